Context: an optimization exercise on an open-source flow, tuned for small area, a short achievable clock period and few clock cycles. The choices shown serve that exercise and are no tape-out recipe.
At most, simulation tests tie the RTL to the original design; equivalence was not proved.
Runs are listed by start time; runs that overlapped did not see each other's results, and the first one shown may already differ from the original design.
Some runs may be left out. An edit can pass the tests and still lose a function that they never use.
The RTL of runs 11 to 15 was laid out without a check of its function.
Power figures rest on the tool's default switching activity, not on a simulated workload.

$ cat flow/run.sh
#!/bin/bash
# synth_recipe.tcl (not shown) runs the flow's synth.tcl, then flattens the netlist and writes it again
# the make line also repeats each setting of config.mk as NAME=value (left out here)
make -C /OpenROAD-flow-scripts/flow DESIGN_CONFIG=/design/flow/config.mk WORK_HOME=/design/flow/orfs CLKGATE_MAP_FILE= SYNTH_SCRIPT=/design/flow/synth_recipe.tcl finish
$ cat flow/config.mk
export PLATFORM = sky130hd
export DESIGN_NAME = pzip_decompressor
export DESIGN_NICKNAME = pzip_decompressor
export VERILOG_FILES = /design/flow/design.v
export SDC_FILE = /design/flow/constraint.sdc
export NUM_CORES = 4
export LEC_CHECK = 0
export CAP_MARGIN = 20
export CORE_MARGIN = 2
export CORE_UTILIZATION = 40
export SLEW_MARGIN = 20
$ cat flow/constraint.sdc
create_clock -name core_clock -period 15.0 [get_ports {clk}]
set_input_delay 3.0000 -clock core_clock [delete_from_list [all_inputs] [get_ports {clk}]]
set_output_delay 3.0000 -clock core_clock [all_outputs]
set_load 0.01 [all_outputs]
$ cat flow/design.v
module pzip_decompressor (
    input  wire       clk,
    input  wire       rst,
    input  wire       in_valid,
    output wire       in_ready,
    input  wire [7:0] in_data,
    input  wire       in_last,
    output wire       out_valid,
    input  wire       out_ready,
    output wire [7:0] out_data,
    output reg        done,
    output reg        err
);
    localparam [3:0] S_HAS      = 4'd0,    
                     S_TLEN     = 4'd1,    
                     S_TBYTE    = 4'd2,    
                     S_TAG      = 4'd3,    
                     S_RLE_C    = 4'd4,    
                     S_RLE_B    = 4'd5,    
                     S_RLE_OUT  = 4'd6,    
                     S_RAW      = 4'd7,    
                     S_D_FIRST  = 4'd8,    
                     S_D_DELTA  = 4'd9,    
                     S_D_CODE   = 4'd10,   
                     S_D_UNPACK = 4'd11,   
                     S_POUT     = 4'd12,   
                     S_FIN      = 4'd13,   
                     S_DRAIN    = 4'd14;   
    reg  [3:0]  state;
    reg  [15:0] bbuf;
    reg  [4:0]  bcnt;
    reg         last_seen;
    reg  [3:0]  idx;
    reg  [3:0]  tlen;
    reg  [7:0]  trail [0:14];
    reg  [7:0]  run_cnt;
    reg  [7:0]  run_val;
    reg  [2:0]  dbits;
    reg  [7:0]  prev;
    reg  [7:0]  sorted [0:8];
    reg  [3:0]  order  [0:8];
    reg  [31:0] code;
    reg         err_r;
    reg  [3:0]  rd_n;
    always @(*) begin
        case (state)
            S_HAS:     rd_n = 4'd1;
            S_TLEN:    rd_n = 4'd4;
            S_TBYTE:   rd_n = 4'd8;
            S_TAG:     rd_n = 4'd3;
            S_RLE_C:   rd_n = 4'd8;
            S_RLE_B:   rd_n = 4'd8;
            S_RAW:     rd_n = 4'd8;
            S_D_FIRST: rd_n = 4'd8;
            S_D_DELTA: rd_n = {1'b0, dbits};
            S_D_CODE:  rd_n = 4'd8;
            default:   rd_n = 4'd0;
        endcase
    end
    wire        rd_ok     = ({1'b0, rd_n} <= bcnt);
    wire        rd_fire   = (rd_n != 4'd0) && rd_ok;
    wire        truncated = (rd_n != 4'd0) && !rd_ok && last_seen;
    wire [7:0]  rd_val    = bbuf[15:8] >> (4'd8 - rd_n);
    assign in_ready = !last_seen && ((state == S_DRAIN) || (bcnt <= 5'd8));
    wire        accept   = in_valid && in_ready;
    wire [4:0]  used      = rd_fire ? {1'b0, rd_n} : 5'd0;
    wire [4:0]  cnt_after = bcnt - used;
    wire [15:0] shifted   = bbuf << used;
    wire [15:0] inserted  = {in_data, 8'h00} >> cnt_after;
    wire [31:0] code_div  = code / 32'd10;
    wire [3:0]  digit     = code - code_div * 32'd10;
    wire [8:0]  dsum      = {1'b0, prev} + {1'b0, rd_val};
    assign out_valid = (state == S_RLE_OUT) || (state == S_POUT) ||
                       ((state == S_FIN) && (idx != tlen));
    assign out_data  = (state == S_RLE_OUT) ? run_val :
                       (state == S_POUT)    ? sorted[order[idx]] :
                                              trail[idx];
    wire        out_fire = out_valid && out_ready;
    integer i;
    always @(posedge clk) begin
        if (rst) begin
            state     <= S_HAS;
            bbuf      <= 16'd0;
            bcnt      <= 5'd0;
            last_seen <= 1'b0;
            idx       <= 4'd0;
            tlen      <= 4'd0;
            err_r     <= 1'b0;
            done      <= 1'b0;
            err       <= 1'b0;
        end else begin
            done <= 1'b0;
            if (state != S_DRAIN) begin
                bbuf <= accept ? (shifted | inserted) : shifted;
                bcnt <= accept ? (cnt_after + 5'd8) : cnt_after;
            end
            if (accept && in_last)
                last_seen <= 1'b1;
            if (truncated) begin
                err_r <= 1'b1;
                state <= S_DRAIN;
            end else begin
                case (state)
                    S_HAS: if (rd_fire) begin
                        tlen <= 4'd0;
                        state <= rd_val[0] ? S_TLEN : S_TAG;
                    end
                    S_TLEN: if (rd_fire) begin
                        tlen  <= rd_val[3:0];
                        idx   <= 4'd0;
                        state <= (rd_val[3:0] == 4'd0) ? S_TAG : S_TBYTE;
                    end
                    S_TBYTE: if (rd_fire) begin
                        trail[idx] <= rd_val;
                        idx <= idx + 4'd1;
                        if (idx == tlen - 4'd1)
                            state <= S_TAG;
                    end
                    S_TAG: if (rd_fire) begin
                        idx <= 4'd0;
                        case (rd_val[2:0])
                            3'd7: state <= S_FIN;
                            3'd0: state <= S_RLE_C;
                            3'd1: state <= S_RAW;
                            default: begin
                                dbits <= rd_val[2:0] - 3'd2;
                                state <= S_D_FIRST;
                            end
                        endcase
                    end
                    S_RLE_C: if (rd_fire) begin
                        run_cnt <= rd_val;
                        state   <= S_RLE_B;
                    end
                    S_RLE_B: if (rd_fire) begin
                        run_val <= rd_val;
                        state   <= (run_cnt == 8'd0) ? S_TAG : S_RLE_OUT;
                    end
                    S_RLE_OUT: if (out_fire) begin
                        run_cnt <= run_cnt - 8'd1;
                        if (run_cnt == 8'd1)
                            state <= S_TAG;
                    end
                    S_RAW: if (rd_fire) begin
                        sorted[idx] <= rd_val;
                        order[idx]  <= idx;
                        idx <= idx + 4'd1;
                        if (idx == 4'd8) begin
                            idx   <= 4'd0;
                            state <= S_POUT;
                        end
                    end
                    S_D_FIRST: if (rd_fire) begin
                        sorted[0] <= rd_val;
                        prev      <= rd_val;
                        idx       <= 4'd1;
                        state     <= S_D_DELTA;
                    end
                    S_D_DELTA: if (rd_fire || dbits == 3'd0) begin
                        if (dbits != 3'd0 && dsum[8]) begin
                            err_r <= 1'b1;
                            state <= S_DRAIN;
                        end else begin
                            sorted[idx] <= (dbits == 3'd0) ? prev : dsum[7:0];
                            prev        <= (dbits == 3'd0) ? prev : dsum[7:0];
                            idx <= idx + 4'd1;
                            if (idx == 4'd8) begin
                                idx   <= 4'd0;
                                state <= S_D_CODE;
                            end
                        end
                    end
                    S_D_CODE: if (rd_fire) begin
                        code <= {code[23:0], rd_val};
                        idx  <= idx + 4'd1;
                        if (idx == 4'd3) begin
                            idx   <= 4'd0;
                            state <= S_D_UNPACK;
                        end
                    end
                    S_D_UNPACK: begin
                        if (digit == 4'd0) begin
                            err_r <= 1'b1;
                            state <= S_DRAIN;
                        end else begin
                            order[idx] <= digit - 4'd1;
                            code <= code_div;
                            idx  <= idx + 4'd1;
                            if (idx == 4'd8) begin
                                idx   <= 4'd0;
                                state <= S_POUT;
                            end
                        end
                    end
                    S_POUT: if (out_fire) begin
                        idx <= idx + 4'd1;
                        if (idx == 4'd8) begin
                            idx   <= 4'd0;
                            state <= S_TAG;
                        end
                    end
                    S_FIN: begin
                        if (idx == tlen)
                            state <= S_DRAIN;
                        else if (out_fire)
                            idx <= idx + 4'd1;
                    end
                    S_DRAIN: begin
                        if (last_seen || (accept && in_last)) begin
                            done      <= 1'b1;
                            err       <= err_r;
                            err_r     <= 1'b0;
                            last_seen <= 1'b0;
                            bbuf      <= 16'd0;
                            bcnt      <= 5'd0;
                            idx       <= 4'd0;
                            state     <= S_HAS;
                        end
                    end
                    default: state <= S_HAS;
                endcase
            end
        end
    end
endmodule
==> flow_summary.ini, run 1 <==
[floorplanning]
ios = 25
core_um2 = 52550
die_height_um = 234.6
rows = 84
die_area_um2 = 55050
start_util = 0.4049
die_w_um = 234.6

[status]
status = no timing/DRC/antenna violations

[yosys]
synth-main-ff-cell = edfxtp_1
ys_async_sr_fraction = 0
ys_ff_latch = 328
synth_top_area_frac = 0.4051
synth_nets = 2155
synth.area.top_cells = edfxtp_1, mux4_2, nor2_1
synth_area_um2 = 21280
synth_cells = 2111
synth_area_per_cell_um2 = 10.08
synth_edf_count = 287
synth_top_area_cell = edfxtp_1
synth_seq_area_share = 0.4436
yosysMostFrequentCell = edfxtp_1
synth_common_cells = edfxtp_1, nor2_1, nand2_1
ys_warn_count = 1
yosysUniqueCellTypes = 121

[clock_tree]
cts_sinks = 328
cts_buffer_depth = 3
numCtsBuffers = 36
clock-root-buffer = clkbuf_16
cts_hold_buf = 0
h-tree-depth = 2
path_clk_slew_ns = 0.06
cts_tree = done
clock_latency_ns = 0.54

[global_routing]
met2_usage = 0.3230
grt_pass1_vias = 16449
use_met3 = 0.02773
grt_overflow = 0
antenna_found_initial = 0
grt_util_met1 = 0.2898
grt_pass1_wl_um = 91780
grt_max_degree = 49
grt-busiest-layer = met2
track_usage = 0.2018

[setup_path]
worstPathRequired_ns = 15.23
crit_arrival_ns = 14.36
r2r_start = code[31]
critPathMaxFanout = 21
end_kind = register
cp_slowest_stage_delay_ns = 0.50
critPathLaunchType = register
startpoint = code[31]
cp_slowest_cell = edfxtp_1
crit_path_frequent_cell = buf_4
rr_worst_depth = 53
critPathKind = reg2reg

[power]
p_leak_nw = 8.057
powerDensity_nw_per_um2 = 150.0
peakVddDrop_mv = 0.1181

[finish]
area_growth_pct = 10.97
drive_gt1_frac = 0.1383
stdcell_count = 2807
diodes = 0
fin_nets = 2138
fillCellCount = 4921

[sta]
period_needed_ns = 14.13
finalCritPeriodShare = 0.9422
fin_ws_ns = 0.8663
setup_viol = 0
worst_pin_slew_ns = 1.079
slew_viol_final = 0
max_freq_mhz = 70.75
tns_ns = 0
max_slew_margin = 0.2787
hold_viol = 0
fin_skew_ns = 0.01598

[worst_hold_path]
holdPathStages = 2
hp-class = reg2reg
hp-start = err

[route]
firstDrtPassIters = 5
wl_um = 58540
drtIter0Drc = 1585
post-route-drc-count = 0
drtAntennaViolNets = 0
via_count = 17430
viasPerCell = 6.209
wl_per_cell_um = 20.86

[job]
drv_cap = 0

[placed_design]
place_ws_ns = 0.3598
hpwl_um = 39600
gp_congestion = 0.9164
dp_cells = 2720
io_buffers = 24
-- stage by stage --
step	hold slack (ns)	utilization	instance area, um2	total power [W]
2_1_floorplan	0.4439	-	21280	0.002259
3_3_place_gp	0.4459	0.4209	22120	0.002659
3_5_place_dp	0.4544	0.4209	22120	0.002677
4_1_cts	0.4618	0.4423	23240	0.003539
5_1_grt	0.4899	0.4493	23610	0.003764
6_report	0.4556	0.4493	23610	0.003541
-- power breakdown --
| part | internal, W | switching [W] |
|---|---|---|
| sequential | 0.00109 | 0.0000415 |
| combinational | 0.000579 | 0.000970 |
| clock | 0.000494 | 0.000363 |
| total | 0.00217 | 0.00137 |
-- per-layer routing --
metal  wire length, um  part of all wire
met4              1237             0.021
met5                 0                 0
met2             27510              0.47
met3              3488             0.060
met1             26310              0.45
-- worst paths after layout --
path            endpoint  slack (ns)
max          order[8][3]        0.87
min                  err        0.46
max reg2reg  order[8][3]        0.87
min reg2reg          err        0.46
-- cell usage in the layout, fill, tap and decap left out, drive strengths merged, types with 22 or more instances in the layout --
cell type / netlist / final
xnor2: 29 / 29
clkdlybuf4s50: 0 / 24
nor3: 71 / 71
nor2b: 28 / 28
a21oi: 143 / 143
and2: 23 / 23
a211oi: 55 / 55
a22oi: 21 / 22
nor4: 24 / 25
nand2: 183 / 183
buf: 42 / 68
clkbuf: 109 / 50
inv: 55 / 58
dfxtp: 41 / 41
mux2i: 80 / 80
nor2: 228 / 229
nand3: 55 / 55
mux4: 52 / 52
edfxtp: 287 / 287
a31oi: 24 / 24
o211ai: 37 / 37
ha: 28 / 28
o21ai: 127 / 127
-- registers in the layout (all words and copies together) (netlist names), named ones only --
signal and flops:
last_seen 1, order 36, run_val 8, bbuf 16
dbits 3, done 1, idx 4, err_r 1
code 32, state 4, run_cnt 8, prev 8
tlen 4, sorted 72, trail 120, err 1
bcnt 5
-- worst max-delay path: cells and delay by family (launching register included) --
kind | cells | cell delay [ns]
buffers and inverters | 5 | 0.88
AOI/OAI and AO/OA | 26 | 6.85
xor gates and xnor gates | 2 | 0.40
adders and majority gates | 3 | 0.79
and+or+nand+nor | 15 | 3.75
DFF | 1 | 0.50
muxes | 2 | 0.62
-- logic make-up after synthesis --
logic type,after synthesis,share of synthesized area
buf+inv,214,0.04163
flops,328,0.4436
compound gates,632,0.2149
fa+ha+maj,35,0.02129
mux,139,0.09656
simple gates,719,0.1638
xor+xnor,44,0.01811
-- cell type report --
cell class	count	area [um2]	share of cell area
timing repair buffer	92	763.2	0.03232
clock inverter	13	155.1	0.006571
sequential	328	9442	0.3999
clock buffer	50	973.4	0.04123
multi-input combinational	1573	11180	0.4735
tap	688	860.8	0.03646
inverter	63	236.5	0.01002
-- what timing repair did --
action | in CTS | in global routing
resized for setup | 0 | 31
setup endpoints to repair | 0 | 116
setup buffers | 0 | 20
Testbench counts, summed over its fixed seeds: cycles 108,553.
==> inputs of run 2 (changes only) <==
==> flow/design.v (replaced) <==
module pzip_decompressor (
    input  wire       clk,
    input  wire       rst,
    input  wire       in_valid,
    output wire       in_ready,
    input  wire [7:0] in_data,
    input  wire       in_last,
    output wire       out_valid,
    input  wire       out_ready,
    output wire [7:0] out_data,
    output reg        done,
    output reg        err
);
    localparam [3:0] S_HAS    = 4'd0,    
                     S_TBYTE  = 4'd1,    
                     S_TAG    = 4'd2,    
                     S_RLE_C  = 4'd3,    
                     S_RLE_B  = 4'd4,    
                     S_RLE    = 4'd5,    
                     S_RAW    = 4'd6,    
                     S_D_S0   = 4'd7,    
                     S_D_LO   = 4'd8,    
                     S_D_HI   = 4'd9,    
                     S_D_CODE = 4'd10,   
                     S_POUT   = 4'd11,   
                     S_FIN    = 4'd12,   
                     S_DRAIN  = 4'd13;   
    reg  [3:0]  state;
    reg  [23:0] bbuf;
    reg  [4:0]  bcnt;
    reg         last_seen;
    reg  [3:0]  idx;
    reg  [3:0]  tlen;
    reg  [3:0]  nshift;           
    reg  [7:0]  trail [0:14];
    reg  [7:0]  run_cnt;
    reg  [2:0]  dbits;
    reg  [7:0]  s [0:8];           
    reg  [35:0] bcd;               
    reg         err_r;
    wire [39:0] ext = {bbuf, 16'h0000};
    wire [15:0] win = ext[bcnt +: 16];
    function [35:0] dabble8;
        input [35:0] b;
        input [7:0]  x;
        integer k, j;
        reg [35:0] t;
        begin
            t = b;
            for (k = 7; k >= 0; k = k - 1) begin
                for (j = 0; j < 9; j = j + 1)
                    if (t[4*j +: 4] >= 4'd5) t[4*j +: 4] = t[4*j +: 4] + 4'd3;
                t = {t[34:0], x[k]};
            end
            dabble8 = t;
        end
    endfunction
    wire [35:0] bcd_next = dabble8((idx[1:0] == 2'd0) ? 36'd0 : bcd, win[15:8]);
    reg any_zero;
    integer z;
    always @(*) begin
        any_zero = 1'b0;
        for (z = 0; z < 9; z = z + 1)
            if (bcd[4*z +: 4] == 4'd0) any_zero = 1'b1;
    end
    wire [3:0] digit = bcd[idx*4 +: 4];
    reg  [7:0] perm_byte;
    always @(*) begin
        case (digit)
            4'd1: perm_byte = s[0];
            4'd2: perm_byte = s[1];
            4'd3: perm_byte = s[2];
            4'd4: perm_byte = s[3];
            4'd5: perm_byte = s[4];
            4'd6: perm_byte = s[5];
            4'd7: perm_byte = s[6];
            4'd8: perm_byte = s[7];
            default: perm_byte = s[8];
        endcase
    end
    reg [3:0] d0, d1, d2, d3;
    always @(*) begin
        case (dbits)
            3'd1: begin d0 = {3'b0, win[15]};    d1 = {3'b0, win[14]};
                        d2 = {3'b0, win[13]};    d3 = {3'b0, win[12]}; end
            3'd2: begin d0 = {2'b0, win[15:14]}; d1 = {2'b0, win[13:12]};
                        d2 = {2'b0, win[11:10]}; d3 = {2'b0, win[9:8]}; end
            3'd3: begin d0 = {1'b0, win[15:13]}; d1 = {1'b0, win[12:10]};
                        d2 = {1'b0, win[9:7]};   d3 = {1'b0, win[6:4]}; end
            3'd4: begin d0 = win[15:12]; d1 = win[11:8];
                        d2 = win[7:4];   d3 = win[3:0]; end
            default: begin d0 = 4'd0; d1 = 4'd0; d2 = 4'd0; d3 = 4'd0; end
        endcase
    end
    wire [7:0] prev = (state == S_D_LO) ? s[0] : s[4];
    wire [4:0] p2   = d0 + d1;
    wire [5:0] p3   = p2 + d2;
    wire [5:0] p4   = p2 + (d2 + d3);
    wire [8:0] sum1 = prev + d0;
    wire [8:0] sum2 = prev + p2;
    wire [8:0] sum3 = prev + p3;
    wire [8:0] sum4 = prev + p4;
    reg  [4:0] need;       
    always @(*) begin
        case (state)
            S_HAS:    need = 5'd5;
            S_TAG:    need = 5'd3;
            S_TBYTE, S_RLE_C, S_RLE_B, S_RAW, S_D_S0, S_D_CODE:
                      need = 5'd8;
            S_D_LO, S_D_HI:
                      need = {dbits, 2'b00};
            default:  need = 5'd0;
        endcase
    end
    wire have = (bcnt >= need);
    wire starved = !have && last_seen;
    assign out_valid = (state == S_RLE) ||
                       ((state == S_RAW) && have) ||
                       ((state == S_POUT) && !any_zero) ||
                       ((state == S_FIN) && (nshift == 4'd15));
    assign out_data  = (state == S_RLE)  ? s[0] :
                       (state == S_RAW)  ? win[15:8] :
                       (state == S_POUT) ? perm_byte : trail[0];
    wire   out_fire  = out_valid && out_ready;
    assign in_ready = !last_seen && (bcnt <= 5'd16);
    wire   accept   = in_valid && in_ready;
    wire rec_end = out_fire && (((state == S_RLE) && (run_cnt == 8'd1)) ||
                                ((state == S_POUT) && (idx == 4'd8)));
    wire tag_go  = ((state == S_TAG) || rec_end) && (bcnt >= 5'd3);
    wire [2:0] tag = win[15:13];
    wire wide    = (bcnt >= 5'd11);
    reg  [4:0] used;
    always @(*) begin
        used = 5'd0;
        if (tag_go)
            used = ((tag == 3'd0 || tag >= 3'd2) && wide) ? 5'd11 : 5'd3;
        else case (state)
            S_HAS:    if (have) used = win[15] ? 5'd5 : 5'd1;
            S_TBYTE, S_RLE_C, S_RLE_B, S_D_S0, S_D_CODE:
                      if (have) used = 5'd8;
            S_RAW:    if (out_fire) used = 5'd8;
            S_D_LO, S_D_HI:
                      if (have) used = need;
            default:  used = 5'd0;
        endcase
    end
    wire tr_pad   = (state != S_HAS) && (state != S_TBYTE) && (nshift != 4'd15);
    wire tr_wr    = (state == S_TBYTE) && have;
    wire tr_shift = tr_wr || tr_pad || ((state == S_FIN) && out_fire);
    integer i;
    always @(posedge clk) begin
        if (tr_shift) begin
            for (i = 0; i < 14; i = i + 1) trail[i] <= trail[i+1];
            trail[14] <= win[15:8];
        end
    end
    always @(posedge clk) begin
        if (rst) begin
            state     <= S_HAS;
            bcnt      <= 5'd0;
            last_seen <= 1'b0;
            idx       <= 4'd0;
            tlen      <= 4'd0;
            nshift    <= 4'd0;
            err_r     <= 1'b0;
            done      <= 1'b0;
            err       <= 1'b0;
        end else begin
            done <= 1'b0;
            if (accept) bbuf <= {bbuf[15:0], in_data};
            bcnt <= bcnt - used + (accept ? 5'd8 : 5'd0);
            if (accept && in_last) last_seen <= 1'b1;
            if (tr_wr || tr_pad) nshift <= nshift + 4'd1;
            if (tag_go) begin
                idx <= 4'd0;
                case (tag)
                    3'd7: begin
                        if (tlen != 4'd0) state <= S_FIN;
                        else if (last_seen) begin
                            done      <= 1'b1;
                            err       <= 1'b0;
                            last_seen <= 1'b0;
                            bcnt      <= 5'd0;
                            nshift    <= 4'd0;
                            state     <= S_HAS;
                        end else begin
                            bcnt  <= 5'd0;
                            state <= S_DRAIN;
                        end
                    end
                    3'd0: begin
                        run_cnt <= win[12:5];
                        state   <= wide ? S_RLE_B : S_RLE_C;
                    end
                    3'd1: state <= S_RAW;
                    default: begin
                        dbits <= tag - 3'd2;
                        s[0]  <= win[12:5];
                        state <= wide ? S_D_LO : S_D_S0;
                    end
                endcase
            end else if (starved && (state == S_TAG || state == S_HAS || state == S_TBYTE ||
                                     state == S_RLE_C || state == S_RLE_B || state == S_RAW ||
                                     state == S_D_S0 || state == S_D_LO || state == S_D_HI ||
                                     state == S_D_CODE)) begin
                err_r <= 1'b1;
                bcnt  <= 5'd0;
                state <= S_DRAIN;
            end else begin
                case (state)
                    S_HAS: if (have) begin
                        tlen <= win[14:11];
                        idx  <= 4'd0;
                        state <= (win[15] && win[14:11] != 4'd0) ? S_TBYTE : S_TAG;
                        if (!win[15]) tlen <= 4'd0;
                    end
                    S_TBYTE: if (have) begin
                        idx <= idx + 4'd1;
                        if (idx == tlen - 4'd1) state <= S_TAG;
                    end
                    S_RLE_C: if (have) begin
                        run_cnt <= win[15:8];
                        state   <= S_RLE_B;
                    end
                    S_RLE_B: if (have) begin
                        s[0]  <= win[15:8];
                        state <= (run_cnt == 8'd0) ? S_TAG : S_RLE;
                    end
                    S_RLE: if (out_fire) begin
                        run_cnt <= run_cnt - 8'd1;
                        if (run_cnt == 8'd1) state <= S_TAG;
                    end
                    S_RAW: if (out_fire) begin
                        idx <= idx + 4'd1;
                        if (idx == 4'd8) state <= S_TAG;
                    end
                    S_D_S0: if (have) begin
                        s[0]  <= win[15:8];
                        state <= S_D_LO;
                    end
                    S_D_LO, S_D_HI: if (have) begin
                        if (sum4[8]) begin
                            err_r <= 1'b1;
                            bcnt  <= 5'd0;
                            state <= S_DRAIN;
                        end else begin
                            if (state == S_D_LO) begin
                                s[1] <= sum1[7:0]; s[2] <= sum2[7:0];
                                s[3] <= sum3[7:0]; s[4] <= sum4[7:0];
                                state <= S_D_HI;
                            end else begin
                                s[5] <= sum1[7:0]; s[6] <= sum2[7:0];
                                s[7] <= sum3[7:0]; s[8] <= sum4[7:0];
                                idx   <= 4'd0;
                                state <= S_D_CODE;
                            end
                        end
                    end
                    S_D_CODE: if (have) begin
                        bcd <= bcd_next;
                        idx <= idx + 4'd1;
                        if (idx == 4'd3) begin
                            idx   <= 4'd0;
                            state <= S_POUT;
                        end
                    end
                    S_POUT: begin
                        if (any_zero) begin
                            err_r <= 1'b1;
                            bcnt  <= 5'd0;
                            state <= S_DRAIN;
                        end else if (out_fire) begin
                            idx <= idx + 4'd1;
                            if (idx == 4'd8) state <= S_TAG;
                        end
                    end
                    S_FIN: if (out_fire) begin
                        tlen <= tlen - 4'd1;
                        if (tlen == 4'd1) begin
                            if (last_seen) begin
                                done      <= 1'b1;
                                err       <= 1'b0;
                                last_seen <= 1'b0;
                                bcnt      <= 5'd0;
                                nshift    <= 4'd0;
                                state     <= S_HAS;
                            end else begin
                                bcnt  <= 5'd0;
                                state <= S_DRAIN;
                            end
                        end
                    end
                    S_DRAIN: begin
                        bcnt <= 5'd0;
                        if (last_seen || (accept && in_last)) begin
                            done      <= 1'b1;
                            err       <= err_r;
                            err_r     <= 1'b0;
                            last_seen <= 1'b0;
                            nshift    <= 4'd0;
                            state     <= S_HAS;
                        end
                    end
                    S_TAG: ;
                    default: state <= S_HAS;
                endcase
            end
        end
    end
endmodule
==> flow_summary.ini, run 2 <==
[finish]
multi_input_area_um2 = 15170
final_common_cell = nor2_1
largestRegisters = trail (120), s (72), bcd (36)
register_area_um2 = 8399
fillCellCount = 5838
fin_nets = 2814
mostFrequentLayoutCells = nor2_1, edfxtp_1, nand2_1
drive_gt1_frac = 0.1108
largest-register = trail
area_growth_pct = 8.226
stdcell_count = 3517
largest_reg_flops = 120
final_area_um2 = 26730

[yosys]
synth_area_per_cell_um2 = 8.986
synth_area_um2 = 24700
synth_cells = 2749
synth_seq_area_share = 0.3400
yosysMostFrequentCell = nor2_1
synth_common_cells = nor2_1, edfxtp_1, nand2_1
synth_top_area_frac = 0.3197
synth_fa_ha_area_frac = 0.06205
ys_ff_latch = 288
synth_comb_area_leader = compound AO/OA/AOI/OAI gates
synth_edf_count = 263
synth_top_area_cell = edfxtp_1
yosysUniqueCellTypes = 132
synth_xor_area_frac = 0.03617
synth-simple-area-share = 0.1703
synth_compound_area_frac = 0.2668
synth.area.top_cells = edfxtp_1, ha_1, a21oi_1
ys_warn_count = 3
synth_nets = 2863
synth_mux_area_frac = 0.07598
ys_async_sr_fraction = 0
synth-main-ff-cell = edfxtp_1

[sta]
tns_ns = 0
fin_ws_ns = 5.748
slew_viol_final = 0
fin_skew_ns = 0.01619
finalCritPeriodShare = 0.6168
hold_viol = 0
worst_pin_slew_ns = 1.201
setup_viol = 0
max_freq_mhz = 108.1
grt_setup_unrepaired = false
period_needed_ns = 9.252
max_slew_margin = 0.1961

[power]
p_comb_frac = 0.615
clkPwrFrac = 0.136
p_leak_nw = 9.465
p_switching_w = 0.002735
p_seq_frac = 0.249
p_sw_frac = 0.4639
powerDensity_nw_per_um2 = 220.5
power.internal_w = 0.003160
peakVddDrop_mv = 0.1477

[clock_tree]
post_cts_resized = 0
cts_hold_buf = 0
cts_tree = done
h-tree-depth = 2
clock-root-buffer = clkbuf_16
numCtsBuffers = 35
clock_latency_ns = 0.55
cts_buffer_depth = 3
cts_setup_buffers = 0
cts_sinks = 288
path_clk_slew_ns = 0.06

[global_routing]
grt_pass1_wl_um = 106500
track_usage = 0.2028
antenna_found_initial = 1
grt_pass1_vias = 20298
grt_max_degree = 87
grt_overflow = 0

[setup_path]
cp_num_buf_inv = 4
critPathMaxFanout = 86
critPathKind = reg2reg
cp_slowest_stage_delay_ns = 0.85
cp_top_family = compound AO/OA/AOI/OAI gates
end_kind = register
critPathLaunchType = register
crit_arrival_ns = 9.56
cp_slowest_cell = dfxtp_1
worstSetupPathDepth = 32
rr_worst_depth = 32
worstPathRequired_ns = 15.30

[floorplanning]
ios = 25
die_height_um = 252.5
core_um2 = 61370
start_util = 0.4025
die_w_um = 252.5
rows = 91
die_area_um2 = 63760

[route]
firstDrtPassIters = 6
wl_um = 66110
via_count = 21511
wl_per_cell_um = 18.80
drtIter0Drc = 1987
drtAntennaViolNets = 0
post-route-drc-count = 0
viasPerCell = 6.116

[job]
drv_cap = 0

[placed_design]
dp_cells = 3452
place_ws_ns = 5.917
dpl_cell_area_um2 = 25620
hpwl_um = 48430
io_buffers = 24
gp_congestion = 0.8963

[worst_hold_path]
hp-class = reg2reg
holdPathStages = 0

[status]
status = no timing/DRC/antenna violations
==> run 2: changes by cell type in the layout (fill, tap and decap cells not counted), moves of 24 or more <==
cell	delta
o22ai_1	+33
o21ai_0	+66
buf_4	-29
edfxtp_1	-24
inv_1	+74
nand2_1	+25
nor2_1	+50
mux2_2	+41
a21oi_1	+65
ha_1	+54
mux4_2	-34
==> run 2: worst register-to-register path, delay by kind of cell, from the launching register on <==
family	cells	cell delay, ns
buf+inv	4	1.24
mux	1	0.35
compound gates	11	2.67
fa+ha+maj	7	1.85
simple gates	9	2.06
flops	1	0.85
==> run 2: final cells by class <==
type | count | area share
Antenna cell | 1 | 0.00009361
Clock buffer | 46 | 0.03580
Clock inverter | 17 | 0.005336
Inverter | 141 | 0.01989
Multi-Input combinational cell | 2170 | 0.5673
Sequential cell | 288 | 0.3142
Tap cell | 790 | 0.03697
Timing Repair Buffer | 64 | 0.02041
==> run 2: logic make-up after synthesis <==
logic type	count (synthesis)
AOI/OAI and AO/OA	942
buffers and inverters	291
and+or+nand+nor	866
muxes	158
xor gates and xnor gates	90
DFF	288
adders and majority gates	114
==> run 2: worst paths after layout <==
check                                  from           to  slack, ns
worst max register to register       idx[0]      bcd[12]       5.75
worst min register to register  trail[8][1]  trail[7][1]       0.41
worst max-delay path                 idx[0]      bcd[12]       5.75
worst min-delay path            trail[8][1]  trail[7][1]       0.41
==> run 2: power groups by stage <==
stage          sequential (W)  combinational (W)  clock [W]
3_3_place_gp          0.00148            0.00345          0
3_5_place_dp          0.00148            0.00356          0
4_1_cts               0.00147            0.00358   0.000823
2_1_floorplan         0.00150            0.00275          0
5_1_grt               0.00150            0.00400   0.000854
6_report              0.00147            0.00362   0.000804
==> run 2: metrics by stage <==
stage | power [W] | hold slack (ns) | util
2_1_floorplan | 0.004251 | 0.4003 | -
3_3_place_gp | 0.004929 | 0.4004 | 0.4173
3_5_place_dp | 0.005043 | 0.4045 | 0.4175
4_1_cts | 0.005872 | 0.4146 | 0.4354
5_1_grt | 0.006345 | 0.4232 | 0.4356
6_report | 0.005895 | 0.4131 | 0.4356
==> run 2: routing by layer <==
layer	vias to the layer above	routed length (um)	track usage
li1	10361	-	-
met1	10352	29920	0.2742
met2	682	30910	0.3381
met3	116	3461	0.02420
met4	0	1812	0.06441
met5	-	0	0
Testbench counts for the RTL of run 2, summed over its fixed seeds: cycles 55,722.
==> inputs of run 3 (changes only) <==
--- a/flow/design.v
+++ b/flow/design.v
@@ -42,2 +42,11 @@
     wire [15:0] win = ext[bcnt +: 16];
+    function [3:0] add3;
+        input [3:0] d;
+        begin
+            add3[3] = d[3] | (d[2] & (d[1] | d[0]));
+            add3[2] = (d[3] & d[0]) | (d[2] & ~d[1] & ~d[0]);
+            add3[1] = (~d[3] & ~d[2] & d[1]) | (d[2] & d[1] & d[0]) | (d[3] & ~d[0]);
+            add3[0] = (~d[3] & ~d[2] & d[0]) | (d[2] & d[1] & ~d[0]) | (d[3] & ~d[0]);
+        end
+    endfunction
     function [35:0] dabble8;
@@ -51,3 +60,3 @@
                 for (j = 0; j < 9; j = j + 1)
-                    if (t[4*j +: 4] >= 4'd5) t[4*j +: 4] = t[4*j +: 4] + 4'd3;
+                    t[4*j +: 4] = add3(t[4*j +: 4]);
                 t = {t[34:0], x[k]};
@@ -57,3 +66,4 @@
     endfunction
-    wire [35:0] bcd_next = dabble8((idx[1:0] == 2'd0) ? 36'd0 : bcd, win[15:8]);
+    reg         first;             
+    wire [35:0] bcd_next = dabble8(first ? 36'd0 : bcd, win[15:8]);
     reg any_zero;
@@ -254,2 +264,3 @@
                                 idx   <= 4'd0;
+                                first <= 1'b1;
                                 state <= S_D_CODE;
@@ -259,3 +270,4 @@
                     S_D_CODE: if (have) begin
-                        bcd <= bcd_next;
+                        bcd   <= bcd_next;
+                        first <= 1'b0;
                         idx <= idx + 4'd1;
==> flow_summary.ini, run 3 <==
[status]
status = no timing/DRC/antenna violations

[global_routing]
grt_pass1_vias = 19464
grt-busiest-layer = met2
met2_usage = 0.3756
use_met3 = 0.02930
grt_max_degree = 67
grt_pass1_wl_um = 107500
track_usage = 0.2224
grt_util_met1 = 0.2877
antenna_found_initial = 0
grt_overflow = 0

[power]
powerDensity_nw_per_um2 = 172.9
p_leak_nw = 8.630
peakVddDrop_mv = 0.1013

[worst_hold_path]
hp-start = trail[1][2]
holdPathStages = 0
hp-class = reg2reg
holdPathEnd = trail[0][2]

[clock_tree]
clock_latency_ns = 0.57
cts_hold_buf = 0
clock-root-buffer = clkbuf_16
h-tree-depth = 2
cts_tree = done
post_cts_resized = 0
numCtsBuffers = 35
cts_setup_buffers = 0
cts_sinks = 289
cts_buffer_depth = 3
path_clk_slew_ns = 0.06

[floorplanning]
die_height_um = 243.7
ios = 25
rows = 87
die_area_um2 = 59380
start_util = 0.4059
die_w_um = 243.7
core_um2 = 56600

[yosys]
yosysUniqueCellTypes = 107
synth_area_um2 = 22980
ys_async_sr_fraction = 0
synth-main-ff-cell = edfxtp_1
synth_top_area_frac = 0.3450
ys_warn_count = 3
synth_seq_area_share = 0.3668
synth_area_per_cell_um2 = 9.011
synth.area.top_cells = edfxtp_1, a21oi_1, o21ai_0
synth_common_cells = edfxtp_1, nor2_1, a21oi_1
synth_edf_count = 264
ys_ff_latch = 289
yosysMostFrequentCell = edfxtp_1
synth_top_area_cell = edfxtp_1
synth_nets = 2627
synth_cells = 2550

[sta]
finalCritPeriodShare = 0.5563
period_needed_ns = 8.345
tns_ns = 0
max_freq_mhz = 119.8
whs_ns = 0.4140
slew_viol_final = 0
max_slew_margin = 0.2844
setup_viol = 0
worst_pin_slew_ns = 1.070
hold_viol = 0
fin_skew_ns = 0.02654
grt_setup_unrepaired = false

[finish]
largest-register = trail
diodes = 0
area_growth_pct = 9.388
final_common_cell = edfxtp_1
fin_nets = 2561
largestRegisters = trail (120), s (72), bcd (36)
final_area_um2 = 25130
stdcell_count = 3267
utilization = 0.4440
mostFrequentLayoutCells = edfxtp_1, nor2_1, a21oi_1
largest_reg_flops = 120
drive_gt1_frac = 0.08602
fillCellCount = 5383

[setup_path]
critPathKind = reg2reg
cp_num_buf_inv = 3
reg2reg_slack_ns = 6.66
crit_arrival_ns = 8.83
critPathLaunchType = register
critPathMaxFanout = 40
cp_slowest_cell = dfxtp_2
cp_top_family = compound AO/OA/AOI/OAI gates
crit_path_frequent_cell = a21oi_1
rr_worst_depth = 28
end_kind = register
cp_slowest_stage_delay_ns = 0.97
r2r_start = bcnt[0]
reg2reg_to = bcnt[3]
worstPathRequired_ns = 15.49

[route]
firstDrtPassIters = 6
via_count = 20796
viasPerCell = 6.365
wl_um = 67880
drtIter0Drc = 2117
wl_per_cell_um = 20.78
post-route-drc-count = 0
drtAntennaViolNets = 0

[placed_design]
io_buffers = 24
dpl_cell_area_um2 = 23820
hpwl_um = 48470
dp_cells = 3203
gp_congestion = 0.9523

[job]
drv_cap = 0
-- run 3: changes by cell type after synthesis, moves of 19 or more --
cell,delta
buf_2,-19
clkbuf_1,+42
ha_1,-37
inv_1,-21
mux2i_1,-23
nor2_1,-53
-- run 3: per-stage QoR --
step | setup slack [ns] | power (W)
floorplan | 5.714 | 0.002834
global placement | 7.000 | 0.003337
detailed placement | 6.858 | 0.003382
CTS | 6.823 | 0.004351
global route | 6.102 | 0.004630
finish | 6.655 | 0.004344
-- run 3: how the worst max path moves through the flow --
stage | from | end | cells after the start
6_report | bcnt[0] | bcnt[3] | 28
4_1_cts | bcnt[0] | bcnt[3] | 28
2_1_floorplan | bcnt[0] | s[1][0] | 27
5_1_grt | bcnt[0] | idx[3] | 26
3_5_place_dp | bcnt[0] | bcnt[3] | 28
3_3_place_gp | bcnt[0] | bcnt[3] | 28
-- run 3: per-layer routing --
layer / part of all wire / vias up / routed length [um]
li1: - / 9760 / -
met5: 0 / - / 0
met1: 0.42 / 10016 / 28440
met2: 0.48 / 867 / 32590
met3: 0.062 / 153 / 4234
met4: 0.039 / 0 / 2616
-- run 3: power by group --
group          switching [W]  total, W  internal (W)
clock               0.000359  0.000952      0.000592
combinational        0.00131   0.00202      0.000705
sequential          0.000106   0.00138       0.00127
total                0.00178   0.00434       0.00257
-- run 3: layout make-up --
class                      count  area, um2  area share
tap                          756      945.9     0.03763
inverter                     116      435.4     0.01732
multi-input combinational   1978      13470      0.5360
timing repair buffer          64      540.5     0.02151
clock buffer                  38      887.1     0.03529
clock inverter                26      422.9     0.01683
sequential                   289       8429      0.3354
-- run 3: kinds of logic after synthesis --
| logic type | share of synthesized area |
|---|---|
| muxes | 0.06959 |
| AOI/OAI and AO/OA | 0.2838 |
| buffers and inverters | 0.04923 |
| xor gates and xnor gates | 0.01944 |
| and+or+nand+nor | 0.1665 |
| DFF | 0.3668 |
| adders and majority gates | 0.04471 |
Testbench counts for the RTL of run 3, summed over its fixed seeds: cycles 55,722.
==> inputs of run 4 (changes only) <==
--- a/flow/config.mk
+++ b/flow/config.mk
@@ -7,2 +7,3 @@
 export LEC_CHECK = 0
+export ABC_AREA = 1
 export CAP_MARGIN = 20
==> flow_summary.ini, run 4 <==
[status]
status = no timing/DRC/antenna violations

[finish]
mostFrequentLayoutCells = nand2_1, inv_1, nand3_1
final_common_cell = nand2_1
largest_reg_flops = 120
drive_gt1_frac = 0.1124
fillCellCount = 4968
utilization = 0.4460
largest-register = trail
diodes = 0
fin_nets = 2818
area_growth_pct = 10.58
largestRegisters = trail (120), s (72), bcd (36)
final_area_um2 = 22840

[clock_tree]
cts_hold_buf = 0
clock-root-buffer = clkbuf_16
cts_sinks = 289
cts_buffer_depth = 3
cts_tree = done
numCtsBuffers = 35
clock_latency_ns = 0.57
path_clk_slew_ns = 0.06
post_cts_resized = 0
h-tree-depth = 2
cts_setup_buffers = 0

[route]
viasPerCell = 5.340
via_count = 18402
wl_um = 54750
firstDrtPassIters = 6
wl_met1_um = 25120
routed.top_layer = met4
wl_met2_um = 24970
wl_per_cell_um = 15.89
post-route-drc-count = 0
dr_wl_met3_um = 3227
drtAntennaViolNets = 0
drtIter0Drc = 1499

[floorplanning]
die_area_um2 = 53460
ios = 25
rows = 83
core_um2 = 51200
die_w_um = 231.2
die_height_um = 231.2
start_util = 0.4034

[placed_design]
dpl_cell_area_um2 = 21620
io_buffers = 24
place_ws_ns = 7.119
hpwl_um = 41430
gp_congestion = 0.9180

[global_routing]
grt_max_degree = 64
track_usage = 0.2018
grt_pass1_wl_um = 86920
grt_pass1_vias = 17177
grt_overflow = 0
antenna_found_initial = 0

[sta]
worst_pin_slew_ns = 0.8954
finalCritPeriodShare = 0.5692
setup_viol = 0
hold_viol = 0
whs_ns = 0.4134
max_slew_margin = 0.4022
period_needed_ns = 8.538
max_freq_mhz = 117.1
fin_ws_ns = 6.462
fin_skew_ns = 0.03403
tns_ns = 0
grt_setup_unrepaired = false
slew_viol_final = 0

[yosys]
ys_ff_latch = 289
synth_cells = 2712
ys_async_sr_fraction = 0
synth.area.top_cells = edfxtp_1, nand2_1, inv_1
synth_area_per_cell_um2 = 7.615
synth_top_area_cell = edfxtp_1
ys_warn_count = 3
synth_area_um2 = 20650
synth_edf_count = 264
synth_seq_area_share = 0.4081
yosysUniqueCellTypes = 69
synth-main-ff-cell = edfxtp_1
synth_common_cells = nand2_1, inv_1, nand3_1
synth_nets = 2789
yosysMostFrequentCell = nand2_1
synth_top_area_frac = 0.3839

[setup_path]
reg2reg_to = s[3][7]
critPathMaxFanout = 21
end_kind = primary output
critPathKind = reg2out
rr_worst_depth = 32
r2r_start = bcnt[0]
crit_arrival_ns = 5.54
critPathLaunchType = register
reg2reg_slack_ns = 7.56
worstPathRequired_ns = 12.00

[power]
peakVddDrop_mv = 0.09848
powerDensity_nw_per_um2 = 205.1
p_leak_nw = 10.20

[worst_hold_path]
holdPathEnd = trail[9][6]
holdPathStages = 0
hp-class = reg2reg
hp-start = trail[10][6]

[job]
drv_cap = 0
run 4: how the worst max path moves through the flow:
stage              start     endpoint  depth (start not counted)
6_report          idx[0]  out_data[4]                         15
5_1_grt           idx[0]  out_data[4]                         15
4_1_cts           idx[0]  out_data[4]                         15
3_5_place_dp      idx[0]  out_data[4]                         15
3_3_place_gp      idx[0]  out_data[4]                         15
2_1_floorplan  out_ready  trail[0][0]                          2
run 4: cell families (layout without fill, tap and decap cells):
family                     count (synthesis)  in the layout  share of synthesized area
adders and majority gates                 64             64                    0.04532
DFF                                      289            289                     0.4081
xor gates and xnor gates                  41             41                    0.01739
AOI/OAI and AO/OA                        456            456                     0.1473
and+or+nand+nor                         1365           1365                     0.2868
buffers and inverters                    497            551                    0.09512
run 4: per-layer routing:
metal,vias up,GRT usage
met2,544,0.3265
met4,0,0.06310
li1,9159,-
met1,8590,0.2776
met5,-,0
met3,109,0.03113
run 4: area by class of cell:
class,count,area (um2),share of cell area
multi-input combinational,1926,10300,0.4510
sequential,289,8428,0.3691
clock inverter,19,262.8,0.01151
clock buffer,43,915.9,0.04011
tap,680,850.8,0.03726
inverter,445,1675,0.07337
timing repair buffer,44,402.9,0.01764
run 4: stage by stage:
step | total power [W] | instances
global route | 0.005066 | 3446
detailed placement | 0.003802 | 3382
global placement | 0.003744 | 3382
CTS | 0.004683 | 3444
finish | 0.004684 | 3446
floorplan | 0.003219 | 2712
run 4: worst max-delay path, stage by stage (launching register included):
cell and delay, ns:
dfxtp_1 0.72, clkinv_1 0.56, o21ai_0 0.29, nand2_1 0.08, nand2_1 0.07, and3_1 0.18
inv_1 0.08, nor2_1 0.61, nand3_1 0.51, nand2_1 0.47, inv_1 0.17, nand2_1 0.08
o21ai_0 0.08, o31ai_1 0.43, a22oi_1 0.15, clkdlybuf4s50_1 0.51
run 4: power breakdown:
part           internal, W  switching [W]
sequential         0.00134       0.000102
clock             0.000511       0.000352
combinational     0.000722        0.00166
==> inputs of run 5 (changes only) <==
--- a/flow/design.v
+++ b/flow/design.v
@@ -40,4 +40,5 @@
     reg         err_r;
-    wire [39:0] ext = {bbuf, 16'h0000};
-    wire [15:0] win = ext[bcnt +: 16];
+    reg  [7:0]  out_r;
+    reg         ov_r;
+    wire [15:0] win = bbuf[23:8];
     function [3:0] add3;
@@ -126,14 +127,17 @@
     wire starved = !have && last_seen;
-    assign out_valid = (state == S_RLE) ||
-                       ((state == S_RAW) && have) ||
-                       ((state == S_POUT) && !any_zero) ||
-                       ((state == S_FIN) && (nshift == 4'd15));
-    assign out_data  = (state == S_RLE)  ? s[0] :
-                       (state == S_RAW)  ? win[15:8] :
-                       (state == S_POUT) ? perm_byte : trail[0];
-    wire   out_fire  = out_valid && out_ready;
+    wire       src_valid = (state == S_RLE) ||
+                           ((state == S_RAW) && have) ||
+                           ((state == S_POUT) && !any_zero) ||
+                           ((state == S_FIN) && (nshift == 4'd15));
+    wire [7:0] src_data  = (state == S_RLE)  ? s[0] :
+                           (state == S_RAW)  ? win[15:8] :
+                           (state == S_POUT) ? perm_byte : trail[0];
+    wire       out_free  = !ov_r || out_ready;
+    wire       oload     = src_valid && out_free;
+    assign out_valid = ov_r;
+    assign out_data  = out_r;
     assign in_ready = !last_seen && (bcnt <= 5'd16);
     wire   accept   = in_valid && in_ready;
-    wire rec_end = out_fire && (((state == S_RLE) && (run_cnt == 8'd1)) ||
-                                ((state == S_POUT) && (idx == 4'd8)));
+    wire rec_end = oload && (((state == S_RLE) && (run_cnt == 8'd1)) ||
+                             ((state == S_POUT) && (idx == 4'd8)));
     wire tag_go  = ((state == S_TAG) || rec_end) && (bcnt >= 5'd3);
@@ -150,3 +154,3 @@
                       if (have) used = 5'd8;
-            S_RAW:    if (out_fire) used = 5'd8;
+            S_RAW:    if (oload) used = 5'd8;
             S_D_LO, S_D_HI:
@@ -156,5 +160,8 @@
     end
+    wire [4:0]  cnt_after = bcnt - used;
+    wire [23:0] shifted   = bbuf << used;
+    wire [23:0] inserted  = {in_data, 16'h0000} >> cnt_after;
     wire tr_pad   = (state != S_HAS) && (state != S_TBYTE) && (nshift != 4'd15);
     wire tr_wr    = (state == S_TBYTE) && have;
-    wire tr_shift = tr_wr || tr_pad || ((state == S_FIN) && out_fire);
+    wire tr_shift = tr_wr || tr_pad || ((state == S_FIN) && oload);
     integer i;
@@ -167,4 +174,9 @@
     always @(posedge clk) begin
+        if (oload) out_r <= src_data;
+    end
+    wire fin_ok = last_seen && out_free;
+    always @(posedge clk) begin
         if (rst) begin
             state     <= S_HAS;
+            bbuf      <= 24'd0;
             bcnt      <= 5'd0;
@@ -177,6 +189,9 @@
             err       <= 1'b0;
+            ov_r      <= 1'b0;
         end else begin
             done <= 1'b0;
-            if (accept) bbuf <= {bbuf[15:0], in_data};
-            bcnt <= bcnt - used + (accept ? 5'd8 : 5'd0);
+            if (oload) ov_r <= 1'b1;
+            else if (out_ready) ov_r <= 1'b0;
+            bbuf <= accept ? (shifted | inserted) : shifted;
+            bcnt <= cnt_after + (accept ? 5'd8 : 5'd0);
             if (accept && in_last) last_seen <= 1'b1;
@@ -188,3 +203,3 @@
                         if (tlen != 4'd0) state <= S_FIN;
-                        else if (last_seen) begin
+                        else if (fin_ok && !oload) begin
                             done      <= 1'b1;
@@ -192,2 +207,3 @@
                             last_seen <= 1'b0;
+                            bbuf      <= 24'd0;
                             bcnt      <= 5'd0;
@@ -196,2 +212,3 @@
                         end else begin
+                            bbuf  <= 24'd0;
                             bcnt  <= 5'd0;
@@ -216,2 +233,3 @@
                 err_r <= 1'b1;
+                bbuf  <= 24'd0;
                 bcnt  <= 5'd0;
@@ -230,2 +248,3 @@
                     end
+                    S_TAG: ;
                     S_RLE_C: if (have) begin
@@ -238,3 +257,3 @@
                     end
-                    S_RLE: if (out_fire) begin
+                    S_RLE: if (oload) begin
                         run_cnt <= run_cnt - 8'd1;
@@ -242,3 +261,3 @@
                     end
-                    S_RAW: if (out_fire) begin
+                    S_RAW: if (oload) begin
                         idx <= idx + 4'd1;
@@ -250,19 +269,20 @@
                     end
-                    S_D_LO, S_D_HI: if (have) begin
+                    S_D_LO: if (have) begin
+                        s[1] <= sum1[7:0]; s[2] <= sum2[7:0];
+                        s[3] <= sum3[7:0]; s[4] <= sum4[7:0];
+                        state <= S_D_HI;
+                        if (sum4[8]) begin
+                            err_r <= 1'b1;
+                            state <= S_DRAIN;
+                        end
+                    end
+                    S_D_HI: if (have) begin
+                        s[5] <= sum1[7:0]; s[6] <= sum2[7:0];
+                        s[7] <= sum3[7:0]; s[8] <= sum4[7:0];
+                        idx   <= 4'd0;
+                        first <= 1'b1;
+                        state <= S_D_CODE;
                         if (sum4[8]) begin
                             err_r <= 1'b1;
-                            bcnt  <= 5'd0;
                             state <= S_DRAIN;
-                        end else begin
-                            if (state == S_D_LO) begin
-                                s[1] <= sum1[7:0]; s[2] <= sum2[7:0];
-                                s[3] <= sum3[7:0]; s[4] <= sum4[7:0];
-                                state <= S_D_HI;
-                            end else begin
-                                s[5] <= sum1[7:0]; s[6] <= sum2[7:0];
-                                s[7] <= sum3[7:0]; s[8] <= sum4[7:0];
-                                idx   <= 4'd0;
-                                first <= 1'b1;
-                                state <= S_D_CODE;
-                            end
                         end
@@ -272,3 +292,3 @@
                         first <= 1'b0;
-                        idx <= idx + 4'd1;
+                        idx   <= idx + 4'd1;
                         if (idx == 4'd3) begin
@@ -281,5 +301,6 @@
                             err_r <= 1'b1;
+                            bbuf  <= 24'd0;
                             bcnt  <= 5'd0;
                             state <= S_DRAIN;
-                        end else if (out_fire) begin
+                        end else if (oload) begin
                             idx <= idx + 4'd1;
@@ -288,21 +309,10 @@
                     end
-                    S_FIN: if (out_fire) begin
+                    S_FIN: if (oload) begin
                         tlen <= tlen - 4'd1;
-                        if (tlen == 4'd1) begin
-                            if (last_seen) begin
-                                done      <= 1'b1;
-                                err       <= 1'b0;
-                                last_seen <= 1'b0;
-                                bcnt      <= 5'd0;
-                                nshift    <= 4'd0;
-                                state     <= S_HAS;
-                            end else begin
-                                bcnt  <= 5'd0;
-                                state <= S_DRAIN;
-                            end
-                        end
+                        if (tlen == 4'd1) state <= S_DRAIN;
                     end
                     S_DRAIN: begin
+                        bbuf <= 24'd0;
                         bcnt <= 5'd0;
-                        if (last_seen || (accept && in_last)) begin
+                        if (fin_ok || (accept && in_last && out_free)) begin
                             done      <= 1'b1;
@@ -315,3 +325,2 @@
                     end
-                    S_TAG: ;
                     default: state <= S_HAS;
==> flow_summary.ini, run 5 <==
[route]
post-route-drc-count = 0
drtIter0Drc = 1786
firstDrtPassIters = 7
wl_per_cell_um = 16.19
viasPerCell = 5.474
wl_um = 62920
drtAntennaViolNets = 0
via_count = 21276

[yosys]
ys_ff_latch = 298
synth-main-ff-cell = edfxtp_1
synth.area.top_cells = edfxtp_1, nand2_1, nand3_1
synth_cells = 3132
synth_top_area_cell = edfxtp_1
synth_area_um2 = 22020
ys_warn_count = 3
synth_top_area_frac = 0.3382
synth_area_per_cell_um2 = 7.030
synth_seq_area_share = 0.3837
synth_edf_count = 248
yosysUniqueCellTypes = 61
ys_async_sr_fraction = 0
yosysMostFrequentCell = nand2_1
synth_common_cells = nand2_1, inv_1, nor2_1
synth_nets = 3208

[clock_tree]
clock-root-buffer = clkbuf_16
post_cts_resized = 0
clock_latency_ns = 0.56
cts_tree = done
cts_buffer_depth = 3
h-tree-depth = 2
cts_setup_buffers = 0
cts_hold_buf = 0
numCtsBuffers = 36
path_clk_slew_ns = 0.06
cts_sinks = 298

[finish]
drive_gt1_frac = 0.07835
area_growth_pct = 10.35
mostFrequentLayoutCells = nand2_1, inv_1, nor2_1
final_area_um2 = 24300
multi_input_area_um2 = 11730
utilization = 0.4488
largest_reg_flops = 120
stdcell_count = 3887
largestRegisters = trail (120), s (72), bcd (36)
largest-register = trail
register_area_um2 = 8448
final_common_cell = nand2_1
fillCellCount = 5396
fin_nets = 3239
diodes = 0

[floorplanning]
core_um2 = 54130
rows = 85
ios = 25
start_util = 0.4067
die_area_um2 = 56940
die_w_um = 238.6
die_height_um = 238.6

[worst_hold_path]
hp-class = reg2reg
holdPathStages = 0
holdPathEnd = trail[9][4]
hp-start = trail[10][4]

[placed_design]
gp_congestion = 0.9366
dpl_cell_area_um2 = 23090
dp_cells = 3820
io_buffers = 24
hpwl_um = 47690

[power]
peakVddDrop_mv = 0.1972
p_leak_nw = 11.10
p_seq_frac = 0.308
p_switching_w = 0.002107
power.internal_w = 0.002484
powerDensity_nw_per_um2 = 189.0
p_comb_frac = 0.506
clkPwrFrac = 0.187
p_sw_frac = 0.4590

[global_routing]
grt_overflow = 0
track_usage = 0.2187
grt_max_degree = 80
grt_pass1_wl_um = 101000
grt_pass1_vias = 19794
antenna_found_initial = 0

[setup_path]
r2r_start = state[3]
cp_slowest_cell = nor2_1
crit_arrival_ns = 7.87
cp_top_family = simple AND/OR/NAND/NOR gates
rr_worst_depth = 28
critPathKind = in2reg
worstSetupPathDepth = 19
cp_slowest_stage_delay_ns = 0.64
end_kind = register
crit_path_frequent_cell = nand2_1
reg2reg_slack_ns = 7.93
cp_num_buf_inv = 4
reg2reg_to = bbuf[20]
path_cells = clkdlybuf4s50_1 > nor2_1 > inv_1 > nand2_1 > o22ai_1 > nand2_1 > buf_4 > nand2_1 > ha_1 > fa_1 > o21ai_0 > xor2_1 > or2_2 > nand2_1 > nor2_1 > inv_1 > o21ai_0 > a31oi_1 > nor2_1
worstPathRequired_ns = 15.48
critPathMaxFanout = 38
critPathLaunchType = primary input

[sta]
period_needed_ns = 7.390
tns_ns = 0
finalCritPeriodShare = 0.4927
whs_ns = 0.4167
max_freq_mhz = 135.3
setup_viol = 0
fin_skew_ns = 0.02323
max_slew_margin = 0.2818
hold_viol = 0
slew_viol_final = 0
grt_setup_unrepaired = false
worst_pin_slew_ns = 1.069

[status]
status = no timing/DRC/antenna violations

[job]
drv_cap = 0
[run 5: cell families after synthesis]
family,after synthesis,synth area share
DFF,298,0.3837
and+or+nand+nor,1753,0.3398
muxes,3,0.001364
adders and majority gates,63,0.04160
buffers and inverters,497,0.08609
xor gates and xnor gates,41,0.01631
AOI/OAI and AO/OA,477,0.1312
[run 5: worst max path at each step]
stage | start | to | slack [ns]
6_report | out_ready | bbuf[20] | 7.61
5_1_grt | out_ready | bbuf[21] | 7.18
4_1_cts | out_ready | bbuf[20] | 7.74
3_5_place_dp | out_ready | bbuf[21] | 7.16
3_3_place_gp | out_ready | bbuf[21] | 7.34
2_1_floorplan | out_ready | trail[0][0] | 2.56
[run 5: power groups by stage]
stage / Combinational, W / Clock, W / Sequential (W)
floorplan: 0.00169 / 0 / 0.00145
global placement: 0.00224 / 0 / 0.00142
detailed placement: 0.00228 / 0 / 0.00143
CTS: 0.00229 / 0.000875 / 0.00142
global route: 0.00262 / 0.000908 / 0.00143
finish: 0.00232 / 0.000857 / 0.00141
[run 5: layer usage]
metal | GRT usage | vias to the layer above | share of wire | wire length [um]
met5 | 0 | - | 0 | 0
met4 | 0.05739 | 0 | 0.023 | 1446
met3 | 0.03129 | 107 | 0.062 | 3893
met2 | 0.3561 | 677 | 0.45 | 28220
met1 | 0.3046 | 9943 | 0.47 | 29360
li1 | - | 10549 | - | -
[run 5: area by class of cell]
class | count | area share
Clock buffer | 44 | 0.04042
Timing Repair Buffer | 45 | 0.01720
Multi-Input combinational cell | 2337 | 0.4826
Clock inverter | 22 | 0.007415
Tap cell | 696 | 0.03584
Sequential cell | 298 | 0.3477
Inverter | 445 | 0.06885
[run 5: per-stage QoR]
step,setup slack [ns],total power (W)
floorplan,2.563,0.003148
global placement,7.340,0.003666
detailed placement,7.164,0.003710
CTS,7.737,0.004582
global route,7.181,0.004964
finish,7.610,0.004591
[run 5: worst reg2reg max path, delay by kind of cell (launching register included)]
kind            cells  cell delay, ns
compound gates      6            1.10
xor+xnor            1            0.21
fa+ha+maj           3            1.16
buf+inv             5            0.89
flops               1            0.41
simple gates       13            3.25
Testbench counts for the RTL of run 5, summed over its fixed seeds: cycles 56,041.
==> inputs of run 6 (changes only) <==
--- a/flow/design.v
+++ b/flow/design.v
@@ -40,4 +40,4 @@
     reg         err_r;
-    reg  [7:0]  out_r;
-    reg         ov_r;
+    reg  [7:0]  o0, o1;
+    reg  [1:0]  ocnt;
     wire [15:0] win = bbuf[23:8];
@@ -134,6 +134,6 @@
                            (state == S_POUT) ? perm_byte : trail[0];
-    wire       out_free  = !ov_r || out_ready;
-    wire       oload     = src_valid && out_free;
-    assign out_valid = ov_r;
-    assign out_data  = out_r;
+    wire       oload     = src_valid && !ocnt[1];
+    wire       opop      = (ocnt != 2'd0) && out_ready;
+    assign out_valid = (ocnt != 2'd0);
+    assign out_data  = o0;
     assign in_ready = !last_seen && (bcnt <= 5'd16);
@@ -161,4 +161,4 @@
     wire [4:0]  cnt_after = bcnt - used;
-    wire [23:0] shifted   = bbuf << used;
-    wire [23:0] inserted  = {in_data, 16'h0000} >> cnt_after;
+    wire [23:0] inserted  = bbuf | ({in_data, 16'h0000} >> bcnt);
+    wire [23:0] shifted   = (accept ? inserted : bbuf) << used;
     wire tr_pad   = (state != S_HAS) && (state != S_TBYTE) && (nshift != 4'd15);
@@ -174,5 +174,10 @@
     always @(posedge clk) begin
-        if (oload) out_r <= src_data;
+        if (oload && (ocnt == 2'd0 || (ocnt == 2'd1 && opop)))
+            o0 <= src_data;
+        else if (opop)
+            o0 <= o1;
+        if (oload) o1 <= src_data;
     end
-    wire fin_ok = last_seen && out_free;
+    wire out_empty = (ocnt == 2'd0) || (ocnt == 2'd1 && out_ready);
+    wire fin_ok    = last_seen && out_empty;
     always @(posedge clk) begin
@@ -189,8 +194,7 @@
             err       <= 1'b0;
-            ov_r      <= 1'b0;
+            ocnt      <= 2'd0;
         end else begin
             done <= 1'b0;
-            if (oload) ov_r <= 1'b1;
-            else if (out_ready) ov_r <= 1'b0;
-            bbuf <= accept ? (shifted | inserted) : shifted;
+            ocnt <= ocnt + {1'b0, oload} - {1'b0, opop};
+            bbuf <= shifted;
             bcnt <= cnt_after + (accept ? 5'd8 : 5'd0);
@@ -316,3 +320,3 @@
                         bcnt <= 5'd0;
-                        if (fin_ok || (accept && in_last && out_free)) begin
+                        if (fin_ok || (accept && in_last && out_empty)) begin
                             done      <= 1'b1;
==> flow_summary.ini, run 6 <==
[setup_path]
cp_slowest_stage_delay_ns = 0.50
startpoint = state[3]
critPathLaunchType = register
reg2reg_slack_ns = 8.27
crit_arrival_ns = 7.21
cp_slowest_cell = fa_1
critPathKind = reg2reg
worstPathRequired_ns = 15.48
reg2reg_to = bcnt[4]
critPathMaxFanout = 51
rr_worst_depth = 33
end_kind = register
r2r_start = state[3]

[sta]
setup_viol = 0
worst_pin_slew_ns = 1.038
hold_viol = 0
max_freq_mhz = 148.5
fin_skew_ns = 0.01698
slew_viol_final = 0
tns_ns = 0
period_needed_ns = 6.733
max_slew_margin = 0.3051
grt_setup_unrepaired = false
finalCritPeriodShare = 0.4489

[global_routing]
grt_pass1_vias = 19442
grt_overflow = 0
track_usage = 0.2158
antenna_found_initial = 0
grt_max_degree = 79
grt_pass1_wl_um = 99020

[power]
p_leak_nw = 11.55
peakVddDrop_mv = 0.1191
finalPower_w = 0.004156
powerDensity_nw_per_um2 = 169.2

[yosys]
ys_ff_latch = 307
synth_area_per_cell_um2 = 7.156
ys_warn_count = 3
yosysMostFrequentCell = nand2_1
synth_common_cells = nand2_1, inv_1, nor2_1
synth_top_area_cell = edfxtp_1
ys_async_sr_fraction = 0
synth_top_area_frac = 0.3440
synth_nets = 3202
synth.area.top_cells = edfxtp_1, nand2_1, nand3_1
synth_area_um2 = 22350
synth_cells = 3123
synth-main-ff-cell = edfxtp_1
synth_edf_count = 256
synth_seq_area_share = 0.3897
yosysUniqueCellTypes = 62

[finish]
largestRegisters = trail (120), s (72), bcd (36)
final_area_um2 = 24560
stdcell_count = 3922
area_growth_pct = 9.899
mostFrequentLayoutCells = nand2_1, inv_1, nor2_1
largest-register = trail
final_common_cell = nand2_1
fin_nets = 3226
largest_reg_flops = 120
diodes = 0
drive_gt1_frac = 0.09137

[clock_tree]
cts_setup_buffers = 0
cts_buffer_depth = 3
cts_hold_buf = 0
clock_latency_ns = 0.55
cts_tree = done
clock-root-buffer = clkbuf_16
numCtsBuffers = 36
cts_sinks = 307
path_clk_slew_ns = 0.06
h-tree-depth = 2
post_cts_resized = 0

[placed_design]
io_buffers = 24
dpl_cell_area_um2 = 23420
hpwl_um = 48230
dp_cells = 3856
gp_congestion = 0.9342

[worst_hold_path]
hp-start = trail[12][3]
holdPathEnd = trail[11][3]
holdPathStages = 0
hp-class = reg2reg

[route]
wl_per_cell_um = 15.90
drtIter0Drc = 1492
viasPerCell = 5.252
post-route-drc-count = 0
via_count = 20597
firstDrtPassIters = 6
wl_um = 62350
drtAntennaViolNets = 0

[floorplanning]
rows = 86
core_um2 = 55200
start_util = 0.4048
die_w_um = 240.4
ios = 25
die_area_um2 = 57780
die_height_um = 240.4

[status]
status = no timing/DRC/antenna violations

[job]
drv_cap = 0
[run 6: cell count changes in the layout (fill, tap and decap cells not counted), sizes merged, moves of 4 or more]
cell,change
nor3,+4
inv,+18
nand4,-17
o21ai,-13
nor2,+17
a22oi,-4
nand2,-22
a211oi,-4
o21bai,+7
nand3,-4
edfxtp,+8
o22ai,+5
a31oi,-11
[run 6: cells by family after synthesis]
kind of cell             share of synthesized area
AO/OA/AOI/OAI                               0.1281
XOR/XNOR                                   0.01528
adder cells (fa/ha/maj)                    0.04300
buffers and inverters                      0.09014
flip-flops                                  0.3897
multiplexers                             0.0004479
AND/OR/NAND/NOR                             0.3334
[run 6: critical path: cells and delay by family, from the launching register on]
family,cells,cell delay [ns]
AND/OR/NAND/NOR,15,2.04
buffers and inverters,9,2.01
flip-flops,1,0.37
AO/OA/AOI/OAI,4,0.79
XOR/XNOR,2,0.32
adder cells (fa/ha/maj),3,1.07
[run 6: report_power, final]
part           leakage (nW)  switching (W)  internal (W)
Clock                 0.543       0.000368      0.000471
Sequential             2.86       0.000126       0.00135
Combinational          8.15        0.00129      0.000552
[run 6: cell type report]
cell class | count | area [um2]
Inverter | 463 | 1740
Tap cell | 748 | 935.9
Clock buffer | 44 | 940.9
Fill cell | 5475 | 30640
Timing Repair Buffer | 44 | 407.9
Clock inverter | 21 | 170.2
Sequential cell | 307 | 8708
Multi-Input combinational cell | 2295 | 11660
[run 6: how the worst max path moves through the flow]
stage | to | depth (start not counted) | slack, ns
6_report | bcnt[4] | 33 | 8.27
2_1_floorplan | trail[0][0] | 17 | 3.50
5_1_grt | bcnt[4] | 33 | 7.62
4_1_cts | bcnt[4] | 33 | 8.34
3_5_place_dp | bcnt[4] | 33 | 8.38
3_3_place_gp | run_cnt[3] | 24 | 8.46
[run 6: metal layers]
metal,GRT usage,vias to the layer above,share of wire
li1,-,10391,-
met1,0.2952,9601,0.47
met2,0.3595,520,0.46
met3,0.03054,85,0.049
met4,0.05214,0,0.021
met5,0,-,0
[run 6: metrics by stage]
step / hold WS [ns] / util / setup slack [ns]
after floorplan: 0.4003 / - / 3.497
after global placement: 0.4002 / 0.4241 / 8.457
after detailed placement: 0.4045 / 0.4242 / 8.382
after CTS: 0.4064 / 0.4444 / 8.341
after global routing: 0.4140 / 0.4449 / 7.625
final: 0.4165 / 0.4449 / 8.267
Testbench counts for the RTL of run 6, summed over its fixed seeds: cycles 56,041.
==> inputs of run 7 (changes only) <==
--- a/flow/config.mk
+++ b/flow/config.mk
@@ -10,3 +10,3 @@
 export CORE_MARGIN = 2
-export CORE_UTILIZATION = 40
+export CORE_UTILIZATION = 65
 export SLEW_MARGIN = 20
==> flow_summary.ini, run 7 <==
[yosys]
synth_edf_count = 256
synth_seq_area_share = 0.3897
synth_top_area_frac = 0.3440
yosysUniqueCellTypes = 62
synth_common_cells = nand2_1, inv_1, nor2_1
synth_area_um2 = 22350
synth.area.top_cells = edfxtp_1, nand2_1, nand3_1
ys_warn_count = 3
ys_ff_latch = 307
synth_cells = 3123
synth_area_per_cell_um2 = 7.156
synth_top_area_cell = edfxtp_1
synth-main-ff-cell = edfxtp_1
yosysMostFrequentCell = nand2_1
ys_async_sr_fraction = 0
synth_nets = 3202

[sta]
hold_viol = 0
setup_viol = 0
max_freq_mhz = 147.5
tns_ns = 0
max_slew_margin = 0.2445
period_needed_ns = 6.782
worst_pin_slew_ns = 1.129
finalCritPeriodShare = 0.4521
slew_viol_final = 0
grt_setup_unrepaired = false
fin_skew_ns = 0.04153

[placed_design]
hpwl_um = 46210
gp_congestion = 1.014
io_buffers = 24
dp_cells = 3556

[global_routing]
grt_util_met1 = 0.4705
met2_usage = 0.5902
grt_max_degree = 69
grt_pass1_wl_um = 101900
use_met3 = 0.05134
grt-busiest-layer = met2
antenna_found_initial = 0
track_usage = 0.3535
grt_pass1_vias = 20319
grt_overflow = 0

[finish]
largestRegisters = trail (120), s (72), bcd (36)
fin_nets = 3224
largest-register = trail
largest_reg_flops = 120
mostFrequentLayoutCells = nand2_1, inv_1, nor2_1
stdcell_count = 3618
drive_gt1_frac = 0.09117
diodes = 0
area_growth_pct = 8.158
fillCellCount = 2571
final_common_cell = nand2_1

[clock_tree]
post_cts_resized = 0
cts_sinks = 307
cts_buffer_depth = 3
cts_setup_buffers = 0
path_clk_slew_ns = 0.07
numCtsBuffers = 34
cts_hold_buf = 0
clock-root-buffer = clkbuf_16
cts_tree = done
h-tree-depth = 2
clock_latency_ns = 0.55

[setup_path]
reg2reg_slack_ns = 8.22
cp_slowest_cell = fa_1
cp_slowest_stage_delay_ns = 0.50
critPathLaunchType = register
critPathMaxFanout = 51
critPathKind = reg2reg
worstPathRequired_ns = 15.46
end_kind = register
crit_arrival_ns = 7.25

[power]
powerDensity_nw_per_um2 = 173.2
p_leak_nw = 11.54
peakVddDrop_mv = 0.1710

[route]
drtAntennaViolNets = 0
post-route-drc-count = 0
firstDrtPassIters = 7
via_count = 21719
wl_um = 63740
wl_per_cell_um = 17.62
drtIter0Drc = 2971
viasPerCell = 6.003

[floorplanning]
die_w_um = 189.4
start_util = 0.6631
rows = 67
die_height_um = 189.4
ios = 25
die_area_um2 = 35880
core_um2 = 33700

[status]
status = no timing/DRC/antenna violations

[job]
drv_cap = 0

[worst_hold_path]
hp-class = reg2reg
==> run 7: kinds of logic after synthesis <==
logic type,after synthesis,synth area share
buf+inv,521,0.09014
fa+ha+maj,66,0.04300
flops,307,0.3897
simple gates,1737,0.3334
compound gates,452,0.1281
xor+xnor,39,0.01528
mux,1,0.0004479
==> run 7: through the flow <==
step	total power (W)	worst slack, ns	area [um2]	hold slack, ns	util
after global placement	0.003218	8.601	23040	0.4004	0.6837
after detailed placement	0.003282	8.366	23040	0.4045	0.6837
after floorplan	0.002832	3.497	22350	0.4003	-
after global routing	0.004435	7.597	24170	0.4162	0.7172
final	0.004187	8.218	24170	0.4106	0.7172
after CTS	0.004128	8.349	24140	0.4092	0.7162
==> run 7: cell type report <==
| cell class | instances | area [um2] | share of cell area |
|---|---|---|---|
| well taps | 448 | 560.5 | 0.02319 |
| inverters | 463 | 1740 | 0.07201 |
| multi-input cells | 2295 | 11660 | 0.4822 |
| clock inverters | 21 | 221.5 | 0.009162 |
| clock buffers | 40 | 873.3 | 0.03613 |
| flip-flops and latches | 307 | 8708 | 0.3603 |
| repair buffers | 44 | 410.4 | 0.01698 |
==> run 7: power by group <==
part           switching, W  internal, W  total (W)
Sequential         0.000137      0.00135    0.00149
Combinational       0.00132     0.000557    0.00188
Clock              0.000373     0.000449   0.000822
==> run 7: path summary, 6_finish.rpt <==
check,start,end,depth (start not counted)
worst max-delay path,state[3],bcnt[4],33
worst min-delay path,trail[9][6],trail[8][6],0
worst max register to register,state[3],bcnt[4],33
worst min register to register,trail[9][6],trail[8][6],0
==> run 7: critical path: cells and delay by family, from the launching register on <==
kind	cells	cell delay, ns
xor+xnor	2	0.32
compound gates	4	0.86
buf+inv	9	1.98
flops	1	0.36
fa+ha+maj	3	1.08
simple gates	15	2.10
==> run 7: per-layer routing <==
layer  vias up  wire (um)
met4         0       2361
met1      9945      25430
met2      1201      29630
met3       187       6316
li1      10386          -
met5         -          0
==> inputs of run 8 (changes only) <==
==> flow/design.v (replaced) <==
module pzip_decompressor (
    input  wire       clk,
    input  wire       rst,
    input  wire       in_valid,
    output wire       in_ready,
    input  wire [7:0] in_data,
    input  wire       in_last,
    output wire       out_valid,
    input  wire       out_ready,
    output wire [7:0] out_data,
    output reg        done,
    output reg        err
);
    localparam HAS   = 0,    
               TBYTE = 1,    
               TAG   = 2,    
               RLE_C = 3,    
               RLE_B = 4,    
               RLE   = 5,    
               RAW   = 6,    
               D_S0  = 7,    
               D_LO  = 8,    
               D_HI  = 9,    
               CODE  = 10,   
               POUT  = 11,   
               FIN   = 12,   
               DRAIN = 13;   
    reg  [13:0] st;
    reg  [23:0] bbuf;
    reg  [4:0]  bcnt;
    reg         last_seen;
    reg  [3:0]  idx;
    reg  [3:0]  tlen;
    reg  [3:0]  nshift;           
    reg  [7:0]  trail [0:14];
    reg  [7:0]  run_cnt;
    reg  [2:0]  dbits;
    reg  [7:0]  s [0:8];           
    reg  [35:0] bcd;               
    reg         zbad;              
    reg         err_r;
    reg  [7:0]  o0, o1;
    reg  [1:0]  ocnt;
    wire [15:0] win = bbuf[23:8];
    function [3:0] add3;
        input [3:0] d;
        begin
            add3[3] = d[3] | (d[2] & (d[1] | d[0]));
            add3[2] = (d[3] & d[0]) | (d[2] & ~d[1] & ~d[0]);
            add3[1] = (~d[3] & ~d[2] & d[1]) | (d[2] & d[1] & d[0]) | (d[3] & ~d[0]);
            add3[0] = (~d[3] & ~d[2] & d[0]) | (d[2] & d[1] & ~d[0]) | (d[3] & ~d[0]);
        end
    endfunction
    function [35:0] dabble8;
        input [35:0] b;
        input [7:0]  x;
        integer k, j;
        reg [35:0] t;
        begin
            t = b;
            for (k = 7; k >= 0; k = k - 1) begin
                for (j = 0; j < 9; j = j + 1)
                    t[4*j +: 4] = add3(t[4*j +: 4]);
                t = {t[34:0], x[k]};
            end
            dabble8 = t;
        end
    endfunction
    reg any_zero;
    integer z;
    always @(*) begin
        any_zero = 1'b0;
        for (z = 0; z < 9; z = z + 1)
            if (bcd[4*z +: 4] == 4'd0) any_zero = 1'b1;
    end
    wire [3:0] digit = bcd[idx*4 +: 4];
    reg  [7:0] perm_byte;
    always @(*) begin
        case (digit)
            4'd1: perm_byte = s[0];
            4'd2: perm_byte = s[1];
            4'd3: perm_byte = s[2];
            4'd4: perm_byte = s[3];
            4'd5: perm_byte = s[4];
            4'd6: perm_byte = s[5];
            4'd7: perm_byte = s[6];
            4'd8: perm_byte = s[7];
            default: perm_byte = s[8];
        endcase
    end
    reg [3:0] d0, d1, d2, d3;
    always @(*) begin
        case (dbits)
            3'd1: begin d0 = {3'b0, win[15]};    d1 = {3'b0, win[14]};
                        d2 = {3'b0, win[13]};    d3 = {3'b0, win[12]}; end
            3'd2: begin d0 = {2'b0, win[15:14]}; d1 = {2'b0, win[13:12]};
                        d2 = {2'b0, win[11:10]}; d3 = {2'b0, win[9:8]}; end
            3'd3: begin d0 = {1'b0, win[15:13]}; d1 = {1'b0, win[12:10]};
                        d2 = {1'b0, win[9:7]};   d3 = {1'b0, win[6:4]}; end
            3'd4: begin d0 = win[15:12]; d1 = win[11:8];
                        d2 = win[7:4];   d3 = win[3:0]; end
            default: begin d0 = 4'd0; d1 = 4'd0; d2 = 4'd0; d3 = 4'd0; end
        endcase
    end
    wire [7:0] prev = st[D_LO] ? s[0] : s[4];
    wire [4:0] p2   = d0 + d1;
    wire [5:0] p3   = p2 + d2;
    wire [5:0] p4   = p2 + (d2 + d3);
    wire [8:0] sum1 = prev + d0;
    wire [8:0] sum2 = prev + p2;
    wire [8:0] sum3 = prev + p3;
    wire [8:0] sum4 = prev + p4;
    wire ge3  = (bcnt >= 5'd3);
    wire ge5  = (bcnt >= 5'd5);
    wire ge8  = (bcnt >= 5'd8);
    wire ge11 = (bcnt >= 5'd11);
    wire ge12 = (bcnt >= 5'd12);
    wire ge16 = bcnt[4];
    reg  ged;                      
    always @(*) begin
        case (dbits)
            3'd1:    ged = (bcnt >= 5'd4);
            3'd2:    ged = ge8;
            3'd3:    ged = ge12;
            3'd4:    ged = ge16;
            default: ged = 1'b1;
        endcase
    end
    wire [2:0] tag  = win[15:13];
    wire       ld   = !ocnt[1];    
    wire rle_last   = (run_cnt == 8'd1);
    wire idx8       = (idx == 4'd8);
    wire fin_ld  = ld && st[FIN] && (nshift == 4'd15);
    wire oload   = (ld && (st[RLE] || (st[RAW] && ge8) || st[POUT])) || fin_ld;
    wire rec_end = ld && ((st[RLE] && rle_last) || (st[POUT] && idx8 && !zbad));
    wire tag_go  = (st[TAG] || rec_end) && ge3;
    wire tag_wide = tag_go && ge11 && (tag != 3'd1) && (tag != 3'd7);
    wire rd8     = (st[TBYTE] || st[RLE_C] || st[RLE_B] || st[D_S0] || st[CODE]) && ge8;
    wire rd_has  = st[HAS] && ge5;
    wire rd_d    = (st[D_LO] || st[D_HI]) && ged;
    wire u1  = rd_has && !win[15];
    wire u3  = tag_go && !tag_wide;
    wire u4  = rd_d && (dbits == 3'd1);
    wire u5  = rd_has && win[15];
    wire u8  = rd8 || (st[RAW] && ge8 && ld) || (rd_d && dbits == 3'd2);
    wire u11 = tag_wide;
    wire u12 = rd_d && (dbits == 3'd3);
    wire u16 = rd_d && (dbits == 3'd4);
    wire starved = last_seen &&
        ((st[HAS] && !ge5) || (st[TAG] && !ge3) ||
         ((st[TBYTE] || st[RLE_C] || st[RLE_B] || st[RAW] || st[D_S0] || st[CODE]) && !ge8) ||
         ((st[D_LO] || st[D_HI]) && !ged));
    assign in_ready = !last_seen && !(bcnt[4] && (bcnt[3:0] != 4'd0));
    wire   accept   = in_valid && in_ready;
    wire [4:0] cnt_k = u1 ? bcnt - 5'd1 : u3 ? bcnt - 5'd3 : u4 ? bcnt - 5'd4 :
                       u5 ? bcnt - 5'd5 : u8 ? bcnt - 5'd8 : u11 ? bcnt - 5'd11 :
                       u12 ? bcnt - 5'd12 : u16 ? bcnt - 5'd16 : bcnt;
    wire [4:0] cnt_a = u1 ? bcnt + 5'd7 : u3 ? bcnt + 5'd5 : u4 ? bcnt + 5'd4 :
                       u5 ? bcnt + 5'd3 : u8 ? bcnt : u11 ? bcnt - 5'd3 :
                       u12 ? bcnt - 5'd4 : u16 ? bcnt - 5'd8 : bcnt + 5'd8;
    wire [23:0] inserted = bbuf | ({in_data, 16'h0000} >> bcnt);
    wire [23:0] pre      = accept ? inserted : bbuf;
    wire [23:0] shifted  = u1 ? pre << 1 : u3 ? pre << 3 : u4 ? pre << 4 :
                           u5 ? pre << 5 : u8 ? pre << 8 : u11 ? pre << 11 :
                           u12 ? pre << 12 : u16 ? pre << 16 : pre;
    wire tr_pad   = !st[HAS] && !st[TBYTE] && (nshift != 4'd15);
    wire tr_wr    = st[TBYTE] && ge8;
    wire tr_shift = tr_wr || tr_pad || fin_ld;
    integer i;
    always @(posedge clk) begin
        if (tr_shift) begin
            for (i = 0; i < 14; i = i + 1) trail[i] <= trail[i+1];
            trail[14] <= win[15:8];
        end
    end
    wire [7:0] src_data = st[RLE] ? s[0] : st[RAW] ? win[15:8] :
                          st[POUT] ? perm_byte : trail[0];
    wire opop = (ocnt != 2'd0) && out_ready;
    assign out_valid = (ocnt != 2'd0);
    assign out_data  = o0;
    always @(posedge clk) begin
        if (oload && (ocnt == 2'd0 || (ocnt == 2'd1 && opop)))
            o0 <= src_data;
        else if (opop)
            o0 <= o1;
        if (oload) o1 <= src_data;
    end
    always @(posedge clk) begin
        zbad <= any_zero;
        if (tag_go && tag == 3'd0) run_cnt <= win[12:5];
        else if (st[RLE_C]) run_cnt <= win[15:8];
        else if (st[RLE] && ld) run_cnt <= run_cnt - 8'd1;
        if (tag_go) dbits <= tag - 3'd2;
        if (tag_go) s[0] <= win[12:5];
        else if (st[RLE_B] || st[D_S0]) s[0] <= win[15:8];
        if (st[D_LO]) begin
            s[1] <= sum1[7:0]; s[2] <= sum2[7:0];
            s[3] <= sum3[7:0]; s[4] <= sum4[7:0];
        end
        if (st[D_HI]) begin
            s[5] <= sum1[7:0]; s[6] <= sum2[7:0];
            s[7] <= sum3[7:0]; s[8] <= sum4[7:0];
        end
        if (st[D_HI]) bcd <= 36'd0;
        else if (st[CODE] && ge8) bcd <= dabble8(bcd, win[15:8]);
    end
    wire out_empty = (ocnt == 2'd0) || (ocnt == 2'd1 && out_ready);
    wire fin_ok    = last_seen && out_empty;
    reg [13:0] nst;
    reg        to_done, to_drain, set_err;
    always @(*) begin
        nst      = st;
        to_done  = 1'b0;
        to_drain = 1'b0;
        set_err  = 1'b0;
        if (tag_go) begin
            nst = 14'd0;
            case (tag)
                3'd7: begin
                    if (tlen != 4'd0) nst[FIN] = 1'b1;
                    else if (fin_ok && !oload) to_done = 1'b1;
                    else to_drain = 1'b1;
                end
                3'd0: nst[ge11 ? RLE_B : RLE_C] = 1'b1;
                3'd1: nst[RAW] = 1'b1;
                default: nst[ge11 ? D_LO : D_S0] = 1'b1;
            endcase
        end else if (starved) begin
            set_err  = 1'b1;
            to_drain = 1'b1;
        end else begin
            if (st[HAS] && ge5) begin
                nst[HAS] = 1'b0;
                if (win[15] && win[14:11] != 4'd0) nst[TBYTE] = 1'b1;
                else nst[TAG] = 1'b1;
            end
            if (st[TBYTE] && ge8 && (idx + 4'd1 == tlen)) begin
                nst[TBYTE] = 1'b0; nst[TAG] = 1'b1;
            end
            if (st[RLE_C] && ge8) begin
                nst[RLE_C] = 1'b0; nst[RLE_B] = 1'b1;
            end
            if (st[RLE_B] && ge8) begin
                nst[RLE_B] = 1'b0;
                if (run_cnt == 8'd0) nst[TAG] = 1'b1;
                else nst[RLE] = 1'b1;
            end
            if (st[RLE] && ld && rle_last) begin
                nst[RLE] = 1'b0; nst[TAG] = 1'b1;
            end
            if (st[RAW] && ge8 && ld && idx8) begin
                nst[RAW] = 1'b0; nst[TAG] = 1'b1;
            end
            if (st[D_S0] && ge8) begin
                nst[D_S0] = 1'b0; nst[D_LO] = 1'b1;
            end
            if (st[D_LO] && ged) begin
                nst[D_LO] = 1'b0; nst[D_HI] = 1'b1;
                if (sum4[8]) begin set_err = 1'b1; to_drain = 1'b1; end
            end
            if (st[D_HI] && ged) begin
                nst[D_HI] = 1'b0; nst[CODE] = 1'b1;
                if (sum4[8]) begin set_err = 1'b1; to_drain = 1'b1; end
            end
            if (st[CODE] && ge8 && idx[1:0] == 2'd3) begin
                nst[CODE] = 1'b0; nst[POUT] = 1'b1;
            end
            if (st[POUT] && ld && idx8) begin
                nst[POUT] = 1'b0;
                if (zbad) begin set_err = 1'b1; to_drain = 1'b1; end
                else nst[TAG] = 1'b1;
            end
            if (fin_ld && tlen == 4'd1) to_drain = 1'b1;
            if (st[DRAIN] && (fin_ok || (accept && in_last && out_empty))) to_done = 1'b1;
        end
        if (to_drain) begin nst = 14'd0; nst[DRAIN] = 1'b1; end
        if (to_done)  begin nst = 14'd0; nst[HAS]   = 1'b1; end
    end
    always @(posedge clk) begin
        if (rst) begin
            st        <= 14'd1;
            bbuf      <= 24'd0;
            bcnt      <= 5'd0;
            last_seen <= 1'b0;
            idx       <= 4'd0;
            tlen      <= 4'd0;
            nshift    <= 4'd0;
            err_r     <= 1'b0;
            done      <= 1'b0;
            err       <= 1'b0;
            ocnt      <= 2'd0;
        end else begin
            st   <= nst;
            done <= to_done;
            ocnt <= ocnt + {1'b0, oload} - {1'b0, opop};
            if (to_drain || to_done || st[DRAIN]) begin
                bbuf <= 24'd0;
                bcnt <= 5'd0;
            end else begin
                bbuf <= shifted;
                bcnt <= accept ? cnt_a : cnt_k;
            end
            if (to_done) begin
                err       <= err_r;
                err_r     <= 1'b0;
                last_seen <= 1'b0;
                nshift    <= 4'd0;
            end else begin
                if (set_err) err_r <= 1'b1;
                if (accept && in_last) last_seen <= 1'b1;
                if (tr_wr || tr_pad) nshift <= nshift + 4'd1;
            end
            if (tag_go || (st[HAS] && ge5) || (st[D_HI] && ged) ||
                (st[CODE] && ge8 && idx[1:0] == 2'd3))
                idx <= 4'd0;
            else if ((st[TBYTE] && ge8) || (st[RAW] && ge8 && ld) ||
                     (st[CODE] && ge8) || (st[POUT] && ld))
                idx <= idx + 4'd1;
            if (st[HAS] && ge5) tlen <= win[15] ? win[14:11] : 4'd0;
            else if (fin_ld) tlen <= tlen - 4'd1;
        end
    end
endmodule
--- a/flow/config.mk
+++ b/flow/config.mk
@@ -10,3 +10,3 @@
 export CORE_MARGIN = 2
-export CORE_UTILIZATION = 65
+export CORE_UTILIZATION = 40
 export SLEW_MARGIN = 20
==> flow_summary.ini, run 8 <==
[status]
status = no timing/DRC/antenna violations

[finish]
final_common_cell = nand2_1
fillCellCount = 5910
area_growth_pct = 9.512
largest-register = trail
drive_gt1_frac = 0.1120
fin_nets = 3410
largestRegisters = trail (120), s (72), bcd (36)
largest_reg_flops = 120
diodes = 0
mostFrequentLayoutCells = nand2_1, inv_1, nand3_1
utilization = 0.4446

[yosys]
yosysUniqueCellTypes = 63
synth_top_area_frac = 0.2802
ys_async_sr_fraction = 0
synth_area_per_cell_um2 = 7.022
synth.area.top_cells = edfxtp_1, nand2_1, dfxtp_1
synth_top_area_cell = edfxtp_1
ys_warn_count = 3
synth_area_um2 = 23470
synth_comb_area_leader = simple AND/OR/NAND/NOR gates
ys_ff_latch = 317
synth_fa_ha_area_frac = 0.03924
synth_cells = 3342
synth_xor_area_frac = 0.01642
synth_edf_count = 219
yosysMostFrequentCell = nand2_1
synth_nets = 3419
synth-simple-area-share = 0.3365
synth_seq_area_share = 0.3638
synth-main-ff-cell = edfxtp_1
synth_mux_area_frac = 0.0004266
synth_common_cells = nand2_1, inv_1, nand3_1
synth_compound_area_frac = 0.1584

[clock_tree]
numCtsBuffers = 37
clock-root-buffer = clkbuf_16
cts_setup_buffers = 0
cts_tree = done
clock_latency_ns = 0.55
h-tree-depth = 2
cts_hold_buf = 0
cts_buffer_depth = 3
cts_sinks = 317
path_clk_slew_ns = 0.07
post_cts_resized = 0

[sta]
grt_setup_unrepaired = false
max_slew_margin = 0.2784
max_freq_mhz = 151.8
slew_viol_final = 0
finalCritPeriodShare = 0.4393
hold_viol = 0
worst_pin_slew_ns = 1.073
tns_ns = 0
setup_viol = 0
fin_skew_ns = 0.02127
period_needed_ns = 6.589

[floorplanning]
die_height_um = 246.2
core_um2 = 57810
die_area_um2 = 60620
die_w_um = 246.2
rows = 88
start_util = 0.4060
ios = 25

[placed_design]
gp_congestion = 0.9355
io_buffers = 24
hpwl_um = 48150

[route]
viasPerCell = 5.343
drtAntennaViolNets = 0
drtIter0Drc = 1992
wl_per_cell_um = 15.74
wl_um = 64900
via_count = 22030
firstDrtPassIters = 8
post-route-drc-count = 0

[setup_path]
cp_slowest_cell = dfxtp_1
path_cells = clkinv_1 > ha_1 > inv_1 > nor2_1 > o21ai_0 > nand2_1 > inv_2 > nand3_1 > nand2_1 > nand2_2 > nor2_1 > inv_1 > nor3_2 > nand2_1 > nand2_1 > nor2_1 > inv_2 > a221oi_1 > a211oi_1
startpoint = bcnt[3]
critPathKind = reg2reg
crit_path_frequent_cell = nand2_1
end_kind = register
crit_arrival_ns = 7.06
cp_slowest_stage_delay_ns = 0.79
critPathMaxFanout = 30
r2r_start = bcnt[3]
critPathLaunchType = register
worstPathRequired_ns = 15.47

[global_routing]
grt_pass1_wl_um = 104100
track_usage = 0.2120
grt_max_degree = 73
antenna_found_initial = 0
grt_overflow = 0
grt_pass1_vias = 19754

[job]
drv_cap = 0

[worst_hold_path]
hp-class = reg2reg
hp-start = trail[8][5]
-- run 8: cell count changes after synthesis, moves of 16 or more --
cell,before,now
dfxtp_1,51,98
inv_1,391,337
nor2_1,366,276
inv_2,60,81
o21ai_2,23,6
o21ai_0,132,210
a21oi_1,101,186
nor2_2,34,58
clkbuf_1,43,63
nand2_1,867,909
edfxtp_1,256,219
o21ai_1,36,20
nand2_2,37,85
-- run 8: worst paths after layout --
kind                            slack [ns]          end  depth (start not counted)
worst min-delay path                  0.42  trail[7][5]                          0
worst max register to register        8.41      bcnt[1]                         19
worst max-delay path                  8.41      bcnt[1]                         19
worst min register to register        0.42  trail[7][5]                          0
-- run 8: cells by family after synthesis --
family	Yosys count
flip-flops	317
AO/OA/AOI/OAI	619
adder cells (fa/ha/maj)	64
multiplexers	1
AND/OR/NAND/NOR	1780
XOR/XNOR	44
buffers and inverters	517
-- run 8: per-layer routing --
metal / GRT usage / part of all wire
met3: 0.03627 / 0.068
met2: 0.3153 / 0.42
met1: 0.3138 / 0.49
met5: 0 / 0
met4: 0.05847 / 0.024
-- run 8: critical path, delay by kind of cell, from the launching register on --
family          cells  cell delay (ns)
fa+ha+maj           1             0.50
simple gates       10             3.16
flops               1             0.79
buf+inv             5             1.62
compound gates      3             0.42
-- run 8: through the flow --
| stage | std cells | setup WS, ns | hold WS [ns] | instance area (um2) |
|---|---|---|---|---|
| 2_1_floorplan | 3342 | 9.290 | 0.4003 | 23470 |
| 3_3_place_gp | 4059 | 8.641 | 0.4010 | 24420 |
| 3_5_place_dp | 4059 | 8.530 | 0.4045 | 24420 |
| 4_1_cts | 4123 | 8.513 | 0.4158 | 25700 |
| 5_1_grt | 4123 | 7.885 | 0.4195 | 25700 |
| 6_report | 4123 | 8.411 | 0.4162 | 25700 |
-- run 8: area by class of cell --
type | count | area (um2) | share of cell area
Clock inverter | 17 | 251.5 | 0.009786
Multi-Input combinational cell | 2508 | 12950 | 0.5041
Timing Repair Buffer | 38 | 345.3 | 0.01344
Inverter | 431 | 1623 | 0.06315
Tap cell | 765 | 957.2 | 0.03725
Clock buffer | 47 | 1026 | 0.03992
Sequential cell | 317 | 8541 | 0.3323
Testbench counts for the RTL of run 8, summed over its fixed seeds: cycles 56,041.
Power of run 8 is left out: the tool's default activity adds up to more than one toggle a clock period on the data nets, which glitch-free logic cannot reach.
==> inputs of run 9 (changes only) <==
--- a/flow/config.mk
+++ b/flow/config.mk
@@ -11,2 +11,3 @@
 export CORE_UTILIZATION = 40
+export CTS_BUF_LIST = sky130_fd_sc_hd__clkbuf_4 sky130_fd_sc_hd__clkbuf_8
 export SLEW_MARGIN = 20
==> flow_summary.ini, run 9 <==
[status]
status = no timing/DRC/antenna violations

[global_routing]
antenna_found_initial = 1
grt_overflow = 0
grt_max_degree = 73
grt_pass1_wl_um = 104900
track_usage = 0.2136
grt_pass1_vias = 20010

[clock_tree]
clock_latency_ns = 0.67
path_clk_slew_ns = 0.07
cts_tree = done
cts_sinks = 317
cts_setup_buffers = 0
post_cts_resized = 0
clock-root-buffer = clkbuf_8
cts_hold_buf = 0
cts_buffer_depth = 3
numCtsBuffers = 56
h-tree-depth = 2

[finish]
final_common_cell = nand2_1
fillCellCount = 5955
largestRegisters = trail (120), s (72), bcd (36)
mostFrequentLayoutCells = nand2_1, inv_1, nand3_1
largest-register = trail
largest_reg_flops = 120
drive_gt1_frac = 0.1203
fin_nets = 3429
final_area_um2 = 25640
area_growth_pct = 9.245

[floorplanning]
die_w_um = 246.2
die_area_um2 = 60620
start_util = 0.4060
ios = 25
core_um2 = 57810
rows = 88
die_height_um = 246.2

[yosys]
synth_area_um2 = 23470
synth_common_cells = nand2_1, inv_1, nand3_1
ys_warn_count = 3
synth_top_area_cell = edfxtp_1
synth.area.top_cells = edfxtp_1, nand2_1, dfxtp_1
synth_top_area_frac = 0.2802
synth_cells = 3342
synth_area_per_cell_um2 = 7.022
ys_async_sr_fraction = 0
synth_edf_count = 219
synth_seq_area_share = 0.3638
yosysMostFrequentCell = nand2_1
synth_nets = 3419
synth-main-ff-cell = edfxtp_1
ys_ff_latch = 317
yosysUniqueCellTypes = 63

[sta]
fin_skew_ns = 0.04556
hold_viol = 0
fin_ws_ns = 8.361
finalCritPeriodShare = 0.4426
slew_viol_final = 0
whs_ns = 0.3957
worst_pin_slew_ns = 1.046
tns_ns = 0
period_needed_ns = 6.639
max_freq_mhz = 150.6
setup_viol = 0
max_slew_margin = 0.2970
grt_setup_unrepaired = false

[placed_design]
place_ws_ns = 8.530
hpwl_um = 48150
gp_congestion = 0.9355
io_buffers = 24
dpl_cell_area_um2 = 24420

[route]
drtAntennaViolNets = 0
wl_um = 65480
via_count = 22270
viasPerCell = 5.347
firstDrtPassIters = 6
wl_per_cell_um = 15.72
drtIter0Drc = 2084
post-route-drc-count = 0

[job]
drv_cap = 0

[setup_path]
rr_worst_depth = 29
cp_slowest_cell = dfxtp_1
worstPathRequired_ns = 15.55
critPathKind = reg2reg
critPathMaxFanout = 16
end_kind = register
reg2reg_to = bbuf[16]
cp_slowest_stage_delay_ns = 0.55
critPathLaunchType = register
r2r_start = bbuf[23]
crit_arrival_ns = 7.19
crit_path_frequent_cell = inv_1
reg2reg_slack_ns = 8.36

[worst_hold_path]
hp-start = trail[6][3]
hp-class = reg2reg
holdPathEnd = trail[5][3]
holdPathStages = 0
## run 9: how the worst max path moves through the flow
stage                   from           to  slack [ns]
floorplan            bcnt[3]  trail[0][0]        9.29
global placement    bbuf[23]      bcnt[4]        8.64
detailed placement  bbuf[23]     bbuf[16]        8.53
CTS                 bbuf[23]     bbuf[16]        8.50
global route        bbuf[23]      bcnt[4]        7.87
finish              bbuf[23]     bbuf[16]        8.36
## run 9: logic make-up (layout without fill, tap and decap cells)
logic type / after synthesis / in the layout / share of synthesized area
other: 0 / 1 / 0
and+or+nand+nor: 1780 / 1780 / 0.3365
buffers and inverters: 517 / 574 / 0.08515
DFF: 317 / 317 / 0.3638
AOI/OAI and AO/OA: 619 / 619 / 0.1584
adders and majority gates: 64 / 64 / 0.03924
muxes: 1 / 1 / 0.0004266
xor gates and xnor gates: 44 / 44 / 0.01642
## run 9: cell type report
type | count | area [um2] | area share
flip-flops and latches | 317 | 8541 | 0.3332
clock inverters | 36 | 344.1 | 0.01342
repair buffers | 38 | 345.3 | 0.01347
clock buffers | 69 | 868.3 | 0.03387
multi-input cells | 2508 | 12950 | 0.5053
diodes | 1 | 2.502 | 0.00009761
well taps | 765 | 957.2 | 0.03734
inverters | 431 | 1623 | 0.06330
## run 9: metal layers
| metal | wire, um | GRT usage | vias to the layer above |
|---|---|---|---|
| met4 | 1681 | 0.06578 | 0 |
| met3 | 4902 | 0.03943 | 130 |
| li1 | - | - | 11245 |
| met5 | 0 | 0 | - |
| met2 | 27380 | 0.3164 | 757 |
| met1 | 31510 | 0.3129 | 10138 |
## run 9: worst max-delay path: cells and delay by family (launching register included)
| kind | cells | cell delay (ns) |
|---|---|---|
| compound gates | 9 | 2.08 |
| buf+inv | 8 | 1.41 |
| fa+ha+maj | 3 | 1.14 |
| simple gates | 8 | 1.06 |
| flops | 1 | 0.55 |
| xor+xnor | 1 | 0.27 |
## run 9: through the flow
step	util	cells
after floorplan	-	3342
after global placement	0.4225	4059
after detailed placement	0.4225	4059
after CTS	0.4434	4164
after global routing	0.4435	4165
final	0.4435	4165
Power of run 9 is left out for the same reason.
==> inputs of run 10 (changes only) <==
--- a/flow/config.mk
+++ b/flow/config.mk
@@ -8,6 +8,5 @@
 export ABC_AREA = 1
-export CAP_MARGIN = 20
+export CAP_MARGIN = 70
 export CORE_MARGIN = 2
 export CORE_UTILIZATION = 40
-export CTS_BUF_LIST = sky130_fd_sc_hd__clkbuf_4 sky130_fd_sc_hd__clkbuf_8
-export SLEW_MARGIN = 20
+export SLEW_MARGIN = 70
==> flow_summary.ini, run 10 <==
[setup_path]
end_kind = register
critPathMaxFanout = 16
worstSetupPathDepth = 30
worstPathRequired_ns = 15.45
worstSetupEndpoint = bbuf[16]
critPathLaunchType = register
cp_top_family = compound AO/OA/AOI/OAI gates
crit_path_frequent_cell = inv_1
cp_slowest_cell = fa_1
critPathKind = reg2reg
startpoint = dbits[2]
reg2reg_to = bbuf[16]
cp_num_buf_inv = 8
r2r_start = dbits[2]
reg2reg_slack_ns = 8.86
cp_slowest_stage_delay_ns = 0.48
crit_arrival_ns = 6.59
rr_worst_depth = 30

[global_routing]
grt-busiest-layer = met2
use_met3 = 0.03736
grt_overflow = 0
grt_util_met1 = 0.3159
grt_pass1_vias = 19982
met2_usage = 0.3220
grt_pass1_wl_um = 105600
grt_max_degree = 49
track_usage = 0.2140
antenna_found_initial = 0

[yosys]
synth.area.top_cells = edfxtp_1, nand2_1, dfxtp_1
synth_edf_count = 219
yosysMostFrequentCell = nand2_1
ys_async_sr_fraction = 0
synth_top_area_cell = edfxtp_1
ys_warn_count = 3
synth_seq_area_share = 0.3638
yosysUniqueCellTypes = 63
synth_nets = 3419
synth-main-ff-cell = edfxtp_1
synth_common_cells = nand2_1, inv_1, nand3_1
synth_area_um2 = 23470
synth_cells = 3342
ys_ff_latch = 317
synth_top_area_frac = 0.2802
synth_area_per_cell_um2 = 7.022

[finish]
final_common_cell = nand2_1
largestRegisters = trail (120), s (72), bcd (36)
mostFrequentLayoutCells = nand2_1, nand3_1, inv_1
fillCellCount = 5940
drive_gt1_frac = 0.1346
final_area_um2 = 26000
area_growth_pct = 10.82
largest-register = trail
stdcell_count = 4139
largest_reg_flops = 120
fin_nets = 3423
diodes = 0

[sta]
worst_pin_slew_ns = 0.4475
tns_ns = 0
setup_viol = 0
finalCritPeriodShare = 0.4095
period_needed_ns = 6.142
slew_viol_final = 0
max_slew_margin = 0.6985
hold_viol = 0
max_freq_mhz = 162.8
grt_setup_unrepaired = false
fin_skew_ns = 0.01598

[route]
firstDrtPassIters = 5
wl_um = 65130
viasPerCell = 5.378
drtIter0Drc = 1833
post-route-drc-count = 0
drtAntennaViolNets = 0
wl_per_cell_um = 15.74
via_count = 22260

[clock_tree]
numCtsBuffers = 37
path_clk_slew_ns = 0.06
clock_latency_ns = 0.55
h-tree-depth = 2
clock-root-buffer = clkbuf_16
cts_setup_buffers = 0
cts_hold_buf = 0
cts_buffer_depth = 3
post_cts_resized = 0
cts_tree = done
cts_sinks = 317

[worst_hold_path]
holdPathStages = 0
hp-class = reg2reg

[placed_design]
gp_congestion = 0.9355
io_buffers = 24
hpwl_um = 48720
dpl_cell_area_um2 = 24760
dp_cells = 4071

[job]
drv_cap = 0

[floorplanning]
start_util = 0.4060
die_height_um = 246.2
ios = 25
die_w_um = 246.2
core_um2 = 57810
rows = 88
die_area_um2 = 60620

[status]
status = no timing/DRC/antenna violations
[run 10: cell counts after synthesis]
Identical to the previous run, type by type.
[run 10: per-layer routing]
metal  up-vias  share of wire
li1      11214              -
met1     10171           0.48
met2       764           0.42
met3       111          0.075
met4         0          0.021
met5         -              0
[run 10: per-stage QoR]
step / hold slack, ns / utilization / worst slack (ns)
after floorplan: 0.4003 / - / 9.290
after global placement: 0.4010 / 0.4225 / 8.641
after detailed placement: 0.4045 / 0.4283 / 8.586
after CTS: 0.4152 / 0.4487 / 8.808
after global routing: 0.4171 / 0.4499 / 8.294
final: 0.4165 / 0.4499 / 8.858
[run 10: kinds of logic after synthesis]
kind of cell	Yosys count	share of synthesized area
AO/OA/AOI/OAI	619	0.1584
multiplexers	1	0.0004266
XOR/XNOR	44	0.01642
buffers and inverters	517	0.08515
flip-flops	317	0.3638
AND/OR/NAND/NOR	1780	0.3365
adder cells (fa/ha/maj)	64	0.03924
[run 10: area by class of cell]
| type | instances | area (um2) | share of cell area |
|---|---|---|---|
| Inverter | 431 | 1629 | 0.06264 |
| Clock inverter | 19 | 182.7 | 0.007025 |
| Clock buffer | 48 | 997.2 | 0.03835 |
| Sequential cell | 317 | 8561 | 0.3292 |
| Multi-Input combinational cell | 2508 | 13160 | 0.5061 |
| Timing Repair Buffer | 51 | 516.7 | 0.01987 |
| Tap cell | 765 | 957.2 | 0.03681 |
[run 10: how the worst min path moves through the flow]
stage | endpoint | startpoint | slack, ns
global placement | trail[7][7] | trail[8][7] | 0.40
floorplan | trail[0][0] | trail[1][0] | 0.40
CTS | trail[5][3] | trail[6][3] | 0.42
detailed placement | trail[11][4] | trail[12][4] | 0.40
finish | trail[3][3] | trail[4][3] | 0.42
global route | trail[11][7] | trail[12][7] | 0.42
Power of run 10 is left out for the same reason.
==> inputs of run 11 (changes only) <==
--- a/flow/design.v
+++ b/flow/design.v
@@ -24,3 +24,3 @@
                CODE  = 10,   
-               POUT  = 11,   
+               HOLD  = 11,   
                FIN   = 12,   
@@ -39,2 +39,6 @@
     reg  [35:0] bcd;               
+    reg  [7:0]  sq [0:8];
+    reg  [35:0] bcdq;
+    reg         q_busy;
+    reg  [3:0]  qidx;
     reg         zbad;              
@@ -73,5 +77,5 @@
         for (z = 0; z < 9; z = z + 1)
-            if (bcd[4*z +: 4] == 4'd0) any_zero = 1'b1;
+            if (bcdq[4*z +: 4] == 4'd0) any_zero = 1'b1;
     end
-    wire [3:0] digit = bcd[idx*4 +: 4];
+    wire [3:0] digit = bcdq[qidx*4 +: 4];
     reg  [7:0] perm_byte;
@@ -79,11 +83,11 @@
         case (digit)
-            4'd1: perm_byte = s[0];
-            4'd2: perm_byte = s[1];
-            4'd3: perm_byte = s[2];
-            4'd4: perm_byte = s[3];
-            4'd5: perm_byte = s[4];
-            4'd6: perm_byte = s[5];
-            4'd7: perm_byte = s[6];
-            4'd8: perm_byte = s[7];
-            default: perm_byte = s[8];
+            4'd1: perm_byte = sq[0];
+            4'd2: perm_byte = sq[1];
+            4'd3: perm_byte = sq[2];
+            4'd4: perm_byte = sq[3];
+            4'd5: perm_byte = sq[4];
+            4'd6: perm_byte = sq[5];
+            4'd7: perm_byte = sq[6];
+            4'd8: perm_byte = sq[7];
+            default: perm_byte = sq[8];
         endcase
@@ -132,5 +136,10 @@
     wire idx8       = (idx == 4'd8);
-    wire fin_ld  = ld && st[FIN] && (nshift == 4'd15);
-    wire oload   = (ld && (st[RLE] || (st[RAW] && ge8) || st[POUT])) || fin_ld;
-    wire rec_end = ld && ((st[RLE] && rle_last) || (st[POUT] && idx8 && !zbad));
+    wire q_ld    = ld && q_busy;               
+    wire q_end   = q_ld && (qidx == 4'd8);
+    wire q_free  = !q_busy || q_end;
+    wire handoff = st[HOLD] && q_free;
+    wire pe      = ld && !q_busy;              
+    wire fin_ld  = pe && st[FIN] && (nshift == 4'd15);
+    wire oload   = q_ld || (pe && (st[RLE] || (st[RAW] && ge8))) || fin_ld;
+    wire rec_end = (pe && st[RLE] && rle_last) || handoff;
     wire tag_go  = (st[TAG] || rec_end) && ge3;
@@ -144,3 +153,3 @@
     wire u5  = rd_has && win[15];
-    wire u8  = rd8 || (st[RAW] && ge8 && ld) || (rd_d && dbits == 3'd2);
+    wire u8  = rd8 || (st[RAW] && ge8 && pe) || (rd_d && dbits == 3'd2);
     wire u11 = tag_wide;
@@ -175,4 +184,4 @@
     end
-    wire [7:0] src_data = st[RLE] ? s[0] : st[RAW] ? win[15:8] :
-                          st[POUT] ? perm_byte : trail[0];
+    wire [7:0] src_data = q_busy ? perm_byte : st[RLE] ? s[0] :
+                          st[RAW] ? win[15:8] : trail[0];
     wire opop = (ocnt != 2'd0) && out_ready;
@@ -189,5 +198,13 @@
         zbad <= any_zero;
+        if (handoff) begin
+            sq[0] <= s[0]; sq[1] <= s[1]; sq[2] <= s[2];
+            sq[3] <= s[3]; sq[4] <= s[4]; sq[5] <= s[5];
+            sq[6] <= s[6]; sq[7] <= s[7]; sq[8] <= s[8];
+            bcdq  <= bcd;
+        end
+        if (handoff) qidx <= 4'd0;
+        else if (q_ld) qidx <= qidx + 4'd1;
         if (tag_go && tag == 3'd0) run_cnt <= win[12:5];
         else if (st[RLE_C]) run_cnt <= win[15:8];
-        else if (st[RLE] && ld) run_cnt <= run_cnt - 8'd1;
+        else if (st[RLE] && pe) run_cnt <= run_cnt - 8'd1;
         if (tag_go) dbits <= tag - 3'd2;
@@ -207,3 +224,3 @@
     wire out_empty = (ocnt == 2'd0) || (ocnt == 2'd1 && out_ready);
-    wire fin_ok    = last_seen && out_empty;
+    wire fin_ok    = last_seen && out_empty && !q_busy && !handoff;
     reg [13:0] nst;
@@ -247,6 +264,6 @@
             end
-            if (st[RLE] && ld && rle_last) begin
+            if (st[RLE] && pe && rle_last) begin
                 nst[RLE] = 1'b0; nst[TAG] = 1'b1;
             end
-            if (st[RAW] && ge8 && ld && idx8) begin
+            if (st[RAW] && ge8 && pe && idx8) begin
                 nst[RAW] = 1'b0; nst[TAG] = 1'b1;
@@ -265,12 +282,12 @@
             if (st[CODE] && ge8 && idx[1:0] == 2'd3) begin
-                nst[CODE] = 1'b0; nst[POUT] = 1'b1;
+                nst[CODE] = 1'b0; nst[HOLD] = 1'b1;
             end
-            if (st[POUT] && ld && idx8) begin
-                nst[POUT] = 1'b0;
-                if (zbad) begin set_err = 1'b1; to_drain = 1'b1; end
-                else nst[TAG] = 1'b1;
+            if (handoff) begin
+                nst[HOLD] = 1'b0; nst[TAG] = 1'b1;
             end
             if (fin_ld && tlen == 4'd1) to_drain = 1'b1;
-            if (st[DRAIN] && (fin_ok || (accept && in_last && out_empty))) to_done = 1'b1;
+            if (st[DRAIN] && (fin_ok || (accept && in_last && out_empty && !q_busy)))
+                to_done = 1'b1;
         end
+        if (q_end && zbad) begin set_err = 1'b1; to_drain = 1'b1; to_done = 1'b0; end
         if (to_drain) begin nst = 14'd0; nst[DRAIN] = 1'b1; end
@@ -291,3 +308,6 @@
             ocnt      <= 2'd0;
+            q_busy    <= 1'b0;
         end else begin
+            if (handoff) q_busy <= 1'b1;
+            else if (q_end) q_busy <= 1'b0;
             st   <= nst;
@@ -315,4 +335,4 @@
                 idx <= 4'd0;
-            else if ((st[TBYTE] && ge8) || (st[RAW] && ge8 && ld) ||
-                     (st[CODE] && ge8) || (st[POUT] && ld))
+            else if ((st[TBYTE] && ge8) || (st[RAW] && ge8 && pe) ||
+                     (st[CODE] && ge8))
                 idx <= idx + 4'd1;
--- a/flow/config.mk
+++ b/flow/config.mk
@@ -8,5 +8,5 @@
 export ABC_AREA = 1
-export CAP_MARGIN = 70
+export CAP_MARGIN = 20
 export CORE_MARGIN = 2
 export CORE_UTILIZATION = 40
-export SLEW_MARGIN = 70
+export SLEW_MARGIN = 20
==> flow_summary.ini, run 11 <==
[worst_hold_path]
hp-class = reg2reg
holdPathEnd = trail[7][2]
hp-start = trail[8][2]
holdPathStages = 0

[sta]
fin_skew_ns = 0.02339
worst_pin_slew_ns = 1.067
setup_viol = 0
finalCritPeriodShare = 0.4425
hold_viol = 0
fin_ws_ns = 8.362
slew_viol_final = 0
period_needed_ns = 6.638
max_slew_margin = 0.2871
grt_setup_unrepaired = false
tns_ns = 0
max_freq_mhz = 150.7

[route]
firstDrtPassIters = 5
via_count = 23477
wl_per_cell_um = 15.97
drtAntennaViolNets = 0
post-route-drc-count = 0
viasPerCell = 5.289
drtIter0Drc = 2005
wl_um = 70890

[clock_tree]
clock-root-buffer = clkbuf_16
cts_setup_buffers = 0
cts_sinks = 430
clock_latency_ns = 0.59
h-tree-depth = 2
cts_tree = done
post_cts_resized = 0
cts_hold_buf = 0
cts_buffer_depth = 3
numCtsBuffers = 46
path_clk_slew_ns = 0.06

[yosys]
ys_warn_count = 4
synth-main-ff-cell = edfxtp_1
synth_area_um2 = 27370
synth_seq_area_share = 0.4341
yosysMostFrequentCell = nand2_1
synth_compound_area_frac = 0.1322
synth_xor_area_frac = 0.01344
synth_cells = 3523
yosysUniqueCellTypes = 67
synth.area.top_cells = edfxtp_1, nand2_1, dfxtp_1
ys_ff_latch = 430
synth-simple-area-share = 0.3076
synth_fa_ha_area_frac = 0.03502
synth_comb_area_leader = simple AND/OR/NAND/NOR gates
synth_nets = 3603
ys_async_sr_fraction = 0
synth_area_per_cell_um2 = 7.769
synth_edf_count = 327
synth_common_cells = nand2_1, nand3_1, inv_1
synth_top_area_cell = edfxtp_1
synth_top_area_frac = 0.3587
synth_mux_area_frac = 0.0007314

[setup_path]
cp_slowest_stage_delay_ns = 0.69
reg2reg_slack_ns = 8.36
critPathLaunchType = register
crit_path_frequent_cell = inv_1
cp_num_buf_inv = 6
reg2reg_to = bbuf[18]
worstPathRequired_ns = 15.48
crit_arrival_ns = 7.12
cp_top_family = simple AND/OR/NAND/NOR gates
end_kind = register
rr_worst_depth = 25
critPathKind = reg2reg
cp_slowest_cell = a221oi_1
r2r_start = dbits[0]
critPathMaxFanout = 16

[floorplanning]
die_w_um = 265.6
ios = 25
rows = 95
die_height_um = 265.6
start_util = 0.4054
die_area_um2 = 70540
core_um2 = 67510

[finish]
utilization = 0.4452
largestRegisters = trail (120), s (72), sq (72)
multi_input_area_um2 = 13410
fin_nets = 3609
final_common_cell = nand2_1
diodes = 0
largest_reg_flops = 120
fillCellCount = 6703
final_area_um2 = 30060
mostFrequentLayoutCells = nand2_1, nand3_1, inv_1
area_growth_pct = 9.805
largest-register = trail
register_area_um2 = 11880
drive_gt1_frac = 0.1383

[status]
status = no timing/DRC/antenna violations

[global_routing]
grt_pass1_wl_um = 113700
antenna_found_initial = 1
grt_overflow = 0
grt_pass1_vias = 21637
track_usage = 0.1992
grt_max_degree = 93

[placed_design]
gp_congestion = 0.9556
place_ws_ns = 8.304
dpl_cell_area_um2 = 28500
hpwl_um = 51710
io_buffers = 24

[job]
drv_cap = 0
## run 11: how the worst max path moves through the flow
| stage | start | to | cells past startpoint |
|---|---|---|---|
| finish | dbits[0] | bbuf[18] | 25 |
| CTS | dbits[0] | bcnt[4] | 27 |
| global route | dbits[0] | bcnt[4] | 27 |
| global placement | out_ready | bcnt[4] | 15 |
| detailed placement | out_ready | bbuf[9] | 13 |
| floorplan | bcnt[3] | trail[0][0] | 7 |
## run 11: layout make-up
cell class / count / area share
well taps: 873 / 0.03634
inverters: 456 / 0.05728
clock buffers: 56 / 0.04130
flip-flops and latches: 430 / 0.3954
multi-input cells: 2551 / 0.4463
repair buffers: 44 / 0.01311
clock inverters: 29 / 0.01024
## run 11: logic make-up after synthesis
logic type / after synthesis
simple gates: 1844
compound gates: 596
buf+inv: 542
flops: 430
fa+ha+maj: 67
xor+xnor: 42
mux: 2
## run 11: through the flow
| step | instances | hold slack [ns] |
|---|---|---|
| 2_1_floorplan | 3523 | 0.4003 |
| 3_3_place_gp | 4354 | 0.4004 |
| 3_5_place_dp | 4354 | 0.4045 |
| 4_1_cts | 4439 | 0.4147 |
| 5_1_grt | 4439 | 0.4156 |
| 6_report | 4439 | 0.4121 |
## run 11: per-layer routing
metal	vias up	share of wire	global-route usage
met5	-	0.00023	0
met3	141	0.075	0.04481
met1	10712	0.46	0.2760
met4	2	0.027	0.05679
li1	11910	-	-
met2	712	0.43	0.3124
Power of run 11 is left out for the same reason.
==> inputs of run 12 (changes only) <==
--- a/flow/design.v
+++ b/flow/design.v
@@ -237,3 +237,2 @@
                     if (tlen != 4'd0) nst[FIN] = 1'b1;
-                    else if (fin_ok && !oload) to_done = 1'b1;
                     else to_drain = 1'b1;
@@ -315,3 +314,3 @@
             ocnt <= ocnt + {1'b0, oload} - {1'b0, opop};
-            if (to_drain || to_done || st[DRAIN]) begin
+            if (st[DRAIN]) begin
                 bbuf <= 24'd0;
==> flow_summary.ini, run 12 <==
[status]
status = no timing/DRC/antenna violations

[sta]
hold_viol = 0
max_slew_margin = 0.2970
worst_pin_slew_ns = 1.051
period_needed_ns = 6.326
finalCritPeriodShare = 0.4218
setup_viol = 0
fin_skew_ns = 0.02630
tns_ns = 0
grt_setup_unrepaired = false
slew_viol_final = 0
max_freq_mhz = 158.1

[route]
firstDrtPassIters = 6
drtIter0Drc = 2023
wl_um = 69640
via_count = 23490
viasPerCell = 5.313
drtAntennaViolNets = 0
post-route-drc-count = 0
wl_per_cell_um = 15.75

[placed_design]
io_buffers = 24
gp_congestion = 0.9282
hpwl_um = 49820

[clock_tree]
numCtsBuffers = 46
cts_setup_buffers = 0
path_clk_slew_ns = 0.06
post_cts_resized = 0
clock_latency_ns = 0.60
cts_tree = done
cts_hold_buf = 0
clock-root-buffer = clkbuf_16
cts_buffer_depth = 3
h-tree-depth = 2
cts_sinks = 430

[yosys]
synth_area_um2 = 27060
synth_cells = 3499
ys_ff_latch = 430
yosysMostFrequentCell = nand2_1
ys_async_sr_fraction = 0
synth_top_area_cell = edfxtp_1
synth_seq_area_share = 0.4391
synth_common_cells = nand2_1, nand3_1, edfxtp_1
synth.area.top_cells = edfxtp_1, nand2_1, dfxtp_1
synth_area_per_cell_um2 = 7.732
synth_edf_count = 327
synth_nets = 3577
yosysUniqueCellTypes = 65
synth-main-ff-cell = edfxtp_1
ys_warn_count = 4
synth_top_area_frac = 0.3629

[setup_path]
reg2reg_to = st[5]
reg2reg_slack_ns = 9.11
cp_slowest_stage_delay_ns = 0.68
startpoint = bcnt[3]
critPathKind = reg2out
cp_num_buf_inv = 2
path_cells = clkinv_1 > ha_1 > a21oi_1 > nor2_1 > clkdlybuf4s50_1
rr_worst_depth = 25
crit_arrival_ns = 3.33
critPathMaxFanout = 20
end_kind = primary output
r2r_start = bbuf[23]
cp_slowest_cell = clkinv_1
worstPathRequired_ns = 12.00
worstSetupPathDepth = 5
critPathLaunchType = register
cp_top_family = buffers and inverters

[floorplanning]
ios = 25
rows = 95
start_util = 0.4036
die_w_um = 264.1
die_area_um2 = 69740
core_um2 = 67040
die_height_um = 264.1

[finish]
final_common_cell = nand2_1
fin_nets = 3593
largestRegisters = trail (120), s (72), sq (72)
mostFrequentLayoutCells = nand2_1, nand3_1, edfxtp_1
drive_gt1_frac = 0.1212
largest-register = trail
diodes = 0
largest_reg_flops = 120
area_growth_pct = 10.11

[global_routing]
grt_pass1_vias = 21130
grt_overflow = 0
grt_pass1_wl_um = 112000
antenna_found_initial = 0
grt_max_degree = 72
track_usage = 0.1963

[worst_hold_path]
holdPathEnd = trail[11][0]
holdPathStages = 0
hp-class = reg2reg
hp-start = trail[12][0]

[job]
drv_cap = 0
[run 12: per-layer routing]
layer,part of all wire,vias up,track usage
li1,-,11893,-
met1,0.48,10781,0.2856
met2,0.43,694,0.3025
met3,0.063,122,0.02666
met4,0.028,0,0.06112
met5,0,-,0
[run 12: stage by stage]
stage / setup slack [ns] / cells / cell area (um2) / hold slack, ns / util
after floorplan: 9.014 / 3499 / 27060 / 0.4003 / -
after global placement: 8.922 / 4340 / 28290 / 0.4003 / 0.4220
after detailed placement: 8.826 / 4340 / 28290 / 0.4045 / 0.4220
after CTS: 8.751 / 4421 / 29790 / 0.4155 / 0.4444
after global routing: 8.500 / 4421 / 29790 / 0.4163 / 0.4444
final: 8.674 / 4421 / 29790 / 0.4134 / 0.4444
[run 12: logic make-up (layout without fill, tap and decap cells)]
kind of cell | after synthesis | count (layout) | synth area share
AO/OA/AOI/OAI | 591 | 591 | 0.1312
buffers and inverters | 514 | 563 | 0.07265
XOR/XNOR | 47 | 47 | 0.01521
AND/OR/NAND/NOR | 1852 | 1852 | 0.3073
adder cells (fa/ha/maj) | 65 | 65 | 0.03450
flip-flops | 430 | 430 | 0.4391
[run 12: final cells by class]
class,instances,area [um2]
multi-input cells,2555,13240
repair buffers,53,457.9
clock inverters,31,335.3
flip-flops and latches,430,11880
well taps,873,1092
clock buffers,50,1166
inverters,429,1615
fillers,6735,37250
[run 12: worst max-delay path by stage]
stage / to / slack (ns)
global route: in_ready / 8.50
finish: in_ready / 8.67
global placement: bbuf[12] / 8.92
detailed placement: bbuf[12] / 8.83
CTS: in_ready / 8.75
floorplan: bcnt[0] / 9.01
Power of run 12 is left out for the same reason.
==> inputs of run 13 (changes only) <==
--- a/flow/config.mk
+++ b/flow/config.mk
@@ -8,5 +8,5 @@
 export ABC_AREA = 1
-export CAP_MARGIN = 20
+export CAP_MARGIN = 85
 export CORE_MARGIN = 2
 export CORE_UTILIZATION = 40
-export SLEW_MARGIN = 20
+export SLEW_MARGIN = 85
==> flow_summary.ini, run 13 <==
[finish]
fillCellCount = 6248
diodes = 0
largestRegisters = trail (120), s (72), sq (72)
drive_gt1_frac = 0.2484
largest_reg_flops = 120
area_growth_pct = 24.38
fin_nets = 3721
final_common_cell = nand2_1
mostFrequentLayoutCells = nand2_1, nand3_1, edfxtp_1
largest-register = trail

[placed_design]
gp_congestion = 0.9282
place_ws_ns = 8.791
hpwl_um = 53890
io_buffers = 24

[route]
dr_wl_met3_um = 4240
wl_um = 72550
viasPerCell = 5.314
wl_per_cell_um = 15.94
drtIter0Drc = 2018
wl_met2_um = 32580
drtAntennaViolNets = 0
post-route-drc-count = 0
routed.top_layer = met5
via_count = 24190
wl_met1_um = 33660
firstDrtPassIters = 6

[setup_path]
reg2reg_slack_ns = 9.18
critPathLaunchType = register
reg2reg_to = st[5]
cp_slowest_cell = fa_1
crit_arrival_ns = 6.35
critPathKind = reg2reg
worstPathRequired_ns = 15.54
cp_slowest_stage_delay_ns = 0.59
critPathMaxFanout = 8
rr_worst_depth = 30
end_kind = register
r2r_start = dbits[1]

[sta]
max_freq_mhz = 171.9
grt_setup_unrepaired = false
slew_viol_final = 0
period_needed_ns = 5.817
fin_ws_ns = 9.183
tns_ns = 0
setup_viol = 0
max_slew_margin = 0.8283
finalCritPeriodShare = 0.3878
hold_viol = 0
worst_pin_slew_ns = 0.2562
fin_skew_ns = 0.03135

[global_routing]
antenna_found_initial = 2
track_usage = 0.2033
grt_max_degree = 33
grt_overflow = 0
grt_pass1_vias = 22216
grt_pass1_wl_um = 116000

[clock_tree]
clock-root-buffer = clkbuf_16
clock_latency_ns = 0.61
cts_setup_buffers = 0
cts_hold_buf = 0
h-tree-depth = 2
numCtsBuffers = 45
cts_sinks = 430
cts_tree = done
cts_buffer_depth = 3
post_cts_resized = 0
path_clk_slew_ns = 0.06

[floorplanning]
core_um2 = 67040
die_w_um = 264.1
start_util = 0.4036
die_height_um = 264.1
die_area_um2 = 69740
ios = 25
rows = 95

[yosys]
synth.area.top_cells = edfxtp_1, nand2_1, dfxtp_1
synth_top_area_cell = edfxtp_1
ys_warn_count = 4
synth_seq_area_share = 0.4391
ys_async_sr_fraction = 0
ys_ff_latch = 430
synth-main-ff-cell = edfxtp_1
synth_area_um2 = 27060
synth_edf_count = 327
synth_area_per_cell_um2 = 7.732
synth_nets = 3577
yosysUniqueCellTypes = 65
yosysMostFrequentCell = nand2_1
synth_common_cells = nand2_1, nand3_1, edfxtp_1
synth_cells = 3499
synth_top_area_frac = 0.3629

[status]
status = no timing/DRC/antenna violations

[worst_hold_path]
hp-class = reg2reg
holdPathEnd = sq[7][7]
hp-start = s[7][7]
holdPathStages = 0

[job]
drv_cap = 0
[run 13: layer usage]
metal | up-vias | global-route usage
met5 | - | 0
met3 | 137 | 0.03160
li1 | 12172 | -
met1 | 11242 | 0.2822
met2 | 637 | 0.3247
met4 | 2 | 0.06695
[run 13: area by class of cell]
type / instances / area (um2) / area share
multi-input combinational: 2555 / 15530 / 0.4615
sequential: 430 / 12000 / 0.3567
timing repair buffer: 182 / 1774 / 0.05272
inverter: 429 / 1742 / 0.05176
clock buffer: 57 / 1201 / 0.03569
tap: 873 / 1092 / 0.03246
clock inverter: 26 / 309.0 / 0.009184
[run 13: logic make-up (layout without fill, tap and decap cells)]
logic type | after synthesis | count (layout) | synth area share
buf+inv | 514 | 694 | 0.07265
xor+xnor | 47 | 47 | 0.01521
compound gates | 591 | 591 | 0.1312
fa+ha+maj | 65 | 65 | 0.03450
flops | 430 | 430 | 0.4391
simple gates | 1852 | 1852 | 0.3073
[run 13: worst max path at each step]
stage,start,to,slack (ns),cells after the start
6_report,dbits[1],st[5],9.18,30
5_1_grt,dbits[1],st[5],8.75,30
4_1_cts,dbits[2],st[5],9.14,31
3_5_place_dp,in_valid,st[5],8.79,15
3_3_place_gp,in_data[7],bbuf[12],8.92,15
2_1_floorplan,qidx[0],bcnt[0],9.01,25
[run 13: metrics by stage]
step	hold WS [ns]	std cells	util	area, um2
2_1_floorplan	0.4003	3499	-	27060
3_5_place_dp	0.4045	4451	0.4691	31450
4_1_cts	0.4146	4534	0.4917	32960
3_3_place_gp	0.4003	4340	0.4220	28290
5_1_grt	0.4164	4552	0.5020	33650
6_report	0.4136	4552	0.5020	33650
[run 13: worst max-delay path: cells and delay by family, from the launching register on]
| family | cells | cell delay [ns] |
|---|---|---|
| and+or+nand+nor | 9 | 0.83 |
| xor gates and xnor gates | 1 | 0.21 |
| buffers and inverters | 10 | 1.71 |
| AOI/OAI and AO/OA | 7 | 1.13 |
| adders and majority gates | 3 | 1.37 |
| DFF | 1 | 0.47 |
Power of run 13 is left out for the same reason.
==> inputs of run 14 (changes only) <==
--- a/flow/config.mk
+++ b/flow/config.mk
@@ -8,5 +8,5 @@
 export ABC_AREA = 1
-export CAP_MARGIN = 85
+export CAP_MARGIN = 70
 export CORE_MARGIN = 2
 export CORE_UTILIZATION = 40
-export SLEW_MARGIN = 85
+export SLEW_MARGIN = 70
==> flow_summary.ini, run 14 <==
[clock_tree]
post_cts_resized = 0
cts_tree = done
numCtsBuffers = 46
path_clk_slew_ns = 0.06
cts_setup_buffers = 0
clock-root-buffer = clkbuf_16
h-tree-depth = 2
clock_latency_ns = 0.60
cts_hold_buf = 0
cts_buffer_depth = 3
cts_sinks = 430

[route]
drtIter0Drc = 2129
via_count = 23513
viasPerCell = 5.297
wl_um = 69970
firstDrtPassIters = 6
wl_per_cell_um = 15.76
post-route-drc-count = 0
drtAntennaViolNets = 0

[global_routing]
grt_overflow = 0
track_usage = 0.1979
grt_pass1_vias = 21331
use_met3 = 0.03449
met2_usage = 0.3090
grt_util_met1 = 0.2797
grt-busiest-layer = met2
antenna_found_initial = 1
grt_pass1_wl_um = 112800
grt_max_degree = 49

[sta]
fin_skew_ns = 0.02246
worst_pin_slew_ns = 0.4619
grt_setup_unrepaired = false
hold_viol = 0
setup_viol = 0
period_needed_ns = 5.722
max_slew_margin = 0.6907
slew_viol_final = 0
tns_ns = 0
finalCritPeriodShare = 0.3815
max_freq_mhz = 174.8

[yosys]
ys_warn_count = 4
synth_common_cells = nand2_1, nand3_1, edfxtp_1
synth_edf_count = 327
synth_nets = 3577
ys_async_sr_fraction = 0
synth_top_area_cell = edfxtp_1
synth_area_um2 = 27060
synth.area.top_cells = edfxtp_1, nand2_1, dfxtp_1
ys_ff_latch = 430
synth-main-ff-cell = edfxtp_1
synth_cells = 3499
yosysMostFrequentCell = nand2_1
yosysUniqueCellTypes = 65
synth_area_per_cell_um2 = 7.732
synth_top_area_frac = 0.3629
synth_seq_area_share = 0.4391

[finish]
area_growth_pct = 11.82
largest-register = trail
fin_nets = 3606
final_common_cell = nand2_1
drive_gt1_frac = 0.1416
largestRegisters = trail (120), s (72), sq (72)
largest_reg_flops = 120
mostFrequentLayoutCells = nand2_1, nand3_1, edfxtp_1
diodes = 0

[setup_path]
critPathLaunchType = register
worstPathRequired_ns = 12.00
worstSetupEndpoint = in_ready
critPathKind = reg2out
critPathMaxFanout = 20
r2r_start = dbits[1]
reg2reg_to = st[5]
crit_arrival_ns = 2.72
rr_worst_depth = 26
startpoint = bcnt[3]
reg2reg_slack_ns = 9.32
end_kind = primary output

[placed_design]
hpwl_um = 50760
gp_congestion = 0.9282
io_buffers = 24

[worst_hold_path]
hp-class = reg2reg
holdPathStages = 0

[status]
status = no timing/DRC/antenna violations

[floorplanning]
die_height_um = 264.1
die_w_um = 264.1
ios = 25
core_um2 = 67040
rows = 95
die_area_um2 = 69740
start_util = 0.4036

[job]
drv_cap = 0
run 14: cell counts after synthesis:
No cell type changed its count.
run 14: cell type report:
| cell class | count | area (um2) |
|---|---|---|
| repair buffers | 66 | 693.2 |
| inverters | 429 | 1624 |
| fillers | 6682 | 36790 |
| clock inverters | 35 | 340.3 |
| flip-flops and latches | 430 | 11910 |
| multi-input cells | 2555 | 13430 |
| clock buffers | 51 | 1170 |
| well taps | 873 | 1092 |
run 14: metal layers:
layer	part of all wire	vias up
li1	-	11901
met5	0	-
met1	0.47	10825
met2	0.44	649
met4	0.029	0
met3	0.062	138
run 14: kinds of logic after synthesis:
logic type,Yosys count,synth area share
AND/OR/NAND/NOR,1852,0.3073
AO/OA/AOI/OAI,591,0.1312
adder cells (fa/ha/maj),65,0.03450
flip-flops,430,0.4391
buffers and inverters,514,0.07265
XOR/XNOR,47,0.01521
run 14: worst min-delay path by stage:
stage          startpoint       end  slack (ns)
6_report          s[8][5]  sq[8][5]        0.41
5_1_grt           s[8][5]  sq[8][5]        0.42
4_1_cts           s[8][5]  sq[8][5]        0.41
3_5_place_dp      s[1][5]  sq[1][5]        0.40
3_3_place_gp      s[7][2]  sq[7][2]        0.40
2_1_floorplan     s[1][0]  sq[1][0]        0.40
run 14: worst max-delay path: stages (launching register included):
cell             delay, ns
dfxtp_2               0.51
clkinv_2              0.35
ha_1                  0.38
a21oi_1               0.32
nor2_1                0.08
clkdlybuf4s50_1       0.49
run 14: metrics by stage:
step / worst slack [ns] / utilization / hold WS [ns] / cells / area [um2]
finish: 9.278 / 0.4513 / 0.4113 / 4439 / 30250
global route: 8.800 / 0.4513 / 0.4178 / 4439 / 30250
CTS: 9.282 / 0.4500 / 0.4111 / 4438 / 30170
detailed placement: 9.198 / 0.4275 / 0.4045 / 4352 / 28660
global placement: 8.922 / 0.4220 / 0.4003 / 4340 / 28290
floorplan: 9.014 / - / 0.4003 / 3499 / 27060
Power of run 14 is left out for the same reason.
==> inputs of run 15 (changes only) <==
--- a/flow/design.v
+++ b/flow/design.v
@@ -117,2 +117,3 @@
     wire ge3  = (bcnt >= 5'd3);
+    wire ge4  = (bcnt >= 5'd4);
     wire ge5  = (bcnt >= 5'd5);
@@ -122,2 +123,3 @@
     wire ge16 = bcnt[4];
+    wire le16 = !(bcnt[4] && (bcnt[3:0] != 4'd0));
     reg  ged;                      
@@ -125,3 +127,3 @@
         case (dbits)
-            3'd1:    ged = (bcnt >= 5'd4);
+            3'd1:    ged = ge4;
             3'd2:    ged = ge8;
@@ -134,6 +136,7 @@
     wire       ld   = !ocnt[1];    
-    wire rle_last   = (run_cnt == 8'd1);
+    reg  rle_last;                 
+    reg  q_last;                   
     wire idx8       = (idx == 4'd8);
     wire q_ld    = ld && q_busy;               
-    wire q_end   = q_ld && (qidx == 4'd8);
+    wire q_end   = q_ld && q_last;
     wire q_free  = !q_busy || q_end;
@@ -161,3 +164,3 @@
          ((st[D_LO] || st[D_HI]) && !ged));
-    assign in_ready = !last_seen && !(bcnt[4] && (bcnt[3:0] != 4'd0));
+    assign in_ready = !last_seen && le16;
     wire   accept   = in_valid && in_ready;
@@ -196,2 +199,6 @@
     end
+    wire [3:0] qidx_n    = handoff ? 4'd0 : q_ld ? qidx + 4'd1 : qidx;
+    wire [7:0] run_cnt_n = (tag_go && tag == 3'd0) ? win[12:5] :
+                           st[RLE_C] ? win[15:8] :
+                           (st[RLE] && pe) ? run_cnt - 8'd1 : run_cnt;
     always @(posedge clk) begin
@@ -204,7 +211,6 @@
         end
-        if (handoff) qidx <= 4'd0;
-        else if (q_ld) qidx <= qidx + 4'd1;
-        if (tag_go && tag == 3'd0) run_cnt <= win[12:5];
-        else if (st[RLE_C]) run_cnt <= win[15:8];
-        else if (st[RLE] && pe) run_cnt <= run_cnt - 8'd1;
+        qidx     <= qidx_n;
+        q_last   <= (qidx_n == 4'd8);
+        run_cnt  <= run_cnt_n;
+        rle_last <= (run_cnt_n == 8'd1);
         if (tag_go) dbits <= tag - 3'd2;
==> flow_summary.ini, run 15 <==
[sta]
fin_skew_ns = 0.03599
hold_viol = 0
finalCritPeriodShare = 0.3800
period_needed_ns = 5.699
setup_viol = 0
max_slew_margin = 0.7033
slew_viol_final = 0
worst_pin_slew_ns = 0.4445
tns_ns = 0
max_freq_mhz = 175.5
grt_setup_unrepaired = false

[floorplanning]
die_height_um = 264.7
start_util = 0.4040
rows = 95
die_w_um = 264.7
die_area_um2 = 70050
ios = 25
core_um2 = 67280

[global_routing]
grt_pass1_vias = 21577
track_usage = 0.1997
antenna_found_initial = 0
grt_overflow = 0
grt_pass1_wl_um = 114400
grt_max_degree = 56

[yosys]
synth-main-ff-cell = edfxtp_1
synth_seq_area_share = 0.4356
synth_area_um2 = 27180
synth_area_per_cell_um2 = 7.698
synth_cells = 3531
ys_async_sr_fraction = 0
synth_nets = 3607
synth.area.top_cells = edfxtp_1, nand2_1, dfxtp_1
ys_ff_latch = 432
ys_warn_count = 4
synth_top_area_cell = edfxtp_1
synth_common_cells = nand2_1, nand3_1, inv_1
yosysUniqueCellTypes = 67
synth_top_area_frac = 0.3524
synth_edf_count = 319
yosysMostFrequentCell = nand2_1

[route]
firstDrtPassIters = 6
wl_um = 70820
viasPerCell = 5.291
drtIter0Drc = 2027
drtAntennaViolNets = 0
post-route-drc-count = 0
wl_per_cell_um = 15.85
via_count = 23640

[finish]
area_growth_pct = 11.80
final_common_cell = nand2_1
register_area_um2 = 11850
fin_nets = 3632
diodes = 0
largest_reg_flops = 120
fillCellCount = 6578
largest-register = trail
largestRegisters = trail (120), s (72), sq (72)
drive_gt1_frac = 0.1502
multi_input_area_um2 = 13590
mostFrequentLayoutCells = nand2_1, nand3_1, edfxtp_1

[clock_tree]
clock-root-buffer = clkbuf_16
clock_latency_ns = 0.60
numCtsBuffers = 48
cts_buffer_depth = 3
cts_tree = done
cts_setup_buffers = 0
path_clk_slew_ns = 0.06
h-tree-depth = 2
cts_hold_buf = 0
post_cts_resized = 0
cts_sinks = 432

[setup_path]
critPathMaxFanout = 13
crit_arrival_ns = 2.70
worstPathRequired_ns = 12.00
critPathKind = reg2out
end_kind = primary output
rr_worst_depth = 24
critPathLaunchType = register

[worst_hold_path]
holdPathStages = 0
hp-class = reg2reg

[status]
status = no timing/DRC/antenna violations

[placed_design]
io_buffers = 24
hpwl_um = 51450
gp_congestion = 0.9541

[job]
drv_cap = 0
## run 15: area by class of cell
type | instances | area share
multi-input combinational | 2578 | 0.4473
sequential | 432 | 0.3901
inverter | 432 | 0.05386
clock buffer | 66 | 0.04410
tap | 873 | 0.03595
timing repair buffer | 64 | 0.02125
clock inverter | 23 | 0.007453
## run 15: through the flow
stage	std cells	instance area, um2	util	hold slack, ns	setup slack [ns]
floorplan	3531	27180	-	0.4003	7.706
finish	4468	30390	0.4517	0.4104	9.301
global route	4468	30390	0.4517	0.4112	9.226
detailed placement	4378	28730	0.4270	0.4045	9.290
CTS	4467	30300	0.4503	0.4114	9.305
global placement	4367	28390	0.4220	0.4002	9.042
## run 15: logic make-up (layout without fill, tap and decap cells)
family,Yosys count,after routing,share of synthesized area
AOI/OAI and AO/OA,607,607,0.1311
adders and majority gates,63,63,0.03342
muxes,1,1,0.0003683
xor gates and xnor gates,45,45,0.01450
and+or+nand+nor,1862,1862,0.3116
buffers and inverters,521,585,0.07337
DFF,432,432,0.4356
## run 15: critical path, cell delays in order, from the launching register on
cell and delay [ns]:
dfxtp_1 0.43, inv_1 0.29, ha_1 0.38, a21oi_1 0.15
nor2_1 0.26, clkdlybuf4s50_1 0.60
## run 15: final timing paths
kind,start,endpoint,slack [ns]
min reg2reg,trail[10][1],trail[9][1],0.41
max reg2reg,dbits[2],st[1],9.89
min,trail[10][1],trail[9][1],0.41
max,bcnt[0],in_ready,9.30
## run 15: metal layers
metal,part of all wire,global-route usage,vias up
met5,0,0,-
met2,0.44,0.3200,658
met3,0.059,0.02638,154
met1,0.47,0.2806,10828
li1,-,-,12000
met4,0.028,0.06291,0
Power of run 15 is left out for the same reason.
==> inputs of run 16 (changes only) <==
--- a/flow/design.v
+++ b/flow/design.v
@@ -45,2 +45,4 @@
     reg         err_r;
+    reg         ovf;               
+    reg         in_rdy;
     reg  [7:0]  o0, o1;
@@ -123,3 +125,2 @@
     wire ge16 = bcnt[4];
-    wire le16 = !(bcnt[4] && (bcnt[3:0] != 4'd0));
     reg  ged;                      
@@ -164,3 +165,3 @@
          ((st[D_LO] || st[D_HI]) && !ged));
-    assign in_ready = !last_seen && le16;
+    assign in_ready = in_rdy;
     wire   accept   = in_valid && in_ready;
@@ -172,2 +173,8 @@
                        u12 ? bcnt - 5'd4 : u16 ? bcnt - 5'd8 : bcnt + 5'd8;
+    wire le_k = u1 ? (bcnt <= 5'd17) : u3 ? (bcnt <= 5'd19) : u4 ? (bcnt <= 5'd20) :
+                u5 ? (bcnt <= 5'd21) : u8 ? (bcnt <= 5'd24) : (u11 || u12 || u16) ? 1'b1 :
+                (bcnt <= 5'd16);
+    wire le_a = u1 ? (bcnt <= 5'd9) : u3 ? (bcnt <= 5'd11) : u4 ? (bcnt <= 5'd12) :
+                u5 ? (bcnt <= 5'd13) : u8 ? (bcnt <= 5'd16) : u11 ? (bcnt <= 5'd19) :
+                u12 ? (bcnt <= 5'd20) : u16 ? 1'b1 : (bcnt <= 5'd8);
     wire [23:0] inserted = bbuf | ({in_data, 16'h0000} >> bcnt);
@@ -280,3 +287,2 @@
                 nst[D_LO] = 1'b0; nst[D_HI] = 1'b1;
-                if (sum4[8]) begin set_err = 1'b1; to_drain = 1'b1; end
             end
@@ -284,3 +290,2 @@
                 nst[D_HI] = 1'b0; nst[CODE] = 1'b1;
-                if (sum4[8]) begin set_err = 1'b1; to_drain = 1'b1; end
             end
@@ -297,2 +302,3 @@
         if (q_end && zbad) begin set_err = 1'b1; to_drain = 1'b1; to_done = 1'b0; end
+        if (ovf) begin set_err = 1'b1; to_drain = 1'b1; to_done = 1'b0; end
         if (to_drain) begin nst = 14'd0; nst[DRAIN] = 1'b1; end
@@ -306,2 +312,4 @@
             last_seen <= 1'b0;
+            in_rdy    <= 1'b1;
+            ovf       <= 1'b0;
             idx       <= 4'd0;
@@ -327,2 +335,9 @@
             end
+            ovf <= (st[D_LO] || st[D_HI]) && ged && sum4[8] && !ovf;
+            if (to_done)
+                in_rdy <= 1'b1;
+            else if (last_seen || (accept && in_last))
+                in_rdy <= 1'b0;
+            else
+                in_rdy <= st[DRAIN] || (accept ? le_a : le_k);
             if (to_done) begin
==> flow_summary.ini, run 16 <==
[setup_path]
critPathMaxFanout = 12
critPathKind = in2reg
r2r_start = dbits[1]
rr_worst_depth = 19
worstPathRequired_ns = 15.47
reg2reg_to = ovf
critPathLaunchType = primary input
crit_arrival_ns = 5.85
reg2reg_slack_ns = 10.41
end_kind = register

[yosys]
synth-simple-area-share = 0.3006
synth_common_cells = nand2_1, nand3_1, inv_1
synth_mux_area_frac = 0.001094
synth_top_area_cell = edfxtp_1
synth_top_area_frac = 0.3491
yosysMostFrequentCell = nand2_1
synth_comb_area_leader = simple AND/OR/NAND/NOR gates
synth_fa_ha_area_frac = 0.03447
synth_area_per_cell_um2 = 7.681
yosysUniqueCellTypes = 68
synth_area_um2 = 27440
ys_warn_count = 4
synth_cells = 3572
ys_async_sr_fraction = 0
synth_nets = 3651
synth-main-ff-cell = edfxtp_1
synth_xor_area_frac = 0.01309
ys_ff_latch = 434
synth_seq_area_share = 0.4330
synth_compound_area_frac = 0.1406
synth_edf_count = 319
synth.area.top_cells = edfxtp_1, nand2_1, dfxtp_1

[finish]
largestRegisters = trail (120), s (72), sq (72)
largest-register = trail
largest_reg_flops = 120
stdcell_count = 4507
diodes = 0
mostFrequentLayoutCells = nand2_1, nand3_1, inv_1
fin_nets = 3669
final_common_cell = nand2_1
final_area_um2 = 30530
drive_gt1_frac = 0.1454
area_growth_pct = 11.29

[placed_design]
gp_congestion = 0.9424
hpwl_um = 52100
dp_cells = 4424
io_buffers = 24
dpl_cell_area_um2 = 28990
place_ws_ns = 8.785

[sta]
slew_viol_final = 0
finalCritPeriodShare = 0.3591
grt_setup_unrepaired = false
max_freq_mhz = 185.6
max_slew_margin = 0.6934
period_needed_ns = 5.387
hold_viol = 0
tns_ns = 0
fin_ws_ns = 9.613
worst_pin_slew_ns = 0.4551
setup_viol = 0
fin_skew_ns = 0.03858

[floorplanning]
die_area_um2 = 70710
die_w_um = 265.9
ios = 25
start_util = 0.4022
core_um2 = 68230
rows = 96
die_height_um = 265.9

[job]
drv_cap = 0

[route]
wl_um = 71630
wl_per_cell_um = 15.89
viasPerCell = 5.288
via_count = 23832
drtAntennaViolNets = 0
firstDrtPassIters = 6
drtIter0Drc = 1988
post-route-drc-count = 0

[clock_tree]
cts_sinks = 434
h-tree-depth = 2
cts_setup_buffers = 0
cts_hold_buf = 0
numCtsBuffers = 45
path_clk_slew_ns = 0.06
cts_buffer_depth = 3
post_cts_resized = 0
clock-root-buffer = clkbuf_16
cts_tree = done
clock_latency_ns = 0.60

[worst_hold_path]
hp-start = trail[14][2]
holdPathStages = 0
hp-class = reg2reg
holdPathEnd = trail[13][2]

[global_routing]
antenna_found_initial = 0
grt_overflow = 0
grt_pass1_vias = 21670
grt_pass1_wl_um = 114800
track_usage = 0.2006
grt_max_degree = 50

[status]
status = no timing/DRC/antenna violations
==> run 16: layout make-up <==
cell class	count	area, um2
clock inverter	26	311.5
clock buffer	56	1187
inverter	465	1764
tap	882	1104
multi-input combinational	2586	13700
timing repair buffer	58	578.1
fill	6787	37690
sequential	434	11890
==> run 16: cell families after synthesis <==
family / count (synthesis)
AO/OA/AOI/OAI: 647
adder cells (fa/ha/maj): 66
buffers and inverters: 552
AND/OR/NAND/NOR: 1829
flip-flops: 434
multiplexers: 3
XOR/XNOR: 41
==> run 16: worst max-delay path: stages <==
cell             delay (ns)
clkdlybuf4s50_1        0.47
nand2_2                0.17
inv_2                  0.28
nand2_1                0.20
nand2_1                0.10
inv_1                  0.05
a2111o_1               0.28
nor4_1                 0.33
nor2_1                 0.14
inv_1                  0.24
nor2_2                 0.13
inv_1                  0.17
nor2_1                 0.11
o211ai_1               0.11
inv_1                  0.05
==> run 16: metal layers <==
| metal | wire, um | GRT usage |
|---|---|---|
| met3 | 4034 | 0.03226 |
| met2 | 31300 | 0.3152 |
| met4 | 2093 | 0.06468 |
| met5 | 0 | 0 |
| met1 | 34200 | 0.2826 |
==> run 16: worst max-delay path by stage <==
stage | startpoint | endpoint | slack, ns | cells past startpoint
final | in_valid | st[5] | 9.61 | 15
after global routing | in_valid | bbuf[21] | 9.33 | 16
after CTS | in_valid | st[5] | 9.39 | 15
after detailed placement | in_valid | st[5] | 8.78 | 15
after global placement | in_valid | bbuf[11] | 8.87 | 13
after floorplan | q_busy | bcnt[4] | 7.75 | 20
==> run 16: per-stage QoR <==
step           utilization  hold slack [ns]
2_1_floorplan            -           0.4003
3_3_place_gp        0.4195           0.4003
3_5_place_dp        0.4248           0.4045
4_1_cts             0.4468           0.4034
5_1_grt             0.4476           0.4193
6_report            0.4476           0.3897
Testbench counts for the RTL of run 16, summed over its fixed seeds: cycles 45,229.
Power of run 16 is left out for the same reason.
==> inputs of run 17 (changes only) <==
--- a/flow/config.mk
+++ b/flow/config.mk
@@ -8,5 +8,5 @@
 export ABC_AREA = 1
-export CAP_MARGIN = 70
+export CAP_MARGIN = 55
 export CORE_MARGIN = 2
 export CORE_UTILIZATION = 40
-export SLEW_MARGIN = 70
+export SLEW_MARGIN = 55
==> flow_summary.ini, run 17 <==
[status]
status = no timing/DRC/antenna violations

[global_routing]
grt_overflow = 0
grt_pass1_vias = 21333
grt_pass1_wl_um = 114400
antenna_found_initial = 2
track_usage = 0.1996
grt_max_degree = 86

[yosys]
synth_area_um2 = 27440
synth_cells = 3572
synth_area_per_cell_um2 = 7.681
yosysUniqueCellTypes = 68
synth_edf_count = 319
synth-main-ff-cell = edfxtp_1
ys_ff_latch = 434
synth_common_cells = nand2_1, nand3_1, inv_1
yosysMostFrequentCell = nand2_1
ys_async_sr_fraction = 0
synth_seq_area_share = 0.4330
synth_nets = 3651
synth.area.top_cells = edfxtp_1, nand2_1, dfxtp_1
synth_top_area_frac = 0.3491
synth_top_area_cell = edfxtp_1
ys_warn_count = 4

[finish]
largestRegisters = trail (120), s (72), sq (72)
largest_reg_flops = 120
drive_gt1_frac = 0.1307
mostFrequentLayoutCells = nand2_1, nand3_1, inv_1
final_common_cell = nand2_1
fillCellCount = 6853
area_growth_pct = 9.759
largest-register = trail
fin_nets = 3662

[clock_tree]
path_clk_slew_ns = 0.06
cts_buffer_depth = 3
post_cts_resized = 0
numCtsBuffers = 47
clock_latency_ns = 0.59
cts_sinks = 434
clock-root-buffer = clkbuf_16
h-tree-depth = 2
cts_hold_buf = 0
cts_tree = done
cts_setup_buffers = 0

[floorplanning]
die_area_um2 = 70710
ios = 25
die_height_um = 265.9
rows = 96
core_um2 = 68230
die_w_um = 265.9
start_util = 0.4022

[placed_design]
hpwl_um = 51640
gp_congestion = 0.9424
io_buffers = 24

[route]
post-route-drc-count = 0
via_count = 23802
drtIter0Drc = 2151
wl_per_cell_um = 15.89
firstDrtPassIters = 6
viasPerCell = 5.286
wl_um = 71550
drtAntennaViolNets = 0

[setup_path]
cp_slowest_cell = clkdlybuf4s50_1
crit_path_frequent_cell = inv_1
critPathMaxFanout = 12
crit_arrival_ns = 6.21
cp_slowest_stage_delay_ns = 0.46
path_cells = clkdlybuf4s50_1 > nand2_1 > inv_1 > nand2_1 > nand2_1 > inv_1 > a2111o_1 > nor4_1 > nor2_1 > inv_1 > nor2_1 > inv_1 > nor2_1 > o211ai_1 > inv_1
worstPathRequired_ns = 15.45
critPathLaunchType = primary input
end_kind = register
critPathKind = in2reg
rr_worst_depth = 19

[sta]
slew_viol_final = 0
period_needed_ns = 5.754
hold_viol = 0
finalCritPeriodShare = 0.3836
worst_pin_slew_ns = 0.6517
fin_skew_ns = 0.02608
grt_setup_unrepaired = false
tns_ns = 0
setup_viol = 0
max_slew_margin = 0.5622
max_freq_mhz = 173.8

[job]
drv_cap = 0

[worst_hold_path]
hp-class = reg2reg
holdPathStages = 0
run 17: per-layer routing:
| layer | track usage | wire, um |
|---|---|---|
| met3 | 0.02227 | 3689 |
| met1 | 0.2860 | 34350 |
| met5 | 0 | 10 |
| met2 | 0.3152 | 31530 |
| met4 | 0.06468 | 1972 |
run 17: through the flow:
step	utilization	area (um2)	std cells	hold slack [ns]	setup slack (ns)
after floorplan	-	27440	3572	0.4003	7.753
after global placement	0.4195	28620	4414	0.4003	8.865
after detailed placement	0.4207	28700	4415	0.4045	8.785
after CTS	0.4412	30100	4501	0.4143	9.391
after global routing	0.4414	30110	4502	0.4210	9.027
final	0.4414	30120	4503	0.4098	9.246
run 17: cell type report:
| type | instances | area, um2 | share of cell area |
|---|---|---|---|
| diodes | 1 | 2.502 | 0.00008309 |
| clock buffers | 64 | 1260 | 0.04184 |
| clock inverters | 22 | 138.9 | 0.004612 |
| inverters | 465 | 1754 | 0.05825 |
| multi-input cells | 2586 | 13520 | 0.4488 |
| flip-flops and latches | 434 | 11890 | 0.3947 |
| well taps | 882 | 1104 | 0.03664 |
| repair buffers | 49 | 451.7 | 0.01500 |
run 17: kinds of logic (layout without fill, tap and decap cells):
kind of cell | after synthesis | in the layout | share of synthesized area
simple gates | 1829 | 1829 | 0.3006
buf+inv | 552 | 600 | 0.07711
xor+xnor | 41 | 41 | 0.01309
compound gates | 647 | 647 | 0.1406
flops | 434 | 434 | 0.4330
mux | 3 | 3 | 0.001094
fa+ha+maj | 66 | 66 | 0.03447
other cells | 0 | 1 | 0
run 17: worst paths after layout:
kind / start / end / slack, ns
setup / recovery: in_valid / st[10] / 9.25
hold / removal: trail[4][6] / trail[3][6] / 0.41
hold reg to reg: trail[4][6] / trail[3][6] / 0.41
setup reg to reg: st[5] / bcnt[4] / 9.86
run 17: worst max-delay path, delay by kind of cell:
family,cells,cell delay [ns]
simple gates,7,1.37
compound gates,2,0.39
buf+inv,6,1.43
Power of run 17 is left out for the same reason.
==> inputs of run 18 (changes only) <==
--- a/flow/design.v
+++ b/flow/design.v
@@ -30,3 +30,6 @@
     reg  [4:0]  bcnt;
-    reg         last_seen;
+    reg         last_seen;         
+    reg         last_in;           
+    reg  [7:0]  ib;                
+    reg         ib_v, ib_last;
     reg  [3:0]  idx;
@@ -46,3 +49,3 @@
     reg         ovf;               
-    reg         in_rdy;
+    reg         room;              
     reg  [7:0]  o0, o1;
@@ -165,3 +168,4 @@
          ((st[D_LO] || st[D_HI]) && !ged));
-    assign in_ready = in_rdy;
+    wire   move     = ib_v && (room || st[DRAIN]);
+    assign in_ready = !last_in && (!ib_v || room || st[DRAIN]);
     wire   accept   = in_valid && in_ready;
@@ -179,4 +183,4 @@
                 u12 ? (bcnt <= 5'd20) : u16 ? 1'b1 : (bcnt <= 5'd8);
-    wire [23:0] inserted = bbuf | ({in_data, 16'h0000} >> bcnt);
-    wire [23:0] pre      = accept ? inserted : bbuf;
+    wire [23:0] inserted = bbuf | ({ib, 16'h0000} >> bcnt);
+    wire [23:0] pre      = move ? inserted : bbuf;
     wire [23:0] shifted  = u1 ? pre << 1 : u3 ? pre << 3 : u4 ? pre << 4 :
@@ -298,3 +302,3 @@
             if (fin_ld && tlen == 4'd1) to_drain = 1'b1;
-            if (st[DRAIN] && (fin_ok || (accept && in_last && out_empty && !q_busy)))
+            if (st[DRAIN] && (fin_ok || (move && ib_last && out_empty && !q_busy)))
                 to_done = 1'b1;
@@ -312,3 +316,5 @@
             last_seen <= 1'b0;
-            in_rdy    <= 1'b1;
+            last_in   <= 1'b0;
+            ib_v      <= 1'b0;
+            room      <= 1'b1;
             ovf       <= 1'b0;
@@ -333,11 +339,12 @@
                 bbuf <= shifted;
-                bcnt <= accept ? cnt_a : cnt_k;
+                bcnt <= move ? cnt_a : cnt_k;
             end
             ovf <= (st[D_LO] || st[D_HI]) && ged && sum4[8] && !ovf;
-            if (to_done)
-                in_rdy <= 1'b1;
-            else if (last_seen || (accept && in_last))
-                in_rdy <= 1'b0;
-            else
-                in_rdy <= st[DRAIN] || (accept ? le_a : le_k);
+            room <= to_done || st[DRAIN] || (move ? le_a : le_k);
+            if (accept) begin
+                ib      <= in_data;
+                ib_last <= in_last;
+                ib_v    <= 1'b1;
+            end else if (move)
+                ib_v    <= 1'b0;
             if (to_done) begin
@@ -346,2 +353,3 @@
                 last_seen <= 1'b0;
+                last_in   <= 1'b0;
                 nshift    <= 4'd0;
@@ -349,3 +357,4 @@
                 if (set_err) err_r <= 1'b1;
-                if (accept && in_last) last_seen <= 1'b1;
+                if (move && ib_last) last_seen <= 1'b1;
+                if (accept && in_last) last_in <= 1'b1;
                 if (tr_wr || tr_pad) nshift <= nshift + 4'd1;
--- a/flow/config.mk
+++ b/flow/config.mk
@@ -8,5 +8,5 @@
 export ABC_AREA = 1
-export CAP_MARGIN = 55
+export CAP_MARGIN = 70
 export CORE_MARGIN = 2
 export CORE_UTILIZATION = 40
-export SLEW_MARGIN = 55
+export SLEW_MARGIN = 70
==> flow_summary.ini, run 18 <==
[yosys]
ys_warn_count = 4
synth.area.top_cells = edfxtp_1, nand2_1, dfxtp_1
synth_common_cells = nand2_1, nand3_1, inv_1
synth_area_per_cell_um2 = 7.744
yosysUniqueCellTypes = 63
synth_seq_area_share = 0.4426
synth_area_um2 = 27550
synth_cells = 3557
synth-main-ff-cell = edfxtp_1
ys_async_sr_fraction = 0
synth_nets = 3635
synth_top_area_cell = edfxtp_1
yosysMostFrequentCell = nand2_1
ys_ff_latch = 445
synth_edf_count = 328
synth_top_area_frac = 0.3576

[route]
wl_um = 72330
firstDrtPassIters = 6
post-route-drc-count = 0
via_count = 23997
wl_per_cell_um = 16.07
drtAntennaViolNets = 0
drtIter0Drc = 2141
viasPerCell = 5.330

[global_routing]
antenna_found_initial = 3
track_usage = 0.2003
grt_pass1_wl_um = 114600
grt_max_degree = 57
grt_overflow = 0
grt_pass1_vias = 21527

[setup_path]
critPathLaunchType = register
cp_slowest_cell = clkdlybuf4s50_1
critPathMaxFanout = 4
cp_top_family = buffers and inverters
cp_num_buf_inv = 1
reg2reg_to = ovf
reg2reg_slack_ns = 10.05
worstPathRequired_ns = 12.00
end_kind = primary output
r2r_start = dbits[2]
crit_arrival_ns = 2.12
critPathKind = reg2out
rr_worst_depth = 22
path_cells = nor2_1 > a21oi_2 > clkdlybuf4s50_1
cp_slowest_stage_delay_ns = 0.62

[sta]
fin_ws_ns = 9.876
setup_viol = 0
fin_skew_ns = 0.03248
slew_viol_final = 0
grt_setup_unrepaired = false
hold_viol = 0
worst_pin_slew_ns = 0.4678
tns_ns = 0
finalCritPeriodShare = 0.3416
max_freq_mhz = 195.2
max_slew_margin = 0.6848
period_needed_ns = 5.124

[finish]
final_common_cell = nand2_1
largest-register = trail
drive_gt1_frac = 0.1453
area_growth_pct = 12.06
fin_nets = 3659
largestRegisters = trail (120), s (72), sq (72)
largest_reg_flops = 120
mostFrequentLayoutCells = nand2_1, nand3_1, edfxtp_1
fillCellCount = 6685

[clock_tree]
cts_setup_buffers = 0
clock-root-buffer = clkbuf_16
cts_sinks = 445
cts_buffer_depth = 3
cts_hold_buf = 0
h-tree-depth = 2
path_clk_slew_ns = 0.07
clock_latency_ns = 0.60
cts_tree = done
post_cts_resized = 0
numCtsBuffers = 47

[placed_design]
place_ws_ns = 9.668
io_buffers = 24
hpwl_um = 53270
gp_congestion = 0.9814

[floorplanning]
die_w_um = 266.4
die_area_um2 = 70980
start_util = 0.4030
ios = 25
die_height_um = 266.4
core_um2 = 68350
rows = 96

[job]
drv_cap = 0

[worst_hold_path]
hp-start = trail[14][0]
hp-class = reg2reg
holdPathEnd = trail[13][0]
holdPathStages = 0

[status]
status = no timing/DRC/antenna violations
## run 18: cell count changes after synthesis, moves of 10 or more
cell,change
a31oi_1,+10
nand2_2,-16
inv_1,-10
nor2_1,+20
a21oi_1,-25
nor4_1,+10
nand2_1,-20
## run 18: worst max path at each step
stage / startpoint / to / slack (ns) / depth (start not counted)
after global placement: out_ready / st[11] / 9.59 / 10
after detailed placement: out_ready / st[5] / 9.67 / 10
final: st[13] / in_ready / 9.88 / 3
after floorplan: bcnt[4] / trail[0][0] / 9.30 / 10
after global routing: dbits[2] / ovf / 9.67 / 22
after CTS: st[13] / in_ready / 9.94 / 3
## run 18: cells by family after synthesis
kind of cell             synth area share
AO/OA/AOI/OAI                      0.1365
adder cells (fa/ha/maj)           0.03389
XOR/XNOR                          0.01463
multiplexers                     0.001817
flip-flops                         0.4426
buffers and inverters             0.07581
AND/OR/NAND/NOR                    0.2948
## run 18: layout make-up
class	instances	area, um2	area share
diodes	1	2.502	0.00008107
clock buffers	51	1201	0.03892
clock inverters	36	410.4	0.01330
inverters	458	1733	0.05614
multi-input cells	2563	13530	0.4384
flip-flops and latches	445	12210	0.3954
well taps	882	1104	0.03575
repair buffers	66	678.2	0.02197
## run 18: metrics by stage
stage            util  std cells  hold WS, ns  area, um2
2_1_floorplan       -       3557       0.4003      27550
3_3_place_gp   0.4207       4399       0.4003      28760
3_5_place_dp   0.4269       4413       0.4045      29180
4_1_cts        0.4505       4500       0.4132      30790
5_1_grt        0.4516       4502       0.4147      30870
6_report       0.4516       4502       0.4104      30870
## run 18: worst register-to-register path: stages, from the launching register on
cell,delay [ns]
edfxtp_1,0.44
inv_1,0.10
nand2_1,0.09
nor2_2,0.33
clkinv_1,0.35
o22ai_1,0.21
a221o_1,0.20
ha_1,0.19
inv_1,0.06
fa_1,0.41
xnor2_1,0.34
inv_1,0.11
fa_1,0.62
inv_1,0.06
ha_1,0.28
nand2_1,0.06
nor2_1,0.04
a211oi_1,0.28
nor2_1,0.06
o21ai_0,0.16
nand2_1,0.10
a21oi_1,0.27
nor3_1,0.07
## run 18: layer usage
| layer | global-route usage | wire (um) | up-vias | share of wire |
|---|---|---|---|---|
| li1 | - | - | 12122 | - |
| met5 | 0 | 28 | - | 0.00039 |
| met4 | 0.07045 | 2499 | 4 | 0.035 |
| met2 | 0.3079 | 31440 | 752 | 0.43 |
| met1 | 0.2790 | 33340 | 10949 | 0.46 |
| met3 | 0.04216 | 5023 | 170 | 0.069 |
Testbench counts for the RTL of run 18, summed over its fixed seeds: cycles 45,549.
Power of run 18 is left out for the same reason.
==> inputs of run 19 (changes only) <==
--- a/flow/design.v
+++ b/flow/design.v
@@ -26,3 +26,3 @@
                FIN   = 12,   
-               DRAIN = 13;   
+               ENDW  = 13;   
     reg  [13:0] st;
@@ -50,2 +50,4 @@
     reg         room;              
+    reg         endc;              
+    reg         drn;               
     reg  [7:0]  o0, o1;
@@ -168,4 +170,5 @@
          ((st[D_LO] || st[D_HI]) && !ged));
-    wire   move     = ib_v && (room || st[DRAIN]);
-    assign in_ready = !last_in && (!ib_v || room || st[DRAIN]);
+    wire   disc     = endc || drn;
+    wire   move     = ib_v && (room || disc);
+    assign in_ready = !last_in && (!ib_v || room);
     wire   accept   = in_valid && in_ready;
@@ -241,5 +244,4 @@
     wire out_empty = (ocnt == 2'd0) || (ocnt == 2'd1 && out_ready);
-    wire fin_ok    = last_seen && out_empty && !q_busy && !handoff;
     reg [13:0] nst;
-    reg        to_done, to_drain, set_err;
+    reg        to_done, to_drain, set_err, rec_over;
     always @(*) begin
@@ -249,2 +251,3 @@
         set_err  = 1'b0;
+        rec_over = 1'b0;
         if (tag_go) begin
@@ -253,2 +256,3 @@
                 3'd7: begin
+                    rec_over = 1'b1;
                     if (tlen != 4'd0) nst[FIN] = 1'b1;
@@ -262,2 +266,3 @@
             set_err  = 1'b1;
+            rec_over = 1'b1;
             to_drain = 1'b1;
@@ -302,8 +307,14 @@
             if (fin_ld && tlen == 4'd1) to_drain = 1'b1;
-            if (st[DRAIN] && (fin_ok || (move && ib_last && out_empty && !q_busy)))
+            if (st[ENDW] && !disc && out_empty && !q_busy)
                 to_done = 1'b1;
         end
-        if (q_end && zbad) begin set_err = 1'b1; to_drain = 1'b1; to_done = 1'b0; end
-        if (ovf) begin set_err = 1'b1; to_drain = 1'b1; to_done = 1'b0; end
-        if (to_drain) begin nst = 14'd0; nst[DRAIN] = 1'b1; end
+        if ((q_end && zbad) || ovf) begin
+            set_err = 1'b1;
+            to_done = 1'b0;
+            if (!st[FIN] && !st[ENDW]) begin
+                rec_over = 1'b1;
+                to_drain = 1'b1;
+            end
+        end
+        if (to_drain) begin nst = 14'd0; nst[ENDW] = 1'b1; end
         if (to_done)  begin nst = 14'd0; nst[HAS]   = 1'b1; end
@@ -319,2 +330,4 @@
             room      <= 1'b1;
+            endc      <= 1'b0;
+            drn       <= 1'b0;
             ovf       <= 1'b0;
@@ -334,3 +347,3 @@
             ocnt <= ocnt + {1'b0, oload} - {1'b0, opop};
-            if (st[DRAIN]) begin
+            if (disc) begin
                 bbuf <= 24'd0;
@@ -342,3 +355,5 @@
             ovf <= (st[D_LO] || st[D_HI]) && ged && sum4[8] && !ovf;
-            room <= to_done || st[DRAIN] || (move ? le_a : le_k);
+            room <= disc || (move ? le_a : le_k);
+            endc <= rec_over;
+            if (disc) drn <= !(last_seen || (move && ib_last));
             if (accept) begin
@@ -349,2 +364,9 @@
                 ib_v    <= 1'b0;
+            if (disc && (last_seen || (move && ib_last))) begin
+                last_seen <= 1'b0;
+                last_in   <= 1'b0;
+            end else begin
+                if (move && ib_last) last_seen <= 1'b1;
+                if (accept && in_last) last_in <= 1'b1;
+            end
             if (to_done) begin
@@ -352,4 +374,2 @@
                 err_r     <= 1'b0;
-                last_seen <= 1'b0;
-                last_in   <= 1'b0;
                 nshift    <= 4'd0;
@@ -357,4 +377,2 @@
                 if (set_err) err_r <= 1'b1;
-                if (move && ib_last) last_seen <= 1'b1;
-                if (accept && in_last) last_in <= 1'b1;
                 if (tr_wr || tr_pad) nshift <= nshift + 4'd1;
--- a/flow/config.mk
+++ b/flow/config.mk
@@ -8,5 +8,5 @@
 export ABC_AREA = 1
-export CAP_MARGIN = 70
+export CAP_MARGIN = 78
 export CORE_MARGIN = 2
 export CORE_UTILIZATION = 40
-export SLEW_MARGIN = 70
+export SLEW_MARGIN = 78
==> flow_summary.ini, run 19 <==
[sta]
slew_viol_final = 0
period_needed_ns = 4.828
setup_viol = 0
grt_setup_unrepaired = false
worst_pin_slew_ns = 0.3606
max_slew_margin = 0.7571
fin_ws_ns = 10.17
finalCritPeriodShare = 0.3219
fin_skew_ns = 0.01116
tns_ns = 0
max_freq_mhz = 207.1
hold_viol = 0

[yosys]
synth_common_cells = nand2_1, inv_1, nand3_1
synth_seq_area_share = 0.4394
synth-main-ff-cell = edfxtp_1
ys_async_sr_fraction = 0
synth_edf_count = 328
synth.area.top_cells = edfxtp_1, nand2_1, dfxtp_1
synth_top_area_cell = edfxtp_1
synth_area_um2 = 27840
synth_nets = 3668
synth_top_area_frac = 0.3538
synth_cells = 3589
synth_area_per_cell_um2 = 7.757
yosysUniqueCellTypes = 66
yosysMostFrequentCell = nand2_1
ys_ff_latch = 447
ys_warn_count = 4

[clock_tree]
cts_setup_buffers = 0
cts_tree = done
clock-root-buffer = clkbuf_16
numCtsBuffers = 47
cts_sinks = 447
post_cts_resized = 0
path_clk_slew_ns = 0.06
h-tree-depth = 2
cts_buffer_depth = 3
clock_latency_ns = 0.59
cts_hold_buf = 0

[floorplanning]
die_height_um = 267.8
die_w_um = 267.8
ios = 25
core_um2 = 68710
rows = 96
start_util = 0.4052
die_area_um2 = 71730

[placed_design]
io_buffers = 24
gp_congestion = 1.001
place_ws_ns = 9.756
hpwl_um = 55050

[finish]
largest-register = trail
area_growth_pct = 14.83
drive_gt1_frac = 0.1665
fillCellCount = 6753
diodes = 0
largest_reg_flops = 120
utilization = 0.4653
mostFrequentLayoutCells = nand2_1, nand3_1, inv_1
fin_nets = 3722
largestRegisters = trail (120), s (72), sq (72)
final_common_cell = nand2_1

[setup_path]
critPathKind = reg2out
worstPathRequired_ns = 12.00
startpoint = room
reg2reg_slack_ns = 10.47
worstSetupEndpoint = in_ready
rr_worst_depth = 22
end_kind = primary output
reg2reg_to = ovf
r2r_start = dbits[2]
critPathLaunchType = register
critPathMaxFanout = 2
crit_arrival_ns = 1.83

[global_routing]
grt-busiest-layer = met2
grt_max_degree = 44
grt_util_met1 = 0.2953
grt_overflow = 0
grt_pass1_wl_um = 118400
met2_usage = 0.3210
grt_pass1_vias = 22033
use_met3 = 0.02896
antenna_found_initial = 0
track_usage = 0.2056

[route]
drtIter0Drc = 2239
drtAntennaViolNets = 0
post-route-drc-count = 0
via_count = 24142
firstDrtPassIters = 6
wl_per_cell_um = 16.14
wl_um = 74420
viasPerCell = 5.235

[job]
drv_cap = 0

[worst_hold_path]
hp-class = reg2reg

[status]
status = no timing/DRC/antenna violations
run 19: layout make-up:
type,count,area (um2),share of cell area
sequential,447,12280,0.3842
timing repair buffer,88,893.4,0.02795
tap,931,1165,0.03644
multi-input combinational,2595,14210,0.4447
clock inverter,29,357.8,0.01119
clock buffer,58,1260,0.03941
inverter,464,1794,0.05613
run 19: critical path, stage by stage, from the launching register on:
cell and delay, ns:
dfxtp_1 0.46, nor2_1 0.11, nor2_1 0.13, clkdlybuf4s50_1 0.55
run 19: logic make-up (layout without fill, tap and decap cells):
logic type	Yosys count	count (layout)	synth area share
simple gates	1861	1861	0.2987
compound gates	619	619	0.1359
buf+inv	547	639	0.07654
flops	447	447	0.4394
fa+ha+maj	66	66	0.03398
xor+xnor	46	46	0.01447
mux	3	3	0.001079
run 19: worst min path at each step:
stage / startpoint / to / slack (ns) / cells after the start
final: trail[1][7] / trail[0][7] / 0.41 / 0
after global routing: trail[14][4] / trail[13][4] / 0.42 / 0
after CTS: s[6][4] / sq[6][4] / 0.42 / 0
after detailed placement: s[1][2] / sq[1][2] / 0.40 / 0
after global placement: s[6][1] / sq[6][1] / 0.40 / 0
after floorplan: s[1][0] / sq[1][0] / 0.40 / 0
run 19: per-layer routing:
| metal | wire length [um] | up-vias | share of wire |
|---|---|---|---|
| li1 | - | 12271 | - |
| met1 | 35070 | 11016 | 0.47 |
| met2 | 32350 | 700 | 0.43 |
| met3 | 4767 | 155 | 0.064 |
| met4 | 2236 | 0 | 0.030 |
| met5 | 0 | - | 0 |
run 19: through the flow:
stage | hold slack (ns) | cells | area (um2)
global placement | 0.4002 | 4490 | 29110
CTS | 0.4158 | 4607 | 31770
detailed placement | 0.4045 | 4520 | 30150
floorplan | 0.4003 | 3589 | 27840
global route | 0.4218 | 4612 | 31970
finish | 0.4107 | 4612 | 31970
Testbench counts for the RTL of run 19, summed over its fixed seeds: cycles 45,157.
Power of run 19 is left out for the same reason.
==> inputs of run 20 (changes only) <==
==> flow/design.v: back to that of run 18 <==
==> flow_summary.ini, run 20 <==
[clock_tree]
numCtsBuffers = 46
cts_hold_buf = 0
cts_tree = done
cts_sinks = 445
clock-root-buffer = clkbuf_16
path_clk_slew_ns = 0.06
clock_latency_ns = 0.60
h-tree-depth = 2
cts_buffer_depth = 3
cts_setup_buffers = 0
post_cts_resized = 0

[sta]
setup_viol = 0
finalCritPeriodShare = 0.3315
max_slew_margin = 0.7694
worst_pin_slew_ns = 0.3459
fin_skew_ns = 0.03229
hold_viol = 0
period_needed_ns = 4.972
tns_ns = 0
slew_viol_final = 0
max_freq_mhz = 201.1
fin_ws_ns = 10.03
grt_setup_unrepaired = false

[setup_path]
cp_slowest_cell = clkdlybuf4s50_1
cp_slowest_stage_delay_ns = 0.59
critPathMaxFanout = 4
critPathLaunchType = register
reg2reg_slack_ns = 10.41
path_cells = nor2_1 > a21oi_4 > clkdlybuf4s50_1
worstPathRequired_ns = 12.00
crit_arrival_ns = 1.97
critPathKind = reg2out
end_kind = primary output

[yosys]
ys_warn_count = 4
synth_area_um2 = 27550
synth-simple-area-share = 0.2948
synth_comb_area_leader = simple AND/OR/NAND/NOR gates
ys_async_sr_fraction = 0
synth_fa_ha_area_frac = 0.03389
ys_ff_latch = 445
synth_mux_area_frac = 0.001817
synth.area.top_cells = edfxtp_1, nand2_1, dfxtp_1
synth_seq_area_share = 0.4426
synth_nets = 3635
synth_area_per_cell_um2 = 7.744
yosysMostFrequentCell = nand2_1
synth_common_cells = nand2_1, nand3_1, inv_1
yosysUniqueCellTypes = 63
synth-main-ff-cell = edfxtp_1
synth_cells = 3557
synth_top_area_cell = edfxtp_1
synth_xor_area_frac = 0.01463
synth_top_area_frac = 0.3576
synth_edf_count = 328
synth_compound_area_frac = 0.1365

[worst_hold_path]
hp-class = reg2reg

[global_routing]
grt_max_degree = 35
track_usage = 0.1996
grt_pass1_vias = 21567
grt_overflow = 0
grt_pass1_wl_um = 114600
antenna_found_initial = 2

[status]
status = no timing/DRC/antenna violations

[job]
drv_cap = 0

[floorplanning]
die_w_um = 266.4
core_um2 = 68350
die_area_um2 = 70980
start_util = 0.4030
ios = 25
die_height_um = 266.4
rows = 96

[route]
viasPerCell = 5.298
drtAntennaViolNets = 0
post-route-drc-count = 0
wl_um = 72120
drtIter0Drc = 2185
wl_met1_um = 33960
firstDrtPassIters = 5
wl_met2_um = 31640
dr_wl_met3_um = 4471
via_count = 23925
routed.top_layer = met4
wl_per_cell_um = 15.97

[finish]
area_growth_pct = 14.69
fin_nets = 3673
mostFrequentLayoutCells = nand2_1, nand3_1, edfxtp_1
largest_reg_flops = 120
final_common_cell = nand2_1
drive_gt1_frac = 0.1702
largestRegisters = trail (120), s (72), sq (72)
largest-register = trail

[placed_design]
place_ws_ns = 9.705
gp_congestion = 0.9814
hpwl_um = 53730
io_buffers = 24
-- run 20: worst paths after layout --
path,end,start,depth (start not counted)
setup / recovery,in_ready,st[13],3
hold / removal,trail[6][7],trail[7][7],0
setup reg to reg,ovf,dbits[2],22
hold reg to reg,trail[6][7],trail[7][7],0
-- run 20: critical path, delay by kind of cell, from the launching register on --
kind	cells	cell delay [ns]
buffers and inverters	1	0.59
AO/OA/AOI/OAI	1	0.24
AND/OR/NAND/NOR	1	0.13
flip-flops	1	0.44
-- run 20: through the flow --
stage | area, um2 | util | hold WS (ns) | std cells
detailed placement | 29710 | 0.4348 | 0.4045 | 4429
finish | 31590 | 0.4623 | 0.4148 | 4516
global route | 31590 | 0.4622 | 0.4228 | 4515
floorplan | 27550 | - | 0.4003 | 3557
CTS | 31420 | 0.4597 | 0.4166 | 4514
global placement | 28760 | 0.4207 | 0.4003 | 4399
-- run 20: metal layers --
| layer | up-vias | GRT usage |
|---|---|---|
| met5 | - | 0 |
| met1 | 10963 | 0.2847 |
| met4 | 0 | 0.06119 |
| met2 | 694 | 0.3103 |
| li1 | 12133 | - |
| met3 | 135 | 0.03229 |
-- run 20: logic make-up (layout without fill, tap and decap cells) --
| group | count (synthesis) | count (layout) |
|---|---|---|
| and+or+nand+nor | 1819 | 1819 |
| AOI/OAI and AO/OA | 628 | 628 |
| buffers and inverters | 549 | 624 |
| DFF | 445 | 445 |
| adders and majority gates | 65 | 65 |
| xor gates and xnor gates | 46 | 46 |
| muxes | 5 | 5 |
| other | 0 | 2 |
-- run 20: final cells by class --
cell class	instances	area, um2
antenna	2	5.005
clock buffer	56	1274
clock inverter	29	432.9
fill	6565	36750
inverter	458	1769
multi-input combinational	2563	13940
sequential	445	12240
tap	882	1104
timing repair buffer	81	820.8
Testbench counts for the RTL of run 20, summed over its fixed seeds: cycles 45,549.
Power of run 20 is left out for the same reason.
==> inputs of run 21 (changes only) <==
--- a/flow/design.v
+++ b/flow/design.v
@@ -26,3 +26,3 @@
                FIN   = 12,   
-               DRAIN = 13;   
+               ENDW  = 13;   
     reg  [13:0] st;
@@ -46,2 +46,4 @@
     reg  [3:0]  qidx;
+    reg  [7:0]  qcnt;              
+    reg         qrun;              
     reg         zbad;              
@@ -50,2 +52,4 @@
     reg         room;              
+    reg         endc;              
+    reg         drn;               
     reg  [7:0]  o0, o1;
@@ -140,3 +144,2 @@
     wire       ld   = !ocnt[1];    
-    reg  rle_last;                 
     reg  q_last;                   
@@ -146,7 +149,7 @@
     wire q_free  = !q_busy || q_end;
-    wire handoff = st[HOLD] && q_free;
+    wire handoff = (st[HOLD] || st[RLE]) && q_free;
     wire pe      = ld && !q_busy;              
     wire fin_ld  = pe && st[FIN] && (nshift == 4'd15);
-    wire oload   = q_ld || (pe && (st[RLE] || (st[RAW] && ge8))) || fin_ld;
-    wire rec_end = (pe && st[RLE] && rle_last) || handoff;
+    wire oload   = q_ld || fin_ld;
+    wire rec_end = handoff;
     wire tag_go  = (st[TAG] || rec_end) && ge3;
@@ -160,3 +163,3 @@
     wire u5  = rd_has && win[15];
-    wire u8  = rd8 || (st[RAW] && ge8 && pe) || (rd_d && dbits == 3'd2);
+    wire u8  = rd8 || (st[RAW] && ge8) || (rd_d && dbits == 3'd2);
     wire u11 = tag_wide;
@@ -168,4 +171,5 @@
          ((st[D_LO] || st[D_HI]) && !ged));
-    wire   move     = ib_v && (room || st[DRAIN]);
-    assign in_ready = !last_in && (!ib_v || room || st[DRAIN]);
+    wire   disc     = endc || drn;
+    wire   move     = ib_v && (room || disc);
+    assign in_ready = !last_in && (!ib_v || room);
     wire   accept   = in_valid && in_ready;
@@ -198,4 +202,3 @@
     end
-    wire [7:0] src_data = q_busy ? perm_byte : st[RLE] ? s[0] :
-                          st[RAW] ? win[15:8] : trail[0];
+    wire [7:0] src_data = !q_busy ? trail[0] : qrun ? sq[0] : perm_byte;
     wire opop = (ocnt != 2'd0) && out_ready;
@@ -211,5 +214,4 @@
     wire [3:0] qidx_n    = handoff ? 4'd0 : q_ld ? qidx + 4'd1 : qidx;
-    wire [7:0] run_cnt_n = (tag_go && tag == 3'd0) ? win[12:5] :
-                           st[RLE_C] ? win[15:8] :
-                           (st[RLE] && pe) ? run_cnt - 8'd1 : run_cnt;
+    wire [7:0] qcnt_n    = handoff ? (st[RLE] ? run_cnt : 8'd9) :
+                           q_ld ? qcnt - 8'd1 : qcnt;
     always @(posedge clk) begin
@@ -223,8 +225,10 @@
         qidx     <= qidx_n;
-        q_last   <= (qidx_n == 4'd8);
-        run_cnt  <= run_cnt_n;
-        rle_last <= (run_cnt_n == 8'd1);
+        qcnt     <= qcnt_n;
+        q_last   <= (qcnt_n == 8'd1);
+        if (handoff) qrun <= st[RLE];
+        if (tag_go && tag == 3'd0) run_cnt <= win[12:5];
+        else if (st[RLE_C]) run_cnt <= win[15:8];
         if (tag_go) dbits <= tag - 3'd2;
         if (tag_go) s[0] <= win[12:5];
-        else if (st[RLE_B] || st[D_S0]) s[0] <= win[15:8];
+        else if (st[RLE_B] || st[D_S0] || (st[RAW] && idx == 4'd0)) s[0] <= win[15:8];
         if (st[D_LO]) begin
@@ -237,3 +241,14 @@
         end
+        if (st[RAW]) begin
+            if (idx == 4'd1) s[1] <= win[15:8];
+            if (idx == 4'd2) s[2] <= win[15:8];
+            if (idx == 4'd3) s[3] <= win[15:8];
+            if (idx == 4'd4) s[4] <= win[15:8];
+            if (idx == 4'd5) s[5] <= win[15:8];
+            if (idx == 4'd6) s[6] <= win[15:8];
+            if (idx == 4'd7) s[7] <= win[15:8];
+            if (idx == 4'd8) s[8] <= win[15:8];
+        end
         if (st[D_HI]) bcd <= 36'd0;
+        else if (st[RAW]) bcd <= 36'h987654321;
         else if (st[CODE] && ge8) bcd <= dabble8(bcd, win[15:8]);
@@ -241,5 +256,4 @@
     wire out_empty = (ocnt == 2'd0) || (ocnt == 2'd1 && out_ready);
-    wire fin_ok    = last_seen && out_empty && !q_busy && !handoff;
     reg [13:0] nst;
-    reg        to_done, to_drain, set_err;
+    reg        to_done, to_drain, set_err, rec_over;
     always @(*) begin
@@ -249,2 +263,3 @@
         set_err  = 1'b0;
+        rec_over = 1'b0;
         if (tag_go) begin
@@ -253,2 +268,3 @@
                 3'd7: begin
+                    rec_over = 1'b1;
                     if (tlen != 4'd0) nst[FIN] = 1'b1;
@@ -262,2 +278,3 @@
             set_err  = 1'b1;
+            rec_over = 1'b1;
             to_drain = 1'b1;
@@ -280,7 +297,4 @@
             end
-            if (st[RLE] && pe && rle_last) begin
-                nst[RLE] = 1'b0; nst[TAG] = 1'b1;
-            end
-            if (st[RAW] && ge8 && pe && idx8) begin
-                nst[RAW] = 1'b0; nst[TAG] = 1'b1;
+            if (st[RAW] && ge8 && idx8) begin
+                nst[RAW] = 1'b0; nst[HOLD] = 1'b1;
             end
@@ -299,11 +313,17 @@
             if (handoff) begin
-                nst[HOLD] = 1'b0; nst[TAG] = 1'b1;
+                nst[HOLD] = 1'b0; nst[RLE] = 1'b0; nst[TAG] = 1'b1;
             end
             if (fin_ld && tlen == 4'd1) to_drain = 1'b1;
-            if (st[DRAIN] && (fin_ok || (move && ib_last && out_empty && !q_busy)))
+            if (st[ENDW] && !disc && out_empty && !q_busy)
                 to_done = 1'b1;
         end
-        if (q_end && zbad) begin set_err = 1'b1; to_drain = 1'b1; to_done = 1'b0; end
-        if (ovf) begin set_err = 1'b1; to_drain = 1'b1; to_done = 1'b0; end
-        if (to_drain) begin nst = 14'd0; nst[DRAIN] = 1'b1; end
+        if ((q_end && !qrun && zbad) || ovf) begin
+            set_err = 1'b1;
+            to_done = 1'b0;
+            if (!st[FIN] && !st[ENDW]) begin
+                rec_over = 1'b1;
+                to_drain = 1'b1;
+            end
+        end
+        if (to_drain) begin nst = 14'd0; nst[ENDW] = 1'b1; end
         if (to_done)  begin nst = 14'd0; nst[HAS]   = 1'b1; end
@@ -319,2 +339,4 @@
             room      <= 1'b1;
+            endc      <= 1'b0;
+            drn       <= 1'b0;
             ovf       <= 1'b0;
@@ -334,3 +356,3 @@
             ocnt <= ocnt + {1'b0, oload} - {1'b0, opop};
-            if (st[DRAIN]) begin
+            if (disc) begin
                 bbuf <= 24'd0;
@@ -342,3 +364,5 @@
             ovf <= (st[D_LO] || st[D_HI]) && ged && sum4[8] && !ovf;
-            room <= to_done || st[DRAIN] || (move ? le_a : le_k);
+            room <= disc || (move ? le_a : le_k);
+            endc <= rec_over;
+            if (disc) drn <= !(last_seen || (move && ib_last));
             if (accept) begin
@@ -349,2 +373,9 @@
                 ib_v    <= 1'b0;
+            if (disc && (last_seen || (move && ib_last))) begin
+                last_seen <= 1'b0;
+                last_in   <= 1'b0;
+            end else begin
+                if (move && ib_last) last_seen <= 1'b1;
+                if (accept && in_last) last_in <= 1'b1;
+            end
             if (to_done) begin
@@ -352,4 +383,2 @@
                 err_r     <= 1'b0;
-                last_seen <= 1'b0;
-                last_in   <= 1'b0;
                 nshift    <= 4'd0;
@@ -357,4 +386,2 @@
                 if (set_err) err_r <= 1'b1;
-                if (move && ib_last) last_seen <= 1'b1;
-                if (accept && in_last) last_in <= 1'b1;
                 if (tr_wr || tr_pad) nshift <= nshift + 4'd1;
@@ -364,3 +391,3 @@
                 idx <= 4'd0;
-            else if ((st[TBYTE] && ge8) || (st[RAW] && ge8 && pe) ||
+            else if ((st[TBYTE] && ge8) || (st[RAW] && ge8) ||
                      (st[CODE] && ge8))
==> flow_summary.ini, run 21 <==
[clock_tree]
cts_sinks = 455
h-tree-depth = 2
clock-root-buffer = clkbuf_16
cts_setup_buffers = 0
path_clk_slew_ns = 0.06
clock_latency_ns = 0.60
cts_hold_buf = 0
post_cts_resized = 0
cts_buffer_depth = 3
cts_tree = done
numCtsBuffers = 48

[route]
drtIter0Drc = 2056
wl_um = 76500
wl_per_cell_um = 15.92
viasPerCell = 5.253
post-route-drc-count = 0
drtAntennaViolNets = 0
firstDrtPassIters = 5
via_count = 25247

[finish]
largest_reg_flops = 120
mostFrequentLayoutCells = nand2_1, nor2_1, inv_1
largestRegisters = trail (120), s (72), sq (72)
area_growth_pct = 14.69
largest-register = trail
fin_nets = 3907
drive_gt1_frac = 0.1477
final_common_cell = nand2_1
fillCellCount = 6939

[global_routing]
grt-busiest-layer = met2
grt_util_met1 = 0.2968
grt_pass1_wl_um = 121100
antenna_found_initial = 1
use_met3 = 0.03050
met2_usage = 0.3320
track_usage = 0.2098
grt_max_degree = 49
grt_pass1_vias = 22792
grt_overflow = 0

[floorplanning]
die_w_um = 268.8
rows = 97
die_height_um = 268.8
ios = 25
core_um2 = 69660
start_util = 0.4025
die_area_um2 = 72230

[yosys]
synth_cells = 3783
synth_seq_area_share = 0.4223
synth_top_area_cell = edfxtp_1
synth_nets = 3864
synth_edf_count = 273
yosysUniqueCellTypes = 67
synth_top_area_frac = 0.2924
synth_area_um2 = 28040
ys_ff_latch = 455
synth.area.top_cells = edfxtp_1, nand2_1, dfxtp_1
synth_area_per_cell_um2 = 7.412
ys_warn_count = 4
synth-main-ff-cell = edfxtp_1
ys_async_sr_fraction = 0
synth_common_cells = nand2_1, nor2_1, inv_1
yosysMostFrequentCell = nand2_1

[sta]
max_freq_mhz = 206.2
worst_pin_slew_ns = 0.3330
setup_viol = 0
period_needed_ns = 4.850
grt_setup_unrepaired = false
hold_viol = 0
slew_viol_final = 0
max_slew_margin = 0.7780
tns_ns = 0
finalCritPeriodShare = 0.3233
fin_skew_ns = 0.02344

[setup_path]
worstPathRequired_ns = 12.00
r2r_start = dbits[2]
rr_worst_depth = 20
critPathKind = reg2out
end_kind = primary output
critPathMaxFanout = 3
reg2reg_slack_ns = 10.52
reg2reg_to = s[8][7]
critPathLaunchType = register
crit_arrival_ns = 1.85

[placed_design]
hpwl_um = 56820
io_buffers = 24
gp_congestion = 0.9651

[status]
status = no timing/DRC/antenna violations

[worst_hold_path]
hp-class = reg2reg
hp-start = trail[10][7]
holdPathStages = 0
holdPathEnd = trail[9][7]

[job]
drv_cap = 0
## run 21: cell types whose count changed in the layout (fill, tap and decap cells not counted), moves of 27 or more
cell,previous run,this run
nor2_1,276,359
a21oi_1,147,185
a31oi_1,23,50
dfxtp_1,89,165
nand2_1,881,978
nand3_1,344,302
edfxtp_1,328,273
## run 21: how the worst max path moves through the flow
stage	startpoint	end	slack [ns]	cells past startpoint
3_3_place_gp	rst	st[5]	9.86	9
6_report	room	in_ready	10.15	3
3_5_place_dp	out_ready	st[5]	9.76	13
2_1_floorplan	q_busy	q_last	9.81	12
4_1_cts	room	in_ready	10.10	3
5_1_grt	room	in_ready	10.05	3
## run 21: cells by family (layout without fill, tap and decap cells)
| kind of cell | count (synthesis) | in the layout | synth area share |
|---|---|---|---|
| adder cells (fa/ha/maj) | 68 | 68 | 0.03463 |
| buffers and inverters | 567 | 649 | 0.07630 |
| flip-flops | 455 | 455 | 0.4223 |
| AO/OA/AOI/OAI | 735 | 735 | 0.1585 |
| AND/OR/NAND/NOR | 1911 | 1911 | 0.2935 |
| multiplexers | 2 | 2 | 0.0007140 |
| XOR/XNOR | 45 | 45 | 0.01406 |
| other | 0 | 1 | 0 |
## run 21: stage by stage
stage	worst slack [ns]	hold WS [ns]	std cells	area [um2]	utilization
after CTS	10.10	0.3996	4800	31950	0.4586
final	10.15	0.4048	4806	32160	0.4616
after global routing	10.05	0.4040	4805	32150	0.4616
after floorplan	9.807	0.3981	3783	28040	-
after detailed placement	9.756	0.4045	4711	30360	0.4358
after global placement	9.859	0.4004	4673	29310	0.4208
## run 21: final cells by class
cell class	count	area (um2)	share of cell area
timing repair buffer	99	930.9	0.02895
tap	940	1176	0.03657
antenna	1	2.502	0.00007782
multi-input combinational	2761	14780	0.4597
inverter	461	1789	0.05564
clock buffer	60	1296	0.04031
sequential	455	11880	0.3695
clock inverter	29	297.8	0.009260
## run 21: metal layers
metal  vias to the layer above  part of all wire
li1                      12863                 -
met1                     11560              0.47
met2                       709              0.44
met3                       113             0.060
met4                         2             0.028
met5                         -           0.00016
## run 21: worst max-delay path, cell delays in order, from the launching register on
cell and delay, ns:
dfxtp_1 0.39, nor2_1 0.08, nor2_1 0.18, clkdlybuf4s50_1 0.59
Testbench counts for the RTL of run 21, summed over its fixed seeds: cycles 43,357.
Power of run 21 is left out for the same reason.
==> inputs of run 22 (changes only) <==
--- a/flow/config.mk
+++ b/flow/config.mk
@@ -8,5 +8,5 @@
 export ABC_AREA = 1
-export CAP_MARGIN = 78
+export CAP_MARGIN = 85
 export CORE_MARGIN = 2
 export CORE_UTILIZATION = 40
-export SLEW_MARGIN = 78
+export SLEW_MARGIN = 85
==> flow_summary.ini, run 22 <==
[route]
firstDrtPassIters = 6
post-route-drc-count = 0
via_count = 26040
wl_per_cell_um = 16.06
drtAntennaViolNets = 0
wl_um = 79420
routed.top_layer = met4
wl_met1_um = 36930
drtIter0Drc = 2199
dr_wl_met3_um = 4645
viasPerCell = 5.265
wl_met2_um = 35400

[setup_path]
crit_arrival_ns = 6.82
worstPathRequired_ns = 15.51
critPathLaunchType = register
rr_worst_depth = 14
reg2reg_slack_ns = 8.69
r2r_start = bcdq[30]
end_kind = register
critPathMaxFanout = 2
critPathKind = reg2reg
reg2reg_to = zbad

[yosys]
ys_warn_count = 4
ys_async_sr_fraction = 0
synth_edf_count = 273
synth_area_per_cell_um2 = 7.412
ys_ff_latch = 455
synth_seq_area_share = 0.4223
synth_top_area_frac = 0.2924
synth-main-ff-cell = edfxtp_1
synth.area.top_cells = edfxtp_1, nand2_1, dfxtp_1
yosysMostFrequentCell = nand2_1
synth_area_um2 = 28040
synth_cells = 3783
synth_top_area_cell = edfxtp_1
synth_nets = 3864
yosysUniqueCellTypes = 67
synth_common_cells = nand2_1, nor2_1, inv_1

[finish]
area_growth_pct = 25.86
drive_gt1_frac = 0.2317
register_area_um2 = 11950
final_common_cell = nand2_1
mostFrequentLayoutCells = nand2_1, nor2_1, nand3_1
largestRegisters = trail (120), s (72), sq (72)
largest-register = trail
multi_input_area_um2 = 16340
fillCellCount = 6591
largest_reg_flops = 120
fin_nets = 4045

[clock_tree]
cts_buffer_depth = 3
cts_hold_buf = 0
cts_tree = done
h-tree-depth = 2
path_clk_slew_ns = 0.06
cts_sinks = 455
clock_latency_ns = 0.62
clock-root-buffer = clkbuf_16
post_cts_resized = 0
cts_setup_buffers = 0
numCtsBuffers = 49

[sta]
max_freq_mhz = 158.5
setup_viol = 0
worst_pin_slew_ns = 0.2464
max_slew_margin = 0.8349
slew_viol_final = 0
finalCritPeriodShare = 0.4205
fin_skew_ns = 0.03415
period_needed_ns = 6.307
grt_setup_unrepaired = false
tns_ns = 0
hold_viol = 0

[worst_hold_path]
hp-start = trail[4][4]
hp-class = reg2reg
holdPathStages = 0
holdPathEnd = trail[3][4]

[placed_design]
hpwl_um = 59190
gp_congestion = 0.9651
io_buffers = 24

[floorplanning]
die_w_um = 268.8
ios = 25
die_area_um2 = 72230
rows = 97
start_util = 0.4025
core_um2 = 69660
die_height_um = 268.8

[global_routing]
antenna_found_initial = 0
grt_pass1_wl_um = 125100
grt_overflow = 0
grt_pass1_vias = 23691
track_usage = 0.2152
grt_max_degree = 31

[status]
status = no timing/DRC/antenna violations

[job]
drv_cap = 0
[run 22: stage by stage]
stage | hold slack [ns] | cells | setup slack (ns) | cell area (um2) | utilization
after floorplan | 0.3981 | 3783 | 9.807 | 28040 | -
after global placement | 0.4004 | 4673 | 9.859 | 29310 | 0.4208
after detailed placement | 0.4045 | 4826 | 8.928 | 32680 | 0.4692
after CTS | 0.4067 | 4918 | 8.827 | 34360 | 0.4933
after global routing | 0.4151 | 4945 | 8.551 | 35290 | 0.5066
final | 0.4136 | 4946 | 8.693 | 35290 | 0.5066
[run 22: layout make-up]
cell class | count | share of cell area
flip-flops and latches | 455 | 0.3385
inverters | 461 | 0.05353
clock buffers | 59 | 0.03843
repair buffers | 236 | 0.06406
clock inverters | 33 | 0.009147
multi-input cells | 2761 | 0.4629
diodes | 1 | 0.00007091
well taps | 940 | 0.03333
[run 22: worst max-delay path, cell delays in order (launching register included)]
cell and delay (ns):
edfxtp_1 0.46, o41ai_4 0.36, clkdlybuf4s50_1 0.53, clkdlybuf4s50_1 0.47, clkdlybuf4s50_1 0.48, clkdlybuf4s50_1 0.49, clkdlybuf4s50_1 0.49, clkdlybuf4s50_1 0.47
clkdlybuf4s50_1 0.47, clkdlybuf4s50_1 0.52, nor4_4 0.06, clkdlybuf4s50_1 0.44, clkdlybuf4s50_1 0.44, clkdlybuf4s50_1 0.48, o41ai_4 0.06
[run 22: worst max path at each step]
stage / start / end / slack (ns)
6_report: bcdq[30] / zbad / 8.69
5_1_grt: bcdq[30] / zbad / 8.55
4_1_cts: bcdq[30] / zbad / 8.83
3_5_place_dp: bcdq[30] / zbad / 8.93
3_3_place_gp: rst / st[5] / 9.86
2_1_floorplan: q_busy / q_last / 9.81
[run 22: cells by family (layout without fill, tap and decap cells)]
kind of cell	count (synthesis)	count (layout)	share of synthesized area
AND/OR/NAND/NOR	1911	1911	0.2935
AO/OA/AOI/OAI	735	735	0.1585
buffers and inverters	567	789	0.07630
flip-flops	455	455	0.4223
adder cells (fa/ha/maj)	68	68	0.03463
XOR/XNOR	45	45	0.01406
multiplexers	2	2	0.0007140
other	0	1	0
[run 22: layer usage]
metal / global-route usage / vias to the layer above
met5: 0 / -
met4: 0.07132 / 0
met3: 0.02932 / 142
met2: 0.3403 / 724
met1: 0.3035 / 12019
li1: - / 13155
Power of run 22 is left out for the same reason.
==> inputs of run 23 (changes only) <==
--- a/flow/config.mk
+++ b/flow/config.mk
@@ -8,5 +8,5 @@
 export ABC_AREA = 1
-export CAP_MARGIN = 85
+export CAP_MARGIN = 20
 export CORE_MARGIN = 2
 export CORE_UTILIZATION = 40
-export SLEW_MARGIN = 85
+export SLEW_MARGIN = 78
==> flow_summary.ini, run 23 <==
[status]
status = no timing/DRC/antenna violations

[global_routing]
track_usage = 0.2094
grt_max_degree = 49
grt_pass1_vias = 22692
grt_overflow = 0
antenna_found_initial = 0
grt_pass1_wl_um = 121000

[sta]
setup_viol = 0
worst_pin_slew_ns = 0.3317
tns_ns = 0
finalCritPeriodShare = 0.3238
fin_ws_ns = 10.14
grt_setup_unrepaired = false
max_freq_mhz = 205.9
max_slew_margin = 0.7785
fin_skew_ns = 0.04364
period_needed_ns = 4.857
slew_viol_final = 0
hold_viol = 0

[clock_tree]
clock_latency_ns = 0.62
clock-root-buffer = clkbuf_16
numCtsBuffers = 48
cts_buffer_depth = 3
h-tree-depth = 2
path_clk_slew_ns = 0.07
cts_sinks = 455
post_cts_resized = 0
cts_setup_buffers = 0
cts_hold_buf = 0
cts_tree = done

[yosys]
synth-main-ff-cell = edfxtp_1
ys_async_sr_fraction = 0
synth_top_area_cell = edfxtp_1
ys_warn_count = 4
synth_common_cells = nand2_1, nor2_1, inv_1
synth_cells = 3783
synth_area_per_cell_um2 = 7.412
yosysMostFrequentCell = nand2_1
ys_ff_latch = 455
yosysUniqueCellTypes = 67
synth_top_area_frac = 0.2924
synth_area_um2 = 28040
synth_seq_area_share = 0.4223
synth_nets = 3864
synth_edf_count = 273
synth.area.top_cells = edfxtp_1, nand2_1, dfxtp_1

[route]
firstDrtPassIters = 8
drtIter0Drc = 2174
drtAntennaViolNets = 0
wl_um = 76850
viasPerCell = 5.234
via_count = 25160
post-route-drc-count = 0
wl_per_cell_um = 15.99

[finish]
stdcell_count = 4807
largest-register = trail
diodes = 0
area_growth_pct = 14.85
largestRegisters = trail (120), s (72), sq (72)
largest_reg_flops = 120
fin_nets = 3909
utilization = 0.4623
final_common_cell = nand2_1
drive_gt1_frac = 0.1495
mostFrequentLayoutCells = nand2_1, nor2_1, inv_1

[placed_design]
hpwl_um = 56780
io_buffers = 24
dp_cells = 4713
place_ws_ns = 9.742
gp_congestion = 0.9651

[floorplanning]
die_height_um = 268.8
die_w_um = 268.8
ios = 25
die_area_um2 = 72230
core_um2 = 69660
rows = 97
start_util = 0.4025

[setup_path]
cp_slowest_stage_delay_ns = 0.60
path_cells = nor2_1 > nor2_1 > clkdlybuf4s50_1
critPathLaunchType = register
worstPathRequired_ns = 12.00
end_kind = primary output
crit_path_frequent_cell = nor2_1
cp_slowest_cell = clkdlybuf4s50_1
crit_arrival_ns = 1.86
critPathMaxFanout = 3
critPathKind = reg2out

[worst_hold_path]
hp-class = reg2reg

[job]
drv_cap = 0
## run 23: through the flow
stage	instance area, um2	hold slack, ns
after CTS	32000	0.4178
after floorplan	28040	0.3981
after global routing	32200	0.4191
after detailed placement	30370	0.4045
final	32200	0.4131
after global placement	29310	0.4004
## run 23: final cells by class
| type | count | area (um2) |
|---|---|---|
| clock buffers | 59 | 1313 |
| clock inverters | 30 | 319.1 |
| fillers | 6886 | 37460 |
| inverters | 461 | 1792 |
| multi-input cells | 2761 | 14760 |
| flip-flops and latches | 455 | 11880 |
| well taps | 940 | 1176 |
| repair buffers | 101 | 957.2 |
## run 23: metal layers
metal  GRT usage  share of wire
met5           0              0
met4     0.05961          0.025
met3     0.02913          0.064
met2      0.3310           0.44
met1      0.2987           0.47
## run 23: cell families after synthesis
| logic type | synth area share |
|---|---|
| AND/OR/NAND/NOR | 0.2935 |
| AO/OA/AOI/OAI | 0.1585 |
| buffers and inverters | 0.07630 |
| flip-flops | 0.4223 |
| adder cells (fa/ha/maj) | 0.03463 |
| XOR/XNOR | 0.01406 |
| multiplexers | 0.0007140 |
## run 23: worst paths after layout
| kind | startpoint | end | slack [ns] | cells after the start |
|---|---|---|---|---|
| setup reg to reg | dbits[2] | s[8][7] | 10.62 | 21 |
| setup / recovery | room | in_ready | 10.14 | 3 |
| hold / removal | trail[1][2] | trail[0][2] | 0.41 | 0 |
| hold reg to reg | trail[1][2] | trail[0][2] | 0.41 | 0 |
## run 23: critical path: cells and delay by family, from the launching register on
family                 cells  cell delay [ns]
and+or+nand+nor            2             0.27
DFF                        1             0.39
buffers and inverters      1             0.60
Power of run 23 is left out for the same reason.
==> inputs of run 24 (changes only) <==
--- a/flow/config.mk
+++ b/flow/config.mk
@@ -8,5 +8,7 @@
 export ABC_AREA = 1
-export CAP_MARGIN = 20
+export CAP_MARGIN = 78
 export CORE_MARGIN = 2
 export CORE_UTILIZATION = 40
+export CTS_CLUSTER_DIAMETER = 60
+export CTS_CLUSTER_SIZE = 35
 export SLEW_MARGIN = 78
==> flow_summary.ini, run 24 <==
[route]
drtAntennaViolNets = 0
firstDrtPassIters = 6
drtIter0Drc = 2036
wl_per_cell_um = 15.97
wl_um = 76330
viasPerCell = 5.273
post-route-drc-count = 0
via_count = 25209

[yosys]
synth.area.top_cells = edfxtp_1, nand2_1, dfxtp_1
synth_comb_area_leader = simple AND/OR/NAND/NOR gates
synth_nets = 3864
ys_ff_latch = 455
synth_compound_area_frac = 0.1585
synth_area_um2 = 28040
yosysMostFrequentCell = nand2_1
synth_seq_area_share = 0.4223
yosysUniqueCellTypes = 67
ys_async_sr_fraction = 0
synth_fa_ha_area_frac = 0.03463
synth_area_per_cell_um2 = 7.412
synth_edf_count = 273
synth_mux_area_frac = 0.0007140
synth_common_cells = nand2_1, nor2_1, inv_1
synth-main-ff-cell = edfxtp_1
synth_top_area_frac = 0.2924
synth-simple-area-share = 0.2935
synth_top_area_cell = edfxtp_1
ys_warn_count = 4
synth_cells = 3783
synth_xor_area_frac = 0.01406

[sta]
finalCritPeriodShare = 0.3223
max_freq_mhz = 206.9
max_slew_margin = 0.7719
slew_viol_final = 0
setup_viol = 0
tns_ns = 0
fin_skew_ns = 0.03502
hold_viol = 0
grt_setup_unrepaired = false
worst_pin_slew_ns = 0.3422
period_needed_ns = 4.834

[clock_tree]
post_cts_resized = 0
cts_tree = done
numCtsBuffers = 36
cts_setup_buffers = 0
h-tree-depth = 2
cts_buffer_depth = 3
clock_latency_ns = 0.61
clock-root-buffer = clkbuf_16
cts_sinks = 455
cts_hold_buf = 0
path_clk_slew_ns = 0.10

[setup_path]
worstPathRequired_ns = 12.00
critPathLaunchType = register
crit_arrival_ns = 1.83
cp_slowest_stage_delay_ns = 0.59
startpoint = room
cp_top_family = buffers and inverters
cp_num_buf_inv = 1
path_cells = nor2_1 > nor2_1 > clkdlybuf4s50_1
cp_slowest_cell = clkdlybuf4s50_1
end_kind = primary output
r2r_start = dbits[2]
reg2reg_slack_ns = 10.58
critPathKind = reg2out
critPathMaxFanout = 3
crit_path_frequent_cell = nor2_1

[floorplanning]
start_util = 0.4025
die_area_um2 = 72230
rows = 97
core_um2 = 69660
die_height_um = 268.8
ios = 25
die_w_um = 268.8

[finish]
final_common_cell = nand2_1
largestRegisters = trail (120), s (72), sq (72)
area_growth_pct = 13.82
multi_input_area_um2 = 14770
diodes = 0
register_area_um2 = 11880
fillCellCount = 6933
largest_reg_flops = 120
drive_gt1_frac = 0.1466
mostFrequentLayoutCells = nand2_1, nor2_1, inv_1
largest-register = trail
fin_nets = 3894

[global_routing]
grt_pass1_wl_um = 121200
grt_overflow = 0
grt_max_degree = 49
antenna_found_initial = 1
grt_pass1_vias = 22784
track_usage = 0.2101

[placed_design]
io_buffers = 24
gp_congestion = 0.9651
hpwl_um = 56820

[worst_hold_path]
hp-start = trail[11][2]
hp-class = reg2reg

[status]
status = no timing/DRC/antenna violations

[job]
drv_cap = 0
## run 24: cell counts after synthesis
Identical to the previous run, type by type.
## run 24: path summary, 6_finish.rpt
check / cells after the start / endpoint
worst min register to register: 0 / trail[10][2]
worst min-delay path: 0 / trail[10][2]
worst max-delay path: 3 / in_ready
worst max register to register: 20 / s[8][7]
## run 24: layer usage
metal | GRT usage | up-vias | share of wire
li1 | - | 12830 | -
met3 | 0.02941 | 131 | 0.059
met5 | 0 | - | 0.00013
met4 | 0.06006 | 2 | 0.029
met1 | 0.2987 | 11531 | 0.47
met2 | 0.3332 | 715 | 0.44
## run 24: cell families (layout without fill, tap and decap cells)
family          after synthesis  in the layout
simple gates               1911           1911
compound gates              735            735
buf+inv                     567            625
flops                       455            455
fa+ha+maj                    68             68
xor+xnor                     45             45
mux                           2              2
## run 24: worst reg2reg max path: stages (launching register included)
cell and delay [ns]:
edfxtp_1 0.47, inv_1 0.09, nand2_1 0.15, nor2_4 0.24
inv_2 0.18, o22ai_1 0.14, a221o_1 0.17, ha_1 0.17
inv_1 0.05, fa_1 0.42, xnor2_2 0.27, inv_1 0.10
fa_1 0.53, fa_1 0.47, o21ai_0 0.28, a21oi_1 0.11
nor2_1 0.10, nor2_1 0.07, xor2_1 0.17, nand2_1 0.07
a22oi_1 0.13
## run 24: layout make-up
class                           instances  area share
Clock inverter                         30     0.01486
Clock buffer                           36     0.02823
Tap cell                              940     0.03685
Inverter                              461     0.05607
Sequential cell                       455      0.3723
Timing Repair Buffer                   98     0.02870
Multi-Input combinational cell       2761      0.4630
## run 24: metrics by stage
stage | hold slack (ns) | cells | util | setup slack [ns] | cell area [um2]
after floorplan | 0.3981 | 3783 | - | 9.807 | 28040
after global placement | 0.4004 | 4673 | 0.4208 | 9.859 | 29310
after detailed placement | 0.4045 | 4711 | 0.4358 | 9.756 | 30360
after CTS | 0.4041 | 4777 | 0.4555 | 10.10 | 31730
after global routing | 0.4149 | 4781 | 0.4581 | 10.06 | 31910
final | 0.4040 | 4781 | 0.4581 | 10.17 | 31910
Power of run 24 is left out for the same reason.
==> inputs of run 25 (changes only) <==
--- a/flow/config.mk
+++ b/flow/config.mk
@@ -11,4 +11,4 @@
 export CORE_UTILIZATION = 40
-export CTS_CLUSTER_DIAMETER = 60
-export CTS_CLUSTER_SIZE = 35
+export CTS_CLUSTER_DIAMETER = 80
+export CTS_CLUSTER_SIZE = 30
 export SLEW_MARGIN = 78
==> flow_summary.ini, run 25 <==
[worst_hold_path]
hp-class = reg2reg
holdPathStages = 0
hp-start = trail[2][2]
holdPathEnd = trail[1][2]

[route]
drtIter0Drc = 1966
via_count = 25153
drtAntennaViolNets = 0
firstDrtPassIters = 6
post-route-drc-count = 0
wl_um = 75850
wl_per_cell_um = 15.92
viasPerCell = 5.279

[yosys]
yosysMostFrequentCell = nand2_1
synth_seq_area_share = 0.4223
synth_area_per_cell_um2 = 7.412
yosysUniqueCellTypes = 67
synth.area.top_cells = edfxtp_1, nand2_1, dfxtp_1
synth_area_um2 = 28040
synth_nets = 3864
synth_edf_count = 273
ys_async_sr_fraction = 0
synth_common_cells = nand2_1, nor2_1, inv_1
synth_cells = 3783
synth-main-ff-cell = edfxtp_1
ys_ff_latch = 455
ys_warn_count = 4
synth_top_area_cell = edfxtp_1
synth_top_area_frac = 0.2924

[setup_path]
end_kind = primary output
reg2reg_to = s[8][7]
crit_arrival_ns = 1.84
reg2reg_slack_ns = 10.50
critPathLaunchType = register
startpoint = room
critPathKind = reg2out
crit_path_frequent_cell = nor2_1
cp_slowest_cell = clkdlybuf4s50_1
critPathMaxFanout = 3
rr_worst_depth = 20
path_cells = nor2_1 > nor2_1 > clkdlybuf4s50_1
r2r_start = dbits[2]
cp_slowest_stage_delay_ns = 0.59
cp_num_buf_inv = 1
cp_top_family = buffers and inverters
worstPathRequired_ns = 12.00

[sta]
hold_viol = 0
slew_viol_final = 0
worst_pin_slew_ns = 0.3297
finalCritPeriodShare = 0.3229
tns_ns = 0
max_slew_margin = 0.7802
whs_ns = 0.4207
period_needed_ns = 4.843
setup_viol = 0
max_freq_mhz = 206.5
grt_setup_unrepaired = false
fin_skew_ns = 0.03073

[clock_tree]
numCtsBuffers = 26
cts_tree = done
cts_hold_buf = 0
cts_sinks = 455
clock_latency_ns = 0.60
cts_setup_buffers = 0
clock-root-buffer = clkbuf_16
h-tree-depth = 1
path_clk_slew_ns = 0.11
post_cts_resized = 0
cts_buffer_depth = 3

[job]
drv_cap = 0

[finish]
fin_nets = 3886
final_area_um2 = 31570
final_common_cell = nand2_1
stdcell_count = 4765
mostFrequentLayoutCells = nand2_1, nor2_1, inv_1
largest-register = trail
area_growth_pct = 12.59
largestRegisters = trail (120), s (72), sq (72)
diodes = 0
largest_reg_flops = 120
drive_gt1_frac = 0.1414
fillCellCount = 6977

[placed_design]
io_buffers = 24
dp_cells = 4711
dpl_cell_area_um2 = 30360
hpwl_um = 56820
gp_congestion = 0.9651

[global_routing]
grt_max_degree = 49
track_usage = 0.2075
grt_pass1_vias = 22622
antenna_found_initial = 1
grt_overflow = 0
grt_pass1_wl_um = 120600

[status]
status = no timing/DRC/antenna violations

[floorplanning]
die_height_um = 268.8
start_util = 0.4025
core_um2 = 69660
ios = 25
rows = 97
die_w_um = 268.8
die_area_um2 = 72230
run 25: cell counts after synthesis:
No cell type changed its count.
run 25: through the flow:
stage / setup WS [ns] / utilization
floorplan: 9.807 / -
detailed placement: 9.756 / 0.4358
finish: 10.16 / 0.4532
global route: 10.05 / 0.4532
CTS: 10.10 / 0.4502
global placement: 9.859 / 0.4208
run 25: per-layer routing:
layer	vias to the layer above	GRT usage	wire, um
met2	681	0.3336	33780
met4	2	0.05225	2032
met1	11552	0.2998	35790
met5	-	0	8
li1	12806	-	-
met3	112	0.01973	4234
run 25: logic make-up (layout without fill, tap and decap cells):
| group | after synthesis | in the layout | share of synthesized area |
|---|---|---|---|
| simple gates | 1911 | 1911 | 0.2935 |
| compound gates | 735 | 735 | 0.1585 |
| buf+inv | 567 | 609 | 0.07630 |
| flops | 455 | 455 | 0.4223 |
| fa+ha+maj | 68 | 68 | 0.03463 |
| xor+xnor | 45 | 45 | 0.01406 |
| mux | 2 | 2 | 0.0007140 |
run 25: area by class of cell:
| class | count | area, um2 | area share |
|---|---|---|---|
| clock buffers | 31 | 669.4 | 0.02120 |
| clock inverters | 17 | 334.1 | 0.01058 |
| inverters | 461 | 1789 | 0.05667 |
| multi-input cells | 2761 | 14780 | 0.4680 |
| flip-flops and latches | 455 | 11880 | 0.3764 |
| well taps | 940 | 1176 | 0.03725 |
| repair buffers | 100 | 943.4 | 0.02988 |
run 25: worst max-delay path by stage:
stage	endpoint	slack [ns]	cells past startpoint
2_1_floorplan	q_last	9.81	12
3_3_place_gp	st[5]	9.86	9
3_5_place_dp	st[5]	9.76	13
4_1_cts	out_valid	10.10	3
5_1_grt	in_ready	10.05	3
6_report	in_ready	10.16	3
Power of run 25 is left out for the same reason.
==> inputs of run 26 (changes only) <==
--- a/flow/config.mk
+++ b/flow/config.mk
@@ -10,3 +10,3 @@
 export CORE_MARGIN = 2
-export CORE_UTILIZATION = 40
+export CORE_UTILIZATION = 50
 export CTS_CLUSTER_DIAMETER = 80
==> flow_summary.ini, run 26 <==
[sta]
max_freq_mhz = 202.6
hold_viol = 0
setup_viol = 0
finalCritPeriodShare = 0.3290
slew_viol_final = 0
period_needed_ns = 4.935
worst_pin_slew_ns = 0.3535
tns_ns = 0
max_slew_margin = 0.7618
grt_setup_unrepaired = false
fin_skew_ns = 0.03720

[finish]
area_growth_pct = 11.66
final_common_cell = nand2_1
largest-register = trail
diodes = 0
fin_nets = 3884
mostFrequentLayoutCells = nand2_1, nor2_1, inv_1
largestRegisters = trail (120), s (72), sq (72)
drive_gt1_frac = 0.1423
largest_reg_flops = 120

[setup_path]
critPathLaunchType = register
crit_arrival_ns = 1.94
r2r_start = dbits[2]
reg2reg_slack_ns = 10.47
critPathKind = reg2out
worstPathRequired_ns = 12.00
critPathMaxFanout = 6
rr_worst_depth = 20
reg2reg_to = s[8][7]
end_kind = primary output

[floorplanning]
start_util = 0.5070
die_height_um = 240.8
core_um2 = 55310
ios = 25
rows = 86
die_area_um2 = 57990
die_w_um = 240.8

[worst_hold_path]
holdPathStages = 0
hp-start = trail[8][6]
hp-class = reg2reg
holdPathEnd = trail[7][6]

[clock_tree]
clock-root-buffer = clkbuf_16
path_clk_slew_ns = 0.12
h-tree-depth = 1
clock_latency_ns = 0.62
cts_tree = done
cts_hold_buf = 0
cts_setup_buffers = 0
numCtsBuffers = 25
cts_sinks = 455
cts_buffer_depth = 3
post_cts_resized = 0

[route]
via_count = 26039
firstDrtPassIters = 8
wl_per_cell_um = 18.60
drtIter0Drc = 2147
post-route-drc-count = 0
viasPerCell = 5.698
drtAntennaViolNets = 0
wl_um = 85010

[placed_design]
io_buffers = 24
hpwl_um = 63180
gp_congestion = 0.9360

[yosys]
ys_async_sr_fraction = 0
synth_top_area_cell = edfxtp_1
synth_top_area_frac = 0.2924
synth_edf_count = 273
ys_ff_latch = 455
synth_nets = 3864
synth_area_per_cell_um2 = 7.412
synth.area.top_cells = edfxtp_1, nand2_1, dfxtp_1
synth-main-ff-cell = edfxtp_1
synth_area_um2 = 28040
yosysMostFrequentCell = nand2_1
ys_warn_count = 4
yosysUniqueCellTypes = 67
synth_seq_area_share = 0.4223
synth_common_cells = nand2_1, nor2_1, inv_1
synth_cells = 3783

[global_routing]
antenna_found_initial = 0
grt_overflow = 0
track_usage = 0.2870
grt_max_degree = 40
grt_pass1_vias = 24008
grt_pass1_wl_um = 131000

[job]
drv_cap = 0

[status]
status = no timing/DRC/antenna violations
-- run 26: cell families (layout without fill, tap and decap cells) --
family          after synthesis  after routing  synth area share
compound gates              735            735            0.1585
xor+xnor                     45             45           0.01406
fa+ha+maj                    68             68           0.03463
buf+inv                     567            606           0.07630
flops                       455            455            0.4223
mux                           2              2         0.0007140
simple gates               1911           1911            0.2935
-- run 26: cell type report --
class                   instances  area, um2
flip-flops and latches        455      11890
inverters                     461       1798
fillers                      5162      24000
well taps                     748      935.9
multi-input cells            2761      14820
clock buffers                  31      679.4
clock inverters                15      260.3
repair buffers                 99      932.1
-- run 26: worst max-delay path, stage by stage, from the launching register on --
cell and delay [ns]:
dfxtp_2 0.41, nor2_1 0.27, inv_1 0.15, clkdlybuf4s50_1 0.50
-- run 26: worst max path at each step --
stage	start	endpoint	cells after the start
final	ocnt[1]	out_valid	3
after global placement	rst	st[5]	9
after CTS	ocnt[1]	out_valid	3
after detailed placement	out_ready	st[5]	13
after global routing	ocnt[1]	out_valid	3
after floorplan	q_busy	q_last	12
-- run 26: through the flow --
stage | setup WS (ns) | area [um2] | hold WS [ns] | utilization | cells
finish | 10.06 | 31310 | 0.4106 | 0.5661 | 4570
global route | 9.985 | 31310 | 0.4200 | 0.5661 | 4570
CTS | 10.06 | 31030 | 0.4098 | 0.5611 | 4564
detailed placement | 9.621 | 30090 | 0.4045 | 0.5441 | 4518
global placement | 9.658 | 29080 | 0.4009 | 0.5258 | 4482
floorplan | 9.807 | 28040 | 0.3981 | - | 3783
-- run 26: layer usage --
metal / global-route usage / part of all wire
met4: 0.07426 / 0.028
met5: 0 / 0
met1: 0.3961 / 0.45
met3: 0.02734 / 0.059
met2: 0.4843 / 0.47
Power of run 26 is left out for the same reason.
==> inputs of run 27 (changes only) <==
--- a/flow/config.mk
+++ b/flow/config.mk
@@ -8,7 +8,7 @@
 export ABC_AREA = 1
-export CAP_MARGIN = 78
+export CAP_MARGIN = 74
 export CORE_MARGIN = 2
-export CORE_UTILIZATION = 50
+export CORE_UTILIZATION = 40
 export CTS_CLUSTER_DIAMETER = 80
 export CTS_CLUSTER_SIZE = 30
-export SLEW_MARGIN = 78
+export SLEW_MARGIN = 74
==> flow_summary.ini, run 27 <==
[finish]
final_common_cell = nand2_1
diodes = 0
mostFrequentLayoutCells = nand2_1, nor2_1, inv_1
area_growth_pct = 11.05
largestRegisters = trail (120), s (72), sq (72)
stdcell_count = 4750
fin_nets = 3872
largest-register = trail
drive_gt1_frac = 0.1304
largest_reg_flops = 120

[sta]
whs_ns = 0.4219
grt_setup_unrepaired = false
fin_ws_ns = 10.13
slew_viol_final = 0
setup_viol = 0
hold_viol = 0
finalCritPeriodShare = 0.3248
max_slew_margin = 0.7332
fin_skew_ns = 0.03592
worst_pin_slew_ns = 0.4002
tns_ns = 0
max_freq_mhz = 205.2
period_needed_ns = 4.873

[route]
viasPerCell = 5.285
via_count = 25105
post-route-drc-count = 0
firstDrtPassIters = 6
drtIter0Drc = 2280
wl_um = 75550
drtAntennaViolNets = 0
wl_per_cell_um = 15.90

[clock_tree]
clock_latency_ns = 0.61
path_clk_slew_ns = 0.11
cts_buffer_depth = 3
h-tree-depth = 1
cts_sinks = 455
post_cts_resized = 0
cts_setup_buffers = 0
cts_tree = done
clock-root-buffer = clkbuf_16
cts_hold_buf = 0
numCtsBuffers = 26

[setup_path]
cp_slowest_cell = clkdlybuf4s50_1
crit_arrival_ns = 1.87
path_cells = nor2_1 > inv_1 > clkdlybuf4s50_1
critPathKind = reg2out
cp_slowest_stage_delay_ns = 0.49
critPathLaunchType = register
worstPathRequired_ns = 12.00
end_kind = primary output
cp_num_buf_inv = 2
cp_top_family = buffers and inverters
critPathMaxFanout = 6

[yosys]
synth_nets = 3864
synth_seq_area_share = 0.4223
synth_cells = 3783
ys_ff_latch = 455
ys_warn_count = 4
synth-main-ff-cell = edfxtp_1
synth.area.top_cells = edfxtp_1, nand2_1, dfxtp_1
synth_edf_count = 273
synth_top_area_cell = edfxtp_1
yosysUniqueCellTypes = 67
yosysMostFrequentCell = nand2_1
synth_area_per_cell_um2 = 7.412
synth_area_um2 = 28040
ys_async_sr_fraction = 0
synth_common_cells = nand2_1, nor2_1, inv_1
synth_top_area_frac = 0.2924

[placed_design]
hpwl_um = 56480
place_ws_ns = 9.756
gp_congestion = 0.9651
io_buffers = 24
dp_cells = 4700

[global_routing]
grt_max_degree = 49
antenna_found_initial = 1
track_usage = 0.2083
grt_pass1_vias = 22536
grt_pass1_wl_um = 121200
grt_overflow = 0

[status]
status = no timing/DRC/antenna violations

[floorplanning]
core_um2 = 69660
die_w_um = 268.8
die_height_um = 268.8
die_area_um2 = 72230
start_util = 0.4025
rows = 97
ios = 25

[worst_hold_path]
hp-class = reg2reg

[job]
drv_cap = 0
-- run 27: layout make-up --
cell class                      instances  area, um2
Clock inverter                         16      297.8
Fill cell                            7009      38530
Inverter                              461       1755
Timing Repair Buffer                   86      819.5
Sequential cell                       455      11870
Tap cell                              940       1176
Multi-Input combinational cell       2761      14550
Clock buffer                           31      669.4
-- run 27: routing by layer --
layer / wire length (um) / track usage
met3: 4469 / 0.02137
met5: 13 / 0
met1: 35510 / 0.3030
met2: 33510 / 0.3320
met4: 2038 / 0.05090
-- run 27: through the flow --
stage	cell area, um2	util
floorplan	28040	-
global route	31140	0.4470
global placement	29310	0.4208
CTS	31000	0.4450
detailed placement	30030	0.4311
finish	31140	0.4470
-- run 27: kinds of logic (layout without fill, tap and decap cells) --
| logic type | count (synthesis) | in the layout | share of synthesized area |
|---|---|---|---|
| adders and majority gates | 68 | 68 | 0.03463 |
| buffers and inverters | 567 | 594 | 0.07630 |
| and+or+nand+nor | 1911 | 1911 | 0.2935 |
| DFF | 455 | 455 | 0.4223 |
| xor gates and xnor gates | 45 | 45 | 0.01406 |
| muxes | 2 | 2 | 0.0007140 |
| AOI/OAI and AO/OA | 735 | 735 | 0.1585 |
-- run 27: worst paths after layout --
kind	start	to	slack, ns	cells after the start
setup / recovery	ocnt[1]	out_valid	10.13	3
hold / removal	s[6][2]	sq[6][2]	0.42	0
setup reg to reg	dbits[2]	s[8][7]	10.47	21
hold reg to reg	s[6][2]	sq[6][2]	0.42	0
Power of run 27 is left out for the same reason.
==> inputs of run 28 (changes only) <==
--- a/flow/config.mk
+++ b/flow/config.mk
@@ -8,7 +8,7 @@
 export ABC_AREA = 1
-export CAP_MARGIN = 74
+export CAP_MARGIN = 78
 export CORE_MARGIN = 2
 export CORE_UTILIZATION = 40
-export CTS_CLUSTER_DIAMETER = 80
+export CTS_CLUSTER_DIAMETER = 100
 export CTS_CLUSTER_SIZE = 30
-export SLEW_MARGIN = 74
+export SLEW_MARGIN = 78
==> flow_summary.ini, run 28 <==
[status]
status = no timing/DRC/antenna violations

[clock_tree]
cts_setup_buffers = 0
path_clk_slew_ns = 0.12
clock-root-buffer = clkbuf_16
cts_hold_buf = 0
cts_buffer_depth = 3
h-tree-depth = 1
cts_tree = done
clock_latency_ns = 0.59
post_cts_resized = 0
numCtsBuffers = 22
cts_sinks = 455

[yosys]
synth_area_um2 = 28040
synth_cells = 3783
synth_top_area_frac = 0.2924
synth_nets = 3864
synth_area_per_cell_um2 = 7.412
ys_warn_count = 4
synth.area.top_cells = edfxtp_1, nand2_1, dfxtp_1
yosysUniqueCellTypes = 67
synth-main-ff-cell = edfxtp_1
ys_async_sr_fraction = 0
synth_edf_count = 273
yosysMostFrequentCell = nand2_1
synth_common_cells = nand2_1, nor2_1, inv_1
synth_top_area_cell = edfxtp_1
synth_seq_area_share = 0.4223
ys_ff_latch = 455

[route]
via_count = 25041
firstDrtPassIters = 6
viasPerCell = 5.266
wl_um = 75900
drtAntennaViolNets = 0
wl_met1_um = 35840
drtIter0Drc = 2164
wl_met2_um = 33720
wl_per_cell_um = 15.96
routed.top_layer = met5
dr_wl_met3_um = 4280
post-route-drc-count = 0

[setup_path]
crit_arrival_ns = 1.85
cp_slowest_stage_delay_ns = 0.59
critPathLaunchType = register
cp_slowest_cell = clkdlybuf4s50_1
end_kind = primary output
cp_num_buf_inv = 1
r2r_start = dbits[2]
crit_path_frequent_cell = nor2_1
cp_top_family = buffers and inverters
critPathMaxFanout = 3
path_cells = nor2_1 > nor2_1 > clkdlybuf4s50_1
reg2reg_slack_ns = 10.55
worstPathRequired_ns = 12.00
critPathKind = reg2out
startpoint = room

[finish]
drive_gt1_frac = 0.1392
largest-register = trail
largest_reg_flops = 120
area_growth_pct = 11.66
largestRegisters = trail (120), s (72), sq (72)
final_common_cell = nand2_1
fin_nets = 3881
diodes = 0
mostFrequentLayoutCells = nand2_1, nor2_1, inv_1

[floorplanning]
ios = 25
start_util = 0.4025
core_um2 = 69660
die_w_um = 268.8
die_area_um2 = 72230
rows = 97
die_height_um = 268.8

[global_routing]
grt_pass1_vias = 22624
grt_pass1_wl_um = 120400
antenna_found_initial = 1
grt_overflow = 0
track_usage = 0.2072
grt_max_degree = 49

[sta]
slew_viol_final = 0
tns_ns = 0
setup_viol = 0
period_needed_ns = 4.848
max_slew_margin = 0.7793
worst_pin_slew_ns = 0.3311
hold_viol = 0
fin_skew_ns = 0.03416
finalCritPeriodShare = 0.3232
max_freq_mhz = 206.3
grt_setup_unrepaired = false

[job]
drv_cap = 0

[worst_hold_path]
hp-start = trail[14][3]
hp-class = reg2reg

[placed_design]
gp_congestion = 0.9651
io_buffers = 24
hpwl_um = 56820
==> run 28: final timing paths <==
| check | end | cells past startpoint |
|---|---|---|
| hold reg to reg | trail[13][3] | 0 |
| hold / removal | trail[13][3] | 0 |
| setup / recovery | in_ready | 3 |
| setup reg to reg | s[8][7] | 20 |
==> run 28: cells by family (layout without fill, tap and decap cells) <==
group                      Yosys count  after routing  share of synthesized area
and+or+nand+nor                   1911           1911                     0.2935
AOI/OAI and AO/OA                  735            735                     0.1585
buffers and inverters              567            599                    0.07630
DFF                                455            455                     0.4223
adders and majority gates           68             68                    0.03463
xor gates and xnor gates            45             45                    0.01406
muxes                                2              2                  0.0007140
==> run 28: area by class of cell <==
cell class / count / area [um2]
clock buffer: 30 / 580.6
clock inverter: 9 / 162.7
fill: 7004 / 38350
inverter: 461 / 1789
multi-input combinational: 2761 / 14790
sequential: 455 / 11880
tap: 940 / 1176
timing repair buffer: 99 / 930.9
==> run 28: routing by layer <==
metal,track usage,up-vias
met5,0,-
met4,0.05120,2
met3,0.02055,106
met2,0.3346,691
met1,0.2981,11454
li1,-,12788
==> run 28: through the flow <==
stage | instances | hold slack [ns] | util | instance area [um2] | worst slack (ns)
global route | 4755 | 0.4324 | 0.4494 | 31310 | 10.04
detailed placement | 4711 | 0.4045 | 0.4358 | 30360 | 9.756
CTS | 4750 | 0.4235 | 0.4464 | 31100 | 10.10
global placement | 4673 | 0.4004 | 0.4208 | 29310 | 9.859
finish | 4755 | 0.4156 | 0.4494 | 31310 | 10.15
floorplan | 3783 | 0.3981 | - | 28040 | 9.807
Power of run 28 is left out for the same reason.

==> re-timing with driven ports <==
The flow's constraints put no driver on any port. The routed layouts listed below were extracted and timed again, unchanged, in two steps. Step 1: set_driving_cell puts a clkbuf_16 on clk and a buf_2 on each other input, an assumption about the parent block. Step 2, shift: input delay + t, output delay - t, t = (earliest + latest rising clock arrival at the registers) / 2. This alone moves slack from input paths to output paths. Slacks: ideal ports / drivers / drivers and shift; pairs: ideal ports / drivers.
| run | shift t [ns] | setup WS [ns] | hold slack, ns | pins driven straight from the clock port |
|---|---|---|---|---|
| run 1 | 0.585 | 0.866 / 0.866 / 0.866 | 0.456 / 0.456 / 0.456 | 1 |
| run 2 | 0.599 | 5.748 / 5.748 / 5.748 | 0.413 / 0.413 / 0.413 | 1 |
| run 3 | 0.609 | 6.655 / 6.655 / 6.655 | 0.414 / 0.414 / 0.414 | 1 |
| run 4 | 0.609 | 6.462 / 6.403 / 7.012 | 0.413 / 0.413 / 0.413 | 1 |
| run 5 | 0.601 | 7.610 / 7.641 / 7.041 | 0.417 / 0.417 / 0.417 | 1 |
| run 6 | 0.611 | 8.267 / 8.267 / 8.267 | 0.417 / 0.417 / 0.417 | 1 |
| run 7 | 0.585 | 8.218 / 8.218 / 8.218 | 0.411 / 0.411 / 0.411 | 1 |
| run 8 | 0.594 | 8.411 / 8.411 / 8.411 | 0.416 / 0.416 / 0.416 | 1 |
| run 9 | 0.701 | 8.361 / 8.361 / 8.361 | 0.396 / 0.396 / 0.396 | 1 |
| run 10 | 0.601 | 8.858 / 8.858 / 8.493 | 0.417 / 0.417 / 0.417 | 1 |
| run 11 | 0.629 | 8.362 / 8.362 / 8.202 | 0.412 / 0.412 / 0.412 | 1 |
| run 12 | 0.645 | 8.674 / 8.616 / 8.713 | 0.413 / 0.413 / 0.413 | 1 |
| run 13 | 0.645 | 9.183 / 9.183 / 8.783 | 0.414 / 0.414 / 0.414 | 1 |
| run 14 | 0.645 | 9.278 / 9.219 / 9.150 | 0.411 / 0.411 / 0.411 | 1 |
| run 15 | 0.639 | 9.301 / 9.242 / 9.194 | 0.410 / 0.410 / 0.410 | 1 |
| run 16 | 0.643 | 9.613 / 9.653 / 9.010 | 0.390 / 0.390 / 0.390 | 1 |
| run 17 | 0.633 | 9.246 / 9.285 / 8.651 | 0.410 / 0.410 / 0.410 | 1 |
| run 18 | 0.637 | 9.876 / 9.823 / 9.548 | 0.410 / 0.410 / 0.410 | 1 |
| run 19 | 0.636 | 10.172 / 10.117 / 9.709 | 0.411 / 0.411 / 0.411 | 1 |
| run 20 | 0.637 | 10.028 / 9.974 / 9.752 | 0.415 / 0.415 / 0.415 | 1 |
| run 21 | 0.654 | 10.150 / 10.090 / 9.750 | 0.405 / 0.405 / 0.405 | 1 |
| run 22 | 0.667 | 8.693 / 8.693 / 8.693 | 0.414 / 0.414 / 0.414 | 1 |
| run 23 | 0.665 | 10.143 / 10.081 / 9.758 | 0.413 / 0.413 / 0.413 | 1 |
| run 24 | 0.647 | 10.166 / 10.105 / 9.771 | 0.404 / 0.404 / 0.404 | 1 |
| run 25 | 0.651 | 10.157 / 10.093 / 9.740 | 0.421 / 0.421 / 0.421 | 1 |
| run 26 | 0.659 | 10.065 / 10.006 / 9.656 | 0.411 / 0.411 / 0.411 | 1 |
| run 27 | 0.654 | 10.128 / 10.066 / 9.770 | 0.422 / 0.422 / 0.422 | 1 |
| run 28 | 0.639 | 10.152 / 10.089 / 9.755 | 0.416 / 0.416 / 0.416 | 1 |
After both steps setup and hold are still met in every run listed. The setup slack of run 16, which loses most, moves by +0.040 ns with the drivers and by -0.603 ns with both steps.
